Source: an optimization exercise on an open RTL-to-GDS flow (aim: small area). Production flows keep margins and buffers that such runs may drop.
Where RTL was checked, it was by simulation tests only, not by an equivalence proof against the original.
Order is by start time. A run may have started before the one above it ended, and the first run may already hold edits.
The series may have gaps, and a smaller design here may also do less where the tests do not look.
Function not checked in run 2: the RTL went through the layout flow alone.

### wave_rom.hex
80
88
8f
97
9f
a7
ae
b6
bd
c4
ca
d1
d7
dc
e2
e7
eb
ef
f3
f6
f9
fb
fd
fe
ff
ff
ff
fe
fd
fb
f9
f6
f3
ef
eb
e7
e2
dc
d7
d1
ca
c4
bd
b6
ae
a7
9f
97
8f
88
80
77
70
68
60
58
51
49
42
3b
35
2e
28
23
1d
18
14
10
0c
09
06
04
02
01
00
00
00
01
02
04
06
09
0c
10
14
18
1d
23
28
2e
35
3b
42
49
51
58
60
68
70
77
00
05
0a
0f
14
19
1e
23
28
2d
33
38
3d
42
47
4c
51
56
5b
60
66
6b
70
75
7a
7f
84
89
8e
93
99
9e
a3
a8
ad
b2
b7
bc
c1
c6
cc
d1
d6
db
e0
e5
ea
ef
f4
f9
ff
f9
f4
ef
ea
e5
e0
db
d6
d1
cc
c6
c1
bc
b7
b2
ad
a8
a3
9e
99
93
8e
89
84
7f
7a
75
70
6b
66
60
5b
56
51
4c
47
42
3d
38
33
2d
28
23
1e
19
14
0f
0a
05
00
02
05
07
0a
0c
0f
12
14
17
19
1c
1e
21
24
26
29
2b
2e
30
33
36
38
3b
3d
40
42
45
48
4a
4d
4f
52
55
57
5a
5c
5f
61
64
67
69
6c
6e
71
73
76
79
7b
7e
80
83
85
88
8b
8d
90
92
95
97
9a
9d
9f
a2
a4
a7
aa
ac
af
b1
b4
b6
b9
bc
be
c1
c3
c6
c8
cb
ce
d0
d3
d5
d8
da
dd
e0
e2
e5
e7
ea
ec
ef
f2
f4
f7
f9
fc
ff
ff
ff
ff
ff
ff
ff
ff
ff
ff
ff
ff
ff
ff
ff
ff
ff
ff
ff
ff
ff
ff
ff
ff
ff
ff
ff
ff
ff
ff
ff
ff
ff
ff
ff
ff
ff
ff
ff
ff
ff
ff
ff
ff
ff
ff
ff
ff
ff
ff
ff
00
00
00
00
00
00
00
00
00
00
00
00
00
00
00
00
00
00
00
00
00
00
00
00
00
00
00
00
00
00
00
00
00
00
00
00
00
00
00
00
00
00
00
00
00
00
00
00
00
00
### run.sh
#!/bin/bash
# synth_recipe.tcl (not shown) runs the flow's synth.tcl, then flattens the netlist and writes it again
# the make line also repeats each setting of config.mk as NAME=value (left out here)
make -C /OpenROAD-flow-scripts/flow DESIGN_CONFIG=/design/flow/config.mk WORK_HOME=/design/flow/orfs CLKGATE_MAP_FILE= SYNTH_SCRIPT=/design/flow/synth_recipe.tcl finish
### design.v
module siggen_wave_rom (
    input  wire [1:0] sel,
    input  wire [6:0] phase,
    output wire [7:0] sample
);
    reg [7:0] rom [0:399];
    initial $readmemh("wave_rom.hex", rom);
    wire [8:0] addr = {7'd0, sel} * 9'd100 + {2'd0, phase};
    assign sample = rom[addr];
endmodule
module siggen_transform (
    input  wire [7:0]  s,
    input  wire [9:0]  amp,
    input  wire [10:0] off,
    output wire [7:0]  dac_val
);
    wire [8:0]  h = amp[9:1];                   
    wire [11:0] k = 12'd2500 / {3'd0, h};               
    wire [7:0]  q = s / k[7:0];                 
    wire [18:0] m = (off * 19'd255) / 19'd1250;  
    wire [7:0]  t = 8'd255 - m[7:0];            
    wire [8:0]  raw = {1'b0, q} - {1'b0, t};    
    assign dac_val = raw[7:0];
endmodule
module siggen_cmd (
    input  wire        clk,
    input  wire        rst,
    input  wire        exec,
    input  wire        key_valid,
    input  wire [3:0]  key_code,
    output reg  [9:0]  amp_nx,
    output reg  [10:0] off_nx,
    output reg  [29:0] freq_nx,
    output reg  [3:0]  status
);
    localparam [3:0] ST_NONE      = 4'd0,
                     ST_BAD_AMP   = 4'd1,
                     ST_BAD_OFF   = 4'd2,
                     ST_BAD_FREQ  = 4'd3,
                     ST_PARSE     = 4'd4,
                     ST_OVERFLOW  = 4'd5,
                     ST_NOPREFIX  = 4'd6,
                     ST_OK_AMP    = 4'd9,
                     ST_OK_OFF    = 4'd10,
                     ST_OK_FREQ   = 4'd11;
    localparam [3:0] KEY_A = 4'd3, KEY_B = 4'd7, KEY_C = 4'd11, KEY_D = 4'd15;
    reg [9:0]  amp;
    reg [10:0] off;
    reg [29:0] freq;
    reg [3:0]  buf_code [0:8];
    reg [3:0]  len;
    reg [3:0]  len_nx;
    reg        buf_we;
    function automatic [4:0] digit_of(input [3:0] code);
        case (code)
            4'd0:  digit_of = {1'b1, 4'd1};
            4'd1:  digit_of = {1'b1, 4'd2};
            4'd2:  digit_of = {1'b1, 4'd3};
            4'd4:  digit_of = {1'b1, 4'd4};
            4'd5:  digit_of = {1'b1, 4'd5};
            4'd6:  digit_of = {1'b1, 4'd6};
            4'd8:  digit_of = {1'b1, 4'd7};
            4'd9:  digit_of = {1'b1, 4'd8};
            4'd10: digit_of = {1'b1, 4'd9};
            4'd13: digit_of = {1'b1, 4'd0};
            default: digit_of = 5'd0;
        endcase
    endfunction
    reg [26:0] value;
    reg        numeric;
    reg [4:0]  dig;
    integer i;
    always @(*) begin
        value   = 27'd0;
        numeric = (len > 4'd1);
        dig     = 5'd0;
        for (i = 1; i < 9; i = i + 1) begin
            if (i < len) begin
                dig = digit_of(buf_code[i]);
                if (!dig[4])
                    numeric = 1'b0;
                value = value * 27'd10 + {23'd0, dig[3:0]};
            end
        end
    end
    always @(*) begin
        amp_nx  = amp;
        off_nx  = off;
        freq_nx = freq;
        status  = ST_NONE;
        len_nx  = len;
        buf_we  = 1'b0;
        if (key_valid) begin
            if (key_code == KEY_D) begin
                len_nx = 4'd0;
                if (len == 4'd0) begin
                    status = ST_NOPREFIX;
                end else if (buf_code[0] == KEY_A) begin
                    if (!numeric)
                        status = ST_PARSE;
                    else if (value >= 27'd100 && value <= 27'd2500) begin
                        amp_nx = value[11:2];
                        status = ST_OK_AMP;
                    end else
                        status = ST_BAD_AMP;
                end else if (buf_code[0] == KEY_B) begin
                    if (!numeric)
                        status = ST_PARSE;
                    else if (value >= 27'd50 && value <= 27'd1250) begin
                        off_nx = value[10:0];
                        status = ST_OK_OFF;
                    end else
                        status = ST_BAD_OFF;
                end else if (buf_code[0] == KEY_C) begin
                    if (!numeric)
                        status = ST_PARSE;
                    else if (value >= 27'd1 && value <= 27'd12000000) begin
                        freq_nx = value[23:0] * 30'd50;
                        status  = ST_OK_FREQ;
                    end else
                        status = ST_BAD_FREQ;
                end else begin
                    status = ST_NOPREFIX;
                end
            end else if (len == 4'd9) begin
                len_nx = 4'd0;
                status = ST_OVERFLOW;
            end else begin
                buf_we = 1'b1;
                len_nx = len + 4'd1;
            end
        end
    end
    always @(posedge clk) begin
        if (rst) begin
            amp  <= 10'd250;
            off  <= 11'd100;
            freq <= 30'd50;
            len  <= 4'd0;
        end else if (exec) begin
            amp  <= amp_nx;
            off  <= off_nx;
            freq <= freq_nx;
            len  <= len_nx;
        end
    end
    always @(posedge clk) begin
        if (exec && buf_we)
            buf_code[len] <= key_code;
    end
endmodule
module siggen (
    input  wire        clk,
    input  wire        rst,
    input  wire [31:0] now,
    input  wire [3:0]  col,
    input  wire        btn,
    output reg  [3:0]  row_sel,
    output reg  [7:0]  dac,
    output reg  [3:0]  status,
    output reg         emit,
    output reg         done
);
    localparam [31:0] KEY_WINDOW = 32'd500;
    localparam [31:0] BTN_WINDOW = 32'd300;
    reg  [3:0] step;
    wire       exec = (step == 4'd7);
    always @(posedge clk) begin
        if (rst)
            step <= 4'd0;
        else if (step == 4'd8)
            step <= 4'd0;
        else
            step <= step + 4'd1;
    end
    always @(*) begin
        case (step)
            4'd0:    row_sel = 4'b0001;
            4'd2:    row_sel = 4'b0010;
            4'd4:    row_sel = 4'b0100;
            4'd6:    row_sel = 4'b1000;
            default: row_sel = 4'b0000;
        endcase
    end
    reg [15:0] scan_word;      
    always @(posedge clk) begin
        case (step)
            4'd0: scan_word[3:0]   <= col;
            4'd2: scan_word[7:4]   <= col;
            4'd4: scan_word[11:8]  <= col;
            4'd6: scan_word[15:12] <= col;
            default: ;
        endcase
    end
    reg [31:0] t_key;
    wire       key_window_ok = (now - t_key) >= KEY_WINDOW;
    wire       key_valid = (scan_word != 16'd0) && key_window_ok;
    reg [3:0] key_code;
    integer   b;
    always @(*) begin
        key_code = 4'd0;
        for (b = 15; b >= 0; b = b - 1)
            if (scan_word[b])
                key_code = b[3:0];
    end
    wire [9:0]  amp_nx;
    wire [10:0] off_nx;
    wire [29:0] freq_nx;
    wire [3:0]  cmd_status;
    siggen_cmd u_cmd (
        .clk       (clk),
        .rst       (rst),
        .exec      (exec),
        .key_valid (key_valid),
        .key_code  (key_code),
        .amp_nx    (amp_nx),
        .off_nx    (off_nx),
        .freq_nx   (freq_nx),
        .status    (cmd_status)
    );
    reg  [31:0] t_btn;
    reg         btn_prev;
    reg  [1:0]  sel;
    wire        btn_accept = !btn_prev && btn && ((now - t_btn) >= BTN_WINDOW);
    wire [1:0]  sel_nx = btn_accept ? sel + 2'd1 : sel;
    reg  [31:0] deadline;
    reg         first;         
    reg  [6:0]  phase;
    wire [31:0] deadline_cur = first ? now : deadline;
    wire [31:0] late         = now - deadline_cur;
    wire        due          = !late[31];
    wire [29:0] interval     = 30'd1000 / freq_nx;
    wire [7:0] sample;
    wire [7:0] dac_val;
    siggen_wave_rom u_rom (
        .sel    (sel_nx),
        .phase  (phase),
        .sample (sample)
    );
    siggen_transform u_xform (
        .s       (sample),
        .amp     (amp_nx),
        .off     (off_nx),
        .dac_val (dac_val)
    );
    always @(posedge clk) begin
        if (rst) begin
            t_key    <= 32'd0;
            t_btn    <= 32'd0;
            btn_prev <= 1'b0;
            sel      <= 2'd0;
            deadline <= 32'd0;
            first    <= 1'b1;
            phase    <= 7'd0;
            dac      <= 8'd0;
            status   <= 4'd0;
            emit     <= 1'b0;
            done     <= 1'b0;
        end else begin
            done <= exec;
            if (exec) begin
                if (key_valid)
                    t_key <= now;
                if (btn_accept)
                    t_btn <= now;
                btn_prev <= btn;
                sel      <= sel_nx;
                status   <= cmd_status;
                first    <= 1'b0;
                emit     <= due;
                if (due) begin
                    deadline <= deadline_cur + {2'b00, interval};
                    dac      <= dac_val;
                    phase    <= (phase == 7'd99) ? 7'd0 : phase + 7'd1;
                end else begin
                    deadline <= deadline_cur;
                end
            end
        end
    end
endmodule
### constraint.sdc
create_clock -name core_clock -period 150.0 [get_ports {clk}]
set_input_delay 30.0000 -clock core_clock [delete_from_list [all_inputs] [get_ports {clk}]]
set_output_delay 30.0000 -clock core_clock [all_outputs]
set_load 0.01 [all_outputs]
### config.mk
export PLATFORM = sky130hd
export DESIGN_NAME = siggen
export DESIGN_NICKNAME = siggen
export VERILOG_FILES = /design/flow/design.v
export SDC_FILE = /design/flow/constraint.sdc
export NUM_CORES = 4
export LEC_CHECK = 0
export ABC_AREA = 1
export CAP_MARGIN = 20
export CORE_MARGIN = 2
export CORE_UTILIZATION = 40
export SLEW_MARGIN = 20
==> report_table.html, run 1 <==
<table>
<tr><th>Metric</th><th>Value</th></tr>
<tr><th colspan="2">Route</th></tr>
<tr><td>Average vias per placed instance</td><td>5.40</td></tr>
<tr><td>Final Routed Wirelength</td><td>223 mm</td></tr>
<tr><td>Total vias in the final route</td><td>69948</td></tr>
<tr><td>Drt wl/cell</td><td>17.2 um</td></tr>
<tr><td>Detailed-router iteration count before antenna repair</td><td>8</td></tr>
<tr><td>Number of nets still failing antenna checks after routing</td><td>0</td></tr>
<tr><td>DRC marker count from the first detailed-route iteration</td><td>5166</td></tr>
<tr><td>DRC errors left</td><td>0</td></tr>
<tr><th colspan="2">GRT</th></tr>
<tr><td>Wire length of the first global-routing pass</td><td>350 mm</td></tr>
<tr><td>Overall track demand over capacity in global routing</td><td>25.5%</td></tr>
<tr><td>Remaining global-route overflow</td><td>0</td></tr>
<tr><td>Largest net degree at the start of global routing</td><td>93</td></tr>
<tr><td>Number of antenna violations at the first check in global routing</td><td>17</td></tr>
<tr><td>Via count of the first global-routing pass</td><td>65386</td></tr>
<tr><th colspan="2">Yosys</th></tr>
<tr><td>Mean Syn Cell Area</td><td>6.11 um2</td></tr>
<tr><td>Primary FF master, synth</td><td>dfxtp_1</td></tr>
<tr><td>Post-synthesis cell count</td><td>10795</td></tr>
<tr><td>Number of distinct standard cells referenced by the synthesized netlist</td><td>90</td></tr>
<tr><td>Number of synthesized flops with an enable pin</td><td>52</td></tr>
<tr><td>Async set-or-reset flop fraction in the synthesized netlist</td><td>0%</td></tr>
<tr><td>Post-synthesis sequential element count</td><td>231</td></tr>
<tr><td>Summed instance area of the synthesized netlist</td><td>0.0659 mm2</td></tr>
<tr><td>Ys Warns</td><td>3</td></tr>
<tr><td>Part of the Yosys area used for sequential elements</td><td>7.80%</td></tr>
<tr><th colspan="2">Timing</th></tr>
<tr><td>Unrepaired setup endpoints after global routing</td><td>no</td></tr>
<tr><td>Final period util</td><td>82.4%</td></tr>
<tr><td>Final setup violation count</td><td>0</td></tr>
<tr><td>Setup ws final</td><td>26.44 ns</td></tr>
<tr><td>Pins Over Slew Limit</td><td>0</td></tr>
<tr><td>Transition at the pin with the smallest max-transition slack</td><td>1.06 ns</td></tr>
<tr><td>Setup TNS</td><td>0 ns</td></tr>
<tr><td>Max-slew headroom</td><td>29.0%</td></tr>
<tr><td>Min Clock Period, post-route</td><td>123.56 ns</td></tr>
<tr><td>Max Freq</td><td>8.09 MHz</td></tr>
<tr><td>Number of hold violations in the final report</td><td>0</td></tr>
<tr><td>Fin Clk Skew</td><td>0.0332 ns</td></tr>
<tr><th colspan="2">Clock network</th></tr>
<tr><td>Clk sink count</td><td>231</td></tr>
<tr><td>Hold-fix buffers, CTS</td><td>0</td></tr>
<tr><td>Total clock buffers created by CTS</td><td>34</td></tr>
<tr><td>Cells resized by post-CTS repair</td><td>0</td></tr>
<tr><td>Clock tree from TritonCTS</td><td>done</td></tr>
<tr><td>Clock-pin slew on the worst setup and hold paths</td><td>0.06 ns</td></tr>
<tr><td>Clock H-tree levels</td><td>2</td></tr>
<tr><td>Clk Tree Root Cell</td><td>clkbuf_16</td></tr>
<tr><td>Maximum number of buffers from clock root to sink</td><td>3</td></tr>
<tr><td>Number of buffers inserted by post-CTS setup repair</td><td>0</td></tr>
<tr><td>Clock latency reported for the late side of the worst-skew pair</td><td>0.56 ns</td></tr>
<tr><th colspan="2">Die</th></tr>
<tr><td>Initial core utilization</td><td>40.4%</td></tr>
<tr><td>Die outline width</td><td>410 um</td></tr>
<tr><td>Die ar.</td><td>0.168 mm2</td></tr>
<tr><td>Std-Cell Core Area</td><td>0.163 mm2</td></tr>
<tr><td>Number of placed I/O pins</td><td>57</td></tr>
<tr><td>Die Y</td><td>410 um</td></tr>
<tr><td>Cell Rows</td><td>148</td></tr>
<tr><th colspan="2">Layout</th></tr>
<tr><td>Number of nets in the final layout</td><td>11988</td></tr>
<tr><td>Ratio of cells with drive above 1 in the final layout</td><td>4.05%</td></tr>
<tr><td>Final core utilization</td><td>43.0%</td></tr>
<tr><td>Layout Cell Area excl Fill</td><td>0.0701 mm2</td></tr>
<tr><td>Area delta synth-&gt;final</td><td>6.40%</td></tr>
<tr><th colspan="2">Setup path</th></tr>
<tr><td>Critical Path Start Type</td><td>input pin</td></tr>
<tr><td>Most Frequent Cell on Critical Path</td><td>nand2_1</td></tr>
<tr><td>Max incr delay on CP</td><td>0.76 ns</td></tr>
<tr><td>Startpoint of the worst-slack reg-to-reg timing path</td><td>u_cmd.len[3]$_SDFFE_PP0P_</td></tr>
<tr><td>Crit. Startpoint</td><td>now[2]</td></tr>
<tr><td>Critical path destination</td><td>deadline[30]$_SDFFE_PP0P_</td></tr>
<tr><td>CP Data Arrival Time</td><td>124.00 ns</td></tr>
<tr><td>Register-to-register setup slack</td><td>40.71 ns</td></tr>
<tr><td>Number of cells on the critical path</td><td>561</td></tr>
<tr><td>Number of buffer and inverter stages on the critical path</td><td>76</td></tr>
<tr><td>Worst Setup Path Type</td><td>input pin to flip-flop</td></tr>
<tr><td>Dominant delay contributor by cell family on the critical path</td><td>compound AO/OA/AOI/OAI gates</td></tr>
<tr><td>Slowest cell on crit path</td><td>inv_1</td></tr>
<tr><td>Worst reg2reg endpoint</td><td>deadline[30]$_SDFFE_PP0P_</td></tr>
<tr><td>FF-to-FF path depth</td><td>625</td></tr>
<tr><td>CP Data Required Time</td><td>150.44 ns</td></tr>
<tr><td>Setup crit end kind</td><td>flip-flop</td></tr>
<tr><td>Largest driver fanout on the critical path</td><td>39</td></tr>
<tr><th colspan="2">Place</th></tr>
<tr><td>Place WS</td><td>27.52 ns</td></tr>
<tr><td>Global placement routability congestion</td><td>0.975</td></tr>
<tr><td>Final HPWL from detailed placement</td><td>180 mm</td></tr>
<tr><td>IO buf count</td><td>56</td></tr>
<tr><td>Post-DP Area</td><td>0.0689 mm2</td></tr>
<tr><th colspan="2">Worst hold path</th></tr>
<tr><td>Hold EP</td><td>t_key[17]$_SDFFE_PP0P_</td></tr>
<tr><td>Min-Delay Path Class</td><td>flip-flop to flip-flop</td></tr>
<tr><td>Worst hold path stage count</td><td>2</td></tr>
<tr><td>Hold path start</td><td>t_key[17]$_SDFFE_PP0P_</td></tr>
<tr><th colspan="2">Run status</th></tr>
<tr><td>Run status</td><td>no timing/DRC/antenna violations</td></tr>
<tr><th colspan="2">Flow run</th></tr>
<tr><td>Max-cap check violation count</td><td>0</td></tr>
</table>
metal layers:
| metal | wire, um | up-vias | GRT usage (%) |
|---|---|---|---|
| met5 | 112 | - | 0 |
| met4 | 8460 | 18 | 8.86 |
| met3 | 12100 | 392 | 2.63 |
| met2 | 101000 | 1754 | 42.8 |
| met1 | 102000 | 32035 | 33.8 |
| li1 | - | 35749 | - |
registers in the layout, indices dropped and copies added, names as in the netlist:
signal / count
t_key: 32
step: 4
u_cmd.buf_code: 36
u_cmd.len: 4
deadline: 32
dac: 8
phase: 7
u_cmd.amp: 9
u_cmd.off: 11
scan_word: 16
sel: 2
done: 1
first: 1
status: 4
u_cmd.freq: 30
emit: 1
btn_prev: 1
t_btn: 32
layout by cell type, fill, tap and decap left out, drive strengths merged, types with 28 or more instances in the layout:
cell type / Yosys / layout
nand2: 2691 / 2691
inv: 1549 / 1552
ha: 1109 / 1109
a21oi: 969 / 969
nor2: 886 / 886
o21ai: 807 / 807
nand3: 616 / 616
xor2: 426 / 426
xnor2: 201 / 201
dfxtp: 179 / 179
o21bai: 134 / 134
nand4: 133 / 133
or2: 123 / 123
nor3: 117 / 117
buf: 79 / 90
fa: 85 / 85
o211ai: 78 / 78
clkdlybuf4s50: 0 / 55
a31oi: 52 / 52
edfxtp: 52 / 52
o31ai: 47 / 47
a21o: 46 / 46
clkbuf: 144 / 41
nand3b: 36 / 36
a211oi: 29 / 29
o21a: 28 / 28
logic make-up (layout without fill, tap and decap cells):
group           count (synthesis)  count (layout)  share of synthesized area [%]
compound gates               2301            2301                           19.7
xor+xnor                      627             627                           8.39
fa+ha+maj                    1194            1194                           23.6
buf+inv                      1782            1765                           10.5
flops                         231             231                           7.80
mux                            10              10                          0.154
other cells                     1              10                        0.00569
simple gates                 4649            4649                           29.8
synth_stat cells (all sizes together), types with 6 or more instances:
cell,count,area share (%)
o21a,28,0.32
o31ai,47,0.54
nor2,886,5.2
nor3,117,0.90
a21oi,969,7.5
a311oi,6,0.080
o211ai,78,0.90
buf,79,0.76
xor2,426,5.7
o21bai,134,1.5
o311ai,14,0.19
clkbuf,144,0.82
o21ai,807,6.2
o2111ai,8,0.11
a31oi,52,0.49
mux2i,9,0.14
inv,1549,8.8
nand3b,36,0.42
nand2,2691,16
o221ai,19,0.25
nor4,23,0.22
nand4,133,1.3
nand3,616,4.8
fa,85,2.6
clkinv,10,0.061
or2,123,1.2
xnor2,201,2.7
dfxtp,179,5.4
edfxtp,52,2.4
ha,1109,21
o22ai,11,0.10
a211oi,29,0.33
a21o,46,0.52
and2,10,0.095
a21boi,16,0.18
final cells by class:
class / instances / area, um2
Antenna cell: 7 / 17.5
Multi-Input combinational cell: 8784 / 54000
Tap cell: 2175 / 2720
Clock inverter: 20 / 245
Sequential cell: 231 / 5150
Clock buffer: 41 / 960
Timing Repair Buffer: 145 / 1240
Fill cell: 17480 / 93000
Inverter: 1559 / 5860
metrics by stage:
stage / hold WS [ns] / std cells
5_1_grt: 0.474 / 12955
4_1_cts: 0.461 / 12954
6_report: 0.454 / 12962
3_3_place_gp: 0.444 / 12893
3_5_place_dp: 0.452 / 12893
2_1_floorplan: 0.433 / 10797
worst min-delay path by stage:
stage	to	slack (ns)	cells past startpoint
after global placement	t_btn[3]$_SDFFE_PP0P_	0.44	2
after floorplan	t_btn[10]$_SDFFE_PP0P_	0.43	2
Power of run 1 is not shown: the default activity estimate is doubtful for this run.
==> run 2, diff against run 1 <==
==> design.v (replaced) <==
module siggen_wave_rom (
    input  wire [1:0] sel,
    input  wire [6:0] phase,
    output reg  [7:0] sample
);
    always @(*) begin
        case ({sel, phase})
            9'd0: sample = 8'd128;
            9'd1: sample = 8'd136;
            9'd2: sample = 8'd143;
            9'd3: sample = 8'd151;
            9'd4: sample = 8'd159;
            9'd5: sample = 8'd167;
            9'd6: sample = 8'd174;
            9'd7: sample = 8'd182;
            9'd8: sample = 8'd189;
            9'd9: sample = 8'd196;
            9'd10: sample = 8'd202;
            9'd11: sample = 8'd209;
            9'd12: sample = 8'd215;
            9'd13: sample = 8'd220;
            9'd14: sample = 8'd226;
            9'd15: sample = 8'd231;
            9'd16: sample = 8'd235;
            9'd17: sample = 8'd239;
            9'd18: sample = 8'd243;
            9'd19: sample = 8'd246;
            9'd20: sample = 8'd249;
            9'd21: sample = 8'd251;
            9'd22: sample = 8'd253;
            9'd23: sample = 8'd254;
            9'd24: sample = 8'd255;
            9'd25: sample = 8'd255;
            9'd26: sample = 8'd255;
            9'd27: sample = 8'd254;
            9'd28: sample = 8'd253;
            9'd29: sample = 8'd251;
            9'd30: sample = 8'd249;
            9'd31: sample = 8'd246;
            9'd32: sample = 8'd243;
            9'd33: sample = 8'd239;
            9'd34: sample = 8'd235;
            9'd35: sample = 8'd231;
            9'd36: sample = 8'd226;
            9'd37: sample = 8'd220;
            9'd38: sample = 8'd215;
            9'd39: sample = 8'd209;
            9'd40: sample = 8'd202;
            9'd41: sample = 8'd196;
            9'd42: sample = 8'd189;
            9'd43: sample = 8'd182;
            9'd44: sample = 8'd174;
            9'd45: sample = 8'd167;
            9'd46: sample = 8'd159;
            9'd47: sample = 8'd151;
            9'd48: sample = 8'd143;
            9'd49: sample = 8'd136;
            9'd50: sample = 8'd128;
            9'd51: sample = 8'd119;
            9'd52: sample = 8'd112;
            9'd53: sample = 8'd104;
            9'd54: sample = 8'd96;
            9'd55: sample = 8'd88;
            9'd56: sample = 8'd81;
            9'd57: sample = 8'd73;
            9'd58: sample = 8'd66;
            9'd59: sample = 8'd59;
            9'd60: sample = 8'd53;
            9'd61: sample = 8'd46;
            9'd62: sample = 8'd40;
            9'd63: sample = 8'd35;
            9'd64: sample = 8'd29;
            9'd65: sample = 8'd24;
            9'd66: sample = 8'd20;
            9'd67: sample = 8'd16;
            9'd68: sample = 8'd12;
            9'd69: sample = 8'd9;
            9'd70: sample = 8'd6;
            9'd71: sample = 8'd4;
            9'd72: sample = 8'd2;
            9'd73: sample = 8'd1;
            9'd74: sample = 8'd0;
            9'd75: sample = 8'd0;
            9'd76: sample = 8'd0;
            9'd77: sample = 8'd1;
            9'd78: sample = 8'd2;
            9'd79: sample = 8'd4;
            9'd80: sample = 8'd6;
            9'd81: sample = 8'd9;
            9'd82: sample = 8'd12;
            9'd83: sample = 8'd16;
            9'd84: sample = 8'd20;
            9'd85: sample = 8'd24;
            9'd86: sample = 8'd29;
            9'd87: sample = 8'd35;
            9'd88: sample = 8'd40;
            9'd89: sample = 8'd46;
            9'd90: sample = 8'd53;
            9'd91: sample = 8'd59;
            9'd92: sample = 8'd66;
            9'd93: sample = 8'd73;
            9'd94: sample = 8'd81;
            9'd95: sample = 8'd88;
            9'd96: sample = 8'd96;
            9'd97: sample = 8'd104;
            9'd98: sample = 8'd112;
            9'd99: sample = 8'd119;
            9'd128: sample = 8'd0;
            9'd129: sample = 8'd5;
            9'd130: sample = 8'd10;
            9'd131: sample = 8'd15;
            9'd132: sample = 8'd20;
            9'd133: sample = 8'd25;
            9'd134: sample = 8'd30;
            9'd135: sample = 8'd35;
            9'd136: sample = 8'd40;
            9'd137: sample = 8'd45;
            9'd138: sample = 8'd51;
            9'd139: sample = 8'd56;
            9'd140: sample = 8'd61;
            9'd141: sample = 8'd66;
            9'd142: sample = 8'd71;
            9'd143: sample = 8'd76;
            9'd144: sample = 8'd81;
            9'd145: sample = 8'd86;
            9'd146: sample = 8'd91;
            9'd147: sample = 8'd96;
            9'd148: sample = 8'd102;
            9'd149: sample = 8'd107;
            9'd150: sample = 8'd112;
            9'd151: sample = 8'd117;
            9'd152: sample = 8'd122;
            9'd153: sample = 8'd127;
            9'd154: sample = 8'd132;
            9'd155: sample = 8'd137;
            9'd156: sample = 8'd142;
            9'd157: sample = 8'd147;
            9'd158: sample = 8'd153;
            9'd159: sample = 8'd158;
            9'd160: sample = 8'd163;
            9'd161: sample = 8'd168;
            9'd162: sample = 8'd173;
            9'd163: sample = 8'd178;
            9'd164: sample = 8'd183;
            9'd165: sample = 8'd188;
            9'd166: sample = 8'd193;
            9'd167: sample = 8'd198;
            9'd168: sample = 8'd204;
            9'd169: sample = 8'd209;
            9'd170: sample = 8'd214;
            9'd171: sample = 8'd219;
            9'd172: sample = 8'd224;
            9'd173: sample = 8'd229;
            9'd174: sample = 8'd234;
            9'd175: sample = 8'd239;
            9'd176: sample = 8'd244;
            9'd177: sample = 8'd249;
            9'd178: sample = 8'd255;
            9'd179: sample = 8'd249;
            9'd180: sample = 8'd244;
            9'd181: sample = 8'd239;
            9'd182: sample = 8'd234;
            9'd183: sample = 8'd229;
            9'd184: sample = 8'd224;
            9'd185: sample = 8'd219;
            9'd186: sample = 8'd214;
            9'd187: sample = 8'd209;
            9'd188: sample = 8'd204;
            9'd189: sample = 8'd198;
            9'd190: sample = 8'd193;
            9'd191: sample = 8'd188;
            9'd192: sample = 8'd183;
            9'd193: sample = 8'd178;
            9'd194: sample = 8'd173;
            9'd195: sample = 8'd168;
            9'd196: sample = 8'd163;
            9'd197: sample = 8'd158;
            9'd198: sample = 8'd153;
            9'd199: sample = 8'd147;
            9'd200: sample = 8'd142;
            9'd201: sample = 8'd137;
            9'd202: sample = 8'd132;
            9'd203: sample = 8'd127;
            9'd204: sample = 8'd122;
            9'd205: sample = 8'd117;
            9'd206: sample = 8'd112;
            9'd207: sample = 8'd107;
            9'd208: sample = 8'd102;
            9'd209: sample = 8'd96;
            9'd210: sample = 8'd91;
            9'd211: sample = 8'd86;
            9'd212: sample = 8'd81;
            9'd213: sample = 8'd76;
            9'd214: sample = 8'd71;
            9'd215: sample = 8'd66;
            9'd216: sample = 8'd61;
            9'd217: sample = 8'd56;
            9'd218: sample = 8'd51;
            9'd219: sample = 8'd45;
            9'd220: sample = 8'd40;
            9'd221: sample = 8'd35;
            9'd222: sample = 8'd30;
            9'd223: sample = 8'd25;
            9'd224: sample = 8'd20;
            9'd225: sample = 8'd15;
            9'd226: sample = 8'd10;
            9'd227: sample = 8'd5;
            9'd256: sample = 8'd0;
            9'd257: sample = 8'd2;
            9'd258: sample = 8'd5;
            9'd259: sample = 8'd7;
            9'd260: sample = 8'd10;
            9'd261: sample = 8'd12;
            9'd262: sample = 8'd15;
            9'd263: sample = 8'd18;
            9'd264: sample = 8'd20;
            9'd265: sample = 8'd23;
            9'd266: sample = 8'd25;
            9'd267: sample = 8'd28;
            9'd268: sample = 8'd30;
            9'd269: sample = 8'd33;
            9'd270: sample = 8'd36;
            9'd271: sample = 8'd38;
            9'd272: sample = 8'd41;
            9'd273: sample = 8'd43;
            9'd274: sample = 8'd46;
            9'd275: sample = 8'd48;
            9'd276: sample = 8'd51;
            9'd277: sample = 8'd54;
            9'd278: sample = 8'd56;
            9'd279: sample = 8'd59;
            9'd280: sample = 8'd61;
            9'd281: sample = 8'd64;
            9'd282: sample = 8'd66;
            9'd283: sample = 8'd69;
            9'd284: sample = 8'd72;
            9'd285: sample = 8'd74;
            9'd286: sample = 8'd77;
            9'd287: sample = 8'd79;
            9'd288: sample = 8'd82;
            9'd289: sample = 8'd85;
            9'd290: sample = 8'd87;
            9'd291: sample = 8'd90;
            9'd292: sample = 8'd92;
            9'd293: sample = 8'd95;
            9'd294: sample = 8'd97;
            9'd295: sample = 8'd100;
            9'd296: sample = 8'd103;
            9'd297: sample = 8'd105;
            9'd298: sample = 8'd108;
            9'd299: sample = 8'd110;
            9'd300: sample = 8'd113;
            9'd301: sample = 8'd115;
            9'd302: sample = 8'd118;
            9'd303: sample = 8'd121;
            9'd304: sample = 8'd123;
            9'd305: sample = 8'd126;
            9'd306: sample = 8'd128;
            9'd307: sample = 8'd131;
            9'd308: sample = 8'd133;
            9'd309: sample = 8'd136;
            9'd310: sample = 8'd139;
            9'd311: sample = 8'd141;
            9'd312: sample = 8'd144;
            9'd313: sample = 8'd146;
            9'd314: sample = 8'd149;
            9'd315: sample = 8'd151;
            9'd316: sample = 8'd154;
            9'd317: sample = 8'd157;
            9'd318: sample = 8'd159;
            9'd319: sample = 8'd162;
            9'd320: sample = 8'd164;
            9'd321: sample = 8'd167;
            9'd322: sample = 8'd170;
            9'd323: sample = 8'd172;
            9'd324: sample = 8'd175;
            9'd325: sample = 8'd177;
            9'd326: sample = 8'd180;
            9'd327: sample = 8'd182;
            9'd328: sample = 8'd185;
            9'd329: sample = 8'd188;
            9'd330: sample = 8'd190;
            9'd331: sample = 8'd193;
            9'd332: sample = 8'd195;
            9'd333: sample = 8'd198;
            9'd334: sample = 8'd200;
            9'd335: sample = 8'd203;
            9'd336: sample = 8'd206;
            9'd337: sample = 8'd208;
            9'd338: sample = 8'd211;
            9'd339: sample = 8'd213;
            9'd340: sample = 8'd216;
            9'd341: sample = 8'd218;
            9'd342: sample = 8'd221;
            9'd343: sample = 8'd224;
            9'd344: sample = 8'd226;
            9'd345: sample = 8'd229;
            9'd346: sample = 8'd231;
            9'd347: sample = 8'd234;
            9'd348: sample = 8'd236;
            9'd349: sample = 8'd239;
            9'd350: sample = 8'd242;
            9'd351: sample = 8'd244;
            9'd352: sample = 8'd247;
            9'd353: sample = 8'd249;
            9'd354: sample = 8'd252;
            9'd355: sample = 8'd255;
            9'd384: sample = 8'd255;
            9'd385: sample = 8'd255;
            9'd386: sample = 8'd255;
            9'd387: sample = 8'd255;
            9'd388: sample = 8'd255;
            9'd389: sample = 8'd255;
            9'd390: sample = 8'd255;
            9'd391: sample = 8'd255;
            9'd392: sample = 8'd255;
            9'd393: sample = 8'd255;
            9'd394: sample = 8'd255;
            9'd395: sample = 8'd255;
            9'd396: sample = 8'd255;
            9'd397: sample = 8'd255;
            9'd398: sample = 8'd255;
            9'd399: sample = 8'd255;
            9'd400: sample = 8'd255;
            9'd401: sample = 8'd255;
            9'd402: sample = 8'd255;
            9'd403: sample = 8'd255;
            9'd404: sample = 8'd255;
            9'd405: sample = 8'd255;
            9'd406: sample = 8'd255;
            9'd407: sample = 8'd255;
            9'd408: sample = 8'd255;
            9'd409: sample = 8'd255;
            9'd410: sample = 8'd255;
            9'd411: sample = 8'd255;
            9'd412: sample = 8'd255;
            9'd413: sample = 8'd255;
            9'd414: sample = 8'd255;
            9'd415: sample = 8'd255;
            9'd416: sample = 8'd255;
            9'd417: sample = 8'd255;
            9'd418: sample = 8'd255;
            9'd419: sample = 8'd255;
            9'd420: sample = 8'd255;
            9'd421: sample = 8'd255;
            9'd422: sample = 8'd255;
            9'd423: sample = 8'd255;
            9'd424: sample = 8'd255;
            9'd425: sample = 8'd255;
            9'd426: sample = 8'd255;
            9'd427: sample = 8'd255;
            9'd428: sample = 8'd255;
            9'd429: sample = 8'd255;
            9'd430: sample = 8'd255;
            9'd431: sample = 8'd255;
            9'd432: sample = 8'd255;
            9'd433: sample = 8'd255;
            9'd434: sample = 8'd0;
            9'd435: sample = 8'd0;
            9'd436: sample = 8'd0;
            9'd437: sample = 8'd0;
            9'd438: sample = 8'd0;
            9'd439: sample = 8'd0;
            9'd440: sample = 8'd0;
            9'd441: sample = 8'd0;
            9'd442: sample = 8'd0;
            9'd443: sample = 8'd0;
            9'd444: sample = 8'd0;
            9'd445: sample = 8'd0;
            9'd446: sample = 8'd0;
            9'd447: sample = 8'd0;
            9'd448: sample = 8'd0;
            9'd449: sample = 8'd0;
            9'd450: sample = 8'd0;
            9'd451: sample = 8'd0;
            9'd452: sample = 8'd0;
            9'd453: sample = 8'd0;
            9'd454: sample = 8'd0;
            9'd455: sample = 8'd0;
            9'd456: sample = 8'd0;
            9'd457: sample = 8'd0;
            9'd458: sample = 8'd0;
            9'd459: sample = 8'd0;
            9'd460: sample = 8'd0;
            9'd461: sample = 8'd0;
            9'd462: sample = 8'd0;
            9'd463: sample = 8'd0;
            9'd464: sample = 8'd0;
            9'd465: sample = 8'd0;
            9'd466: sample = 8'd0;
            9'd467: sample = 8'd0;
            9'd468: sample = 8'd0;
            9'd469: sample = 8'd0;
            9'd470: sample = 8'd0;
            9'd471: sample = 8'd0;
            9'd472: sample = 8'd0;
            9'd473: sample = 8'd0;
            9'd474: sample = 8'd0;
            9'd475: sample = 8'd0;
            9'd476: sample = 8'd0;
            9'd477: sample = 8'd0;
            9'd478: sample = 8'd0;
            9'd479: sample = 8'd0;
            9'd480: sample = 8'd0;
            9'd481: sample = 8'd0;
            9'd482: sample = 8'd0;
            9'd483: sample = 8'd0;
            default: sample = 8'd0;
        endcase
    end
endmodule
module siggen_transform (
    input  wire        clk,
    input  wire        rst,
    input  wire [5:0]  cnt,
    input  wire        commit_a,
    input  wire        commit_b,
    input  wire        emit,
    input  wire [15:0] acc,
    input  wire [7:0]  sample,
    input  wire [7:0]  dac,
    output reg  [7:0]  dac_nx
);
    localparam [15:0] N2500 = 16'd2500;
    reg [7:0] k;       
    reg [7:0] m;       
    reg [8:0] r;
    wire pdiv = (cnt[5:4] == 2'b10);         
    wire sdiv = (cnt[5:3] == 3'b110);        
    wire pact = pdiv && (commit_a || commit_b);
    wire n_bit = commit_a ? N2500[~cnt[3:0]] : acc[~cnt[3:0]];
    wire s_bit = sample[~cnt[2:0]];
    wire [8:0] dv = sdiv ? {1'b0, k} : (commit_a ? acc[11:3] : 9'd250);
    wire [9:0]  t  = {r, pdiv ? n_bit : (sdiv ? s_bit : 1'b0)};
    wire [10:0] df = {1'b0, t} - {2'b00, dv};
    wire        qb = !df[10] && (pact || sdiv);
    always @(posedge clk) begin
        if (cnt == 6'd47)
            r <= 9'd0;
        else
            r <= qb ? df[8:0] : t[8:0];
        if (rst) begin
            k <= 8'd20;
            m <= 8'd20;
        end else if (pact) begin
            if (commit_a) k <= {k[6:0], qb};
            else          m <= {m[6:0], qb};
        end
    end
    always @(*) begin
        dac_nx = dac;
        if (emit) begin
            if (sdiv)
                dac_nx = {dac[6:0], qb};
            else if (cnt == 6'd56)
                dac_nx = dac + m + 8'd1;
        end
    end
endmodule
module siggen_cmd (
    input  wire        clk,
    input  wire        rst,
    input  wire        upd,
    input  wire        key_acc,
    input  wire [3:0]  code,
    output reg  [3:0]  status,
    output wire        commit_a,
    output wire        commit_b,
    output wire [4:0]  ival,
    output wire [15:0] acc
);
    reg [3:0]  len;
    reg [1:0]  pfx;
    reg        num;
    reg [15:0] a;
    reg        sat;
    reg        gt, lt;
    reg [4:0]  ireg;      
    assign acc = a;
    reg       isdig;
    reg [3:0] d;
    always @(*) begin
        isdig = 1'b1;
        case (code)
            4'd0:  d = 4'd1;
            4'd1:  d = 4'd2;
            4'd2:  d = 4'd3;
            4'd4:  d = 4'd4;
            4'd5:  d = 4'd5;
            4'd6:  d = 4'd6;
            4'd8:  d = 4'd7;
            4'd9:  d = 4'd8;
            4'd10: d = 4'd9;
            4'd13: d = 4'd0;
            default: begin d = 4'd0; isdig = 1'b0; end
        endcase
    end
    wire        is_d   = (code == 4'd15);
    wire        empty  = (len == 4'd0);
    wire        full   = (len == 4'd9);
    wire        pok    = num && (len != 4'd1);
    wire        a_ok   = !sat && a >= 16'd100  && a <= 16'd2500;
    wire        b_ok   = !sat && a >= 16'd2550 && a <= 16'd63750;
    wire        c_ok   = (sat || a != 16'd0) && !(full && gt);
    wire        cmd    = key_acc && is_d && !empty && pok;
    assign commit_a = cmd && pfx == 2'd1 && a_ok;
    assign commit_b = cmd && pfx == 2'd2 && b_ok;
    wire   commit_c = cmd && pfx == 2'd3 && c_ok;
    wire [4:0] inew = (sat || a > 16'd20) ? 5'd0 : (5'd20 / a[4:0]);
    assign ival = commit_c ? inew : ireg;
    always @(*) begin
        status = 4'd0;
        if (key_acc) begin
            if (is_d) begin
                if (empty || pfx == 2'd0) status = 4'd6;
                else if (!pok)            status = 4'd4;
                else case (pfx)
                    2'd1:    status = a_ok ? 4'd9  : 4'd1;
                    2'd2:    status = b_ok ? 4'd10 : 4'd2;
                    default: status = c_ok ? 4'd11 : 4'd3;
                endcase
            end else if (full)
                status = 4'd5;
        end
    end
    wire [8:0]  dd = (pfx == 2'd2) ? d * 9'd51 : {5'd0, d};
    wire [19:0] nv = {4'd0, a} * 20'd10 + {11'd0, dd};
    wire [3:0]  ref_d = (len == 4'd1) ? 4'd1 : (len == 4'd2) ? 4'd2 : 4'd0;
    always @(posedge clk) begin
        if (rst) begin
            len  <= 4'd0;
            ireg <= 5'd20;
        end else if (upd) begin
            if (commit_c)
                ireg <= inew;
            if (key_acc) begin
                if (is_d || full)
                    len <= 4'd0;
                else begin
                    len <= len + 4'd1;
                    if (empty) begin
                        pfx <= (code == 4'd3) ? 2'd1 : (code == 4'd7) ? 2'd2 :
                               (code == 4'd11) ? 2'd3 : 2'd0;
                        num <= 1'b1;
                        a   <= 16'd0;
                        sat <= 1'b0;
                        gt  <= 1'b0;
                        lt  <= 1'b0;
                    end else begin
                        if (!isdig) num <= 1'b0;
                        a   <= nv[15:0];
                        sat <= sat || (nv[19:16] != 4'd0);
                        if (!gt && !lt) begin
                            gt <= d > ref_d;
                            lt <= d < ref_d;
                        end
                    end
                end
            end
        end
    end
endmodule
module siggen (
    input  wire        clk,
    input  wire        rst,
    input  wire [31:0] now,
    input  wire [3:0]  col,
    input  wire        btn,
    output wire [3:0]  row_sel,
    output reg  [7:0]  dac,
    output wire [3:0]  status,
    output reg         emit,
    output wire        done
);
    reg  [5:0] cnt;
    wire [4:0] bi    = cnt[4:0];
    wire       pass2 = cnt[5];
    wire       bit0  = (bi == 5'd0);
    assign done = (cnt == 6'd63);
    always @(posedge clk) begin
        if (rst) cnt <= 6'd0;
        else     cnt <= cnt + 6'd1;
    end
    wire row_cyc = (cnt[5:3] == 3'd0) && !cnt[0];
    assign row_sel = row_cyc ? (4'b0001 << cnt[2:1]) : 4'b0000;
    reg       found;
    reg [3:0] code;
    always @(posedge clk) begin
        if (row_cyc && (cnt[2:1] == 2'd0 || !found)) begin
            found <= |col;
            code  <= {cnt[2:1], col[0] ? 2'd0 : col[1] ? 2'd1 : col[2] ? 2'd2 : 2'd3};
        end
    end
    wire now_b = now[bi];
    reg [31:0] tk, tb, dl;       
    reg        tkz, tbz, first;  
    reg        ck, cb, cd;       
    reg        gek, geb;         
    wire tk_b = tk[0] & !tkz;
    wire tb_b = tb[0] & !tbz;
    wire dl_b = first ? now_b : dl[0];
    wire c500 = (bi == 5'd2) || (bi >= 5'd4 && bi <= 5'd8);
    wire c300 = (bi == 5'd2) || (bi == 5'd3) || (bi == 5'd5) || (bi == 5'd8);
    wire ck_in = !bit0 & ck;
    wire cb_in = !bit0 & cb;
    wire cd_in = !bit0 & cd;
    wire dk = now_b ^ tk_b ^ ck_in;
    wire db = now_b ^ tb_b ^ cb_in;
    wire gek_in = bit0 | gek;
    wire geb_in = bit0 | geb;
    wire key_acc = found & gek;
    wire btn_acc = !btn_prev & btn & geb;
    wire [4:0] ival;
    wire int_b = (bi < 5'd5) ? ival[bi[2:0]] : 1'b0;
    wire ds    = dl_b ^ int_b ^ cd_in;
    reg btn_prev;
    reg [1:0] sel;
    always @(posedge clk) begin
        tk <= {(pass2 && key_acc) ? now_b : tk[0], tk[31:1]};
        tb <= {(pass2 && btn_acc) ? now_b : tb[0], tb[31:1]};
        dl <= {(pass2 && emit) ? ds : dl[0], dl[31:1]};
        if (!pass2) begin
            ck  <= (!now_b & tk_b) | (!(now_b ^ tk_b) & ck_in);
            cb  <= (!now_b & tb_b) | (!(now_b ^ tb_b) & cb_in);
            cd  <= (!now_b & dl_b) | (!(now_b ^ dl_b) & cd_in);
            gek <= c500 ? (dk & gek_in) : (dk | gek_in);
            geb <= c300 ? (db & geb_in) : (db | geb_in);
            if (bi == 5'd31)
                emit <= !(now_b ^ dl_b ^ cd_in);
        end else begin
            cd  <= (dl_b & int_b) | ((dl_b ^ int_b) & cd_in);
        end
    end
    always @(posedge clk) begin
        if (rst) begin
            tkz      <= 1'b1;
            tbz      <= 1'b1;
            first    <= 1'b1;
            btn_prev <= 1'b0;
            sel      <= 2'd0;
        end else begin
            if (cnt == 6'd32 && btn_acc)
                sel <= sel + 2'd1;
            if (done) begin
                if (key_acc) tkz <= 1'b0;
                if (btn_acc) tbz <= 1'b0;
                first    <= 1'b0;
                btn_prev <= btn;
            end
        end
    end
    wire commit_a, commit_b;
    wire [15:0] acc;
    siggen_cmd u_cmd (
        .clk      (clk),
        .rst      (rst),
        .upd      (done),
        .key_acc  (key_acc),
        .code     (code),
        .status   (status),
        .commit_a (commit_a),
        .commit_b (commit_b),
        .ival     (ival),
        .acc      (acc)
    );
    reg  [6:0] phase;
    wire [7:0] sample;
    siggen_wave_rom u_rom (
        .sel    (sel),
        .phase  (phase),
        .sample (sample)
    );
    wire [7:0] dac_nx;
    siggen_transform u_xf (
        .clk      (clk),
        .rst      (rst),
        .cnt      (cnt),
        .commit_a (commit_a),
        .commit_b (commit_b),
        .emit     (emit),
        .acc      (acc),
        .sample   (sample),
        .dac      (dac),
        .dac_nx   (dac_nx)
    );
    always @(posedge clk) begin
        dac <= dac_nx;
        if (rst)
            phase <= 7'd0;
        else if (cnt == 6'd56 && emit)
            phase <= (phase == 7'd99) ? 7'd0 : phase + 7'd1;
    end
endmodule
removed: wave_rom.hex
==> report_table.html, run 2 <==
<table>
<tr><th>Metric</th><th>Value</th></tr>
<tr><th colspan="2">Die</th></tr>
<tr><td>Die ar.</td><td>0.0329 mm2 (was 0.168 mm2)</td></tr>
<tr><td>Die outline width</td><td>181 um (was 410 um)</td></tr>
<tr><td>Number of placed I/O pins</td><td>57 (unchanged)</td></tr>
<tr><td>Die Y</td><td>181 um (was 410 um)</td></tr>
<tr><td>Cell Rows</td><td>64 (was 148)</td></tr>
<tr><td>Std-Cell Core Area</td><td>0.0307 mm2 (was 0.163 mm2)</td></tr>
<tr><td>Initial core utilization</td><td>40.9% (was 40.4%)</td></tr>
<tr><th colspan="2">Timing</th></tr>
<tr><td>Number of hold violations in the final report</td><td>0 (unchanged)</td></tr>
<tr><td>Fin Clk Skew</td><td>0.0166 ns (was 0.0332 ns)</td></tr>
<tr><td>Transition at the pin with the smallest max-transition slack</td><td>0.946 ns (was 1.06 ns)</td></tr>
<tr><td>Pins Over Slew Limit</td><td>0 (unchanged)</td></tr>
<tr><td>Unrepaired setup endpoints after global routing</td><td>no (unchanged)</td></tr>
<tr><td>Setup TNS</td><td>0 ns (unchanged)</td></tr>
<tr><td>Max Freq</td><td>30.4 MHz (was 8.09 MHz)</td></tr>
<tr><td>Min Clock Period, post-route</td><td>32.95 ns (was 123.56 ns)</td></tr>
<tr><td>Final period util</td><td>22.0% (was 82.4%)</td></tr>
<tr><td>Final setup violation count</td><td>0 (unchanged)</td></tr>
<tr><td>Max-slew headroom</td><td>36.9% (was 29.0%)</td></tr>
<tr><th colspan="2">Setup path</th></tr>
<tr><td>CP Data Required Time</td><td>120.00 ns (was 150.44 ns)</td></tr>
<tr><td>CP Data Arrival Time</td><td>2.95 ns (was 124.00 ns)</td></tr>
<tr><td>Setup crit end kind</td><td>output port (was flip-flop)</td></tr>
<tr><td>Worst Setup Path Type</td><td>flip-flop to output port (was input pin to flip-flop)</td></tr>
<tr><td>Largest driver fanout on the critical path</td><td>14 (was 39)</td></tr>
<tr><td>Critical Path Start Type</td><td>flip-flop (was input pin)</td></tr>
<tr><td>Register-to-register setup slack</td><td>144.03 ns (was 40.71 ns)</td></tr>
<tr><th colspan="2">Yosys</th></tr>
<tr><td>Share of the synthesized area in the top cell type</td><td>23.9% (was 21.0%)</td></tr>
<tr><td>Async set-or-reset flop fraction in the synthesized netlist</td><td>0% (unchanged)</td></tr>
<tr><td>Cell taking the most area after synthesis</td><td>dfxtp_1 (was ha_1)</td></tr>
<tr><td>Summed instance area of the synthesized netlist</td><td>0.0126 mm2 (was 0.0659 mm2)</td></tr>
<tr><td>Post-synthesis sequential element count</td><td>190 (was 231)</td></tr>
<tr><td>Primary FF master, synth</td><td>dfxtp_1 (unchanged)</td></tr>
<tr><td>Number of distinct standard cells referenced by the synthesized netlist</td><td>51 (was 90)</td></tr>
<tr><td>Top post-synthesis cells by area</td><td>dfxtp_1 24%, nand2_1 14%, ha_1 12% (was ha_1 21%, nand2_1 15%, inv_1 8.7%)</td></tr>
<tr><td>Ys Warns</td><td>4 (was 3)</td></tr>
<tr><td>Post-synthesis cell count</td><td>1811 (was 10795)</td></tr>
<tr><td>Number of synthesized flops with an enable pin</td><td>40 (was 52)</td></tr>
<tr><td>Part of the Yosys area used for sequential elements</td><td>33.5% (was 7.80%)</td></tr>
<tr><td>Mean Syn Cell Area</td><td>6.94 um2 (was 6.11 um2)</td></tr>
<tr><td>Top cells by instance count after synthesis</td><td>481 x nand2_1, 202 x inv_1, 176 x nor2_1 (was 2647 x nand2_1, 1524 x inv_1, 1109 x ha_1)</td></tr>
<tr><td>Top-count cell post-synth</td><td>nand2_1 (unchanged)</td></tr>
<tr><th colspan="2">Route</th></tr>
<tr><td>DRC marker count from the first detailed-route iteration</td><td>1183 (was 5166)</td></tr>
<tr><td>Detailed-router iteration count before antenna repair</td><td>6 (was 8)</td></tr>
<tr><td>Drt wl/cell</td><td>17.0 um (was 17.2 um)</td></tr>
<tr><td>Total vias in the final route</td><td>12181 (was 69948)</td></tr>
<tr><td>Final Routed Wirelength</td><td>38.4 mm (was 223 mm)</td></tr>
<tr><td>Average vias per placed instance</td><td>5.41 (was 5.40)</td></tr>
<tr><td>DRC errors left</td><td>0 (unchanged)</td></tr>
<tr><td>Number of nets still failing antenna checks after routing</td><td>0 (unchanged)</td></tr>
<tr><th colspan="2">Layout</th></tr>
<tr><td>Area delta synth-&gt;final</td><td>11.9% (was 6.40%)</td></tr>
<tr><td>Ratio of cells with drive above 1 in the final layout</td><td>4.15% (was 4.05%)</td></tr>
<tr><td>Commonest non-fill, non-tap cell in the layout</td><td>nand2_1 (unchanged)</td></tr>
<tr><td>Most used cells in the layout excluding fill and tap cells</td><td>481 x nand2_1, 202 x inv_1, 176 x nor2_1 (was 2646 x nand2_1, 1523 x inv_1, 1109 x ha_1)</td></tr>
<tr><td>Registers with the most flip-flops</td><td>dl x32, tb x32, tk x32</td></tr>
<tr><td>Final Non-Filler Cells</td><td>2252 (was 12962)</td></tr>
<tr><td>Layout Cell Area excl Fill</td><td>0.0141 mm2 (was 0.0701 mm2)</td></tr>
<tr><td>Final core utilization</td><td>45.8% (was 43.0%)</td></tr>
<tr><td>Ant. Diodes</td><td>0 (was 7)</td></tr>
<tr><td>Number of nets in the final layout</td><td>2006 (was 11988)</td></tr>
<tr><th colspan="2">Worst hold path</th></tr>
<tr><td>Min-Delay Path Class</td><td>flip-flop to flip-flop (unchanged)</td></tr>
<tr><th colspan="2">GRT</th></tr>
<tr><td>Number of antenna violations at the first check in global routing</td><td>0 (was 17)</td></tr>
<tr><td>Remaining global-route overflow</td><td>0 (unchanged)</td></tr>
<tr><td>Wire length of the first global-routing pass</td><td>62.1 mm (was 350 mm)</td></tr>
<tr><td>Largest net degree at the start of global routing</td><td>58 (was 93)</td></tr>
<tr><td>Via count of the first global-routing pass</td><td>11918 (was 65386)</td></tr>
<tr><td>Overall track demand over capacity in global routing</td><td>23.6% (was 25.5%)</td></tr>
<tr><th colspan="2">Run status</th></tr>
<tr><td>Run status</td><td>no timing/DRC/antenna violations (unchanged)</td></tr>
<tr><th colspan="2">Clock network</th></tr>
<tr><td>Maximum number of buffers from clock root to sink</td><td>2 (was 3)</td></tr>
<tr><td>Clock H-tree levels</td><td>4 (was 2)</td></tr>
<tr><td>Clk sink count</td><td>190 (was 231)</td></tr>
<tr><td>Clock-pin slew on the worst setup and hold paths</td><td>0.08 ns (was 0.06 ns)</td></tr>
<tr><td>Hold-fix buffers, CTS</td><td>0 (unchanged)</td></tr>
<tr><td>Number of buffers inserted by post-CTS setup repair</td><td>0 (unchanged)</td></tr>
<tr><td>Total clock buffers created by CTS</td><td>17 (was 34)</td></tr>
<tr><td>Clock latency reported for the late side of the worst-skew pair</td><td>0.45 ns (was 0.56 ns)</td></tr>
<tr><td>Clk Tree Root Cell</td><td>clkbuf_16 (unchanged)</td></tr>
<tr><td>Clock tree from TritonCTS</td><td>done (unchanged)</td></tr>
<tr><td>Cells resized by post-CTS repair</td><td>0 (unchanged)</td></tr>
<tr><th colspan="2">Place</th></tr>
<tr><td>Post-DP Area</td><td>0.0135 mm2 (was 0.0689 mm2)</td></tr>
<tr><td>IO buf count</td><td>56 (unchanged)</td></tr>
<tr><td>Global placement routability congestion</td><td>0.951 (was 0.975)</td></tr>
<tr><td>Total placed cells including tap cells</td><td>2220 (was 12893)</td></tr>
<tr><td>Final HPWL from detailed placement</td><td>28.1 mm (was 180 mm)</td></tr>
<tr><th colspan="2">Flow run</th></tr>
<tr><td>Max-cap check violation count</td><td>0 (unchanged)</td></tr>
</table>
run 2: cell types whose count changed in the layout (fill, tap and decap cells not counted), sizes merged, moves of 406 or more:
| cell | before | now |
|---|---|---|
| nand2 | 2691 | 483 |
| inv | 1552 | 218 |
| ha | 1109 | 116 |
| a21oi | 969 | 130 |
| nor2 | 886 | 186 |
| o21ai | 807 | 131 |
| nand3 | 616 | 152 |
| xor2 | 426 | 20 |
run 2: layout make-up:
type                            count  area, um2
Clock buffer                       17        425
Fill cell                        3194      16700
Multi-Input combinational cell   1353       7310
Inverter                          215        807
Sequential cell                   190       4200
Clock inverter                     15        190
Timing Repair Buffer               66        636
Tap cell                          396        495
run 2: critical path, cell delays in order, from the launching register on:
cell             delay, ns
dfxtp_1               0.38
inv_1                 0.10
ha_1                  0.20
nand2_1               0.38
inv_2                 0.24
nor3_2                0.33
o2111ai_1             0.21
inv_1                 0.10
clkdlybuf4s50_1       0.54
run 2: logic make-up (layout without fill, tap and decap cells):
logic type	after synthesis	after routing	synth area share [%]
AOI/OAI and AO/OA	324	324	14.1
adders and majority gates	125	125	12.9
and+or+nand+nor	877	877	29.3
muxes	1	1	0.0797
DFF	190	190	33.5
xor gates and xnor gates	26	26	1.81
buffers and inverters	268	313	8.37
run 2: path summary, 6_finish.rpt:
kind / startpoint / end / cells past startpoint
worst min-delay path: tk[5]$_DFF_P_ / tk[4]$_DFF_P_ / 0
worst max register to register: u_cmd.a[4]$_SDFFCE_PP0P_ / dl[31]$_DFF_P_ / 35
worst min register to register: tk[5]$_DFF_P_ / tk[4]$_DFF_P_ / 0
worst max-delay path: u_cmd.len[0]$_SDFFE_PP0P_ / status[3] / 8
run 2: metal layers:
layer  vias up  share of wire (%)  routed length (um)  GRT usage, %
met5         -                  0                   0             0
met4         0                3.5                1330          9.66
met3        85                6.4                2470          3.16
met2       445                 44               17000          38.3
met1      5618                 46               17500          31.8
li1       6033                  -                   -             -
run 2: through the flow:
step	setup slack [ns]	hold WS [ns]
final	117.05	0.328
after global routing	116.76	0.334
after CTS	117.01	0.329
after detailed placement	117.33	0.312
after global placement	117.35	0.310
after floorplan	118.18	0.310
Power of run 2 is not shown: the default activity estimate is doubtful for this run.
==> run 3, diff against run 2 <==
--- a/design.v
+++ b/design.v
@@ -416,7 +416,8 @@
     input  wire        commit_a,
     input  wire        commit_b,
     input  wire        emit,
-    input  wire [15:0] acc,
+    input  wire        acc_b,
+    input  wire [8:0]  h,
     input  wire [7:0]  sample,
     input  wire [7:0]  dac,
     output reg  [7:0]  dac_nx
@@ -428,9 +429,9 @@
     wire pdiv = (cnt[5:4] == 2'b10);         
     wire sdiv = (cnt[5:3] == 3'b110);        
     wire pact = pdiv && (commit_a || commit_b);
-    wire n_bit = commit_a ? N2500[~cnt[3:0]] : acc[~cnt[3:0]];
+    wire n_bit = commit_a ? N2500[~cnt[3:0]] : acc_b;
     wire s_bit = sample[~cnt[2:0]];
-    wire [8:0] dv = sdiv ? {1'b0, k} : (commit_a ? acc[11:3] : 9'd250);
+    wire [8:0] dv = sdiv ? {1'b0, k} : (commit_a ? h : 9'd250);
     wire [9:0]  t  = {r, pdiv ? n_bit : (sdiv ? s_bit : 1'b0)};
     wire [10:0] df = {1'b0, t} - {2'b00, dv};
     wire        qb = !df[10] && (pact || sdiv);
@@ -460,23 +461,31 @@
 module siggen_cmd (
     input  wire        clk,
     input  wire        rst,
-    input  wire        upd,
+    input  wire [5:0]  cnt,
     input  wire        key_acc,
     input  wire [3:0]  code,
     output reg  [3:0]  status,
     output wire        commit_a,
     output wire        commit_b,
-    output wire [4:0]  ival,
-    output wire [15:0] acc
+    output wire        int_b,      
+    output wire        acc_b,      
+    output wire [8:0]  h           
 );
     reg [3:0]  len;
     reg [1:0]  pfx;
     reg        num;
-    reg [15:0] a;
+    reg [15:0] acc;
     reg        sat;
+    reg        ge, le;
     reg        gt, lt;
     reg [4:0]  ireg;      
-    assign acc = a;
+    reg [2:0]  dly;       
+    reg [1:0]  cy;
+    assign h     = acc[11:3];
+    assign acc_b = acc[~cnt[3:0]];
+    wire upd = (cnt == 6'd63);
+    wire win = (cnt[5:4] == 2'b11);
+    wire [3:0] bi = cnt[3:0];
     reg       isdig;
     reg [3:0] d;
     always @(*) begin
@@ -495,19 +504,36 @@
             default: begin d = 4'd0; isdig = 1'b0; end
         endcase
     end
-    wire        is_d   = (code == 4'd15);
-    wire        empty  = (len == 4'd0);
-    wire        full   = (len == 4'd9);
-    wire        pok    = num && (len != 4'd1);
-    wire        a_ok   = !sat && a >= 16'd100  && a <= 16'd2500;
-    wire        b_ok   = !sat && a >= 16'd2550 && a <= 16'd63750;
-    wire        c_ok   = (sat || a != 16'd0) && !(full && gt);
-    wire        cmd    = key_acc && is_d && !empty && pok;
+    wire is_d  = (code == 4'd15);
+    wire empty = (len == 4'd0);
+    wire full  = (len == 4'd9);
+    wire pok   = num && (len != 4'd1);
+    wire a_ok  = !sat && ge && le;
+    wire c_ok  = (sat || ge) && !(full && gt);
+    wire cmd   = key_acc && is_d && !empty && pok;
+    wire app   = key_acc && !is_d && !full;      
     assign commit_a = cmd && pfx == 2'd1 && a_ok;
-    assign commit_b = cmd && pfx == 2'd2 && b_ok;
+    assign commit_b = cmd && pfx == 2'd2 && a_ok;
     wire   commit_c = cmd && pfx == 2'd3 && c_ok;
-    wire [4:0] inew = (sat || a > 16'd20) ? 5'd0 : (5'd20 / a[4:0]);
-    assign ival = commit_c ? inew : ireg;
+    reg [4:0] inew;
+    always @(*) begin
+        case (acc[4:0])
+            5'd1:  inew = 5'd20;
+            5'd2:  inew = 5'd10;
+            5'd3:  inew = 5'd6;
+            5'd4:  inew = 5'd5;
+            5'd5:  inew = 5'd4;
+            5'd6:  inew = 5'd3;
+            5'd7, 5'd8, 5'd9, 5'd10: inew = 5'd2;
+            default: inew = 5'd1;
+        endcase
+        if (sat || !le)
+            inew = 5'd0;
+    end
+    wire [4:0] ival = commit_c ? inew : ireg;
+    assign int_b = (cnt[4:3] != 2'd0) ? 1'b0 : (cnt[2:0] == 3'd0) ? ival[0] : (cnt[2:0] == 3'd1) ? ival[1] :
+                   (cnt[2:0] == 3'd2) ? ival[2] : (cnt[2:0] == 3'd3) ? ival[3] :
+                   (cnt[2:0] == 3'd4) ? ival[4] : 1'b0;
     always @(*) begin
         status = 4'd0;
         if (key_acc) begin
@@ -516,21 +542,43 @@
                 else if (!pok)            status = 4'd4;
                 else case (pfx)
                     2'd1:    status = a_ok ? 4'd9  : 4'd1;
-                    2'd2:    status = b_ok ? 4'd10 : 4'd2;
+                    2'd2:    status = a_ok ? 4'd10 : 4'd2;
                     default: status = c_ok ? 4'd11 : 4'd3;
                 endcase
             end else if (full)
                 status = 4'd5;
         end
     end
-    wire [8:0]  dd = (pfx == 2'd2) ? d * 9'd51 : {5'd0, d};
-    wire [19:0] nv = {4'd0, a} * 20'd10 + {11'd0, dd};
-    wire [3:0]  ref_d = (len == 4'd1) ? 4'd1 : (len == 4'd2) ? 4'd2 : 4'd0;
+    wire [8:0] dd  = (pfx == 2'd2) ? d * 9'd51 : {5'd0, d};
+    wire       ddb = (bi < 4'd9) ? dd[bi] : 1'b0;
+    wire [2:0] sum = {2'b00, dly[0]} + {2'b00, dly[2]} + {2'b00, ddb} + {1'b0, cy};
+    wire       nb  = sum[0] && !empty;
+    wire       ovf = (sum[2:1] != 2'd0) || acc[0] || dly[0] || dly[1];
+    localparam [15:0] LO_A = 16'd100,  HI_A = 16'd2500;
+    localparam [15:0] LO_B = 16'd2550, HI_B = 16'd63750;
+    localparam [15:0] LO_C = 16'd1,    HI_C = 16'd20;
+    wire lo_b = (pfx == 2'd1) ? LO_A[bi] : (pfx == 2'd2) ? LO_B[bi] : LO_C[bi];
+    wire hi_b = (pfx == 2'd1) ? HI_A[bi] : (pfx == 2'd2) ? HI_B[bi] : HI_C[bi];
+    wire ge_in = (bi == 4'd0) || ge;
+    wire le_in = (bi == 4'd0) || le;
+    always @(posedge clk) begin
+        if (win && app) begin
+            acc <= {nb, acc[15:1]};
+        end
+        dly <= {dly[1:0], win && acc[0]};
+        cy  <= win ? sum[2:1] : 2'd0;
+    end
+    wire [3:0] ref_d = (len == 4'd1) ? 4'd1 : (len == 4'd2) ? 4'd2 : 4'd0;
     always @(posedge clk) begin
         if (rst) begin
             len  <= 4'd0;
             ireg <= 5'd20;
-        end else if (upd) begin
+        end else begin
+            if (win && app && !empty) begin
+                ge <= lo_b ? (nb & ge_in) : (nb | ge_in);
+                le <= nb ? (hi_b & le_in) : (hi_b | le_in);
+            end
+            if (upd) begin
             if (commit_c)
                 ireg <= inew;
             if (key_acc) begin
@@ -542,14 +590,14 @@
                         pfx <= (code == 4'd3) ? 2'd1 : (code == 4'd7) ? 2'd2 :
                                (code == 4'd11) ? 2'd3 : 2'd0;
                         num <= 1'b1;
-                        a   <= 16'd0;
                         sat <= 1'b0;
+                        ge  <= 1'b0;
+                        le  <= 1'b1;
                         gt  <= 1'b0;
                         lt  <= 1'b0;
                     end else begin
                         if (!isdig) num <= 1'b0;
-                        a   <= nv[15:0];
-                        sat <= sat || (nv[19:16] != 4'd0);
+                        sat <= sat || ovf;
                         if (!gt && !lt) begin
                             gt <= d > ref_d;
                             lt <= d < ref_d;
@@ -557,6 +605,7 @@
                     end
                 end
             end
+            end
         end
     end
 endmodule
@@ -610,8 +659,7 @@
     wire geb_in = bit0 | geb;
     wire key_acc = found & gek;
     wire btn_acc = !btn_prev & btn & geb;
-    wire [4:0] ival;
-    wire int_b = (bi < 5'd5) ? ival[bi[2:0]] : 1'b0;
+    wire int_b;
     wire ds    = dl_b ^ int_b ^ cd_in;
     reg btn_prev;
     reg [1:0] sel;
@@ -650,18 +698,20 @@
         end
     end
     wire commit_a, commit_b;
-    wire [15:0] acc;
+    wire acc_b;
+    wire [8:0] h;
     siggen_cmd u_cmd (
         .clk      (clk),
         .rst      (rst),
-        .upd      (done),
+        .cnt      (cnt),
         .key_acc  (key_acc),
         .code     (code),
         .status   (status),
         .commit_a (commit_a),
         .commit_b (commit_b),
-        .ival     (ival),
-        .acc      (acc)
+        .int_b    (int_b),
+        .acc_b    (acc_b),
+        .h        (h)
     );
     reg  [6:0] phase;
     wire [7:0] sample;
@@ -678,7 +728,8 @@
         .commit_a (commit_a),
         .commit_b (commit_b),
         .emit     (emit),
-        .acc      (acc),
+        .acc_b    (acc_b),
+        .h        (h),
         .sample   (sample),
         .dac      (dac),
         .dac_nx   (dac_nx)
==> report_table.html, run 3 <==
<table>
<tr><th>Metric</th><th>Value</th></tr>
<tr><th colspan="2">GRT</th></tr>
<tr><td>Via count of the first global-routing pass</td><td>10294 (was 11918)</td></tr>
<tr><td>Largest net degree at the start of global routing</td><td>60 (was 58)</td></tr>
<tr><td>Remaining global-route overflow</td><td>0 (unchanged)</td></tr>
<tr><td>Overall track demand over capacity in global routing</td><td>22.5% (was 23.6%)</td></tr>
<tr><td>Wire length of the first global-routing pass</td><td>55.1 mm (was 62.1 mm)</td></tr>
<tr><td>Number of antenna violations at the first check in global routing</td><td>0 (unchanged)</td></tr>
<tr><th colspan="2">Run status</th></tr>
<tr><td>Run status</td><td>no timing/DRC/antenna violations (unchanged)</td></tr>
<tr><th colspan="2">Clock network</th></tr>
<tr><td>Clk sink count</td><td>202 (was 190)</td></tr>
<tr><td>Clock-pin slew on the worst setup and hold paths</td><td>0.06 ns (was 0.08 ns)</td></tr>
<tr><td>Clock tree from TritonCTS</td><td>done (unchanged)</td></tr>
<tr><td>Clock H-tree levels</td><td>1 (was 4)</td></tr>
<tr><td>Total clock buffers created by CTS</td><td>22 (was 17)</td></tr>
<tr><td>Hold-fix buffers, CTS</td><td>0 (unchanged)</td></tr>
<tr><td>Maximum number of buffers from clock root to sink</td><td>3 (was 2)</td></tr>
<tr><td>Number of buffers inserted by post-CTS setup repair</td><td>0 (unchanged)</td></tr>
<tr><td>Clk Tree Root Cell</td><td>clkbuf_16 (unchanged)</td></tr>
<tr><td>Clock latency reported for the late side of the worst-skew pair</td><td>0.53 ns (was 0.45 ns)</td></tr>
<tr><td>Cells resized by post-CTS repair</td><td>0 (unchanged)</td></tr>
<tr><th colspan="2">Yosys</th></tr>
<tr><td>Async set-or-reset flop fraction in the synthesized netlist</td><td>0% (unchanged)</td></tr>
<tr><td>Post-synthesis cell count</td><td>1588 (was 1811)</td></tr>
<tr><td>Number of synthesized flops with an enable pin</td><td>42 (was 40)</td></tr>
<tr><td>Share of the synthesized area in the top cell type</td><td>27.9% (was 23.9%)</td></tr>
<tr><td>Primary FF master, synth</td><td>dfxtp_1 (unchanged)</td></tr>
<tr><td>Part of the Yosys area used for sequential elements</td><td>38.9% (was 33.5%)</td></tr>
<tr><td>Post-synthesis sequential element count</td><td>202 (was 190)</td></tr>
<tr><td>Number of distinct standard cells referenced by the synthesized netlist</td><td>53 (was 51)</td></tr>
<tr><td>Cell taking the most area after synthesis</td><td>dfxtp_1 (unchanged)</td></tr>
<tr><td>Top-count cell post-synth</td><td>nand2_1 (unchanged)</td></tr>
<tr><td>Summed instance area of the synthesized netlist</td><td>0.0115 mm2 (was 0.0126 mm2)</td></tr>
<tr><td>Top cells by instance count after synthesis</td><td>413 x nand2_1, 180 x inv_1, 160 x dfxtp_1 (was 481 x nand2_1, 202 x inv_1, 176 x nor2_1)</td></tr>
<tr><td>Top post-synthesis cells by area</td><td>dfxtp_1 28%, nand2_1 14%, edfxtp_1 11% (was dfxtp_1 24%, nand2_1 14%, ha_1 12%)</td></tr>
<tr><td>Mean Syn Cell Area</td><td>7.22 um2 (was 6.94 um2)</td></tr>
<tr><td>Ys Warns</td><td>4 (unchanged)</td></tr>
<tr><th colspan="2">Layout</th></tr>
<tr><td>Most used cells in the layout excluding fill and tap cells</td><td>413 x nand2_1, 180 x inv_1, 160 x dfxtp_1 (was 481 x nand2_1, 202 x inv_1, 176 x nor2_1)</td></tr>
<tr><td>Registers with the most flip-flops</td><td>dl x32, tb x32, tk x32 (unchanged)</td></tr>
<tr><td>Sequential Area</td><td>0.00446 mm2 (was 0.00420 mm2)</td></tr>
<tr><td>Area occupied by multi-input gates</td><td>0.00603 mm2 (was 0.00731 mm2)</td></tr>
<tr><td>Layout fillers</td><td>2810 (was 3194)</td></tr>
<tr><td>Commonest non-fill, non-tap cell in the layout</td><td>nand2_1 (unchanged)</td></tr>
<tr><td>Area delta synth-&gt;final</td><td>14.8% (was 11.9%)</td></tr>
<tr><td>Number of nets in the final layout</td><td>1745 (was 2006)</td></tr>
<tr><td>Ratio of cells with drive above 1 in the final layout</td><td>5.12% (was 4.15%)</td></tr>
<tr><td>Ant. Diodes</td><td>0 (unchanged)</td></tr>
<tr><th colspan="2">Timing</th></tr>
<tr><td>Max Freq</td><td>30.3 MHz (was 30.4 MHz)</td></tr>
<tr><td>Number of hold violations in the final report</td><td>0 (unchanged)</td></tr>
<tr><td>Transition at the pin with the smallest max-transition slack</td><td>0.985 ns (was 0.946 ns)</td></tr>
<tr><td>Min Clock Period, post-route</td><td>32.97 ns (was 32.95 ns)</td></tr>
<tr><td>Max-slew headroom</td><td>34.3% (was 36.9%)</td></tr>
<tr><td>Final setup violation count</td><td>0 (unchanged)</td></tr>
<tr><td>Setup TNS</td><td>0 ns (unchanged)</td></tr>
<tr><td>Worst hold slack across all endpoints</td><td>0.298 ns (was 0.328 ns)</td></tr>
<tr><td>Unrepaired setup endpoints after global routing</td><td>no (unchanged)</td></tr>
<tr><td>Pins Over Slew Limit</td><td>0 (unchanged)</td></tr>
<tr><td>Final period util</td><td>22.0% (about the same)</td></tr>
<tr><td>Fin Clk Skew</td><td>0.0394 ns (was 0.0166 ns)</td></tr>
<tr><th colspan="2">Route</th></tr>
<tr><td>Final Routed Wirelength</td><td>34.4 mm (was 38.4 mm)</td></tr>
<tr><td>DRC marker count from the first detailed-route iteration</td><td>988 (was 1183)</td></tr>
<tr><td>Average vias per placed instance</td><td>5.36 (was 5.41)</td></tr>
<tr><td>Detailed-router iteration count before antenna repair</td><td>5 (was 6)</td></tr>
<tr><td>DRC errors left</td><td>0 (unchanged)</td></tr>
<tr><td>Total vias in the final route</td><td>10830 (was 12181)</td></tr>
<tr><td>Drt wl/cell</td><td>17.0 um (about the same)</td></tr>
<tr><td>Number of nets still failing antenna checks after routing</td><td>0 (unchanged)</td></tr>
<tr><th colspan="2">Die</th></tr>
<tr><td>Cell Rows</td><td>61 (was 64)</td></tr>
<tr><td>Die ar.</td><td>0.0301 mm2 (was 0.0329 mm2)</td></tr>
<tr><td>Std-Cell Core Area</td><td>0.0280 mm2 (was 0.0307 mm2)</td></tr>
<tr><td>Die Y</td><td>173 um (was 181 um)</td></tr>
<tr><td>Initial core utilization</td><td>41.0% (was 40.9%)</td></tr>
<tr><td>Number of placed I/O pins</td><td>57 (unchanged)</td></tr>
<tr><td>Die outline width</td><td>173 um (was 181 um)</td></tr>
<tr><th colspan="2">Setup path</th></tr>
<tr><td>Setup crit end kind</td><td>output port (unchanged)</td></tr>
<tr><td>Critical Path Start Type</td><td>flip-flop (unchanged)</td></tr>
<tr><td>CP Data Required Time</td><td>120.00 ns (about the same)</td></tr>
<tr><td>CP Data Arrival Time</td><td>2.97 ns (was 2.95 ns)</td></tr>
<tr><td>Register-to-register setup slack</td><td>144.89 ns (was 144.03 ns)</td></tr>
<tr><td>Largest driver fanout on the critical path</td><td>10 (was 14)</td></tr>
<tr><td>Worst Setup Path Type</td><td>flip-flop to output port (unchanged)</td></tr>
<tr><th colspan="2">Flow run</th></tr>
<tr><td>Max-cap check violation count</td><td>0 (unchanged)</td></tr>
<tr><th colspan="2">Place</th></tr>
<tr><td>Final HPWL from detailed placement</td><td>24.6 mm (was 28.1 mm)</td></tr>
<tr><td>Global placement routability congestion</td><td>0.922 (was 0.951)</td></tr>
<tr><td>IO buf count</td><td>56 (unchanged)</td></tr>
<tr><th colspan="2">Worst hold path</th></tr>
<tr><td>Min-Delay Path Class</td><td>flip-flop to flip-flop (unchanged)</td></tr>
</table>
[run 3: cell types whose count changed after synthesis, moves of 7 or more]
cell / before / now
nand4_1: 22 / 9
o22ai_1: 6 / 14
nand2_1: 481 / 413
nor2_1: 176 / 148
o211ai_1: 10 / 17
nand3_1: 152 / 135
buf_2: 21 / 29
dfxtp_1: 150 / 160
inv_1: 202 / 180
a21oi_1: 130 / 87
xor2_1: 20 / 9
ha_1: 116 / 72
[run 3: worst paths after layout]
path,cells after the start,from,to
worst min register to register,0,dl[29]$_DFF_P_,dl[28]$_DFF_P_
worst min-delay path,0,dl[29]$_DFF_P_,dl[28]$_DFF_P_
worst max-delay path,5,cnt[1]$_SDFF_PP0_,row_sel[1]
worst max register to register,27,phase[0]$_SDFFE_PP0P_,u_xf.r[0]$_SDFF_PN0_
[run 3: through the flow]
stage | cell area, um2 | util [%] | instances | setup slack, ns
2_1_floorplan | 11500 | - | 1588 | 118.14
3_3_place_gp | 12300 | 44.0 | 1980 | 117.24
3_5_place_dp | 12300 | 44.0 | 1980 | 117.16
4_1_cts | 13200 | 47.0 | 2020 | 117.01
5_1_grt | 13200 | 47.0 | 2020 | 116.88
6_report | 13200 | 47.0 | 2020 | 117.04
[run 3: logic make-up (layout without fill, tap and decap cells)]
group | after synthesis | in the layout | share of synthesized area, %
flops | 202 | 202 | 38.9
mux | 1 | 1 | 0.0873
xor+xnor | 15 | 15 | 1.15
compound gates | 293 | 293 | 14.4
simple gates | 753 | 753 | 27.7
buf+inv | 244 | 298 | 8.53
fa+ha+maj | 80 | 80 | 9.25
[run 3: critical path: stages, from the launching register on]
cell and delay [ns]:
dfxtp_1 0.53, inv_1 0.23, nor2_1 0.57, inv_1 0.17, nor2_1 0.33, clkdlybuf4s50_1 0.61
[run 3: area by class of cell]
cell class / instances / area share, %
Sequential cell: 202 / 33.9
Multi-Input combinational cell: 1142 / 45.8
Clock inverter: 17 / 2.01
Clock buffer: 23 / 4.37
Inverter: 190 / 5.41
Timing Repair Buffer: 68 / 4.94
Tap cell: 378 / 3.59
[run 3: routing by layer]
layer | part of all wire [%] | up-vias | global-route usage, %
met5 | 0 | - | 0
met2 | 44 | 460 | 35.4
met1 | 44 | 4958 | 30.8
met3 | 7.6 | 97 | 3.64
li1 | - | 5315 | -
met4 | 4.2 | 0 | 8.86
Power of run 3 is not shown: the default activity estimate is doubtful for this run.
==> run 4, diff against run 3 <==
==> design.v (replaced) <==
module siggen_wave_rom (
    input  wire       clk,
    input  wire [5:0] cnt,
    input  wire [1:0] sel,
    input  wire       half,
    input  wire [5:0] x,
    output wire       s_b       
);
    reg [6:0] q;
    always @(*) begin
        case (x <= 6'd25 ? x[4:0] : 5'd18 - x[4:0])    
            5'd0: q = 7'd0;
            5'd1: q = 7'd8;
            5'd2: q = 7'd15;
            5'd3: q = 7'd23;
            5'd4: q = 7'd31;
            5'd5: q = 7'd39;
            5'd6: q = 7'd46;
            5'd7: q = 7'd54;
            5'd8: q = 7'd61;
            5'd9: q = 7'd68;
            5'd10: q = 7'd74;
            5'd11: q = 7'd81;
            5'd12: q = 7'd87;
            5'd13: q = 7'd92;
            5'd14: q = 7'd98;
            5'd15: q = 7'd103;
            5'd16: q = 7'd107;
            5'd17: q = 7'd111;
            5'd18: q = 7'd115;
            5'd19: q = 7'd118;
            5'd20: q = 7'd121;
            5'd21: q = 7'd123;
            5'd22: q = 7'd125;
            5'd23: q = 7'd126;
            5'd24: q = 7'd127;
            5'd25: q = 7'd127;
            default: q = 7'd0;
        endcase
    end
    wire inv   = half && (x != 6'd50);
    wire [2:0] j = cnt[2:0];
    wire sine_b = (j == 3'd0) ? !inv : (q[~j] ^ inv);
    wire       tri_ = (sel == 2'd1);
    wire [5:0] xm1  = x - 6'd1;
    wire [6:0] w    = (!tri_ && half) ? 7'd99 - {1'b0, x} : {1'b0, xm1};
    wire [7:0] w8   = {1'b0, w};
    wire       win  = (cnt >= 6'd40) && (cnt <= 6'd55);
    wire       b1   = win && (w8[~cnt[2:0]] ^ cnt[4]);
    reg  [6:0] r1;
    wire [7:0] t1   = {r1, b1};
    wire [7:0] d1   = tri_ ? 8'd50 : 8'd99;
    wire       ge1  = win && (t1 >= d1);
    always @(posedge clk)
        r1 <= ge1 ? t1[6:0] - d1[6:0] : t1[6:0];
    wire zero = !half && (x == 6'd0);
    assign s_b = (sel == 2'd0) ? sine_b :
                 (sel == 2'd3) ? !half :
                 (ge1 && !zero);
endmodule
module siggen_transform (
    input  wire        clk,
    input  wire        rst,
    input  wire [5:0]  cnt,
    input  wire        commit_a,
    input  wire        commit_b,
    input  wire        commit_c,
    input  wire        c_small,
    input  wire [4:0]  acc_lo,
    input  wire        emit,
    input  wire        acc_b,
    input  wire [8:0]  h,
    input  wire        s_b,
    input  wire [7:0]  dac,
    output reg  [7:0]  dac_nx,
    output wire        int_b       
);
    localparam [15:0] N2500 = 16'd2500;
    localparam [15:0] N20   = 16'd20;
    reg [7:0] k;       
    reg [7:0] m;       
    reg [8:0] r;
    reg [4:0] ival;    
    wire pdiv = (cnt[5:4] == 2'b10);         
    wire sdiv = (cnt[5:3] == 3'b110);        
    wire pact = pdiv && (commit_a || commit_b || commit_c);
    wire n_bit = commit_a ? N2500[~cnt[3:0]] : commit_c ? N20[~cnt[3:0]] : acc_b;
    wire [8:0] dv = sdiv ? {1'b0, k} : commit_a ? h : commit_c ? {4'd0, acc_lo} : 9'd250;
    wire [9:0]  t  = {r, pdiv ? n_bit : (sdiv ? s_b : 1'b0)};
    wire [10:0] df = {1'b0, t} - {2'b00, dv};
    wire        qb = !df[10] && (pact || sdiv);
    always @(posedge clk) begin
        if (cnt == 6'd47)
            r <= 9'd0;
        else
            r <= qb ? df[8:0] : t[8:0];
        if (rst) begin
            k    <= 8'd20;
            m    <= 8'd20;
            ival <= 5'd20;
        end else if (pact) begin
            if (commit_a)      k    <= {k[6:0], qb};
            else if (commit_b) m    <= {m[6:0], qb};
            else               ival <= {ival[3:0], qb && c_small};
        end
    end
    always @(*) begin
        dac_nx = dac;
        if (emit) begin
            if (sdiv)
                dac_nx = {dac[6:0], qb};
            else if (cnt == 6'd56)
                dac_nx = dac + m + 8'd1;
        end
    end
    assign int_b = (cnt[4:3] != 2'd0) ? 1'b0 : (cnt[2:0] == 3'd0) ? ival[0] : (cnt[2:0] == 3'd1) ? ival[1] :
                   (cnt[2:0] == 3'd2) ? ival[2] : (cnt[2:0] == 3'd3) ? ival[3] :
                   (cnt[2:0] == 3'd4) ? ival[4] : 1'b0;
endmodule
module siggen_cmd (
    input  wire        clk,
    input  wire        rst,
    input  wire [5:0]  cnt,
    input  wire        key_acc,
    input  wire [3:0]  code,
    output reg  [3:0]  status,
    output wire        commit_a,
    output wire        commit_b,
    output wire        commit_c,
    output wire        c_small,    
    output wire        acc_b,      
    output wire [8:0]  h,          
    output wire [4:0]  acc_lo
);
    reg [3:0]  len;
    reg [1:0]  pfx;
    reg        num;
    reg [15:0] acc;
    reg        sat;
    reg        ge, le;
    reg        gt, lt;
    reg [2:0]  dly;       
    reg [1:0]  cy;
    assign h      = acc[11:3];
    assign acc_lo = acc[4:0];
    assign c_small = !sat && le;
    assign acc_b = acc[~cnt[3:0]];
    wire upd = (cnt == 6'd63);
    wire win = (cnt[5:4] == 2'b11);
    wire [3:0] bi = cnt[3:0];
    reg       isdig;
    reg [3:0] d;
    always @(*) begin
        isdig = 1'b1;
        case (code)
            4'd0:  d = 4'd1;
            4'd1:  d = 4'd2;
            4'd2:  d = 4'd3;
            4'd4:  d = 4'd4;
            4'd5:  d = 4'd5;
            4'd6:  d = 4'd6;
            4'd8:  d = 4'd7;
            4'd9:  d = 4'd8;
            4'd10: d = 4'd9;
            4'd13: d = 4'd0;
            default: begin d = 4'd0; isdig = 1'b0; end
        endcase
    end
    wire is_d  = (code == 4'd15);
    wire empty = (len == 4'd0);
    wire full  = (len == 4'd9);
    wire pok   = num && (len != 4'd1);
    wire a_ok  = !sat && ge && le;
    wire c_ok  = (sat || ge) && !(full && gt);
    wire cmd   = key_acc && is_d && !empty && pok;
    wire app   = key_acc && !is_d && !full;      
    assign commit_a = cmd && pfx == 2'd1 && a_ok;
    assign commit_b = cmd && pfx == 2'd2 && a_ok;
    assign commit_c = cmd && pfx == 2'd3 && c_ok;
    always @(*) begin
        status = 4'd0;
        if (key_acc) begin
            if (is_d) begin
                if (empty || pfx == 2'd0) status = 4'd6;
                else if (!pok)            status = 4'd4;
                else case (pfx)
                    2'd1:    status = a_ok ? 4'd9  : 4'd1;
                    2'd2:    status = a_ok ? 4'd10 : 4'd2;
                    default: status = c_ok ? 4'd11 : 4'd3;
                endcase
            end else if (full)
                status = 4'd5;
        end
    end
    reg ddb;
    always @(*) begin
        case ({pfx == 2'd2, code, bi})
            9'd0: ddb = 1'b1;
            9'd17: ddb = 1'b1;
            9'd32: ddb = 1'b1;
            9'd33: ddb = 1'b1;
            9'd66: ddb = 1'b1;
            9'd80: ddb = 1'b1;
            9'd82: ddb = 1'b1;
            9'd97: ddb = 1'b1;
            9'd98: ddb = 1'b1;
            9'd128: ddb = 1'b1;
            9'd129: ddb = 1'b1;
            9'd130: ddb = 1'b1;
            9'd147: ddb = 1'b1;
            9'd160: ddb = 1'b1;
            9'd163: ddb = 1'b1;
            9'd256: ddb = 1'b1;
            9'd257: ddb = 1'b1;
            9'd260: ddb = 1'b1;
            9'd261: ddb = 1'b1;
            9'd273: ddb = 1'b1;
            9'd274: ddb = 1'b1;
            9'd277: ddb = 1'b1;
            9'd278: ddb = 1'b1;
            9'd288: ddb = 1'b1;
            9'd291: ddb = 1'b1;
            9'd292: ddb = 1'b1;
            9'd295: ddb = 1'b1;
            9'd322: ddb = 1'b1;
            9'd323: ddb = 1'b1;
            9'd326: ddb = 1'b1;
            9'd327: ddb = 1'b1;
            9'd336: ddb = 1'b1;
            9'd337: ddb = 1'b1;
            9'd338: ddb = 1'b1;
            9'd339: ddb = 1'b1;
            9'd340: ddb = 1'b1;
            9'd341: ddb = 1'b1;
            9'd342: ddb = 1'b1;
            9'd343: ddb = 1'b1;
            9'd353: ddb = 1'b1;
            9'd356: ddb = 1'b1;
            9'd357: ddb = 1'b1;
            9'd360: ddb = 1'b1;
            9'd384: ddb = 1'b1;
            9'd386: ddb = 1'b1;
            9'd389: ddb = 1'b1;
            9'd390: ddb = 1'b1;
            9'd392: ddb = 1'b1;
            9'd403: ddb = 1'b1;
            9'd404: ddb = 1'b1;
            9'd407: ddb = 1'b1;
            9'd408: ddb = 1'b1;
            9'd416: ddb = 1'b1;
            9'd417: ddb = 1'b1;
            9'd419: ddb = 1'b1;
            9'd422: ddb = 1'b1;
            9'd423: ddb = 1'b1;
            9'd424: ddb = 1'b1;
            default: ddb = 1'b0;
        endcase
    end
    wire [2:0] sum = {2'b00, dly[0]} + {2'b00, dly[2]} + {2'b00, ddb} + {1'b0, cy};
    wire       nb  = sum[0] && !empty;
    wire       ovf = (sum[2:1] != 2'd0) || acc[0] || dly[0] || dly[1];
    localparam [15:0] LO_A = 16'd100,  HI_A = 16'd2500;
    localparam [15:0] LO_B = 16'd2550, HI_B = 16'd63750;
    localparam [15:0] LO_C = 16'd1,    HI_C = 16'd20;
    wire lo_b = (pfx == 2'd1) ? LO_A[bi] : (pfx == 2'd2) ? LO_B[bi] : LO_C[bi];
    wire hi_b = (pfx == 2'd1) ? HI_A[bi] : (pfx == 2'd2) ? HI_B[bi] : HI_C[bi];
    wire ge_in = (bi == 4'd0) || ge;
    wire le_in = (bi == 4'd0) || le;
    always @(posedge clk) begin
        if (win && app) begin
            acc <= {nb, acc[15:1]};
        end
        dly <= {dly[1:0], win && acc[0]};
        cy  <= win ? sum[2:1] : 2'd0;
    end
    wire dz = (code == 4'd13), d1 = (code == 4'd0), d2 = (code == 4'd1);
    wire p1 = (len == 4'd1), p2 = (len == 4'd2);
    wire d_gt = !dz && !(p1 && d1) && !(p2 && (d1 || d2));
    wire d_lt = (p1 && dz) || (p2 && (dz || d1));
    always @(posedge clk) begin
        if (rst) begin
            len  <= 4'd0;
        end else begin
            if (win && app && !empty) begin
                ge <= lo_b ? (nb & ge_in) : (nb | ge_in);
                le <= nb ? (hi_b & le_in) : (hi_b | le_in);
            end
            if (upd) begin
            if (key_acc) begin
                if (is_d || full)
                    len <= 4'd0;
                else begin
                    len <= len + 4'd1;
                    if (empty) begin
                        pfx <= (code == 4'd3) ? 2'd1 : (code == 4'd7) ? 2'd2 :
                               (code == 4'd11) ? 2'd3 : 2'd0;
                        num <= 1'b1;
                        sat <= 1'b0;
                        ge  <= 1'b0;
                        le  <= 1'b1;
                        gt  <= 1'b0;
                        lt  <= 1'b0;
                    end else begin
                        if (!isdig) num <= 1'b0;
                        sat <= sat || ovf;
                        if (!gt && !lt) begin
                            gt <= d_gt;
                            lt <= d_lt;
                        end
                    end
                end
            end
            end
        end
    end
endmodule
module siggen (
    input  wire        clk,
    input  wire        rst,
    input  wire [31:0] now,
    input  wire [3:0]  col,
    input  wire        btn,
    output wire [3:0]  row_sel,
    output reg  [7:0]  dac,
    output wire [3:0]  status,
    output reg         emit,
    output wire        done
);
    reg  [5:0] cnt;
    wire [4:0] bi    = cnt[4:0];
    wire       pass2 = cnt[5];
    wire       bit0  = (bi == 5'd0);
    assign done = (cnt == 6'd63);
    always @(posedge clk) begin
        if (rst) cnt <= 6'd0;
        else     cnt <= cnt + 6'd1;
    end
    wire row_cyc = (cnt[5:3] == 3'd0) && !cnt[0];
    assign row_sel = row_cyc ? (4'b0001 << cnt[2:1]) : 4'b0000;
    reg       found;
    reg [3:0] code;
    always @(posedge clk) begin
        if (row_cyc && (cnt[2:1] == 2'd0 || !found)) begin
            found <= |col;
            code  <= {cnt[2:1], col[0] ? 2'd0 : col[1] ? 2'd1 : col[2] ? 2'd2 : 2'd3};
        end
    end
    wire now_b = now[bi];
    reg [31:0] tk, tb, dl;       
    reg        tkz, tbz, first;  
    reg        ck, cb, cd, ca;   
    reg        gek, geb;         
    wire int_b;
    wire ca_in = !bit0 & ca;
    wire da    = emit & int_b;
    wire dl_b  = first ? now_b : (dl[0] ^ da ^ ca_in);
    wire tk_b = tk[0] & !tkz;
    wire tb_b = tb[0] & !tbz;
    wire c500 = (bi == 5'd2) || (bi >= 5'd4 && bi <= 5'd8);
    wire c300 = (bi == 5'd2) || (bi == 5'd3) || (bi == 5'd5) || (bi == 5'd8);
    wire ck_in = !bit0 & ck;
    wire cb_in = !bit0 & cb;
    wire cd_in = !bit0 & cd;
    wire dk = now_b ^ tk_b ^ ck_in;
    wire db = now_b ^ tb_b ^ cb_in;
    wire gek_in = bit0 | gek;
    wire geb_in = bit0 | geb;
    wire key_acc = found & gek;
    wire btn_acc = !btn_prev & btn & geb;
    reg btn_prev;
    reg [1:0] sel;
    always @(posedge clk) begin
        tk <= {(pass2 && key_acc) ? now_b : tk[0], tk[31:1]};
        tb <= {(pass2 && btn_acc) ? now_b : tb[0], tb[31:1]};
        dl <= {pass2 ? dl[0] : dl_b, dl[31:1]};
        if (!pass2) begin
            ck  <= (!now_b & tk_b) | (!(now_b ^ tk_b) & ck_in);
            cb  <= (!now_b & tb_b) | (!(now_b ^ tb_b) & cb_in);
            cd  <= (!now_b & dl_b) | (!(now_b ^ dl_b) & cd_in);
            ca  <= (dl[0] & da) | ((dl[0] ^ da) & ca_in);
            gek <= c500 ? (dk & gek_in) : (dk | gek_in);
            geb <= c300 ? (db & geb_in) : (db | geb_in);
            if (bi == 5'd31)
                emit <= !(now_b ^ dl_b ^ cd_in);
        end
    end
    always @(posedge clk) begin
        if (rst) begin
            tkz      <= 1'b1;
            tbz      <= 1'b1;
            first    <= 1'b1;
            btn_prev <= 1'b0;
            sel      <= 2'd0;
        end else begin
            if (cnt == 6'd32 && btn_acc)
                sel <= sel + 2'd1;
            if (done) begin
                if (key_acc) tkz <= 1'b0;
                if (btn_acc) tbz <= 1'b0;
                first    <= 1'b0;
                btn_prev <= btn;
            end
        end
    end
    wire commit_a, commit_b, commit_c, c_small;
    wire [4:0] acc_lo;
    wire acc_b;
    wire [8:0] h;
    siggen_cmd u_cmd (
        .clk      (clk),
        .rst      (rst),
        .cnt      (cnt),
        .key_acc  (key_acc),
        .code     (code),
        .status   (status),
        .commit_a (commit_a),
        .commit_b (commit_b),
        .commit_c (commit_c),
        .c_small  (c_small),
        .acc_b    (acc_b),
        .h        (h),
        .acc_lo   (acc_lo)
    );
    reg        half;       
    reg  [5:0] x;
    wire       s_b;
    siggen_wave_rom u_rom (
        .clk    (clk),
        .cnt    (cnt),
        .sel    (sel),
        .half   (half),
        .x      (x),
        .s_b    (s_b)
    );
    wire [7:0] dac_nx;
    siggen_transform u_xf (
        .clk      (clk),
        .rst      (rst),
        .cnt      (cnt),
        .commit_a (commit_a),
        .commit_b (commit_b),
        .commit_c (commit_c),
        .c_small  (c_small),
        .acc_lo   (acc_lo),
        .emit     (emit),
        .acc_b    (acc_b),
        .h        (h),
        .s_b      (s_b),
        .dac      (dac),
        .dac_nx   (dac_nx),
        .int_b    (int_b)
    );
    always @(posedge clk) begin
        dac <= dac_nx;
        if (rst) begin
            half <= 1'b0;
            x    <= 6'd0;
        end else if (cnt == 6'd56 && emit) begin
            if (!half && x == 6'd49) begin
                half <= 1'b1;
                x    <= 6'd50;
            end else if (half && x == 6'd1) begin
                half <= 1'b0;
                x    <= 6'd0;
            end else
                x <= half ? x - 6'd1 : x + 6'd1;
        end
    end
endmodule
==> report_table.html, run 4 <==
<table>
<tr><th>Metric</th><th>Value</th></tr>
<tr><th colspan="2">Setup path</th></tr>
<tr><td>Worst reg2reg endpoint</td><td>u_xf.r[0]$_SDFF_PN0_ (unchanged)</td></tr>
<tr><td>Register-to-register setup slack</td><td>142.93 ns (was 144.89 ns)</td></tr>
<tr><td>Critical Path Start Type</td><td>flip-flop (unchanged)</td></tr>
<tr><td>Worst path cell trace</td><td>buf_4, ha_1, nand2_1, nor2_1, inv_1, nor2_4, clkdlybuf4s50_1 (was inv_1, nor2_1, inv_1, nor2_1, clkdlybuf4s50_1)</td></tr>
<tr><td>CP Data Required Time</td><td>120.00 ns (about the same)</td></tr>
<tr><td>Largest driver fanout on the critical path</td><td>24 (was 10)</td></tr>
<tr><td>CP Data Arrival Time</td><td>2.84 ns (was 2.97 ns)</td></tr>
<tr><td>Dominant delay contributor by cell family on the critical path</td><td>buffers and inverters (unchanged)</td></tr>
<tr><td>Number of buffer and inverter stages on the critical path</td><td>3 (unchanged)</td></tr>
<tr><td>FF-to-FF path depth</td><td>38 (was 27)</td></tr>
<tr><td>Worst Setup Path Type</td><td>flip-flop to output port (unchanged)</td></tr>
<tr><td>Startpoint of the worst-slack reg-to-reg timing path</td><td>x[0]$_SDFFE_PP0P_ (was phase[0]$_SDFFE_PP0P_)</td></tr>
<tr><td>Setup crit end kind</td><td>output port (unchanged)</td></tr>
<tr><td>Slowest cell on crit path</td><td>clkdlybuf4s50_1 (unchanged)</td></tr>
<tr><td>Max incr delay on CP</td><td>0.58 ns (was 0.61 ns)</td></tr>
<tr><th colspan="2">GRT</th></tr>
<tr><td>Overall track demand over capacity in global routing</td><td>17.4% (was 22.5%)</td></tr>
<tr><td>Largest net degree at the start of global routing</td><td>31 (was 60)</td></tr>
<tr><td>Via count of the first global-routing pass</td><td>7361 (was 10294)</td></tr>
<tr><td>Global-route track usage on met2</td><td>28.7% (was 35.4%)</td></tr>
<tr><td>Remaining global-route overflow</td><td>0 (unchanged)</td></tr>
<tr><td>Met1 usage in global routing</td><td>24.0% (was 30.8%)</td></tr>
<tr><td>Number of antenna violations at the first check in global routing</td><td>0 (unchanged)</td></tr>
<tr><td>Top Usage Layer GRT</td><td>met2 (unchanged)</td></tr>
<tr><td>Wire length of the first global-routing pass</td><td>37.1 mm (was 55.1 mm)</td></tr>
<tr><td>Met3 Use GR</td><td>2.47% (was 3.64%)</td></tr>
<tr><th colspan="2">Timing</th></tr>
<tr><td>Unrepaired setup endpoints after global routing</td><td>no (unchanged)</td></tr>
<tr><td>Max Freq</td><td>30.5 MHz (was 30.3 MHz)</td></tr>
<tr><td>Max-slew headroom</td><td>33.2% (was 34.3%)</td></tr>
<tr><td>Min Clock Period, post-route</td><td>32.84 ns (was 32.97 ns)</td></tr>
<tr><td>Setup TNS</td><td>0 ns (unchanged)</td></tr>
<tr><td>Pins Over Slew Limit</td><td>0 (unchanged)</td></tr>
<tr><td>Transition at the pin with the smallest max-transition slack</td><td>1.00 ns (was 0.985 ns)</td></tr>
<tr><td>Worst hold slack across all endpoints</td><td>0.323 ns (was 0.298 ns)</td></tr>
<tr><td>Fin Clk Skew</td><td>0.00636 ns (was 0.0394 ns)</td></tr>
<tr><td>Final period util</td><td>21.9% (was 22.0%)</td></tr>
<tr><td>Number of hold violations in the final report</td><td>0 (unchanged)</td></tr>
<tr><td>Final setup violation count</td><td>0 (unchanged)</td></tr>
<tr><th colspan="2">Yosys</th></tr>
<tr><td>Number of distinct standard cells referenced by the synthesized netlist</td><td>67 (was 53)</td></tr>
<tr><td>Top post-synthesis cells by area</td><td>dfxtp_1 33%, edfxtp_1 14%, ha_1 6.6% (was dfxtp_1 28%, nand2_1 14%, edfxtp_1 11%)</td></tr>
<tr><td>Mean Syn Cell Area</td><td>8.52 um2 (was 7.22 um2)</td></tr>
<tr><td>Number of synthesized flops with an enable pin</td><td>44 (was 42)</td></tr>
<tr><td>Top cells by instance count after synthesis</td><td>169 x nand2_1, 161 x dfxtp_1, 143 x nor2_1 (was 413 x nand2_1, 180 x inv_1, 160 x dfxtp_1)</td></tr>
<tr><td>Post-synthesis cell count</td><td>1140 (was 1588)</td></tr>
<tr><td>Top-count cell post-synth</td><td>nand2_1 (unchanged)</td></tr>
<tr><td>Primary FF master, synth</td><td>dfxtp_1 (unchanged)</td></tr>
<tr><td>Ys Warns</td><td>4 (unchanged)</td></tr>
<tr><td>Share of the synthesized area in the top cell type</td><td>33.2% (was 27.9%)</td></tr>
<tr><td>Async set-or-reset flop fraction in the synthesized netlist</td><td>0% (unchanged)</td></tr>
<tr><td>Summed instance area of the synthesized netlist</td><td>0.00972 mm2 (was 0.0115 mm2)</td></tr>
<tr><td>Part of the Yosys area used for sequential elements</td><td>46.8% (was 38.9%)</td></tr>
<tr><td>Post-synthesis sequential element count</td><td>205 (was 202)</td></tr>
<tr><td>Cell taking the most area after synthesis</td><td>dfxtp_1 (unchanged)</td></tr>
<tr><th colspan="2">Place</th></tr>
<tr><td>Final HPWL from detailed placement</td><td>16.0 mm (was 24.6 mm)</td></tr>
<tr><td>Global placement routability congestion</td><td>0.859 (was 0.922)</td></tr>
<tr><td>IO buf count</td><td>56 (unchanged)</td></tr>
<tr><th colspan="2">Clock network</th></tr>
<tr><td>Clock-pin slew on the worst setup and hold paths</td><td>0.06 ns (about the same)</td></tr>
<tr><td>Clk Tree Root Cell</td><td>clkbuf_16 (unchanged)</td></tr>
<tr><td>Clock latency reported for the late side of the worst-skew pair</td><td>0.50 ns (was 0.53 ns)</td></tr>
<tr><td>Clock tree from TritonCTS</td><td>done (unchanged)</td></tr>
<tr><td>Hold-fix buffers, CTS</td><td>0 (unchanged)</td></tr>
<tr><td>Cells resized by post-CTS repair</td><td>0 (unchanged)</td></tr>
<tr><td>Maximum number of buffers from clock root to sink</td><td>3 (unchanged)</td></tr>
<tr><td>Number of buffers inserted by post-CTS setup repair</td><td>0 (unchanged)</td></tr>
<tr><td>Clock H-tree levels</td><td>1 (unchanged)</td></tr>
<tr><td>Clk sink count</td><td>205 (was 202)</td></tr>
<tr><td>Total clock buffers created by CTS</td><td>21 (was 22)</td></tr>
<tr><th colspan="2">Die</th></tr>
<tr><td>Initial core utilization</td><td>40.3% (was 41.0%)</td></tr>
<tr><td>Die Y</td><td>160 um (was 173 um)</td></tr>
<tr><td>Cell Rows</td><td>57 (was 61)</td></tr>
<tr><td>Die ar.</td><td>0.0256 mm2 (was 0.0301 mm2)</td></tr>
<tr><td>Die outline width</td><td>160 um (was 173 um)</td></tr>
<tr><td>Std-Cell Core Area</td><td>0.0241 mm2 (was 0.0280 mm2)</td></tr>
<tr><td>Number of placed I/O pins</td><td>57 (unchanged)</td></tr>
<tr><th colspan="2">Worst hold path</th></tr>
<tr><td>Hold EP</td><td>dl[8]$_DFF_P_ (was dl[28]$_DFF_P_)</td></tr>
<tr><td>Hold path start</td><td>dl[9]$_DFF_P_ (was dl[29]$_DFF_P_)</td></tr>
<tr><td>Min-Delay Path Class</td><td>flip-flop to flip-flop (unchanged)</td></tr>
<tr><td>Worst hold path stage count</td><td>0 (unchanged)</td></tr>
<tr><th colspan="2">Layout</th></tr>
<tr><td>Most used cells in the layout excluding fill and tap cells</td><td>169 x nand2_1, 161 x dfxtp_1, 143 x nor2_1 (was 413 x nand2_1, 180 x inv_1, 160 x dfxtp_1)</td></tr>
<tr><td>Commonest non-fill, non-tap cell in the layout</td><td>nand2_1 (unchanged)</td></tr>
<tr><td>Layout fillers</td><td>2392 (was 2810)</td></tr>
<tr><td>Area delta synth-&gt;final</td><td>15.5% (was 14.8%)</td></tr>
<tr><td>Ant. Diodes</td><td>0 (unchanged)</td></tr>
<tr><td>Registers with the most flip-flops</td><td>dl x32, tb x32, tk x32 (unchanged)</td></tr>
<tr><td>Number of nets in the final layout</td><td>1294 (was 1745)</td></tr>
<tr><td>Sequential Area</td><td>0.00454 mm2 (was 0.00446 mm2)</td></tr>
<tr><td>Area occupied by multi-input gates</td><td>0.00442 mm2 (was 0.00603 mm2)</td></tr>
<tr><td>Ratio of cells with drive above 1 in the final layout</td><td>8.76% (was 5.12%)</td></tr>
<tr><td>Final core utilization</td><td>46.6% (was 47.0%)</td></tr>
<tr><th colspan="2">Route</th></tr>
<tr><td>Detailed-router iteration count before antenna repair</td><td>5 (unchanged)</td></tr>
<tr><td>Drt wl/cell</td><td>14.4 um (was 17.0 um)</td></tr>
<tr><td>DRC marker count from the first detailed-route iteration</td><td>514 (was 988)</td></tr>
<tr><td>Average vias per placed instance</td><td>4.97 (was 5.36)</td></tr>
<tr><td>Number of nets still failing antenna checks after routing</td><td>0 (unchanged)</td></tr>
<tr><td>Total vias in the final route</td><td>7624 (was 10830)</td></tr>
<tr><td>DRC errors left</td><td>0 (unchanged)</td></tr>
<tr><td>Final Routed Wirelength</td><td>22.1 mm (was 34.4 mm)</td></tr>
<tr><th colspan="2">Flow run</th></tr>
<tr><td>Max-cap check violation count</td><td>0 (unchanged)</td></tr>
<tr><th colspan="2">Run status</th></tr>
<tr><td>Run status</td><td>no timing/DRC/antenna violations (unchanged)</td></tr>
</table>
## run 4: routing by layer
layer,wire [um],part of all wire (%),up-vias
li1,-,-,3911
met1,10300,47,3498
met2,10200,46,179
met3,1120,5.1,36
met4,447,2.0,0
met5,0,0,-
## run 4: cells by family (layout without fill, tap and decap cells)
group,count (synthesis),after routing,share of synthesized area [%]
buf+inv,186,256,7.83
compound gates,244,244,15.3
mux,2,2,0.206
flops,205,205,46.8
simple gates,418,418,19.3
xor+xnor,26,26,2.34
fa+ha+maj,59,59,8.22
## run 4: worst max-delay path by stage
stage	from	end	slack (ns)	cells past startpoint
after floorplan	now[22]	gek$_DFFE_PN_	118.14	8
after CTS	cnt[0]$_SDFF_PP0_	done	117.14	7
after global placement	now[22]	gek$_DFFE_PN_	117.34	9
final	cnt[0]$_SDFF_PP0_	done	117.16	7
after global routing	cnt[0]$_SDFF_PP0_	done	116.91	7
after detailed placement	now[22]	gek$_DFFE_PN_	117.30	9
## run 4: per-stage QoR
| step | instance area [um2] | setup WS, ns | cells |
|---|---|---|---|
| final | 11200 | 117.16 | 1534 |
| after global routing | 11200 | 116.91 | 1534 |
| after CTS | 11200 | 117.14 | 1534 |
| after detailed placement | 10600 | 117.30 | 1497 |
| after global placement | 10600 | 117.34 | 1497 |
| after floorplan | 9720 | 118.14 | 1140 |
## run 4: worst register-to-register path, delay by kind of cell, from the launching register on
family | cells | cell delay, ns
adders and majority gates | 5 | 1.44
buffers and inverters | 7 | 0.97
AOI/OAI and AO/OA | 12 | 2.28
DFF | 1 | 0.58
and+or+nand+nor | 14 | 1.68
## run 4: layout make-up
type                    count  share of cell area [%]
flip-flops and latches    205                    40.5
multi-input cells         749                    39.3
repair buffers             63                    5.46
clock buffers              29                    5.41
inverters                 156                    5.24
well taps                 324                    3.61
clock inverters             8                   0.446
Power of run 4 is not shown: the default activity estimate is doubtful for this run.
==> run 5, diff against run 4 <==
--- a/config.mk
+++ b/config.mk
@@ -9,4 +9,5 @@
 export CAP_MARGIN = 20
 export CORE_MARGIN = 2
 export CORE_UTILIZATION = 40
+export CTS_BUF_LIST = sky130_fd_sc_hd__clkbuf_8
 export SLEW_MARGIN = 20
==> report_table.html, run 5 <==
<table>
<tr><th>Metric</th><th>Value</th></tr>
<tr><th colspan="2">Setup path</th></tr>
<tr><td>Startpoint of the worst-slack reg-to-reg timing path</td><td>x[0]$_SDFFE_PP0P_ (unchanged)</td></tr>
<tr><td>CP Data Required Time</td><td>120.00 ns (about the same)</td></tr>
<tr><td>Number of cells on the critical path</td><td>7 (unchanged)</td></tr>
<tr><td>Critical Path Start Type</td><td>flip-flop (unchanged)</td></tr>
<tr><td>Max incr delay on CP</td><td>0.58 ns (about the same)</td></tr>
<tr><td>Worst Setup Path Type</td><td>flip-flop to output port (unchanged)</td></tr>
<tr><td>Number of buffer and inverter stages on the critical path</td><td>3 (unchanged)</td></tr>
<tr><td>Critical path destination</td><td>done (unchanged)</td></tr>
<tr><td>Slowest cell on crit path</td><td>clkdlybuf4s50_1 (unchanged)</td></tr>
<tr><td>FF-to-FF path depth</td><td>35 (was 38)</td></tr>
<tr><td>Worst reg2reg endpoint</td><td>u_xf.r[0]$_SDFF_PN0_ (unchanged)</td></tr>
<tr><td>CP Data Arrival Time</td><td>2.91 ns (was 2.84 ns)</td></tr>
<tr><td>Largest driver fanout on the critical path</td><td>24 (unchanged)</td></tr>
<tr><td>Crit. Startpoint</td><td>cnt[0]$_SDFF_PP0_ (unchanged)</td></tr>
<tr><td>Setup crit end kind</td><td>output port (unchanged)</td></tr>
<tr><td>Worst path cell trace</td><td>buf_4, ha_1, nand2_1, nor2_1, inv_1, nor2_4, clkdlybuf4s50_1 (unchanged)</td></tr>
<tr><td>Dominant delay contributor by cell family on the critical path</td><td>buffers and inverters (unchanged)</td></tr>
<tr><td>Register-to-register setup slack</td><td>142.88 ns (was 142.93 ns)</td></tr>
<tr><th colspan="2">Die</th></tr>
<tr><td>Die Y</td><td>160 um (unchanged)</td></tr>
<tr><td>Cell Rows</td><td>57 (unchanged)</td></tr>
<tr><td>Die outline width</td><td>160 um (unchanged)</td></tr>
<tr><td>Die ar.</td><td>0.0256 mm2 (unchanged)</td></tr>
<tr><td>Std-Cell Core Area</td><td>0.0241 mm2 (unchanged)</td></tr>
<tr><td>Initial core utilization</td><td>40.3% (unchanged)</td></tr>
<tr><td>Number of placed I/O pins</td><td>57 (unchanged)</td></tr>
<tr><th colspan="2">Yosys</th></tr>
<tr><td>Simple-gate area share of the yosys netlist</td><td>19.3% (unchanged)</td></tr>
<tr><td>Compound-cell area share of the yosys netlist</td><td>15.3% (unchanged)</td></tr>
<tr><td>Number of synthesized flops with an enable pin</td><td>44 (unchanged)</td></tr>
<tr><td>XOR/XNOR Fraction of Synth Area</td><td>2.34% (unchanged)</td></tr>
<tr><td>Primary FF master, synth</td><td>dfxtp_1 (unchanged)</td></tr>
<tr><td>Main combinational cell family by area after synthesis</td><td>simple AND/OR/NAND/NOR gates (unchanged)</td></tr>
<tr><td>Ys Warns</td><td>4 (unchanged)</td></tr>
<tr><td>Top cells by instance count after synthesis</td><td>169 x nand2_1, 161 x dfxtp_1, 143 x nor2_1 (unchanged)</td></tr>
<tr><td>Mean Syn Cell Area</td><td>8.52 um2 (unchanged)</td></tr>
<tr><td>Top-count cell post-synth</td><td>nand2_1 (unchanged)</td></tr>
<tr><td>Summed instance area of the synthesized netlist</td><td>0.00972 mm2 (unchanged)</td></tr>
<tr><td>Share of the synthesized area in the top cell type</td><td>33.2% (unchanged)</td></tr>
<tr><td>Cell taking the most area after synthesis</td><td>dfxtp_1 (unchanged)</td></tr>
<tr><td>Post-synthesis adder-cell area fraction</td><td>8.22% (unchanged)</td></tr>
<tr><td>Post-synthesis cell count</td><td>1140 (unchanged)</td></tr>
<tr><td>Post-synthesis sequential element count</td><td>205 (unchanged)</td></tr>
<tr><td>Async set-or-reset flop fraction in the synthesized netlist</td><td>0% (unchanged)</td></tr>
<tr><td>Number of distinct standard cells referenced by the synthesized netlist</td><td>67 (unchanged)</td></tr>
<tr><td>Multiplexer share of the synthesized area</td><td>0.206% (unchanged)</td></tr>
<tr><td>Part of the Yosys area used for sequential elements</td><td>46.8% (unchanged)</td></tr>
<tr><td>Top post-synthesis cells by area</td><td>dfxtp_1 33%, edfxtp_1 14%, ha_1 6.6% (unchanged)</td></tr>
<tr><th colspan="2">Layout</th></tr>
<tr><td>Commonest non-fill, non-tap cell in the layout</td><td>nand2_1 (unchanged)</td></tr>
<tr><td>Layout Cell Area excl Fill</td><td>0.0112 mm2 (about the same)</td></tr>
<tr><td>Most used cells in the layout excluding fill and tap cells</td><td>169 x nand2_1, 161 x dfxtp_1, 143 x inv_1, 143 x nor2_1, 77 x o21ai_0 (was 169 x nand2_1, 161 x dfxtp_1, 143 x nor2_1)</td></tr>
<tr><td>Number of nets in the final layout</td><td>1304 (was 1294)</td></tr>
<tr><td>Ant. Diodes</td><td>0 (unchanged)</td></tr>
<tr><td>Area delta synth-&gt;final</td><td>15.7% (was 15.5%)</td></tr>
<tr><td>Final core utilization</td><td>46.7% (was 46.6%)</td></tr>
<tr><td>Registers with the most flip-flops</td><td>dl x32, tb x32, tk x32 (unchanged)</td></tr>
<tr><td>Ratio of cells with drive above 1 in the final layout</td><td>9.59% (was 8.76%)</td></tr>
<tr><th colspan="2">GRT</th></tr>
<tr><td>Remaining global-route overflow</td><td>0 (unchanged)</td></tr>
<tr><td>Wire length of the first global-routing pass</td><td>37.4 mm (was 37.1 mm)</td></tr>
<tr><td>Via count of the first global-routing pass</td><td>7503 (was 7361)</td></tr>
<tr><td>Largest net degree at the start of global routing</td><td>31 (unchanged)</td></tr>
<tr><td>Overall track demand over capacity in global routing</td><td>17.5% (was 17.4%)</td></tr>
<tr><td>Number of antenna violations at the first check in global routing</td><td>0 (unchanged)</td></tr>
<tr><th colspan="2">Timing</th></tr>
<tr><td>Fin Clk Skew</td><td>0.0129 ns (was 0.00636 ns)</td></tr>
<tr><td>Number of hold violations in the final report</td><td>0 (unchanged)</td></tr>
<tr><td>Transition at the pin with the smallest max-transition slack</td><td>0.982 ns (was 1.00 ns)</td></tr>
<tr><td>Max-slew headroom</td><td>34.5% (was 33.2%)</td></tr>
<tr><td>Worst hold slack across all endpoints</td><td>0.318 ns (was 0.323 ns)</td></tr>
<tr><td>Max Freq</td><td>30.4 MHz (was 30.5 MHz)</td></tr>
<tr><td>Final period util</td><td>21.9% (about the same)</td></tr>
<tr><td>Final setup violation count</td><td>0 (unchanged)</td></tr>
<tr><td>Setup TNS</td><td>0 ns (unchanged)</td></tr>
<tr><td>Unrepaired setup endpoints after global routing</td><td>no (unchanged)</td></tr>
<tr><td>Min Clock Period, post-route</td><td>32.91 ns (was 32.84 ns)</td></tr>
<tr><td>Pins Over Slew Limit</td><td>0 (unchanged)</td></tr>
<tr><th colspan="2">Route</th></tr>
<tr><td>DRC marker count from the first detailed-route iteration</td><td>545 (was 514)</td></tr>
<tr><td>Final Routed Wirelength</td><td>22.2 mm (was 22.1 mm)</td></tr>
<tr><td>Detailed-router iteration count before antenna repair</td><td>5 (unchanged)</td></tr>
<tr><td>DRC errors left</td><td>0 (unchanged)</td></tr>
<tr><td>Drt wl/cell</td><td>14.3 um (was 14.4 um)</td></tr>
<tr><td>Total vias in the final route</td><td>7690 (was 7624)</td></tr>
<tr><td>Number of nets still failing antenna checks after routing</td><td>0 (unchanged)</td></tr>
<tr><td>Average vias per placed instance</td><td>4.95 (was 4.97)</td></tr>
<tr><th colspan="2">Clock network</th></tr>
<tr><td>Number of buffers inserted by post-CTS setup repair</td><td>0 (unchanged)</td></tr>
<tr><td>Total clock buffers created by CTS</td><td>31 (was 21)</td></tr>
<tr><td>Clock-pin slew on the worst setup and hold paths</td><td>0.07 ns (was 0.06 ns)</td></tr>
<tr><td>Clk Tree Root Cell</td><td>clkbuf_8 (was clkbuf_16)</td></tr>
<tr><td>Maximum number of buffers from clock root to sink</td><td>3 (unchanged)</td></tr>
<tr><td>Clock tree from TritonCTS</td><td>done (unchanged)</td></tr>
<tr><td>Clk sink count</td><td>205 (unchanged)</td></tr>
<tr><td>Cells resized by post-CTS repair</td><td>0 (unchanged)</td></tr>
<tr><td>Clock latency reported for the late side of the worst-skew pair</td><td>0.57 ns (was 0.50 ns)</td></tr>
<tr><td>Clock H-tree levels</td><td>1 (unchanged)</td></tr>
<tr><td>Hold-fix buffers, CTS</td><td>0 (unchanged)</td></tr>
<tr><th colspan="2">Place</th></tr>
<tr><td>Global placement routability congestion</td><td>0.859 (unchanged)</td></tr>
<tr><td>Final HPWL from detailed placement</td><td>16.0 mm (unchanged)</td></tr>
<tr><td>Post-DP Area</td><td>0.0106 mm2 (unchanged)</td></tr>
<tr><td>IO buf count</td><td>56 (unchanged)</td></tr>
<tr><th colspan="2">Flow run</th></tr>
<tr><td>Max-cap check violation count</td><td>0 (unchanged)</td></tr>
<tr><th colspan="2">Worst hold path</th></tr>
<tr><td>Hold path start</td><td>dl[9]$_DFF_P_ (unchanged)</td></tr>
<tr><td>Min-Delay Path Class</td><td>flip-flop to flip-flop (unchanged)</td></tr>
<tr><th colspan="2">Run status</th></tr>
<tr><td>Run status</td><td>no timing/DRC/antenna violations (unchanged)</td></tr>
</table>
==> run 5: cell count changes in the layout (fill, tap and decap cells not counted), sizes merged <==
cell	before	now
bufinv	0	3
clkbuf	29	37
inv	155	163
clkinv	9	10
clkinvlp	0	1
==> run 5: layer usage <==
metal	wire (um)	up-vias	global-route usage (%)
li1	-	3935	-
met1	10300	3548	24.1
met2	10400	179	28.6
met3	1150	28	2.86
met4	381	0	4.87
met5	0	-	0
==> run 5: how the worst min path moves through the flow <==
| stage | end | slack (ns) | depth (start not counted) |
|---|---|---|---|
| after CTS | dl[8]$_DFF_P_ | 0.32 | 0 |
| final | dl[8]$_DFF_P_ | 0.32 | 0 |
| after global routing | dl[8]$_DFF_P_ | 0.33 | 0 |
| after detailed placement | dl[19]$_DFF_P_ | 0.31 | 0 |
| after floorplan | dl[0]$_DFF_P_ | 0.31 | 0 |
| after global placement | tk[18]$_DFF_P_ | 0.31 | 0 |
==> run 5: metrics by stage <==
| stage | cells | setup WS [ns] |
|---|---|---|
| 2_1_floorplan | 1140 | 118.14 |
| 3_3_place_gp | 1497 | 117.34 |
| 3_5_place_dp | 1497 | 117.30 |
| 4_1_cts | 1555 | 117.06 |
| 5_1_grt | 1555 | 116.81 |
| 6_report | 1555 | 117.09 |
==> run 5: cells by family after synthesis <==
| group | count (synthesis) |
|---|---|
| mux | 2 |
| simple gates | 418 |
| compound gates | 244 |
| xor+xnor | 26 |
| flops | 205 |
| buf+inv | 186 |
| fa+ha+maj | 59 |
==> run 5: layout make-up <==
cell class	count	area, um2
timing repair buffer	63	613
inverter	156	588
clock buffer	37	509
multi-input combinational	749	4420
fill	2406	12900
tap	324	405
clock inverter	21	170
sequential	205	4540
Power of run 5 is not shown: the default activity estimate is doubtful for this run.
==> run 6, diff against run 5 <==
--- a/config.mk
+++ b/config.mk
@@ -9,5 +9,7 @@
 export CAP_MARGIN = 20
 export CORE_MARGIN = 2
 export CORE_UTILIZATION = 40
-export CTS_BUF_LIST = sky130_fd_sc_hd__clkbuf_8
+export CTS_BUF_LIST = sky130_fd_sc_hd__clkbuf_4
+export CTS_CLUSTER_DIAMETER = 50
+export CTS_CLUSTER_SIZE = 10
 export SLEW_MARGIN = 20
==> report_table.html, run 6 <==
<table>
<tr><th>Metric</th><th>Value</th></tr>
<tr><th colspan="2">Die</th></tr>
<tr><td>Number of placed I/O pins</td><td>57 (unchanged)</td></tr>
<tr><td>Die Y</td><td>160 um (unchanged)</td></tr>
<tr><td>Initial core utilization</td><td>40.3% (unchanged)</td></tr>
<tr><td>Std-Cell Core Area</td><td>0.0241 mm2 (unchanged)</td></tr>
<tr><td>Cell Rows</td><td>57 (unchanged)</td></tr>
<tr><td>Die outline width</td><td>160 um (unchanged)</td></tr>
<tr><td>Die ar.</td><td>0.0256 mm2 (unchanged)</td></tr>
<tr><th colspan="2">Yosys</th></tr>
<tr><td>Primary FF master, synth</td><td>dfxtp_1 (unchanged)</td></tr>
<tr><td>Post-synthesis adder-cell area fraction</td><td>8.22% (unchanged)</td></tr>
<tr><td>Part of the Yosys area used for sequential elements</td><td>46.8% (unchanged)</td></tr>
<tr><td>Simple-gate area share of the yosys netlist</td><td>19.3% (unchanged)</td></tr>
<tr><td>Top post-synthesis cells by area</td><td>dfxtp_1 33%, edfxtp_1 14%, ha_1 6.6% (unchanged)</td></tr>
<tr><td>Top cells by instance count after synthesis</td><td>169 x nand2_1, 161 x dfxtp_1, 143 x nor2_1 (unchanged)</td></tr>
<tr><td>Async set-or-reset flop fraction in the synthesized netlist</td><td>0% (unchanged)</td></tr>
<tr><td>XOR/XNOR Fraction of Synth Area</td><td>2.34% (unchanged)</td></tr>
<tr><td>Main combinational cell family by area after synthesis</td><td>simple AND/OR/NAND/NOR gates (unchanged)</td></tr>
<tr><td>Cell taking the most area after synthesis</td><td>dfxtp_1 (unchanged)</td></tr>
<tr><td>Top-count cell post-synth</td><td>nand2_1 (unchanged)</td></tr>
<tr><td>Ys Warns</td><td>4 (unchanged)</td></tr>
<tr><td>Multiplexer share of the synthesized area</td><td>0.206% (unchanged)</td></tr>
<tr><td>Mean Syn Cell Area</td><td>8.52 um2 (unchanged)</td></tr>
<tr><td>Post-synthesis sequential element count</td><td>205 (unchanged)</td></tr>
<tr><td>Post-synthesis cell count</td><td>1140 (unchanged)</td></tr>
<tr><td>Number of synthesized flops with an enable pin</td><td>44 (unchanged)</td></tr>
<tr><td>Number of distinct standard cells referenced by the synthesized netlist</td><td>67 (unchanged)</td></tr>
<tr><td>Summed instance area of the synthesized netlist</td><td>0.00972 mm2 (unchanged)</td></tr>
<tr><td>Share of the synthesized area in the top cell type</td><td>33.2% (unchanged)</td></tr>
<tr><td>Compound-cell area share of the yosys netlist</td><td>15.3% (unchanged)</td></tr>
<tr><th colspan="2">Clock network</th></tr>
<tr><td>Clock latency reported for the late side of the worst-skew pair</td><td>0.65 ns (was 0.57 ns)</td></tr>
<tr><td>Cells resized by post-CTS repair</td><td>0 (unchanged)</td></tr>
<tr><td>Clock tree from TritonCTS</td><td>done (unchanged)</td></tr>
<tr><td>Clock H-tree levels</td><td>1 (unchanged)</td></tr>
<tr><td>Total clock buffers created by CTS</td><td>26 (was 31)</td></tr>
<tr><td>Hold-fix buffers, CTS</td><td>0 (unchanged)</td></tr>
<tr><td>Clk Tree Root Cell</td><td>clkbuf_4 (was clkbuf_8)</td></tr>
<tr><td>Number of buffers inserted by post-CTS setup repair</td><td>0 (unchanged)</td></tr>
<tr><td>Clk sink count</td><td>205 (unchanged)</td></tr>
<tr><td>Maximum number of buffers from clock root to sink</td><td>3 (unchanged)</td></tr>
<tr><td>Clock-pin slew on the worst setup and hold paths</td><td>0.12 ns (was 0.07 ns)</td></tr>
<tr><th colspan="2">Setup path</th></tr>
<tr><td>Max incr delay on CP</td><td>0.59 ns (was 0.58 ns)</td></tr>
<tr><td>Worst Setup Path Type</td><td>flip-flop to output port (unchanged)</td></tr>
<tr><td>Worst path cell trace</td><td>buf_4, ha_1, nand2_1, nor2_1, inv_1, nor2_4, clkdlybuf4s50_1 (unchanged)</td></tr>
<tr><td>CP Data Required Time</td><td>120.00 ns (about the same)</td></tr>
<tr><td>Largest driver fanout on the critical path</td><td>24 (unchanged)</td></tr>
<tr><td>CP Data Arrival Time</td><td>2.99 ns (was 2.91 ns)</td></tr>
<tr><td>Dominant delay contributor by cell family on the critical path</td><td>buffers and inverters (unchanged)</td></tr>
<tr><td>Slowest cell on crit path</td><td>dfxtp_1 (was clkdlybuf4s50_1)</td></tr>
<tr><td>Setup crit end kind</td><td>output port (unchanged)</td></tr>
<tr><td>Number of buffer and inverter stages on the critical path</td><td>3 (unchanged)</td></tr>
<tr><td>Critical Path Start Type</td><td>flip-flop (unchanged)</td></tr>
<tr><th colspan="2">GRT</th></tr>
<tr><td>Global-route track usage on met2</td><td>28.2% (was 28.6%)</td></tr>
<tr><td>Met3 Use GR</td><td>2.47% (was 2.86%)</td></tr>
<tr><td>Overall track demand over capacity in global routing</td><td>17.3% (was 17.5%)</td></tr>
<tr><td>Wire length of the first global-routing pass</td><td>37.1 mm (was 37.4 mm)</td></tr>
<tr><td>Top Usage Layer GRT</td><td>met2 (unchanged)</td></tr>
<tr><td>Via count of the first global-routing pass</td><td>7423 (was 7503)</td></tr>
<tr><td>Largest net degree at the start of global routing</td><td>31 (unchanged)</td></tr>
<tr><td>Number of antenna violations at the first check in global routing</td><td>1 (was 0)</td></tr>
<tr><td>Remaining global-route overflow</td><td>0 (unchanged)</td></tr>
<tr><td>Met1 usage in global routing</td><td>24.0% (was 24.1%)</td></tr>
<tr><th colspan="2">Timing</th></tr>
<tr><td>Setup TNS</td><td>0 ns (unchanged)</td></tr>
<tr><td>Max-slew headroom</td><td>33.8% (was 34.5%)</td></tr>
<tr><td>Number of hold violations in the final report</td><td>0 (unchanged)</td></tr>
<tr><td>Final setup violation count</td><td>0 (unchanged)</td></tr>
<tr><td>Unrepaired setup endpoints after global routing</td><td>no (unchanged)</td></tr>
<tr><td>Min Clock Period, post-route</td><td>33.00 ns (was 32.91 ns)</td></tr>
<tr><td>Transition at the pin with the smallest max-transition slack</td><td>0.993 ns (was 0.982 ns)</td></tr>
<tr><td>Setup ws final</td><td>117.01 ns (was 117.09 ns)</td></tr>
<tr><td>Fin Clk Skew</td><td>0.0370 ns (was 0.0129 ns)</td></tr>
<tr><td>Pins Over Slew Limit</td><td>0 (unchanged)</td></tr>
<tr><td>Final period util</td><td>22.0% (was 21.9%)</td></tr>
<tr><td>Max Freq</td><td>30.3 MHz (was 30.4 MHz)</td></tr>
<tr><th colspan="2">Place</th></tr>
<tr><td>Place WS</td><td>117.30 ns (unchanged)</td></tr>
<tr><td>IO buf count</td><td>56 (unchanged)</td></tr>
<tr><td>Final HPWL from detailed placement</td><td>16.0 mm (unchanged)</td></tr>
<tr><td>Global placement routability congestion</td><td>0.859 (unchanged)</td></tr>
<tr><th colspan="2">Layout</th></tr>
<tr><td>Most used cells in the layout excluding fill and tap cells</td><td>169 x nand2_1, 161 x dfxtp_1, 143 x nor2_1 (was 169 x nand2_1, 161 x dfxtp_1, 143 x inv_1, 143 x nor2_1, 77 x o21ai_0)</td></tr>
<tr><td>Ratio of cells with drive above 1 in the final layout</td><td>9.47% (was 9.59%)</td></tr>
<tr><td>Number of nets in the final layout</td><td>1299 (was 1304)</td></tr>
<tr><td>Commonest non-fill, non-tap cell in the layout</td><td>nand2_1 (unchanged)</td></tr>
<tr><td>Area delta synth-&gt;final</td><td>12.2% (was 15.7%)</td></tr>
<tr><td>Registers with the most flip-flops</td><td>dl x32, tb x32, tk x32 (unchanged)</td></tr>
<tr><td>Layout fillers</td><td>2436 (was 2406)</td></tr>
<tr><th colspan="2">Run status</th></tr>
<tr><td>Run status</td><td>no timing/DRC/antenna violations (unchanged)</td></tr>
<tr><th colspan="2">Worst hold path</th></tr>
<tr><td>Min-Delay Path Class</td><td>flip-flop to flip-flop (unchanged)</td></tr>
<tr><th colspan="2">Route</th></tr>
<tr><td>Average vias per placed instance</td><td>4.98 (was 4.95)</td></tr>
<tr><td>Number of nets still failing antenna checks after routing</td><td>0 (unchanged)</td></tr>
<tr><td>Drt wl/cell</td><td>14.3 um (about the same)</td></tr>
<tr><td>DRC errors left</td><td>0 (unchanged)</td></tr>
<tr><td>Final Routed Wirelength</td><td>22.0 mm (was 22.2 mm)</td></tr>
<tr><td>Detailed-router iteration count before antenna repair</td><td>5 (unchanged)</td></tr>
<tr><td>DRC marker count from the first detailed-route iteration</td><td>521 (was 545)</td></tr>
<tr><td>Total vias in the final route</td><td>7670 (was 7690)</td></tr>
<tr><th colspan="2">Flow run</th></tr>
<tr><td>Max-cap check violation count</td><td>0 (unchanged)</td></tr>
</table>
-- run 6: cell types whose count changed in the layout (fill, tap and decap cells not counted), sizes merged --
cell,change
clkbuf,-2
diode,+1
bufinv,-2
clkinv,-3
clkinvlp,+1
inv,-10
-- run 6: per-layer routing --
metal  vias up  share of wire [%]
li1       3923                  -
met1      3512                 47
met2       198                 46
met3        37                4.4
met4         0                2.2
met5         -                  0
-- run 6: logic make-up after synthesis --
group,count (synthesis)
buf+inv,186
simple gates,418
flops,205
compound gates,244
mux,2
xor+xnor,26
fa+ha+maj,59
-- run 6: final cells by class --
cell class / count / area, um2 / share of cell area [%]
timing repair buffer: 63 / 613 / 5.62
sequential: 205 / 4540 / 41.7
clock inverter: 7 / 70.1 / 0.643
clock buffer: 35 / 263 / 2.41
inverter: 156 / 588 / 5.39
tap: 324 / 405 / 3.72
antenna: 1 / 2.50 / 0.0230
multi-input combinational: 749 / 4420 / 40.5
-- run 6: path summary, 6_finish.rpt --
| path | from | end | slack, ns | cells past startpoint |
|---|---|---|---|---|
| hold / removal | tb[15]$_DFF_P_ | tb[14]$_DFF_P_ | 0.32 | 0 |
| hold reg to reg | tb[15]$_DFF_P_ | tb[14]$_DFF_P_ | 0.32 | 0 |
| setup / recovery | cnt[0]$_SDFF_PP0_ | done | 117.01 | 7 |
| setup reg to reg | x[0]$_SDFFE_PP0P_ | u_xf.r[0]$_SDFF_PN0_ | 142.90 | 35 |
-- run 6: metrics by stage --
step / hold WS (ns) / std cells / cell area (um2) / utilization (%)
after CTS: 0.319 / 1539 / 10900 / 45.2
after global routing: 0.318 / 1540 / 10900 / 45.2
final: 0.318 / 1540 / 10900 / 45.2
after floorplan: 0.310 / 1140 / 9720 / -
after detailed placement: 0.312 / 1497 / 10600 / 43.8
after global placement: 0.311 / 1497 / 10600 / 43.8
Power of run 6 is not shown: the default activity estimate is doubtful for this run.
==> run 7, diff against run 6 <==
--- a/config.mk
+++ b/config.mk
@@ -8,7 +8,7 @@
 export ABC_AREA = 1
 export CAP_MARGIN = 20
 export CORE_MARGIN = 2
-export CORE_UTILIZATION = 40
+export CORE_UTILIZATION = 70
 export CTS_BUF_LIST = sky130_fd_sc_hd__clkbuf_4
 export CTS_CLUSTER_DIAMETER = 50
 export CTS_CLUSTER_SIZE = 10
==> report_table.html, run 7 <==
<table>
<tr><th>Metric</th><th>Value</th></tr>
<tr><th colspan="2">Layout</th></tr>
<tr><td>Ratio of cells with drive above 1 in the final layout</td><td>9.70% (was 9.47%)</td></tr>
<tr><td>Registers with the most flip-flops</td><td>dl x32, tb x32, tk x32 (unchanged)</td></tr>
<tr><td>Area delta synth-&gt;final</td><td>10.5% (was 12.2%)</td></tr>
<tr><td>Number of nets in the final layout</td><td>1298 (was 1299)</td></tr>
<tr><td>Final core utilization</td><td>78.2% (was 45.2%)</td></tr>
<tr><td>Layout fillers</td><td>964 (was 2436)</td></tr>
<tr><td>Most used cells in the layout excluding fill and tap cells</td><td>169 x nand2_1, 161 x dfxtp_1, 143 x nor2_1 (unchanged)</td></tr>
<tr><td>Commonest non-fill, non-tap cell in the layout</td><td>nand2_1 (unchanged)</td></tr>
<tr><th colspan="2">Setup path</th></tr>
<tr><td>Critical path destination</td><td>status[3] (was done)</td></tr>
<tr><td>Slowest cell on crit path</td><td>clkdlybuf4s50_1 (was dfxtp_1)</td></tr>
<tr><td>Number of buffer and inverter stages on the critical path</td><td>3 (unchanged)</td></tr>
<tr><td>Largest driver fanout on the critical path</td><td>7 (was 24)</td></tr>
<tr><td>Max incr delay on CP</td><td>0.65 ns (was 0.59 ns)</td></tr>
<tr><td>Worst path cell trace</td><td>inv_1, ha_1, nand2_2, inv_2, nor2_1, nand2_1, a2111oi_0, clkdlybuf4s50_1 (was buf_4, ha_1, nand2_1, nor2_1, inv_1, nor2_4, clkdlybuf4s50_1)</td></tr>
<tr><td>CP Data Arrival Time</td><td>3.06 ns (was 2.99 ns)</td></tr>
<tr><td>FF-to-FF path depth</td><td>35 (unchanged)</td></tr>
<tr><td>Number of cells on the critical path</td><td>8 (was 7)</td></tr>
<tr><td>Setup crit end kind</td><td>output port (unchanged)</td></tr>
<tr><td>Dominant delay contributor by cell family on the critical path</td><td>buffers and inverters (unchanged)</td></tr>
<tr><td>CP Data Required Time</td><td>120.00 ns (about the same)</td></tr>
<tr><td>Startpoint of the worst-slack reg-to-reg timing path</td><td>x[0]$_SDFFE_PP0P_ (unchanged)</td></tr>
<tr><td>Crit. Startpoint</td><td>u_cmd.len[0]$_SDFFE_PP0P_ (was cnt[0]$_SDFF_PP0_)</td></tr>
<tr><td>Worst reg2reg endpoint</td><td>u_xf.ival[0]$_SDFFE_PP0P_ (was u_xf.r[0]$_SDFF_PN0_)</td></tr>
<tr><td>Critical Path Start Type</td><td>flip-flop (unchanged)</td></tr>
<tr><td>Register-to-register setup slack</td><td>142.83 ns (was 142.90 ns)</td></tr>
<tr><td>Worst Setup Path Type</td><td>flip-flop to output port (unchanged)</td></tr>
<tr><th colspan="2">Timing</th></tr>
<tr><td>Min Clock Period, post-route</td><td>33.06 ns (was 33.00 ns)</td></tr>
<tr><td>Max Freq</td><td>30.2 MHz (was 30.3 MHz)</td></tr>
<tr><td>Pins Over Slew Limit</td><td>0 (unchanged)</td></tr>
<tr><td>Final setup violation count</td><td>0 (unchanged)</td></tr>
<tr><td>Setup ws final</td><td>116.94 ns (was 117.01 ns)</td></tr>
<tr><td>Unrepaired setup endpoints after global routing</td><td>no (unchanged)</td></tr>
<tr><td>Max-slew headroom</td><td>36.8% (was 33.8%)</td></tr>
<tr><td>Transition at the pin with the smallest max-transition slack</td><td>0.947 ns (was 0.993 ns)</td></tr>
<tr><td>Number of hold violations in the final report</td><td>0 (unchanged)</td></tr>
<tr><td>Setup TNS</td><td>0 ns (unchanged)</td></tr>
<tr><td>Final period util</td><td>22.0% (about the same)</td></tr>
<tr><td>Fin Clk Skew</td><td>0.0516 ns (was 0.0370 ns)</td></tr>
<tr><th colspan="2">Clock network</th></tr>
<tr><td>Clk Tree Root Cell</td><td>clkbuf_4 (unchanged)</td></tr>
<tr><td>Clock H-tree levels</td><td>1 (unchanged)</td></tr>
<tr><td>Clock-pin slew on the worst setup and hold paths</td><td>0.12 ns (about the same)</td></tr>
<tr><td>Number of buffers inserted by post-CTS setup repair</td><td>0 (unchanged)</td></tr>
<tr><td>Clk sink count</td><td>205 (unchanged)</td></tr>
<tr><td>Clock tree from TritonCTS</td><td>done (unchanged)</td></tr>
<tr><td>Maximum number of buffers from clock root to sink</td><td>3 (unchanged)</td></tr>
<tr><td>Total clock buffers created by CTS</td><td>26 (unchanged)</td></tr>
<tr><td>Cells resized by post-CTS repair</td><td>0 (unchanged)</td></tr>
<tr><td>Hold-fix buffers, CTS</td><td>0 (unchanged)</td></tr>
<tr><td>Clock latency reported for the late side of the worst-skew pair</td><td>0.66 ns (was 0.65 ns)</td></tr>
<tr><th colspan="2">Place</th></tr>
<tr><td>Final HPWL from detailed placement</td><td>16.1 mm (was 16.0 mm)</td></tr>
<tr><td>Place WS</td><td>117.20 ns (was 117.30 ns)</td></tr>
<tr><td>Global placement routability congestion</td><td>0.902 (was 0.859)</td></tr>
<tr><td>IO buf count</td><td>56 (unchanged)</td></tr>
<tr><th colspan="2">GRT</th></tr>
<tr><td>Remaining global-route overflow</td><td>0 (unchanged)</td></tr>
<tr><td>Number of antenna violations at the first check in global routing</td><td>2 (was 1)</td></tr>
<tr><td>Via count of the first global-routing pass</td><td>7431 (was 7423)</td></tr>
<tr><td>Wire length of the first global-routing pass</td><td>35.7 mm (was 37.1 mm)</td></tr>
<tr><td>Largest net degree at the start of global routing</td><td>36 (was 31)</td></tr>
<tr><td>Overall track demand over capacity in global routing</td><td>30.0% (was 17.3%)</td></tr>
<tr><th colspan="2">Die</th></tr>
<tr><td>Die outline width</td><td>122 um (was 160 um)</td></tr>
<tr><td>Initial core utilization</td><td>70.8% (was 40.3%)</td></tr>
<tr><td>Number of placed I/O pins</td><td>57 (unchanged)</td></tr>
<tr><td>Cell Rows</td><td>43 (was 57)</td></tr>
<tr><td>Std-Cell Core Area</td><td>0.0137 mm2 (was 0.0241 mm2)</td></tr>
<tr><td>Die ar.</td><td>0.0148 mm2 (was 0.0256 mm2)</td></tr>
<tr><td>Die Y</td><td>122 um (was 160 um)</td></tr>
<tr><th colspan="2">Route</th></tr>
<tr><td>Detailed-router iteration count before antenna repair</td><td>8 (was 5)</td></tr>
<tr><td>Average vias per placed instance</td><td>5.64 (was 4.98)</td></tr>
<tr><td>DRC errors left</td><td>0 (unchanged)</td></tr>
<tr><td>Drt wl/cell</td><td>15.8 um (was 14.3 um)</td></tr>
<tr><td>Final Routed Wirelength</td><td>22.2 mm (was 22.0 mm)</td></tr>
<tr><td>Number of nets still failing antenna checks after routing</td><td>0 (unchanged)</td></tr>
<tr><td>DRC marker count from the first detailed-route iteration</td><td>706 (was 521)</td></tr>
<tr><td>Total vias in the final route</td><td>7889 (was 7670)</td></tr>
<tr><th colspan="2">Yosys</th></tr>
<tr><td>Top post-synthesis cells by area</td><td>dfxtp_1 33%, edfxtp_1 14%, ha_1 6.6% (unchanged)</td></tr>
<tr><td>Post-synthesis adder-cell area fraction</td><td>8.22% (unchanged)</td></tr>
<tr><td>Multiplexer share of the synthesized area</td><td>0.206% (unchanged)</td></tr>
<tr><td>Simple-gate area share of the yosys netlist</td><td>19.3% (unchanged)</td></tr>
<tr><td>Share of the synthesized area in the top cell type</td><td>33.2% (unchanged)</td></tr>
<tr><td>Top cells by instance count after synthesis</td><td>169 x nand2_1, 161 x dfxtp_1, 143 x nor2_1 (unchanged)</td></tr>
<tr><td>Mean Syn Cell Area</td><td>8.52 um2 (unchanged)</td></tr>
<tr><td>Number of distinct standard cells referenced by the synthesized netlist</td><td>67 (unchanged)</td></tr>
<tr><td>Part of the Yosys area used for sequential elements</td><td>46.8% (unchanged)</td></tr>
<tr><td>XOR/XNOR Fraction of Synth Area</td><td>2.34% (unchanged)</td></tr>
<tr><td>Primary FF master, synth</td><td>dfxtp_1 (unchanged)</td></tr>
<tr><td>Number of synthesized flops with an enable pin</td><td>44 (unchanged)</td></tr>
<tr><td>Post-synthesis cell count</td><td>1140 (unchanged)</td></tr>
<tr><td>Post-synthesis sequential element count</td><td>205 (unchanged)</td></tr>
<tr><td>Summed instance area of the synthesized netlist</td><td>0.00972 mm2 (unchanged)</td></tr>
<tr><td>Ys Warns</td><td>4 (unchanged)</td></tr>
<tr><td>Top-count cell post-synth</td><td>nand2_1 (unchanged)</td></tr>
<tr><td>Cell taking the most area after synthesis</td><td>dfxtp_1 (unchanged)</td></tr>
<tr><td>Compound-cell area share of the yosys netlist</td><td>15.3% (unchanged)</td></tr>
<tr><td>Async set-or-reset flop fraction in the synthesized netlist</td><td>0% (unchanged)</td></tr>
<tr><td>Main combinational cell family by area after synthesis</td><td>simple AND/OR/NAND/NOR gates (unchanged)</td></tr>
<tr><th colspan="2">Run status</th></tr>
<tr><td>Run status</td><td>no timing/DRC/antenna violations (unchanged)</td></tr>
<tr><th colspan="2">Worst hold path</th></tr>
<tr><td>Min-Delay Path Class</td><td>flip-flop to flip-flop (unchanged)</td></tr>
<tr><th colspan="2">Flow run</th></tr>
<tr><td>Max-cap check violation count</td><td>0 (unchanged)</td></tr>
</table>
## run 7: cell counts after synthesis
No cell type changed its count.
## run 7: per-stage QoR
step	std cells	area, um2	hold WS, ns
after floorplan	1140	9720	0.310
after global placement	1351	10400	0.311
after detailed placement	1351	10400	0.312
after CTS	1396	10700	0.317
after global routing	1398	10700	0.308
final	1398	10700	0.312
## run 7: how the worst min path moves through the flow
stage	slack (ns)	cells past startpoint	endpoint	from
4_1_cts	0.32	0	tb[13]$_DFF_P_	tb[14]$_DFF_P_
3_5_place_dp	0.31	0	dl[26]$_DFF_P_	dl[27]$_DFF_P_
5_1_grt	0.31	0	tb[13]$_DFF_P_	tb[14]$_DFF_P_
6_report	0.31	0	tk[12]$_DFF_P_	tk[13]$_DFF_P_
2_1_floorplan	0.31	0	dl[0]$_DFF_P_	dl[1]$_DFF_P_
3_3_place_gp	0.31	0	dl[0]$_DFF_P_	dl[1]$_DFF_P_
## run 7: cells by family (layout without fill, tap and decap cells)
logic type / count (synthesis) / count (layout)
AND/OR/NAND/NOR: 418 / 418
AO/OA/AOI/OAI: 244 / 244
flip-flops: 205 / 205
buffers and inverters: 186 / 263
adder cells (fa/ha/maj): 59 / 59
XOR/XNOR: 26 / 26
multiplexers: 2 / 2
other: 0 / 1
## run 7: cell type report
cell class / instances / area (um2) / area share [%]
sequential: 205 / 4540 / 42.3
clock inverter: 6 / 40.0 / 0.373
tap: 180 / 225 / 2.10
inverter: 156 / 588 / 5.48
multi-input combinational: 749 / 4420 / 41.1
clock buffer: 39 / 293 / 2.73
timing repair buffer: 62 / 626 / 5.83
antenna: 1 / 2.50 / 0.0233
## run 7: layer usage
metal	GRT usage (%)	wire length (um)	vias up	share of wire, %
met5	0	11	-	0.050
li1	-	-	3912	-
met4	8.33	533	2	2.4
met2	50.8	10500	297	48
met3	4.78	1430	44	6.5
met1	40.2	9650	3634	44
Power of run 7 is not shown: the default activity estimate is doubtful for this run.
==> run 8, diff against run 7 <==
--- a/config.mk
+++ b/config.mk
@@ -8,8 +8,8 @@
 export ABC_AREA = 1
 export CAP_MARGIN = 20
 export CORE_MARGIN = 2
-export CORE_UTILIZATION = 70
-export CTS_BUF_LIST = sky130_fd_sc_hd__clkbuf_4
-export CTS_CLUSTER_DIAMETER = 50
-export CTS_CLUSTER_SIZE = 10
+export CORE_UTILIZATION = 60
+export CTS_BUF_LIST = sky130_fd_sc_hd__clkbuf_4 sky130_fd_sc_hd__clkbuf_8
+export CTS_CLUSTER_DIAMETER = 60
+export CTS_CLUSTER_SIZE = 12
 export SLEW_MARGIN = 20
==> report_table.html, run 8 <==
<table>
<tr><th>Metric</th><th>Value</th></tr>
<tr><th colspan="2">Layout</th></tr>
<tr><td>Registers with the most flip-flops</td><td>dl x32, tb x32, tk x32 (unchanged)</td></tr>
<tr><td>Commonest non-fill, non-tap cell in the layout</td><td>nand2_1 (unchanged)</td></tr>
<tr><td>Number of nets in the final layout</td><td>1293 (was 1298)</td></tr>
<tr><td>Final Non-Filler Cells</td><td>1424 (was 1398)</td></tr>
<tr><td>Layout fillers</td><td>1330 (was 964)</td></tr>
<tr><td>Area delta synth-&gt;final</td><td>11.5% (was 10.5%)</td></tr>
<tr><td>Ant. Diodes</td><td>0 (was 1)</td></tr>
<tr><td>Most used cells in the layout excluding fill and tap cells</td><td>169 x nand2_1, 161 x dfxtp_1, 143 x nor2_1 (unchanged)</td></tr>
<tr><td>Ratio of cells with drive above 1 in the final layout</td><td>9.11% (was 9.70%)</td></tr>
<tr><th colspan="2">Flow run</th></tr>
<tr><td>Max-cap check violation count</td><td>0 (unchanged)</td></tr>
<tr><th colspan="2">Die</th></tr>
<tr><td>Std-Cell Core Area</td><td>0.0159 mm2 (was 0.0137 mm2)</td></tr>
<tr><td>Die ar.</td><td>0.0172 mm2 (was 0.0148 mm2)</td></tr>
<tr><td>Die outline width</td><td>131 um (was 122 um)</td></tr>
<tr><td>Cell Rows</td><td>46 (was 43)</td></tr>
<tr><td>Initial core utilization</td><td>61.2% (was 70.8%)</td></tr>
<tr><td>Number of placed I/O pins</td><td>57 (unchanged)</td></tr>
<tr><td>Die Y</td><td>131 um (was 122 um)</td></tr>
<tr><th colspan="2">GRT</th></tr>
<tr><td>Overall track demand over capacity in global routing</td><td>25.4% (was 30.0%)</td></tr>
<tr><td>Number of antenna violations at the first check in global routing</td><td>0 (was 2)</td></tr>
<tr><td>Wire length of the first global-routing pass</td><td>36.1 mm (was 35.7 mm)</td></tr>
<tr><td>Largest net degree at the start of global routing</td><td>36 (unchanged)</td></tr>
<tr><td>Remaining global-route overflow</td><td>0 (unchanged)</td></tr>
<tr><td>Via count of the first global-routing pass</td><td>7288 (was 7431)</td></tr>
<tr><th colspan="2">Timing</th></tr>
<tr><td>Final setup violation count</td><td>0 (unchanged)</td></tr>
<tr><td>Final period util</td><td>21.9% (was 22.0%)</td></tr>
<tr><td>Unrepaired setup endpoints after global routing</td><td>no (unchanged)</td></tr>
<tr><td>Setup TNS</td><td>0 ns (unchanged)</td></tr>
<tr><td>Transition at the pin with the smallest max-transition slack</td><td>1.11 ns (was 0.947 ns)</td></tr>
<tr><td>Number of hold violations in the final report</td><td>0 (unchanged)</td></tr>
<tr><td>Pins Over Slew Limit</td><td>0 (unchanged)</td></tr>
<tr><td>Fin Clk Skew</td><td>0.0203 ns (was 0.0516 ns)</td></tr>
<tr><td>Min Clock Period, post-route</td><td>32.84 ns (was 33.06 ns)</td></tr>
<tr><td>Max-slew headroom</td><td>25.6% (was 36.8%)</td></tr>
<tr><td>Max Freq</td><td>30.4 MHz (was 30.2 MHz)</td></tr>
<tr><th colspan="2">Yosys</th></tr>
<tr><td>Number of synthesized flops with an enable pin</td><td>44 (unchanged)</td></tr>
<tr><td>Number of distinct standard cells referenced by the synthesized netlist</td><td>67 (unchanged)</td></tr>
<tr><td>Part of the Yosys area used for sequential elements</td><td>46.8% (unchanged)</td></tr>
<tr><td>Ys Warns</td><td>4 (unchanged)</td></tr>
<tr><td>Mean Syn Cell Area</td><td>8.52 um2 (unchanged)</td></tr>
<tr><td>Top-count cell post-synth</td><td>nand2_1 (unchanged)</td></tr>
<tr><td>Share of the synthesized area in the top cell type</td><td>33.2% (unchanged)</td></tr>
<tr><td>Post-synthesis sequential element count</td><td>205 (unchanged)</td></tr>
<tr><td>Cell taking the most area after synthesis</td><td>dfxtp_1 (unchanged)</td></tr>
<tr><td>Post-synthesis cell count</td><td>1140 (unchanged)</td></tr>
<tr><td>Top cells by instance count after synthesis</td><td>169 x nand2_1, 161 x dfxtp_1, 143 x nor2_1 (unchanged)</td></tr>
<tr><td>Primary FF master, synth</td><td>dfxtp_1 (unchanged)</td></tr>
<tr><td>Summed instance area of the synthesized netlist</td><td>0.00972 mm2 (unchanged)</td></tr>
<tr><td>Async set-or-reset flop fraction in the synthesized netlist</td><td>0% (unchanged)</td></tr>
<tr><td>Top post-synthesis cells by area</td><td>dfxtp_1 33%, edfxtp_1 14%, ha_1 6.6% (unchanged)</td></tr>
<tr><th colspan="2">Setup path</th></tr>
<tr><td>Startpoint of the worst-slack reg-to-reg timing path</td><td>x[0]$_SDFFE_PP0P_ (unchanged)</td></tr>
<tr><td>Worst reg2reg endpoint</td><td>u_xf.r[0]$_SDFF_PN0_ (was u_xf.ival[0]$_SDFFE_PP0P_)</td></tr>
<tr><td>Setup crit end kind</td><td>output port (unchanged)</td></tr>
<tr><td>Slowest cell on crit path</td><td>clkdlybuf4s50_1 (unchanged)</td></tr>
<tr><td>Number of buffer and inverter stages on the critical path</td><td>3 (unchanged)</td></tr>
<tr><td>Worst Setup Path Type</td><td>flip-flop to output port (unchanged)</td></tr>
<tr><td>CP Data Arrival Time</td><td>2.84 ns (was 3.06 ns)</td></tr>
<tr><td>Largest driver fanout on the critical path</td><td>7 (unchanged)</td></tr>
<tr><td>Worst path cell trace</td><td>inv_1, ha_1, nand2_2, inv_2, nor2_1, nand2_1, a2111oi_0, clkdlybuf4s50_1 (unchanged)</td></tr>
<tr><td>Dominant delay contributor by cell family on the critical path</td><td>buffers and inverters (unchanged)</td></tr>
<tr><td>FF-to-FF path depth</td><td>35 (unchanged)</td></tr>
<tr><td>Register-to-register setup slack</td><td>142.91 ns (was 142.83 ns)</td></tr>
<tr><td>Critical Path Start Type</td><td>flip-flop (unchanged)</td></tr>
<tr><td>CP Data Required Time</td><td>120.00 ns (about the same)</td></tr>
<tr><td>Number of cells on the critical path</td><td>8 (unchanged)</td></tr>
<tr><td>Max incr delay on CP</td><td>0.63 ns (was 0.65 ns)</td></tr>
<tr><th colspan="2">Clock network</th></tr>
<tr><td>Clock latency reported for the late side of the worst-skew pair</td><td>0.52 ns (was 0.66 ns)</td></tr>
<tr><td>Hold-fix buffers, CTS</td><td>0 (unchanged)</td></tr>
<tr><td>Clk sink count</td><td>205 (unchanged)</td></tr>
<tr><td>Total clock buffers created by CTS</td><td>21 (was 26)</td></tr>
<tr><td>Clock H-tree levels</td><td>1 (unchanged)</td></tr>
<tr><td>Clock-pin slew on the worst setup and hold paths</td><td>0.08 ns (was 0.12 ns)</td></tr>
<tr><td>Clock tree from TritonCTS</td><td>done (unchanged)</td></tr>
<tr><td>Maximum number of buffers from clock root to sink</td><td>3 (unchanged)</td></tr>
<tr><td>Cells resized by post-CTS repair</td><td>0 (unchanged)</td></tr>
<tr><td>Clk Tree Root Cell</td><td>clkbuf_8 (was clkbuf_4)</td></tr>
<tr><td>Number of buffers inserted by post-CTS setup repair</td><td>0 (unchanged)</td></tr>
<tr><th colspan="2">Worst hold path</th></tr>
<tr><td>Min-Delay Path Class</td><td>flip-flop to flip-flop (unchanged)</td></tr>
<tr><td>Worst hold path stage count</td><td>0 (unchanged)</td></tr>
<tr><td>Hold path start</td><td>tb[14]$_DFF_P_ (was tk[13]$_DFF_P_)</td></tr>
<tr><td>Hold EP</td><td>tb[13]$_DFF_P_ (was tk[12]$_DFF_P_)</td></tr>
<tr><th colspan="2">Route</th></tr>
<tr><td>Average vias per placed instance</td><td>5.44 (was 5.64)</td></tr>
<tr><td>Detailed-router iteration count before antenna repair</td><td>5 (was 8)</td></tr>
<tr><td>Final Routed Wirelength</td><td>22.0 mm (was 22.2 mm)</td></tr>
<tr><td>Total vias in the final route</td><td>7750 (was 7889)</td></tr>
<tr><td>Number of nets still failing antenna checks after routing</td><td>0 (unchanged)</td></tr>
<tr><td>DRC errors left</td><td>0 (unchanged)</td></tr>
<tr><td>Drt wl/cell</td><td>15.5 um (was 15.8 um)</td></tr>
<tr><td>DRC marker count from the first detailed-route iteration</td><td>586 (was 706)</td></tr>
<tr><th colspan="2">Place</th></tr>
<tr><td>Global placement routability congestion</td><td>0.906 (was 0.902)</td></tr>
<tr><td>Total placed cells including tap cells</td><td>1388 (was 1351)</td></tr>
<tr><td>Final HPWL from detailed placement</td><td>16.0 mm (was 16.1 mm)</td></tr>
<tr><td>IO buf count</td><td>56 (unchanged)</td></tr>
<tr><th colspan="2">Run status</th></tr>
<tr><td>Run status</td><td>no timing/DRC/antenna violations (unchanged)</td></tr>
</table>
==> run 8: through the flow <==
step / hold slack [ns] / setup WS (ns) / util (%) / cell area (um2)
finish: 0.316 / 117.16 / 68.2 / 10800
global route: 0.329 / 116.99 / 68.2 / 10800
CTS: 0.322 / 117.09 / 68.2 / 10800
detailed placement: 0.312 / 117.27 / 65.6 / 10400
global placement: 0.310 / 117.30 / 65.6 / 10400
floorplan: 0.310 / 118.14 / - / 9720
==> run 8: worst max-delay path by stage <==
stage	from	end	slack (ns)
global placement	now[22]	gek$_DFFE_PN_	117.30
floorplan	now[22]	gek$_DFFE_PN_	118.14
global route	u_cmd.len[0]$_SDFFE_PP0P_	status[3]	116.99
detailed placement	now[22]	gek$_DFFE_PN_	117.27
finish	u_cmd.len[0]$_SDFFE_PP0P_	status[3]	117.16
CTS	u_cmd.len[0]$_SDFFE_PP0P_	status[3]	117.09
==> run 8: area by class of cell <==
type	count	area (um2)	share of cell area [%]
Sequential cell	205	4540	41.9
Clock buffer	35	400	3.70
Multi-Input combinational cell	749	4420	40.8
Inverter	156	588	5.43
Clock inverter	1	8.76	0.0808
Tap cell	216	270	2.49
Timing Repair Buffer	62	606	5.59
==> run 8: routing by layer <==
metal / track usage [%] / routed length [um] / vias up
met2: 41.8 / 10000 / 229
met4: 8.15 / 576 / 0
met3: 3.01 / 1150 / 40
met5: 0 / 0 / -
li1: - / - / 3904
met1: 35.2 / 10300 / 3577
==> run 8: cells by family after synthesis <==
logic type                 after synthesis  share of synthesized area [%]
and+or+nand+nor                        418                           19.3
AOI/OAI and AO/OA                      244                           15.3
DFF                                    205                           46.8
buffers and inverters                  186                           7.83
adders and majority gates               59                           8.22
xor gates and xnor gates                26                           2.34
muxes                                    2                          0.206
Power of run 8 is not shown: the default activity estimate is doubtful for this run.
==> run 9, diff against run 8 <==
==> flow/run.sh (new file) <==
#!/bin/bash
# Layout flow: the standard layout (standard.sh), with one change to synthesis: the
# combinational logic is mapped with flow/abc.script (an area-oriented ABC script, amap)
# and Yosys's extract_fa pass is skipped, so adders are mapped by ABC like the other logic.
# Everything before the mapping, the flip-flops included, is the standard synthesis.
set -euo pipefail
W=$(pwd)
export MY_ABC="$W/flow/abc.script"
export MY_NOFA=1
bash standard.sh SYNTH_SCRIPT="$W/flow/my_synth.tcl" finish > "$W/layout.log" 2>&1
==> flow/abc.script (new file) <==
strash
dc2
dch -f
amap
topo
dnsize -c
==> flow/my_synth.tcl (new file) <==
proc synth {args} { yosys synth -nofsm -noshare {*}$args }
proc abc {args} {
  if {[info exists ::env(MY_ABC)] && $::env(MY_ABC) ne ""} {
    set i [lsearch $args -script]
    lset args [expr {$i + 1}] $::env(MY_ABC)
  }
  yosys abc {*}$args
}
if {[info exists ::env(MY_NOFA)] && $::env(MY_NOFA) eq "1"} {
  proc extract_fa {args} { }
}
source $::env(SCRIPTS_DIR)/synth.tcl
# left out here: clear keep_hierarchy, flatten, clean up, hide names made inside functions, write 1_2_yosys.v
==> standard.sh (new file) <==
#!/bin/bash
# synth_recipe.tcl (not shown) runs the flow's synth.tcl, then flattens the netlist and writes it again
# the make line also repeats each setting of config.mk as NAME=value (left out here)
make -C /OpenROAD-flow-scripts/flow DESIGN_CONFIG=/design/flow/config.mk WORK_HOME=/design/flow/orfs CLKGATE_MAP_FILE= SYNTH_SCRIPT=/design/flow/synth_recipe.tcl "${@:-finish}"
==> config.mk (replaced) <==
export PLATFORM = sky130hd
export DESIGN_NAME = siggen
export DESIGN_NICKNAME = siggen
export VERILOG_FILES = /design/flow/design.v
export SDC_FILE = /design/flow/constraint.sdc
export NUM_CORES = 4
export LEC_CHECK = 0
export ABC_AREA = 1
export CAP_MARGIN = 20
export CORE_MARGIN = 2
export CORE_UTILIZATION = 40
export SLEW_MARGIN = 20
removed: run.sh
==> report_table.html, run 9 <==
<table>
<tr><th>Metric</th><th>Value</th></tr>
<tr><th colspan="2">GRT</th></tr>
<tr><td>Largest net degree at the start of global routing</td><td>33 (was 36)</td></tr>
<tr><td>Overall track demand over capacity in global routing</td><td>18.9% (was 25.4%)</td></tr>
<tr><td>Number of antenna violations at the first check in global routing</td><td>0 (unchanged)</td></tr>
<tr><td>Wire length of the first global-routing pass</td><td>33.7 mm (was 36.1 mm)</td></tr>
<tr><td>Via count of the first global-routing pass</td><td>6686 (was 7288)</td></tr>
<tr><td>Remaining global-route overflow</td><td>0 (unchanged)</td></tr>
<tr><th colspan="2">Die</th></tr>
<tr><td>Cell Rows</td><td>52 (was 46)</td></tr>
<tr><td>Die Y</td><td>148 um (was 131 um)</td></tr>
<tr><td>Number of placed I/O pins</td><td>57 (unchanged)</td></tr>
<tr><td>Die outline width</td><td>148 um (was 131 um)</td></tr>
<tr><td>Die ar.</td><td>0.0220 mm2 (was 0.0172 mm2)</td></tr>
<tr><td>Initial core utilization</td><td>40.9% (was 61.2%)</td></tr>
<tr><td>Std-Cell Core Area</td><td>0.0204 mm2 (was 0.0159 mm2)</td></tr>
<tr><th colspan="2">Yosys</th></tr>
<tr><td>Top cells by instance count after synthesis</td><td>193 x nor2_1, 161 x dfxtp_1, 99 x clkinv_1 (was 169 x nand2_1, 161 x dfxtp_1, 143 x nor2_1)</td></tr>
<tr><td>Async set-or-reset flop fraction in the synthesized netlist</td><td>0% (unchanged)</td></tr>
<tr><td>Cell taking the most area after synthesis</td><td>dfxtp_1 (unchanged)</td></tr>
<tr><td>Top-count cell post-synth</td><td>nor2_1 (was nand2_1)</td></tr>
<tr><td>Number of synthesized flops with an enable pin</td><td>44 (unchanged)</td></tr>
<tr><td>Post-synthesis cell count</td><td>947 (was 1140)</td></tr>
<tr><td>Share of the synthesized area in the top cell type</td><td>38.7% (was 33.2%)</td></tr>
<tr><td>Ys Warns</td><td>4 (unchanged)</td></tr>
<tr><td>Primary FF master, synth</td><td>dfxtp_1 (unchanged)</td></tr>
<tr><td>Summed instance area of the synthesized netlist</td><td>0.00833 mm2 (was 0.00972 mm2)</td></tr>
<tr><td>Number of distinct standard cells referenced by the synthesized netlist</td><td>42 (was 67)</td></tr>
<tr><td>Part of the Yosys area used for sequential elements</td><td>54.6% (was 46.8%)</td></tr>
<tr><td>Top post-synthesis cells by area</td><td>dfxtp_1 39%, edfxtp_1 16%, nor2_1 8.7% (was dfxtp_1 33%, edfxtp_1 14%, ha_1 6.6%)</td></tr>
<tr><td>Mean Syn Cell Area</td><td>8.79 um2 (was 8.52 um2)</td></tr>
<tr><td>Post-synthesis sequential element count</td><td>205 (unchanged)</td></tr>
<tr><th colspan="2">Worst hold path</th></tr>
<tr><td>Min-Delay Path Class</td><td>flip-flop to flip-flop (unchanged)</td></tr>
<tr><td>Hold path start</td><td>dl[12]$_DFF_P_ (was tb[14]$_DFF_P_)</td></tr>
<tr><th colspan="2">Setup path</th></tr>
<tr><td>CP Data Required Time</td><td>120.00 ns (about the same)</td></tr>
<tr><td>CP Data Arrival Time</td><td>4.05 ns (was 2.84 ns)</td></tr>
<tr><td>Setup crit end kind</td><td>output port (unchanged)</td></tr>
<tr><td>Register-to-register setup slack</td><td>142.46 ns (was 142.91 ns)</td></tr>
<tr><td>Critical Path Start Type</td><td>flip-flop (unchanged)</td></tr>
<tr><td>Largest driver fanout on the critical path</td><td>8 (was 7)</td></tr>
<tr><td>Crit. Startpoint</td><td>code[2]$_DFFE_PP_ (was u_cmd.len[0]$_SDFFE_PP0P_)</td></tr>
<tr><td>Worst Setup Path Type</td><td>flip-flop to output port (unchanged)</td></tr>
<tr><td>Startpoint of the worst-slack reg-to-reg timing path</td><td>cnt[1]$_SDFF_PP0_ (was x[0]$_SDFFE_PP0P_)</td></tr>
<tr><th colspan="2">Timing</th></tr>
<tr><td>Fin Clk Skew</td><td>0.0139 ns (was 0.0203 ns)</td></tr>
<tr><td>Transition at the pin with the smallest max-transition slack</td><td>0.978 ns (was 1.11 ns)</td></tr>
<tr><td>Unrepaired setup endpoints after global routing</td><td>no (unchanged)</td></tr>
<tr><td>Max-slew headroom</td><td>34.2% (was 25.6%)</td></tr>
<tr><td>Final setup violation count</td><td>0 (unchanged)</td></tr>
<tr><td>Min Clock Period, post-route</td><td>34.05 ns (was 32.84 ns)</td></tr>
<tr><td>Pins Over Slew Limit</td><td>0 (unchanged)</td></tr>
<tr><td>Setup ws final</td><td>115.95 ns (was 117.16 ns)</td></tr>
<tr><td>Worst hold slack across all endpoints</td><td>0.323 ns (was 0.316 ns)</td></tr>
<tr><td>Final period util</td><td>22.7% (was 21.9%)</td></tr>
<tr><td>Setup TNS</td><td>0 ns (unchanged)</td></tr>
<tr><td>Number of hold violations in the final report</td><td>0 (unchanged)</td></tr>
<tr><td>Max Freq</td><td>29.4 MHz (was 30.4 MHz)</td></tr>
<tr><th colspan="2">Place</th></tr>
<tr><td>Place WS</td><td>116.17 ns (was 117.27 ns)</td></tr>
<tr><td>Global placement routability congestion</td><td>0.924 (was 0.906)</td></tr>
<tr><td>Final HPWL from detailed placement</td><td>14.6 mm (was 16.0 mm)</td></tr>
<tr><td>IO buf count</td><td>56 (unchanged)</td></tr>
<tr><th colspan="2">Clock network</th></tr>
<tr><td>Total clock buffers created by CTS</td><td>22 (was 21)</td></tr>
<tr><td>Maximum number of buffers from clock root to sink</td><td>3 (unchanged)</td></tr>
<tr><td>Clk sink count</td><td>205 (unchanged)</td></tr>
<tr><td>Clock latency reported for the late side of the worst-skew pair</td><td>0.52 ns (about the same)</td></tr>
<tr><td>Clk Tree Root Cell</td><td>clkbuf_16 (was clkbuf_8)</td></tr>
<tr><td>Clock tree from TritonCTS</td><td>done (unchanged)</td></tr>
<tr><td>Hold-fix buffers, CTS</td><td>0 (unchanged)</td></tr>
<tr><td>Number of buffers inserted by post-CTS setup repair</td><td>0 (unchanged)</td></tr>
<tr><td>Clock H-tree levels</td><td>1 (unchanged)</td></tr>
<tr><td>Clock-pin slew on the worst setup and hold paths</td><td>0.06 ns (was 0.08 ns)</td></tr>
<tr><td>Cells resized by post-CTS repair</td><td>0 (unchanged)</td></tr>
<tr><th colspan="2">Route</th></tr>
<tr><td>DRC errors left</td><td>0 (unchanged)</td></tr>
<tr><td>Final Routed Wirelength</td><td>20.8 mm (was 22.0 mm)</td></tr>
<tr><td>Average vias per placed instance</td><td>5.55 (was 5.44)</td></tr>
<tr><td>Total vias in the final route</td><td>7332 (was 7750)</td></tr>
<tr><td>Number of nets still failing antenna checks after routing</td><td>0 (unchanged)</td></tr>
<tr><td>Detailed-router iteration count before antenna repair</td><td>9 (was 5)</td></tr>
<tr><td>DRC marker count from the first detailed-route iteration</td><td>554 (was 586)</td></tr>
<tr><td>Drt wl/cell</td><td>15.7 um (was 15.5 um)</td></tr>
<tr><th colspan="2">Layout</th></tr>
<tr><td>Registers with the most flip-flops</td><td>dl x32, tb x32, tk x32 (unchanged)</td></tr>
<tr><td>Number of nets in the final layout</td><td>1074 (was 1293)</td></tr>
<tr><td>Layout fillers</td><td>1884 (was 1330)</td></tr>
<tr><td>Most used cells in the layout excluding fill and tap cells</td><td>192 x nor2_1, 161 x dfxtp_1, 99 x clkinv_1 (was 169 x nand2_1, 161 x dfxtp_1, 143 x nor2_1)</td></tr>
<tr><td>Ant. Diodes</td><td>0 (unchanged)</td></tr>
<tr><td>Area delta synth-&gt;final</td><td>20.6% (was 11.5%)</td></tr>
<tr><td>Ratio of cells with drive above 1 in the final layout</td><td>4.57% (was 9.11%)</td></tr>
<tr><td>Commonest non-fill, non-tap cell in the layout</td><td>nor2_1 (was nand2_1)</td></tr>
<tr><th colspan="2">Flow run</th></tr>
<tr><td>Max-cap check violation count</td><td>0 (unchanged)</td></tr>
<tr><th colspan="2">Run status</th></tr>
<tr><td>Run status</td><td>no timing/DRC/antenna violations (unchanged)</td></tr>
</table>
-- run 9: cell count changes in the layout (fill, tap and decap cells not counted), moves of 18 or more --
cell / before / now
a211oi_1: 7 / 25
clkbuf_16: 0 / 24
clkbuf_8: 22 / 1
clkinv_1: 3 / 99
ha_1: 51 / 0
inv_1: 134 / 0
inv_2: 18 / 0
nand2_1: 169 / 79
nand3_1: 42 / 13
nor2_1: 143 / 192
o21ai_0: 77 / 57
o22ai_1: 8 / 30
xor2_1: 20 / 0
-- run 9: worst max-delay path: stages (launching register included) --
cell,delay [ns]
edfxtp_1,0.44
clkinv_1,0.13
nor2_1,0.18
clkinv_1,0.11
nor2_1,0.19
nand3_1,0.11
or2_0,0.23
nor4_1,0.81
clkinv_1,0.48
o21ai_0,0.22
clkdlybuf4s50_1,0.64
-- run 9: final cells by class --
type	count	area, um2	share of cell area, %
Sequential cell	205	4540	45.2
Multi-Input combinational cell	643	3420	34.0
Clock buffer	27	622	6.19
Timing Repair Buffer	64	621	6.18
Inverter	99	372	3.70
Tap cell	270	338	3.36
Clock inverter	13	131	1.31
-- run 9: cell families after synthesis --
family	after synthesis	synth area share, %
compound gates	294	23.5
buf+inv	99	4.46
flops	205	54.6
simple gates	349	17.5
-- run 9: path summary, 6_finish.rpt --
check | end | cells past startpoint
worst min-delay path | dl[11]$_DFF_P_ | 0
worst min register to register | dl[11]$_DFF_P_ | 0
worst max-delay path | status[3] | 10
worst max register to register | u_xf.r[0]$_SDFF_PN0_ | 29
-- run 9: layer usage --
layer / global-route usage, % / vias to the layer above / part of all wire (%)
li1: - / 3644 / -
met1: 27.8 / 3339 / 47
met2: 28.6 / 304 / 42
met3: 3.28 / 45 / 8.5
met4: 5.67 / 0 / 2.4
met5: 0 / - / 0
-- run 9: through the flow --
stage,instance area (um2),instances,utilization [%]
after detailed placement,9290,1281,45.6
after floorplan,8330,947,-
after CTS,10000,1321,49.3
after global routing,10000,1321,49.3
after global placement,9290,1281,45.6
final,10000,1321,49.3
Power of run 9 is not shown: the default activity estimate is doubtful for this run.
==> run 10, diff against run 9 <==
==> flow/run.sh (replaced) <==
#!/bin/bash
# Layout flow: the standard layout (standard.sh) with these changes:
# - synthesis maps the combinational logic with flow/abc.script (an area-oriented ABC
#   script, amap) and skips Yosys's extract_fa pass, so adders are mapped by ABC like the
#   other logic; everything before the mapping, the flip-flops included, is the standard
#   synthesis;
# - the port buffers are sky130_fd_sc_hd__buf_1;
# - the clock tree uses clkbuf_4 buffers in small clusters and no dummy loads.
set -euo pipefail
W=$(pwd)
export MY_ABC="$W/flow/abc.script"
export MY_NOFA=1
CTS="-sink_clustering_enable -repair_clock_nets -buf_list sky130_fd_sc_hd__clkbuf_4 -root_buf sky130_fd_sc_hd__clkbuf_4 -sink_clustering_size 8 -sink_clustering_max_diameter 40 -dont_use_dummy_load"
bash standard.sh SYNTH_SCRIPT="$W/flow/my_synth.tcl" \
  "BUFFER_PORTS_ARGS=-buffer_cell sky130_fd_sc_hd__buf_1" \
  "CTS_ARGS=$CTS" finish > "$W/layout.log" 2>&1
==> report_table.html, run 10 <==
<table>
<tr><th>Metric</th><th>Value</th></tr>
<tr><th colspan="2">Setup path</th></tr>
<tr><td>Worst Setup Path Type</td><td>flip-flop to output port (unchanged)</td></tr>
<tr><td>Number of cells on the critical path</td><td>9 (was 10)</td></tr>
<tr><td>Largest driver fanout on the critical path</td><td>15 (was 8)</td></tr>
<tr><td>Setup crit end kind</td><td>output port (unchanged)</td></tr>
<tr><td>CP Data Required Time</td><td>120.00 ns (about the same)</td></tr>
<tr><td>Most Frequent Cell on Critical Path</td><td>nor2_1 (was clkinv_1)</td></tr>
<tr><td>Worst path cell trace</td><td>clkinv_1, nor2_1, clkinv_1, nor2_1, nand2_1, nor2_1, clkinv_1, nor2_1, buf_1 (was clkinv_1, nor2_1, clkinv_1, nor2_1, nand3_1, or2_0, nor4_1, clkinv_1, o21ai_0, clkdlybuf4s50_1)</td></tr>
<tr><td>CP Data Arrival Time</td><td>4.04 ns (was 4.05 ns)</td></tr>
<tr><td>FF-to-FF path depth</td><td>28 (was 29)</td></tr>
<tr><td>Critical Path Start Type</td><td>flip-flop (unchanged)</td></tr>
<tr><td>Number of buffer and inverter stages on the critical path</td><td>4 (unchanged)</td></tr>
<tr><td>Max incr delay on CP</td><td>0.89 ns (was 0.81 ns)</td></tr>
<tr><td>Slowest cell on crit path</td><td>nor2_1 (was nor4_1)</td></tr>
<tr><td>Dominant delay contributor by cell family on the critical path</td><td>simple AND/OR/NAND/NOR gates (unchanged)</td></tr>
<tr><th colspan="2">GRT</th></tr>
<tr><td>Remaining global-route overflow</td><td>0 (unchanged)</td></tr>
<tr><td>Largest net degree at the start of global routing</td><td>33 (unchanged)</td></tr>
<tr><td>Via count of the first global-routing pass</td><td>6685 (was 6686)</td></tr>
<tr><td>Number of antenna violations at the first check in global routing</td><td>1 (was 0)</td></tr>
<tr><td>Overall track demand over capacity in global routing</td><td>19.3% (was 18.9%)</td></tr>
<tr><td>Wire length of the first global-routing pass</td><td>34.1 mm (was 33.7 mm)</td></tr>
<tr><th colspan="2">Route</th></tr>
<tr><td>Detailed-router iteration count before antenna repair</td><td>5 (was 9)</td></tr>
<tr><td>Total vias in the final route</td><td>7236 (was 7332)</td></tr>
<tr><td>Drt wl/cell</td><td>15.9 um (was 15.7 um)</td></tr>
<tr><td>Final Routed Wirelength</td><td>20.9 mm (was 20.8 mm)</td></tr>
<tr><td>Average vias per placed instance</td><td>5.49 (was 5.55)</td></tr>
<tr><td>DRC marker count from the first detailed-route iteration</td><td>523 (was 554)</td></tr>
<tr><td>DRC errors left</td><td>0 (unchanged)</td></tr>
<tr><td>Number of nets still failing antenna checks after routing</td><td>0 (unchanged)</td></tr>
<tr><th colspan="2">Yosys</th></tr>
<tr><td>Primary FF master, synth</td><td>dfxtp_1 (unchanged)</td></tr>
<tr><td>Post-synthesis cell count</td><td>947 (unchanged)</td></tr>
<tr><td>Mean Syn Cell Area</td><td>8.79 um2 (unchanged)</td></tr>
<tr><td>Summed instance area of the synthesized netlist</td><td>0.00833 mm2 (unchanged)</td></tr>
<tr><td>Post-synthesis sequential element count</td><td>205 (unchanged)</td></tr>
<tr><td>Number of synthesized flops with an enable pin</td><td>44 (unchanged)</td></tr>
<tr><td>Async set-or-reset flop fraction in the synthesized netlist</td><td>0% (unchanged)</td></tr>
<tr><td>Share of the synthesized area in the top cell type</td><td>38.7% (unchanged)</td></tr>
<tr><td>Top post-synthesis cells by area</td><td>dfxtp_1 39%, edfxtp_1 16%, nor2_1 8.7% (unchanged)</td></tr>
<tr><td>Top cells by instance count after synthesis</td><td>193 x nor2_1, 161 x dfxtp_1, 99 x clkinv_1 (unchanged)</td></tr>
<tr><td>Top-count cell post-synth</td><td>nor2_1 (unchanged)</td></tr>
<tr><td>Part of the Yosys area used for sequential elements</td><td>54.6% (unchanged)</td></tr>
<tr><td>Ys Warns</td><td>4 (unchanged)</td></tr>
<tr><td>Cell taking the most area after synthesis</td><td>dfxtp_1 (unchanged)</td></tr>
<tr><td>Number of distinct standard cells referenced by the synthesized netlist</td><td>42 (unchanged)</td></tr>
<tr><th colspan="2">Layout</th></tr>
<tr><td>Registers with the most flip-flops</td><td>dl x32, tb x32, tk x32 (unchanged)</td></tr>
<tr><td>Ratio of cells with drive above 1 in the final layout</td><td>4.30% (was 4.57%)</td></tr>
<tr><td>Area delta synth-&gt;final</td><td>10.6% (was 20.6%)</td></tr>
<tr><td>Layout fillers</td><td>2015 (was 1884)</td></tr>
<tr><td>Commonest non-fill, non-tap cell in the layout</td><td>nor2_1 (unchanged)</td></tr>
<tr><td>Number of nets in the final layout</td><td>1088 (was 1074)</td></tr>
<tr><td>Most used cells in the layout excluding fill and tap cells</td><td>193 x nor2_1, 161 x dfxtp_1, 99 x clkinv_1 (was 192 x nor2_1, 161 x dfxtp_1, 99 x clkinv_1)</td></tr>
<tr><th colspan="2">Clock network</th></tr>
<tr><td>Total clock buffers created by CTS</td><td>37 (was 22)</td></tr>
<tr><td>Clock latency reported for the late side of the worst-skew pair</td><td>0.62 ns (was 0.52 ns)</td></tr>
<tr><td>Maximum number of buffers from clock root to sink</td><td>3 (unchanged)</td></tr>
<tr><td>Clk Tree Root Cell</td><td>clkbuf_4 (was clkbuf_16)</td></tr>
<tr><td>Clock tree from TritonCTS</td><td>done (unchanged)</td></tr>
<tr><td>Cells resized by post-CTS repair</td><td>0 (unchanged)</td></tr>
<tr><td>Number of buffers inserted by post-CTS setup repair</td><td>0 (unchanged)</td></tr>
<tr><td>Clock-pin slew on the worst setup and hold paths</td><td>0.08 ns (was 0.06 ns)</td></tr>
<tr><td>Clock H-tree levels</td><td>2 (was 1)</td></tr>
<tr><td>Clk sink count</td><td>205 (unchanged)</td></tr>
<tr><td>Hold-fix buffers, CTS</td><td>0 (unchanged)</td></tr>
<tr><th colspan="2">Die</th></tr>
<tr><td>Die outline width</td><td>148 um (unchanged)</td></tr>
<tr><td>Initial core utilization</td><td>40.9% (unchanged)</td></tr>
<tr><td>Die ar.</td><td>0.0220 mm2 (unchanged)</td></tr>
<tr><td>Die Y</td><td>148 um (unchanged)</td></tr>
<tr><td>Number of placed I/O pins</td><td>57 (unchanged)</td></tr>
<tr><td>Cell Rows</td><td>52 (unchanged)</td></tr>
<tr><td>Std-Cell Core Area</td><td>0.0204 mm2 (unchanged)</td></tr>
<tr><th colspan="2">Timing</th></tr>
<tr><td>Max Freq</td><td>29.4 MHz (about the same)</td></tr>
<tr><td>Pins Over Slew Limit</td><td>0 (unchanged)</td></tr>
<tr><td>Min Clock Period, post-route</td><td>34.04 ns (was 34.05 ns)</td></tr>
<tr><td>Unrepaired setup endpoints after global routing</td><td>no (unchanged)</td></tr>
<tr><td>Max-slew headroom</td><td>27.3% (was 34.2%)</td></tr>
<tr><td>Transition at the pin with the smallest max-transition slack</td><td>1.09 ns (was 0.978 ns)</td></tr>
<tr><td>Final setup violation count</td><td>0 (unchanged)</td></tr>
<tr><td>Final period util</td><td>22.7% (about the same)</td></tr>
<tr><td>Fin Clk Skew</td><td>0.0730 ns (was 0.0139 ns)</td></tr>
<tr><td>Setup TNS</td><td>0 ns (unchanged)</td></tr>
<tr><td>Number of hold violations in the final report</td><td>0 (unchanged)</td></tr>
<tr><th colspan="2">Flow run</th></tr>
<tr><td>Max-cap check violation count</td><td>0 (unchanged)</td></tr>
<tr><th colspan="2">Place</th></tr>
<tr><td>Final HPWL from detailed placement</td><td>14.7 mm (was 14.6 mm)</td></tr>
<tr><td>Global placement routability congestion</td><td>0.917 (was 0.924)</td></tr>
<tr><td>IO buf count</td><td>56 (unchanged)</td></tr>
<tr><th colspan="2">Run status</th></tr>
<tr><td>Run status</td><td>no timing/DRC/antenna violations (unchanged)</td></tr>
<tr><th colspan="2">Worst hold path</th></tr>
<tr><td>Min-Delay Path Class</td><td>flip-flop to flip-flop (unchanged)</td></tr>
<tr><td>Worst hold path stage count</td><td>0 (unchanged)</td></tr>
</table>
## run 10: kinds of logic after synthesis
logic type | synth area share, %
AND/OR/NAND/NOR | 17.5
AO/OA/AOI/OAI | 23.5
buffers and inverters | 4.46
flip-flops | 54.6
## run 10: final cells by class
class	count	area (um2)	area share [%]
flip-flops and latches	205	4540	49.3
repair buffers	63	263	2.85
inverters	99	372	4.03
diodes	1	2.50	0.0272
well taps	270	338	3.67
multi-input cells	643	3420	37.1
clock buffers	37	278	3.01
## run 10: worst paths after layout
check | startpoint | endpoint | slack [ns]
max | cnt[0]$_SDFF_PP0_ | done | 115.96
min | dl[12]$_DFF_P_ | dl[11]$_DFF_P_ | 0.32
max reg2reg | cnt[0]$_SDFF_PP0_ | u_xf.r[0]$_SDFF_PN0_ | 141.33
min reg2reg | dl[12]$_DFF_P_ | dl[11]$_DFF_P_ | 0.32
## run 10: through the flow
stage | hold WS [ns] | setup WS [ns] | instance area (um2) | cells | utilization [%]
finish | 0.324 | 115.96 | 9210 | 1318 | 45.2
global placement | 0.310 | 116.89 | 8930 | 1280 | 43.9
floorplan | 0.310 | 117.60 | 8330 | 947 | -
global route | 0.333 | 115.56 | 9210 | 1318 | 45.2
detailed placement | 0.312 | 116.66 | 8930 | 1280 | 43.9
CTS | 0.324 | 116.01 | 9210 | 1317 | 45.2
## run 10: metal layers
layer	vias to the layer above	global-route usage (%)	wire length [um]
met2	243	28.6	8780
met5	-	0	0
li1	3656	-	-
met3	44	4.82	1530
met4	0	6.95	539
met1	3293	27.4	10000
Power of run 10 is not shown: the default activity estimate is doubtful for this run.
==> run 11, diff against run 10 <==
==> flow/run.sh (replaced) <==
#!/bin/bash
# Layout flow: the standard layout (standard.sh) with these changes:
# - synthesis maps the combinational logic with flow/abc.script (an area-oriented ABC
#   script, amap) and skips Yosys's extract_fa pass, so adders are mapped by ABC like the
#   other logic; everything before the mapping, the flip-flops included, is the standard
#   synthesis;
# - the port buffers are sky130_fd_sc_hd__buf_1;
# - the clock tree uses clkbuf_8 buffers in small clusters and no dummy loads.
set -euo pipefail
W=$(pwd)
export MY_ABC="$W/flow/abc.script"
export MY_NOFA=1
CTS="-sink_clustering_enable -repair_clock_nets -buf_list sky130_fd_sc_hd__clkbuf_8 -root_buf sky130_fd_sc_hd__clkbuf_8 -sink_clustering_size 16 -sink_clustering_max_diameter 60 -dont_use_dummy_load"
bash standard.sh SYNTH_SCRIPT="$W/flow/my_synth.tcl" \
  "BUFFER_PORTS_ARGS=-buffer_cell sky130_fd_sc_hd__buf_1" \
  "CTS_ARGS=$CTS" finish > "$W/layout.log" 2>&1
==> report_table.html, run 11 <==
<table>
<tr><th>Metric</th><th>Value</th></tr>
<tr><th colspan="2">Timing</th></tr>
<tr><td>Final period util</td><td>22.6% (was 22.7%)</td></tr>
<tr><td>Unrepaired setup endpoints after global routing</td><td>no (unchanged)</td></tr>
<tr><td>Pins Over Slew Limit</td><td>0 (unchanged)</td></tr>
<tr><td>Min Clock Period, post-route</td><td>33.97 ns (was 34.04 ns)</td></tr>
<tr><td>Transition at the pin with the smallest max-transition slack</td><td>1.07 ns (was 1.09 ns)</td></tr>
<tr><td>Setup TNS</td><td>0 ns (unchanged)</td></tr>
<tr><td>Max-slew headroom</td><td>28.7% (was 27.3%)</td></tr>
<tr><td>Fin Clk Skew</td><td>0.0922 ns (was 0.0730 ns)</td></tr>
<tr><td>Number of hold violations in the final report</td><td>0 (unchanged)</td></tr>
<tr><td>Final setup violation count</td><td>0 (unchanged)</td></tr>
<tr><td>Max Freq</td><td>29.4 MHz (about the same)</td></tr>
<tr><th colspan="2">Setup path</th></tr>
<tr><td>Number of cells on the critical path</td><td>9 (unchanged)</td></tr>
<tr><td>Setup crit end kind</td><td>output port (unchanged)</td></tr>
<tr><td>Worst Setup Path Type</td><td>flip-flop to output port (unchanged)</td></tr>
<tr><td>Register-to-register setup slack</td><td>141.24 ns (was 141.33 ns)</td></tr>
<tr><td>Largest driver fanout on the critical path</td><td>15 (unchanged)</td></tr>
<tr><td>FF-to-FF path depth</td><td>28 (unchanged)</td></tr>
<tr><td>Max incr delay on CP</td><td>0.87 ns (was 0.89 ns)</td></tr>
<tr><td>Most Frequent Cell on Critical Path</td><td>nor2_1 (unchanged)</td></tr>
<tr><td>Dominant delay contributor by cell family on the critical path</td><td>simple AND/OR/NAND/NOR gates (unchanged)</td></tr>
<tr><td>Critical Path Start Type</td><td>flip-flop (unchanged)</td></tr>
<tr><td>Slowest cell on crit path</td><td>nor2_1 (unchanged)</td></tr>
<tr><td>Number of buffer and inverter stages on the critical path</td><td>4 (unchanged)</td></tr>
<tr><td>CP Data Arrival Time</td><td>3.97 ns (was 4.04 ns)</td></tr>
<tr><td>CP Data Required Time</td><td>120.00 ns (about the same)</td></tr>
<tr><td>Worst path cell trace</td><td>clkinv_1, nor2_1, clkinv_1, nor2_1, nand2_1, nor2_1, clkinv_1, nor2_1, buf_1 (unchanged)</td></tr>
<tr><th colspan="2">Route</th></tr>
<tr><td>DRC marker count from the first detailed-route iteration</td><td>519 (was 523)</td></tr>
<tr><td>Number of nets still failing antenna checks after routing</td><td>0 (unchanged)</td></tr>
<tr><td>Total vias in the final route</td><td>7123 (was 7236)</td></tr>
<tr><td>Average vias per placed instance</td><td>5.49 (about the same)</td></tr>
<tr><td>DRC errors left</td><td>0 (unchanged)</td></tr>
<tr><td>Final Routed Wirelength</td><td>20.6 mm (was 20.9 mm)</td></tr>
<tr><td>Drt wl/cell</td><td>15.9 um (about the same)</td></tr>
<tr><td>Detailed-router iteration count before antenna repair</td><td>5 (unchanged)</td></tr>
<tr><th colspan="2">GRT</th></tr>
<tr><td>Met3 Use GR</td><td>3.80% (was 4.82%)</td></tr>
<tr><td>Via count of the first global-routing pass</td><td>6535 (was 6685)</td></tr>
<tr><td>Met1 usage in global routing</td><td>27.3% (was 27.4%)</td></tr>
<tr><td>Global-route track usage on met2</td><td>28.1% (was 28.6%)</td></tr>
<tr><td>Largest net degree at the start of global routing</td><td>33 (unchanged)</td></tr>
<tr><td>Number of antenna violations at the first check in global routing</td><td>0 (was 1)</td></tr>
<tr><td>Wire length of the first global-routing pass</td><td>33.6 mm (was 34.1 mm)</td></tr>
<tr><td>Overall track demand over capacity in global routing</td><td>18.8% (was 19.3%)</td></tr>
<tr><td>Top Usage Layer GRT</td><td>met2 (unchanged)</td></tr>
<tr><td>Remaining global-route overflow</td><td>0 (unchanged)</td></tr>
<tr><th colspan="2">Layout</th></tr>
<tr><td>Registers with the most flip-flops</td><td>dl x32, tb x32, tk x32 (unchanged)</td></tr>
<tr><td>Ratio of cells with drive above 1 in the final layout</td><td>2.53% (was 4.30%)</td></tr>
<tr><td>Most used cells in the layout excluding fill and tap cells</td><td>193 x nor2_1, 161 x dfxtp_1, 99 x clkinv_1 (unchanged)</td></tr>
<tr><td>Number of nets in the final layout</td><td>1069 (was 1088)</td></tr>
<tr><td>Ant. Diodes</td><td>0 (was 1)</td></tr>
<tr><td>Area delta synth-&gt;final</td><td>10.2% (was 10.6%)</td></tr>
<tr><td>Commonest non-fill, non-tap cell in the layout</td><td>nor2_1 (unchanged)</td></tr>
<tr><th colspan="2">Clock network</th></tr>
<tr><td>Clock latency reported for the late side of the worst-skew pair</td><td>0.54 ns (was 0.62 ns)</td></tr>
<tr><td>Clock-pin slew on the worst setup and hold paths</td><td>0.09 ns (was 0.08 ns)</td></tr>
<tr><td>Maximum number of buffers from clock root to sink</td><td>3 (unchanged)</td></tr>
<tr><td>Clk Tree Root Cell</td><td>clkbuf_8 (was clkbuf_4)</td></tr>
<tr><td>Total clock buffers created by CTS</td><td>18 (was 37)</td></tr>
<tr><td>Clock tree from TritonCTS</td><td>done (unchanged)</td></tr>
<tr><td>Hold-fix buffers, CTS</td><td>0 (unchanged)</td></tr>
<tr><td>Clk sink count</td><td>205 (unchanged)</td></tr>
<tr><td>Clock H-tree levels</td><td>1 (was 2)</td></tr>
<tr><td>Cells resized by post-CTS repair</td><td>0 (unchanged)</td></tr>
<tr><td>Number of buffers inserted by post-CTS setup repair</td><td>0 (unchanged)</td></tr>
<tr><th colspan="2">Yosys</th></tr>
<tr><td>Summed instance area of the synthesized netlist</td><td>0.00833 mm2 (unchanged)</td></tr>
<tr><td>Post-synthesis adder-cell area fraction</td><td>0% (unchanged)</td></tr>
<tr><td>Compound-cell area share of the yosys netlist</td><td>23.5% (unchanged)</td></tr>
<tr><td>Top-count cell post-synth</td><td>nor2_1 (unchanged)</td></tr>
<tr><td>Async set-or-reset flop fraction in the synthesized netlist</td><td>0% (unchanged)</td></tr>
<tr><td>Ys Warns</td><td>4 (unchanged)</td></tr>
<tr><td>Multiplexer share of the synthesized area</td><td>0% (unchanged)</td></tr>
<tr><td>Main combinational cell family by area after synthesis</td><td>compound AO/OA/AOI/OAI gates (unchanged)</td></tr>
<tr><td>Number of synthesized flops with an enable pin</td><td>44 (unchanged)</td></tr>
<tr><td>Post-synthesis cell count</td><td>947 (unchanged)</td></tr>
<tr><td>Mean Syn Cell Area</td><td>8.79 um2 (unchanged)</td></tr>
<tr><td>Number of distinct standard cells referenced by the synthesized netlist</td><td>42 (unchanged)</td></tr>
<tr><td>Cell taking the most area after synthesis</td><td>dfxtp_1 (unchanged)</td></tr>
<tr><td>Top cells by instance count after synthesis</td><td>193 x nor2_1, 161 x dfxtp_1, 99 x clkinv_1 (unchanged)</td></tr>
<tr><td>Primary FF master, synth</td><td>dfxtp_1 (unchanged)</td></tr>
<tr><td>Share of the synthesized area in the top cell type</td><td>38.7% (unchanged)</td></tr>
<tr><td>XOR/XNOR Fraction of Synth Area</td><td>0% (unchanged)</td></tr>
<tr><td>Simple-gate area share of the yosys netlist</td><td>17.5% (unchanged)</td></tr>
<tr><td>Top post-synthesis cells by area</td><td>dfxtp_1 39%, edfxtp_1 16%, nor2_1 8.7% (unchanged)</td></tr>
<tr><td>Part of the Yosys area used for sequential elements</td><td>54.6% (unchanged)</td></tr>
<tr><td>Post-synthesis sequential element count</td><td>205 (unchanged)</td></tr>
<tr><th colspan="2">Run status</th></tr>
<tr><td>Run status</td><td>no timing/DRC/antenna violations (unchanged)</td></tr>
<tr><th colspan="2">Place</th></tr>
<tr><td>Global placement routability congestion</td><td>0.917 (unchanged)</td></tr>
<tr><td>IO buf count</td><td>56 (unchanged)</td></tr>
<tr><td>Final HPWL from detailed placement</td><td>14.7 mm (unchanged)</td></tr>
<tr><th colspan="2">Worst hold path</th></tr>
<tr><td>Min-Delay Path Class</td><td>flip-flop to flip-flop (unchanged)</td></tr>
<tr><td>Worst hold path stage count</td><td>0 (unchanged)</td></tr>
<tr><th colspan="2">Die</th></tr>
<tr><td>Number of placed I/O pins</td><td>57 (unchanged)</td></tr>
<tr><td>Std-Cell Core Area</td><td>0.0204 mm2 (unchanged)</td></tr>
<tr><td>Die ar.</td><td>0.0220 mm2 (unchanged)</td></tr>
<tr><td>Die Y</td><td>148 um (unchanged)</td></tr>
<tr><td>Cell Rows</td><td>52 (unchanged)</td></tr>
<tr><td>Die outline width</td><td>148 um (unchanged)</td></tr>
<tr><td>Initial core utilization</td><td>40.9% (unchanged)</td></tr>
<tr><th colspan="2">Flow run</th></tr>
<tr><td>Max-cap check violation count</td><td>0 (unchanged)</td></tr>
</table>
-- run 11: cell counts after synthesis --
No cell type changed its count.
-- run 11: cell families after synthesis --
| family | count (synthesis) |
|---|---|
| compound gates | 294 |
| simple gates | 349 |
| flops | 205 |
| buf+inv | 99 |
-- run 11: worst paths after layout --
path	startpoint	to
worst min register to register	u_cmd.dly[1]$_DFF_P_	u_cmd.dly[2]$_DFF_P_
worst max register to register	cnt[0]$_SDFF_PP0_	u_xf.r[0]$_SDFF_PN0_
worst max-delay path	cnt[0]$_SDFF_PP0_	done
worst min-delay path	u_cmd.dly[1]$_DFF_P_	u_cmd.dly[2]$_DFF_P_
-- run 11: per-stage QoR --
| stage | util (%) | setup WS (ns) | area, um2 | instances | hold WS (ns) |
|---|---|---|---|---|---|
| final | 45.1 | 116.03 | 9180 | 1298 | 0.282 |
| after global routing | 45.1 | 115.58 | 9180 | 1298 | 0.278 |
| after CTS | 45.1 | 116.04 | 9180 | 1298 | 0.274 |
| after detailed placement | 43.9 | 116.66 | 8930 | 1280 | 0.312 |
| after global placement | 43.9 | 116.89 | 8930 | 1280 | 0.310 |
| after floorplan | - | 117.60 | 8330 | 947 | 0.310 |
-- run 11: cell type report --
cell class                 count  area (um2)
timing repair buffer          63         263
tap                          270         338
clock buffer                  18         248
inverter                      99         372
multi-input combinational    643        3420
sequential                   205        4540
fill                        2000       11200
-- run 11: per-layer routing --
metal  wire length [um]  vias up  share of wire, %
met5                  0        -                 0
li1                   -     3607                 -
met2               8510      283                41
met4                537        0               2.6
met3               1750       46               8.5
met1               9810     3187                48
Power of run 11 is not shown: the default activity estimate is doubtful for this run.
==> run 12, diff against run 11 <==
--- a/design.v
+++ b/design.v
@@ -347,20 +347,20 @@
     end
     wire now_b = now[bi];
     reg [31:0] tk, tb, dl;       
-    reg        tkz, tbz, first;  
+    reg        first;            
     reg        ck, cb, cd, ca;   
     reg        gek, geb;         
     wire int_b;
-    wire ca_in = !bit0 & ca;
+    wire ca_in = ca;
     wire da    = emit & int_b;
     wire dl_b  = first ? now_b : (dl[0] ^ da ^ ca_in);
-    wire tk_b = tk[0] & !tkz;
-    wire tb_b = tb[0] & !tbz;
+    wire tk_b = tk[0] & !first;
+    wire tb_b = tb[0] & !first;
     wire c500 = (bi == 5'd2) || (bi >= 5'd4 && bi <= 5'd8);
     wire c300 = (bi == 5'd2) || (bi == 5'd3) || (bi == 5'd5) || (bi == 5'd8);
-    wire ck_in = !bit0 & ck;
-    wire cb_in = !bit0 & cb;
-    wire cd_in = !bit0 & cd;
+    wire ck_in = ck;
+    wire cb_in = cb;
+    wire cd_in = cd;
     wire dk = now_b ^ tk_b ^ ck_in;
     wire db = now_b ^ tb_b ^ cb_in;
     wire gek_in = bit0 | gek;
@@ -370,10 +370,10 @@
     reg btn_prev;
     reg [1:0] sel;
     always @(posedge clk) begin
-        tk <= {(pass2 && key_acc) ? now_b : tk[0], tk[31:1]};
-        tb <= {(pass2 && btn_acc) ? now_b : tb[0], tb[31:1]};
+        tk <= {(pass2 && key_acc) ? now_b : tk_b, tk[31:1]};
+        tb <= {(pass2 && btn_acc) ? now_b : tb_b, tb[31:1]};
         dl <= {pass2 ? dl[0] : dl_b, dl[31:1]};
-        if (!pass2) begin
+        if (!pass2 && !rst) begin
             ck  <= (!now_b & tk_b) | (!(now_b ^ tk_b) & ck_in);
             cb  <= (!now_b & tb_b) | (!(now_b ^ tb_b) & cb_in);
             cd  <= (!now_b & dl_b) | (!(now_b ^ dl_b) & cd_in);
@@ -382,12 +382,15 @@
             geb <= c300 ? (db & geb_in) : (db | geb_in);
             if (bi == 5'd31)
                 emit <= !(now_b ^ dl_b ^ cd_in);
+        end else begin
+            ck <= 1'b0;
+            cb <= 1'b0;
+            cd <= 1'b0;
+            ca <= 1'b0;
         end
     end
     always @(posedge clk) begin
         if (rst) begin
-            tkz      <= 1'b1;
-            tbz      <= 1'b1;
             first    <= 1'b1;
             btn_prev <= 1'b0;
             sel      <= 2'd0;
@@ -395,8 +398,6 @@
             if (cnt == 6'd32 && btn_acc)
                 sel <= sel + 2'd1;
             if (done) begin
-                if (key_acc) tkz <= 1'b0;
-                if (btn_acc) tbz <= 1'b0;
                 first    <= 1'b0;
                 btn_prev <= btn;
             end
==> flow/run.sh (replaced) <==
#!/bin/bash
# Layout flow: the standard layout (standard.sh) with these changes:
# - synthesis maps the combinational logic with flow/abc.script (an area-oriented ABC
#   script, amap) and skips Yosys's extract_fa pass, so adders are mapped by ABC like the
#   other logic; everything before the mapping, the flip-flops included, is the standard
#   synthesis;
# - the port buffers are sky130_fd_sc_hd__buf_1;
# - the clock tree uses clkbuf_16 buffers in larger clusters in small clusters and no dummy loads.
set -euo pipefail
W=$(pwd)
export MY_ABC="$W/flow/abc.script"
export MY_NOFA=1
CTS="-sink_clustering_enable -repair_clock_nets -buf_list sky130_fd_sc_hd__clkbuf_16 -root_buf sky130_fd_sc_hd__clkbuf_8 -sink_clustering_size 30 -sink_clustering_max_diameter 80 -dont_use_dummy_load"
bash standard.sh SYNTH_SCRIPT="$W/flow/my_synth.tcl" \
  "BUFFER_PORTS_ARGS=-buffer_cell sky130_fd_sc_hd__buf_1" \
  "CTS_ARGS=$CTS" finish > "$W/layout.log" 2>&1
==> flow/abc.script (replaced) <==
strash
&get -n
&deepsyn -T 60
&put
dch -f
amap
topo
==> report_table.html, run 12 <==
<table>
<tr><th>Metric</th><th>Value</th></tr>
<tr><th colspan="2">Route</th></tr>
<tr><td>Average vias per placed instance</td><td>5.45 (was 5.49)</td></tr>
<tr><td>DRC errors left</td><td>0 (unchanged)</td></tr>
<tr><td>Number of nets still failing antenna checks after routing</td><td>0 (unchanged)</td></tr>
<tr><td>Drt wl/cell</td><td>16.0 um (was 15.9 um)</td></tr>
<tr><td>Total vias in the final route</td><td>6698 (was 7123)</td></tr>
<tr><td>Detailed-router iteration count before antenna repair</td><td>7 (was 5)</td></tr>
<tr><td>Final Routed Wirelength</td><td>19.6 mm (was 20.6 mm)</td></tr>
<tr><td>DRC marker count from the first detailed-route iteration</td><td>596 (was 519)</td></tr>
<tr><th colspan="2">Yosys</th></tr>
<tr><td>XOR/XNOR Fraction of Synth Area</td><td>0% (unchanged)</td></tr>
<tr><td>Post-synthesis adder-cell area fraction</td><td>0% (unchanged)</td></tr>
<tr><td>Number of synthesized flops with an enable pin</td><td>40 (was 44)</td></tr>
<tr><td>Ys Warns</td><td>4 (unchanged)</td></tr>
<tr><td>Simple-gate area share of the yosys netlist</td><td>18.0% (was 17.5%)</td></tr>
<tr><td>Multiplexer share of the synthesized area</td><td>0% (unchanged)</td></tr>
<tr><td>Number of distinct standard cells referenced by the synthesized netlist</td><td>44 (was 42)</td></tr>
<tr><td>Async set-or-reset flop fraction in the synthesized netlist</td><td>0% (unchanged)</td></tr>
<tr><td>Top-count cell post-synth</td><td>nor2_1 (unchanged)</td></tr>
<tr><td>Top post-synthesis cells by area</td><td>dfxtp_1 41%, edfxtp_1 15%, nor2_1 9.4% (was dfxtp_1 39%, edfxtp_1 16%, nor2_1 8.7%)</td></tr>
<tr><td>Cell taking the most area after synthesis</td><td>dfxtp_1 (unchanged)</td></tr>
<tr><td>Part of the Yosys area used for sequential elements</td><td>56.5% (was 54.6%)</td></tr>
<tr><td>Compound-cell area share of the yosys netlist</td><td>20.6% (was 23.5%)</td></tr>
<tr><td>Primary FF master, synth</td><td>dfxtp_1 (unchanged)</td></tr>
<tr><td>Share of the synthesized area in the top cell type</td><td>41.3% (was 38.7%)</td></tr>
<tr><td>Main combinational cell family by area after synthesis</td><td>compound AO/OA/AOI/OAI gates (unchanged)</td></tr>
<tr><td>Top cells by instance count after synthesis</td><td>197 x nor2_1, 163 x dfxtp_1, 105 x clkinv_1 (was 193 x nor2_1, 161 x dfxtp_1, 99 x clkinv_1)</td></tr>
<tr><td>Mean Syn Cell Area</td><td>8.87 um2 (was 8.79 um2)</td></tr>
<tr><td>Summed instance area of the synthesized netlist</td><td>0.00791 mm2 (was 0.00833 mm2)</td></tr>
<tr><td>Post-synthesis cell count</td><td>891 (was 947)</td></tr>
<tr><td>Post-synthesis sequential element count</td><td>203 (was 205)</td></tr>
<tr><th colspan="2">Timing</th></tr>
<tr><td>Setup TNS</td><td>0 ns (unchanged)</td></tr>
<tr><td>Max Freq</td><td>29.7 MHz (was 29.4 MHz)</td></tr>
<tr><td>Setup ws final</td><td>116.36 ns (was 116.03 ns)</td></tr>
<tr><td>Max-slew headroom</td><td>42.7% (was 28.7%)</td></tr>
<tr><td>Number of hold violations in the final report</td><td>0 (unchanged)</td></tr>
<tr><td>Pins Over Slew Limit</td><td>0 (unchanged)</td></tr>
<tr><td>Transition at the pin with the smallest max-transition slack</td><td>0.856 ns (was 1.07 ns)</td></tr>
<tr><td>Final period util</td><td>22.4% (was 22.6%)</td></tr>
<tr><td>Unrepaired setup endpoints after global routing</td><td>no (unchanged)</td></tr>
<tr><td>Fin Clk Skew</td><td>0.0890 ns (was 0.0922 ns)</td></tr>
<tr><td>Min Clock Period, post-route</td><td>33.64 ns (was 33.97 ns)</td></tr>
<tr><td>Final setup violation count</td><td>0 (unchanged)</td></tr>
<tr><th colspan="2">Layout</th></tr>
<tr><td>Final Non-Filler Cells</td><td>1229 (was 1298)</td></tr>
<tr><td>Ant. Diodes</td><td>0 (unchanged)</td></tr>
<tr><td>Commonest non-fill, non-tap cell in the layout</td><td>nor2_1 (unchanged)</td></tr>
<tr><td>Most used cells in the layout excluding fill and tap cells</td><td>197 x nor2_1, 163 x dfxtp_1, 105 x clkinv_1 (was 193 x nor2_1, 161 x dfxtp_1, 99 x clkinv_1)</td></tr>
<tr><td>Number of nets in the final layout</td><td>1005 (was 1069)</td></tr>
<tr><td>Ratio of cells with drive above 1 in the final layout</td><td>1.87% (was 2.53%)</td></tr>
<tr><td>Registers with the most flip-flops</td><td>dl x32, tb x32, tk x32 (unchanged)</td></tr>
<tr><td>Final core utilization</td><td>45.1% (about the same)</td></tr>
<tr><td>Area delta synth-&gt;final</td><td>10.8% (was 10.2%)</td></tr>
<tr><th colspan="2">Clock network</th></tr>
<tr><td>Clock H-tree levels</td><td>1 (unchanged)</td></tr>
<tr><td>Cells resized by post-CTS repair</td><td>0 (unchanged)</td></tr>
<tr><td>Clock tree from TritonCTS</td><td>done (unchanged)</td></tr>
<tr><td>Clk sink count</td><td>203 (was 205)</td></tr>
<tr><td>Number of buffers inserted by post-CTS setup repair</td><td>0 (unchanged)</td></tr>
<tr><td>Clock-pin slew on the worst setup and hold paths</td><td>0.10 ns (was 0.09 ns)</td></tr>
<tr><td>Clock latency reported for the late side of the worst-skew pair</td><td>0.52 ns (was 0.54 ns)</td></tr>
<tr><td>Clk Tree Root Cell</td><td>clkbuf_8 (unchanged)</td></tr>
<tr><td>Maximum number of buffers from clock root to sink</td><td>3 (unchanged)</td></tr>
<tr><td>Total clock buffers created by CTS</td><td>12 (was 18)</td></tr>
<tr><td>Hold-fix buffers, CTS</td><td>0 (unchanged)</td></tr>
<tr><th colspan="2">Setup path</th></tr>
<tr><td>CP Data Arrival Time</td><td>3.64 ns (was 3.97 ns)</td></tr>
<tr><td>Startpoint of the worst-slack reg-to-reg timing path</td><td>cnt[1]$_SDFF_PP0_ (was cnt[0]$_SDFF_PP0_)</td></tr>
<tr><td>Largest driver fanout on the critical path</td><td>7 (was 15)</td></tr>
<tr><td>CP Data Required Time</td><td>120.00 ns (about the same)</td></tr>
<tr><td>Slowest cell on crit path</td><td>or4b_1 (was nor2_1)</td></tr>
<tr><td>Worst Setup Path Type</td><td>flip-flop to output port (unchanged)</td></tr>
<tr><td>Worst path cell trace</td><td>clkinv_1, nor2_1, nand2_1, nor2_1, nand3_1, nand3b_1, or4b_1, nor3_1, clkinv_1, nand2_1, nor2_1, clkinv_1, buf_1 (was clkinv_1, nor2_1, clkinv_1, nor2_1, nand2_1, nor2_1, clkinv_1, nor2_1, buf_1)</td></tr>
<tr><td>Setup crit end kind</td><td>output port (unchanged)</td></tr>
<tr><td>Max incr delay on CP</td><td>0.63 ns (was 0.87 ns)</td></tr>
<tr><td>Critical Path Start Type</td><td>flip-flop (unchanged)</td></tr>
<tr><td>Crit. Startpoint</td><td>code[3]$_DFFE_PP_ (was cnt[0]$_SDFF_PP0_)</td></tr>
<tr><th colspan="2">Run status</th></tr>
<tr><td>Run status</td><td>no timing/DRC/antenna violations (unchanged)</td></tr>
<tr><th colspan="2">Place</th></tr>
<tr><td>Global placement routability congestion</td><td>0.904 (was 0.917)</td></tr>
<tr><td>Place WS</td><td>116.85 ns (was 116.66 ns)</td></tr>
<tr><td>IO buf count</td><td>56 (unchanged)</td></tr>
<tr><td>Final HPWL from detailed placement</td><td>14.3 mm (was 14.7 mm)</td></tr>
<tr><td>Total placed cells including tap cells</td><td>1217 (was 1280)</td></tr>
<tr><th colspan="2">Die</th></tr>
<tr><td>Die Y</td><td>145 um (was 148 um)</td></tr>
<tr><td>Die ar.</td><td>0.0209 mm2 (was 0.0220 mm2)</td></tr>
<tr><td>Std-Cell Core Area</td><td>0.0194 mm2 (was 0.0204 mm2)</td></tr>
<tr><td>Number of placed I/O pins</td><td>57 (unchanged)</td></tr>
<tr><td>Initial core utilization</td><td>40.8% (was 40.9%)</td></tr>
<tr><td>Die outline width</td><td>145 um (was 148 um)</td></tr>
<tr><td>Cell Rows</td><td>51 (was 52)</td></tr>
<tr><th colspan="2">Flow run</th></tr>
<tr><td>Max-cap check violation count</td><td>0 (unchanged)</td></tr>
<tr><th colspan="2">GRT</th></tr>
<tr><td>Remaining global-route overflow</td><td>0 (unchanged)</td></tr>
<tr><td>Via count of the first global-routing pass</td><td>6129 (was 6535)</td></tr>
<tr><td>Number of antenna violations at the first check in global routing</td><td>0 (unchanged)</td></tr>
<tr><td>Largest net degree at the start of global routing</td><td>31 (was 33)</td></tr>
<tr><td>Overall track demand over capacity in global routing</td><td>18.8% (about the same)</td></tr>
<tr><td>Wire length of the first global-routing pass</td><td>31.1 mm (was 33.6 mm)</td></tr>
<tr><th colspan="2">Worst hold path</th></tr>
<tr><td>Hold path start</td><td>tb[7]$_DFF_P_ (was u_cmd.dly[1]$_DFF_P_)</td></tr>
<tr><td>Min-Delay Path Class</td><td>flip-flop to flip-flop (unchanged)</td></tr>
</table>
run 12: kinds of logic after synthesis:
kind of cell,after synthesis
and+or+nand+nor,338
DFF,203
AOI/OAI and AO/OA,245
buffers and inverters,105
run 12: worst max-delay path: cells and delay by family (launching register included):
| family | cells | cell delay, ns |
|---|---|---|
| DFF | 1 | 0.38 |
| buffers and inverters | 4 | 0.66 |
| and+or+nand+nor | 9 | 2.15 |
run 12: final timing paths:
path,to,slack (ns),cells after the start
min reg2reg,tb[6]$_DFF_P_,0.31,0
max reg2reg,u_xf.r[7]$_SDFF_PN0_,141.06,43
max,status[3],116.36,13
min,tb[6]$_DFF_P_,0.31,0
run 12: per-stage QoR:
step | hold WS (ns) | instance area (um2)
final | 0.307 | 8760
after global placement | 0.311 | 8490
after floorplan | 0.310 | 7910
after global routing | 0.313 | 8760
after detailed placement | 0.312 | 8490
after CTS | 0.306 | 8760
run 12: cell type report:
type / instances / area [um2]
clock buffers: 12 / 267
fillers: 1965 / 10600
inverters: 105 / 394
multi-input cells: 583 / 3050
flip-flops and latches: 203 / 4460
well taps: 265 / 332
repair buffers: 61 / 248
run 12: per-layer routing:
| metal | GRT usage [%] | wire length (um) |
|---|---|---|
| met4 | 5.16 | 370 |
| met5 | 0 | 0 |
| met1 | 27.0 | 9530 |
| met3 | 2.55 | 1230 |
| met2 | 29.7 | 8470 |
Power of run 12 is not shown: the default activity estimate is doubtful for this run.
==> run 13, diff against run 12 <==
==> flow/run.sh (replaced) <==
#!/bin/bash
# Layout flow: the standard layout (standard.sh) with these changes:
# - synthesis maps the combinational logic with flow/abc.script (an area-oriented ABC
#   script, amap) and skips Yosys's extract_fa pass, so adders are mapped by ABC like the
#   other logic; everything before the mapping, the flip-flops included, is the standard
#   synthesis;
# - the port buffers are sky130_fd_sc_hd__buf_1;
# - the clock tree uses clkbuf_8 buffers in small clusters and no dummy loads.
set -euo pipefail
W=$(pwd)
export MY_ABC="$W/flow/abc.script"
export MY_NOFA=1
CTS="-sink_clustering_enable -repair_clock_nets -buf_list sky130_fd_sc_hd__clkbuf_8 -root_buf sky130_fd_sc_hd__clkbuf_8 -sink_clustering_size 16 -sink_clustering_max_diameter 60 -dont_use_dummy_load"
bash standard.sh SYNTH_SCRIPT="$W/flow/my_synth.tcl" \
  "BUFFER_PORTS_ARGS=-buffer_cell sky130_fd_sc_hd__buf_1" \
  "CTS_ARGS=$CTS" finish > "$W/layout.log" 2>&1
==> report_table.html, run 13 <==
<table>
<tr><th>Metric</th><th>Value</th></tr>
<tr><th colspan="2">GRT</th></tr>
<tr><td>Met3 Use GR</td><td>3.01% (was 2.55%)</td></tr>
<tr><td>Number of antenna violations at the first check in global routing</td><td>0 (unchanged)</td></tr>
<tr><td>Overall track demand over capacity in global routing</td><td>19.0% (was 18.8%)</td></tr>
<tr><td>Met1 usage in global routing</td><td>26.8% (was 27.0%)</td></tr>
<tr><td>Via count of the first global-routing pass</td><td>6193 (was 6129)</td></tr>
<tr><td>Remaining global-route overflow</td><td>0 (unchanged)</td></tr>
<tr><td>Wire length of the first global-routing pass</td><td>31.3 mm (was 31.1 mm)</td></tr>
<tr><td>Largest net degree at the start of global routing</td><td>22 (was 31)</td></tr>
<tr><td>Global-route track usage on met2</td><td>29.7% (about the same)</td></tr>
<tr><td>Top Usage Layer GRT</td><td>met2 (unchanged)</td></tr>
<tr><th colspan="2">Yosys</th></tr>
<tr><td>Number of synthesized flops with an enable pin</td><td>40 (unchanged)</td></tr>
<tr><td>Top cells by instance count after synthesis</td><td>197 x nor2_1, 163 x dfxtp_1, 105 x clkinv_1 (unchanged)</td></tr>
<tr><td>Top post-synthesis cells by area</td><td>dfxtp_1 41%, edfxtp_1 15%, nor2_1 9.4% (unchanged)</td></tr>
<tr><td>Post-synthesis cell count</td><td>891 (unchanged)</td></tr>
<tr><td>Primary FF master, synth</td><td>dfxtp_1 (unchanged)</td></tr>
<tr><td>Async set-or-reset flop fraction in the synthesized netlist</td><td>0% (unchanged)</td></tr>
<tr><td>Top-count cell post-synth</td><td>nor2_1 (unchanged)</td></tr>
<tr><td>Post-synthesis sequential element count</td><td>203 (unchanged)</td></tr>
<tr><td>Number of distinct standard cells referenced by the synthesized netlist</td><td>44 (unchanged)</td></tr>
<tr><td>Cell taking the most area after synthesis</td><td>dfxtp_1 (unchanged)</td></tr>
<tr><td>Share of the synthesized area in the top cell type</td><td>41.3% (unchanged)</td></tr>
<tr><td>Ys Warns</td><td>4 (unchanged)</td></tr>
<tr><td>Part of the Yosys area used for sequential elements</td><td>56.5% (unchanged)</td></tr>
<tr><td>Mean Syn Cell Area</td><td>8.87 um2 (unchanged)</td></tr>
<tr><td>Summed instance area of the synthesized netlist</td><td>0.00791 mm2 (unchanged)</td></tr>
<tr><th colspan="2">Place</th></tr>
<tr><td>Final HPWL from detailed placement</td><td>14.3 mm (unchanged)</td></tr>
<tr><td>Total placed cells including tap cells</td><td>1217 (unchanged)</td></tr>
<tr><td>Global placement routability congestion</td><td>0.904 (unchanged)</td></tr>
<tr><td>IO buf count</td><td>56 (unchanged)</td></tr>
<tr><th colspan="2">Clock network</th></tr>
<tr><td>Maximum number of buffers from clock root to sink</td><td>3 (unchanged)</td></tr>
<tr><td>Clock-pin slew on the worst setup and hold paths</td><td>0.10 ns (about the same)</td></tr>
<tr><td>Number of buffers inserted by post-CTS setup repair</td><td>0 (unchanged)</td></tr>
<tr><td>Clock latency reported for the late side of the worst-skew pair</td><td>0.54 ns (was 0.52 ns)</td></tr>
<tr><td>Total clock buffers created by CTS</td><td>18 (was 12)</td></tr>
<tr><td>Clock tree from TritonCTS</td><td>done (unchanged)</td></tr>
<tr><td>Clk Tree Root Cell</td><td>clkbuf_8 (unchanged)</td></tr>
<tr><td>Hold-fix buffers, CTS</td><td>0 (unchanged)</td></tr>
<tr><td>Clock H-tree levels</td><td>1 (unchanged)</td></tr>
<tr><td>Clk sink count</td><td>203 (unchanged)</td></tr>
<tr><td>Cells resized by post-CTS repair</td><td>0 (unchanged)</td></tr>
<tr><th colspan="2">Timing</th></tr>
<tr><td>Final period util</td><td>22.5% (was 22.4%)</td></tr>
<tr><td>Max Freq</td><td>29.6 MHz (was 29.7 MHz)</td></tr>
<tr><td>Transition at the pin with the smallest max-transition slack</td><td>0.859 ns (was 0.856 ns)</td></tr>
<tr><td>Max-slew headroom</td><td>42.5% (was 42.7%)</td></tr>
<tr><td>Fin Clk Skew</td><td>0.100 ns (was 0.0890 ns)</td></tr>
<tr><td>Unrepaired setup endpoints after global routing</td><td>no (unchanged)</td></tr>
<tr><td>Final setup violation count</td><td>0 (unchanged)</td></tr>
<tr><td>Number of hold violations in the final report</td><td>0 (unchanged)</td></tr>
<tr><td>Worst hold slack across all endpoints</td><td>0.323 ns (was 0.307 ns)</td></tr>
<tr><td>Pins Over Slew Limit</td><td>0 (unchanged)</td></tr>
<tr><td>Min Clock Period, post-route</td><td>33.74 ns (was 33.64 ns)</td></tr>
<tr><td>Setup TNS</td><td>0 ns (unchanged)</td></tr>
<tr><th colspan="2">Setup path</th></tr>
<tr><td>CP Data Arrival Time</td><td>3.74 ns (was 3.64 ns)</td></tr>
<tr><td>Critical Path Start Type</td><td>flip-flop (unchanged)</td></tr>
<tr><td>Worst path cell trace</td><td>clkinv_1, nor2_1, nand2_1, nor2_1, nand3_1, nand3b_1, or4b_1, nor3_1, clkinv_1, nand2_1, nor2_1, clkinv_1, buf_1 (unchanged)</td></tr>
<tr><td>Largest driver fanout on the critical path</td><td>7 (unchanged)</td></tr>
<tr><td>Dominant delay contributor by cell family on the critical path</td><td>simple AND/OR/NAND/NOR gates (unchanged)</td></tr>
<tr><td>Max incr delay on CP</td><td>0.63 ns (about the same)</td></tr>
<tr><td>Worst Setup Path Type</td><td>flip-flop to output port (unchanged)</td></tr>
<tr><td>Setup crit end kind</td><td>output port (unchanged)</td></tr>
<tr><td>CP Data Required Time</td><td>120.00 ns (about the same)</td></tr>
<tr><td>Slowest cell on crit path</td><td>or4b_1 (unchanged)</td></tr>
<tr><td>Number of buffer and inverter stages on the critical path</td><td>4 (unchanged)</td></tr>
<tr><th colspan="2">Die</th></tr>
<tr><td>Initial core utilization</td><td>40.8% (unchanged)</td></tr>
<tr><td>Die outline width</td><td>145 um (unchanged)</td></tr>
<tr><td>Cell Rows</td><td>51 (unchanged)</td></tr>
<tr><td>Std-Cell Core Area</td><td>0.0194 mm2 (unchanged)</td></tr>
<tr><td>Die Y</td><td>145 um (unchanged)</td></tr>
<tr><td>Die ar.</td><td>0.0209 mm2 (unchanged)</td></tr>
<tr><td>Number of placed I/O pins</td><td>57 (unchanged)</td></tr>
<tr><th colspan="2">Route</th></tr>
<tr><td>Total vias in the final route</td><td>6731 (was 6698)</td></tr>
<tr><td>Detailed-router iteration count before antenna repair</td><td>5 (was 7)</td></tr>
<tr><td>DRC errors left</td><td>0 (unchanged)</td></tr>
<tr><td>Average vias per placed instance</td><td>5.45 (about the same)</td></tr>
<tr><td>DRC marker count from the first detailed-route iteration</td><td>590 (was 596)</td></tr>
<tr><td>Drt wl/cell</td><td>15.9 um (was 16.0 um)</td></tr>
<tr><td>Final Routed Wirelength</td><td>19.7 mm (was 19.6 mm)</td></tr>
<tr><td>Number of nets still failing antenna checks after routing</td><td>0 (unchanged)</td></tr>
<tr><th colspan="2">Layout</th></tr>
<tr><td>Number of nets in the final layout</td><td>1011 (was 1005)</td></tr>
<tr><td>Most used cells in the layout excluding fill and tap cells</td><td>197 x nor2_1, 163 x dfxtp_1, 105 x clkinv_1 (unchanged)</td></tr>
<tr><td>Registers with the most flip-flops</td><td>dl x32, tb x32, tk x32 (unchanged)</td></tr>
<tr><td>Area delta synth-&gt;final</td><td>10.5% (was 10.8%)</td></tr>
<tr><td>Ratio of cells with drive above 1 in the final layout</td><td>2.47% (was 1.87%)</td></tr>
<tr><td>Final Non-Filler Cells</td><td>1235 (was 1229)</td></tr>
<tr><td>Ant. Diodes</td><td>0 (unchanged)</td></tr>
<tr><td>Commonest non-fill, non-tap cell in the layout</td><td>nor2_1 (unchanged)</td></tr>
<tr><td>Final core utilization</td><td>45.0% (was 45.1%)</td></tr>
<tr><th colspan="2">Worst hold path</th></tr>
<tr><td>Min-Delay Path Class</td><td>flip-flop to flip-flop (unchanged)</td></tr>
<tr><th colspan="2">Run status</th></tr>
<tr><td>Run status</td><td>no timing/DRC/antenna violations (unchanged)</td></tr>
<tr><th colspan="2">Flow run</th></tr>
<tr><td>Max-cap check violation count</td><td>0 (unchanged)</td></tr>
</table>
[run 13: cell types whose count changed in the layout (fill, tap and decap cells not counted), sizes merged]
cell    before  now
clkbuf      12   18
[run 13: path summary, 6_finish.rpt]
kind | startpoint | to | slack, ns | cells past startpoint
hold / removal | tk[1]$_DFF_P_ | tk[0]$_DFF_P_ | 0.32 | 0
setup / recovery | code[3]$_DFFE_PP_ | status[3] | 116.26 | 13
setup reg to reg | cnt[1]$_SDFF_PP0_ | u_xf.r[7]$_SDFF_PN0_ | 140.94 | 43
hold reg to reg | tk[1]$_DFF_P_ | tk[0]$_DFF_P_ | 0.32 | 0
[run 13: routing by layer]
metal	routed length [um]	up-vias
met5	0	-
met3	1240	34
met4	491	0
met1	9480	3143
li1	-	3329
met2	8460	225
[run 13: logic make-up (layout without fill, tap and decap cells)]
kind of cell | Yosys count | after routing | synth area share (%)
compound gates | 245 | 245 | 20.6
simple gates | 338 | 338 | 18.0
flops | 203 | 203 | 56.5
buf+inv | 105 | 184 | 4.99
[run 13: stage by stage]
step	area [um2]	setup WS, ns
CTS	8740	116.30
finish	8740	116.26
global route	8740	115.91
global placement	8490	116.96
detailed placement	8490	116.85
floorplan	7910	117.42
[run 13: layout make-up]
class / instances / area [um2]
fillers: 1972 / 10700
flip-flops and latches: 203 / 4460
multi-input cells: 583 / 3050
inverters: 105 / 394
well taps: 265 / 332
clock buffers: 18 / 248
repair buffers: 61 / 248
Power of run 13 is not shown: the default activity estimate is doubtful for this run.

port drivers added, routing unchanged:
Ports are ideal in the flow. The routed layouts listed here were re-timed in OpenROAD.
Step 1: set_driving_cell puts a clkbuf_16 on clk and a buf_2 on each other input, an assumption about the parent block.
Step 2 moves the port delays by t, midway between the first and last clock arrival at a register: inputs arrive t later, outputs are due t later. That takes back most of the time a late clock gives input paths.
Slacks: ideal ports / drivers / drivers and shift; pairs: ideal ports / drivers.
| run | t (ns) | slack for setup (ns) | worst slew at a driven data input, ns | pins driven straight from the clock port |
|---|---|---|---|---|
| run 1 | 0.629 | 26.439 / 26.406 / 25.778 | 0.19 | 1 |
| run 2 | 0.489 | 117.053 / 117.005 / 117.328 | 0.05 | 1 |
| run 3 | 0.557 | 117.035 / 116.991 / 117.215 | 0.05 | 1 |
| run 4 | 0.538 | 117.164 / 117.121 / 117.309 | 0.06 | 1 |
| run 5 | 0.599 | 117.086 / 117.048 / 117.329 | 0.06 | 1 |
| run 6 | 0.671 | 117.005 / 116.967 / 117.352 | 0.06 | 1 |
| run 7 | 0.667 | 116.938 / 116.900 / 117.190 | 0.08 | 1 |
| run 8 | 0.548 | 117.158 / 117.116 / 117.158 | 0.07 | 1 |
| run 9 | 0.557 | 115.948 / 115.900 / 116.457 | 0.03 | 1 |
| run 10 | 0.627 | 115.959 / 115.915 / 116.543 | 0.04 | 1 |
| run 11 | 0.535 | 116.032 / 115.989 / 116.524 | 0.04 | 1 |
| run 12 | 0.511 | 116.361 / 116.322 / 116.832 | 0.04 | 1 |
| run 13 | 0.529 | 116.263 / 116.224 / 116.753 | 0.04 | 1 |
After both steps setup and hold are still met in every run listed. The setup slack of run 1, which loses most, moves by -0.033 ns with the drivers and by -0.661 ns with both steps.
